This is an optimization exercise on Yosys and OpenROAD, whose aim is small area, not a production implementation. RTL that was checked went through simulation tests only; none was proved equivalent to the original. Runs are listed by start time; runs that overlapped did not see each other's results, and the first one shown may already differ from the original design. The series may have gaps, and a smaller design here may also do less where the tests do not look. Only the layout flow was run in runs 3 and 4; the RTL was not checked for function there. Power and IR drop assume default switching activity.

**flow/config.mk**
```make
export PLATFORM = sky130hd
export DESIGN_NAME = async_fifo_dual
export DESIGN_NICKNAME = async_fifo_dual
export VERILOG_FILES = /design/flow/design.v
export SDC_FILE = /design/flow/constraint.sdc
export NUM_CORES = 4
export LEC_CHECK = 0
export CAP_MARGIN = 20
export CORE_MARGIN = 2
export CORE_UTILIZATION = 40
export SLEW_MARGIN = 20
```
**flow/constraint.sdc**
```tcl
create_clock -name core_clock -period 13.0 [get_ports {clk}]
set_input_delay 2.6000 -clock core_clock [delete_from_list [all_inputs] [get_ports {clk}]]
set_output_delay 2.6000 -clock core_clock [all_outputs]
set_load 0.01 [all_outputs]
```
**flow/design.v**
```verilog
module afd_fifo #(
    parameter AW = 4                     
) (
    input  wire          clk,
    input  wire          rst_n,          
    input  wire          enq,            
    input  wire [7:0]    enq_data,
    output wire          wfull,          
    output wire [AW:0]   wcount,         
    input  wire          deq,            
    output wire [AW:0]   rcount,         
    output wire          rfull,
    output wire [7:0]    rdata,          
    output reg           view_evt        
);
    localparam PW = AW + 1;
    localparam [PW-1:0] CAP = 1 << AW;
    reg [7:0] mem [0:(1<<AW)-1];
    reg [PW-1:0] wptr;         
    reg [PW-1:0] wpub;         
    reg [PW-1:0] wgray;        
    reg [PW-1:0] rq_s1;        
    reg [PW-1:0] rq;           
    reg          fl_req;       
    reg [PW-1:0] fl_mark;      
    reg          fl_pend;      
    reg [PW-1:0] fl_next;      
    reg          fa_s1;        
    reg          fa;           
    reg [PW-1:0] rhead;        
    reg [PW-1:0] rpub;         
    reg [PW-1:0] rgray;        
    reg [PW-1:0] wq_s1;        
    reg [PW-1:0] wq;           
    reg          fr_s1;        
    reg          fr;           
    reg          fl_ack;       
    reg          drain;        
    reg [PW-1:0] target;       
    wire [PW-1:0] rqb;         
    wire [PW-1:0] wqb;         
    wire [PW-1:0] wq_s1b;      
    assign rqb[PW-1]    = rq[PW-1];
    assign wqb[PW-1]    = wq[PW-1];
    assign wq_s1b[PW-1] = wq_s1[PW-1];
    genvar gi;
    generate
        for (gi = PW - 2; gi >= 0; gi = gi - 1) begin : g_ungray
            assign rqb[gi]    = rqb[gi+1]    ^ rq[gi];
            assign wqb[gi]    = wqb[gi+1]    ^ wq[gi];
            assign wq_s1b[gi] = wq_s1b[gi+1] ^ wq_s1[gi];
        end
    endgenerate
    wire [PW-1:0] wdist = wptr - rqb;
    wire [PW-1:0] rdist = wqb - rhead;
    assign wcount = wdist;
    assign wfull  = (wdist == CAP);
    assign rcount = drain ? {PW{1'b0}} : rdist;
    assign rfull  = (rcount == CAP);
    assign rdata  = mem[rhead[AW-1:0]];
    wire enq_ok = enq & ~wfull;
    wire deq_ok = deq & (rcount != {PW{1'b0}});
    reg [PW-1:0] n_wptr, n_wpub, n_fl_mark, n_fl_next, lim;
    reg          n_fl_req, n_fl_pend, n_fa;
    always @(*) begin
        n_wptr    = wptr;
        n_wpub    = wpub;
        n_fl_req  = fl_req;
        n_fl_mark = fl_mark;
        n_fl_pend = fl_pend;
        n_fl_next = fl_next;
        n_fa      = fa;
        if (enq) begin
            if (wfull) begin
                if (fl_req == fa) begin
                    n_fl_mark = wptr;
                    n_fl_req  = ~fl_req;
                end else begin
                    n_fl_next = wptr;
                    n_fl_pend = 1'b1;
                end
            end else begin
                n_wptr = wptr + 1'b1;
            end
        end
        if (fa_s1 != fa) begin
            n_fa = fa_s1;
            if (n_fa == n_fl_req && n_fl_pend) begin
                n_fl_mark = n_fl_next;
                n_fl_req  = ~n_fl_req;
                n_fl_pend = 1'b0;
            end
        end
        lim = (n_fl_req != n_fa) ? n_fl_mark : n_wptr;
        if (wpub != lim)
            n_wpub = wpub + 1'b1;
    end
    always @(posedge clk) begin
        if (!rst_n) begin
            wptr    <= {PW{1'b0}};
            wpub    <= {PW{1'b0}};
            wgray   <= {PW{1'b0}};
            rq_s1   <= {PW{1'b0}};
            rq      <= {PW{1'b0}};
            fl_req  <= 1'b0;
            fl_mark <= {PW{1'b0}};
            fl_pend <= 1'b0;
            fl_next <= {PW{1'b0}};
            fa_s1   <= 1'b0;
            fa      <= 1'b0;
        end else begin
            wptr    <= n_wptr;
            wpub    <= n_wpub;
            wgray   <= n_wpub ^ (n_wpub >> 1);
            rq_s1   <= rgray;
            rq      <= rq_s1;               
            fl_req  <= n_fl_req;
            fl_mark <= n_fl_mark;
            fl_pend <= n_fl_pend;
            fl_next <= n_fl_next;
            fa_s1   <= fl_ack;
            fa      <= n_fa;
        end
    end
    always @(posedge clk) begin
        if (rst_n && enq_ok)
            mem[wptr[AW-1:0]] <= enq_data;
    end
    reg [PW-1:0] n_rhead, n_rpub, n_wq, n_target, n_wqb;
    reg          n_fr, n_fl_ack, n_drain;
    always @(*) begin
        n_rhead  = rhead;
        n_rpub   = rpub;
        n_wq     = wq;
        n_wqb    = wqb;
        n_fr     = fr;
        n_fl_ack = fl_ack;
        n_drain  = drain;
        n_target = target;
        view_evt = 1'b0;
        if (deq_ok)
            n_rhead = rhead + 1'b1;
        if (wq_s1 != wq) begin
            n_wq     = wq_s1;
            n_wqb    = wq_s1b;
            view_evt = 1'b1;
            if (n_drain) begin
                if ((n_target - n_rhead) <= (n_wqb - n_rhead)) begin
                    n_rhead = n_target;
                    n_drain = 1'b0;
                end else begin
                    n_rhead = n_wqb;
                end
            end
        end
        if (fr_s1 != fr) begin
            n_fr     = fr_s1;
            n_target = fl_mark;
            n_fl_ack = n_fr;
            n_drain  = (n_target != n_rhead);
            view_evt = 1'b1;
            if (n_drain) begin
                if ((n_target - n_rhead) <= (n_wqb - n_rhead)) begin
                    n_rhead = n_target;
                    n_drain = 1'b0;
                end else begin
                    n_rhead = n_wqb;
                end
            end
        end
        if (rpub != n_rhead)
            n_rpub = rpub + 1'b1;
    end
    always @(posedge clk) begin
        if (!rst_n) begin
            rhead  <= {PW{1'b0}};
            rpub   <= {PW{1'b0}};
            rgray  <= {PW{1'b0}};
            wq_s1  <= {PW{1'b0}};
            wq     <= {PW{1'b0}};
            fr_s1  <= 1'b0;
            fr     <= 1'b0;
            fl_ack <= 1'b0;
            drain  <= 1'b0;
            target <= {PW{1'b0}};
        end else begin
            rhead  <= n_rhead;
            rpub   <= n_rpub;
            rgray  <= n_rpub ^ (n_rpub >> 1);
            wq_s1  <= wgray;
            wq     <= n_wq;
            fr_s1  <= fl_req;
            fr     <= n_fr;
            fl_ack <= n_fl_ack;
            drain  <= n_drain;
            target <= n_target;
        end
    end
endmodule
module async_fifo_dual (
    input  wire        clk,
    input  wire        rst_n,           
    input  wire        a_valid,
    input  wire [11:0] a_cmd,
    output reg  [18:0] a_rsp,
    output reg         a_rsp_valid,
    output wire        a_err,
    input  wire        ser_ext,         
    input  wire        s_valid,
    input  wire [11:0] s_cmd,
    output reg  [18:0] s_rsp,
    output reg         s_rsp_valid,
    input  wire        p_txe,
    input  wire        p_rxne,
    input  wire [7:0]  p_rdata,
    output reg  [7:0]  p_wdata,
    output reg         p_wr,
    output reg         p_rd,
    output reg         p_clr_rxne,
    output wire        p_txeie,
    output wire        irq
);
    localparam AW_TX = 5;               
    localparam AW_RX = 4;               
    localparam [3:0] A_NOP      = 4'h0,
                     A_TX_ENQ   = 4'h1,
                     A_TX_COUNT = 4'h2,
                     A_TX_FULL  = 4'h3,
                     A_RX_DEQ   = 4'h4,
                     A_RX_COUNT = 4'h5,
                     A_ERR_READ = 4'h6,
                     A_ERR_CLR  = 4'h7;
    localparam [3:0] S_NOP      = 4'h0,
                     S_ISR      = 4'h1,
                     S_TX_DEQ   = 4'h2,
                     S_RX_ENQ   = 4'h3,
                     S_TX_COUNT = 4'h4,
                     S_TX_FULL  = 4'h5;
    reg              tx_enq, tx_deq, rx_enq, rx_deq;
    reg  [7:0]       rx_enq_data;
    wire             tx_wfull, tx_rfull, rx_wfull, rx_rfull;
    wire [AW_TX:0]   tx_wcount, tx_rcount;
    wire [AW_RX:0]   rx_wcount, rx_rcount;
    wire [7:0]       tx_rdata, rx_rdata;
    wire             tx_view_evt, rx_view_evt;
    afd_fifo #(.AW(AW_TX)) u_txf (
        .clk      (clk),
        .rst_n    (rst_n),
        .enq      (tx_enq),
        .enq_data (a_cmd[7:0]),
        .wfull    (tx_wfull),
        .wcount   (tx_wcount),
        .deq      (tx_deq),
        .rcount   (tx_rcount),
        .rfull    (tx_rfull),
        .rdata    (tx_rdata),
        .view_evt (tx_view_evt)
    );
    afd_fifo #(.AW(AW_RX)) u_rxf (
        .clk      (clk),
        .rst_n    (rst_n),
        .enq      (rx_enq),
        .enq_data (rx_enq_data),
        .wfull    (rx_wfull),
        .wcount   (rx_wcount),
        .deq      (rx_deq),
        .rcount   (rx_rcount),
        .rfull    (rx_rfull),
        .rdata    (rx_rdata),
        .view_evt (rx_view_evt)
    );
    reg err_tx;                         
    reg err_rx;                         
    reg err_rx_s1, err_rx_q;            
    reg ec_req, ec_pend;                
    reg ec_ack_s1, ec_ack_q;            
    reg ec_req_s1, ec_req_q, ec_ack;    
    reg armed;                          
    assign a_err   = err_tx | err_rx_q;
    assign p_txeie = armed;
    assign irq     = (p_txe & armed) | p_rxne;
    wire [3:0] a_op = a_cmd[11:8];
    wire       a_go = rst_n & a_valid;
    reg [15:0] a_val;
    reg        a_f0, a_ill;
    reg        n_err_tx, n_ec_req, n_ec_pend, n_ec_ack_q;
    always @(*) begin
        tx_enq     = 1'b0;
        rx_deq     = 1'b0;
        a_val      = 16'd0;
        a_f0       = 1'b0;
        a_ill      = 1'b0;
        n_err_tx   = err_tx;
        n_ec_req   = ec_req;
        n_ec_pend  = ec_pend;
        n_ec_ack_q = ec_ack_q;
        if (a_go) begin
            case (a_op)
                A_NOP: ;
                A_TX_ENQ: begin
                    tx_enq = 1'b1;
                    if (tx_wfull)
                        n_err_tx = 1'b1;    
                    else
                        a_f0 = 1'b1;
                end
                A_TX_COUNT: a_val = {{(15-AW_TX){1'b0}}, tx_wcount};
                A_TX_FULL:  a_f0  = tx_wfull;
                A_RX_DEQ: begin
                    rx_deq = 1'b1;
                    if (rx_rcount != 0) begin
                        a_val = {8'd0, rx_rdata};
                        a_f0  = 1'b1;
                    end
                end
                A_RX_COUNT: a_val = {{(15-AW_RX){1'b0}}, rx_rcount};
                A_ERR_READ: begin
                    a_val = {14'd0, err_rx_q, err_tx};
                    a_f0  = err_tx | err_rx_q;
                end
                A_ERR_CLR: begin
                    n_err_tx = 1'b0;
                    if (ec_req == ec_ack_q)
                        n_ec_req = ~ec_req;
                    else
                        n_ec_pend = 1'b1;
                end
                default: a_ill = 1'b1;
            endcase
        end
        if (ec_ack_s1 != ec_ack_q) begin
            n_ec_ack_q = ec_ack_s1;
            if (n_ec_ack_q == n_ec_req && n_ec_pend) begin
                n_ec_req  = ~n_ec_req;
                n_ec_pend = 1'b0;
            end
        end
    end
    always @(posedge clk) begin
        if (!rst_n) begin
            a_rsp       <= 19'd0;
            a_rsp_valid <= 1'b0;
            err_tx      <= 1'b0;
            err_rx_s1   <= 1'b0;
            err_rx_q    <= 1'b0;
            ec_req      <= 1'b0;
            ec_pend     <= 1'b0;
            ec_ack_s1   <= 1'b0;
            ec_ack_q    <= 1'b0;
        end else begin
            a_rsp_valid <= a_valid;
            if (a_valid)
                a_rsp <= {a_ill, 1'b0, a_f0, a_val};
            err_tx      <= n_err_tx;
            err_rx_s1   <= err_rx;
            err_rx_q    <= err_rx_s1;       
            ec_req      <= n_ec_req;
            ec_pend     <= n_ec_pend;
            ec_ack_s1   <= ec_ack;
            ec_ack_q    <= n_ec_ack_q;
        end
    end
    wire [3:0] s_op = ser_ext ? s_cmd[11:8] : S_ISR;
    wire       s_go = rst_n & (ser_ext ? s_valid : irq);
    wire       txp  = p_txe & armed;
    wire       rxp  = p_rxne;
    reg [15:0] s_val;
    reg        s_f0, s_f1, s_ill;
    reg        n_err_rx, n_ec_req_q, n_ec_ack, n_armed;
    always @(*) begin
        tx_deq      = 1'b0;
        rx_enq      = 1'b0;
        rx_enq_data = s_cmd[7:0];
        p_wdata     = 8'd0;
        p_wr        = 1'b0;
        p_rd        = 1'b0;
        p_clr_rxne  = 1'b0;
        s_val       = 16'd0;
        s_f0        = 1'b0;
        s_f1        = 1'b0;
        s_ill       = 1'b0;
        n_err_rx    = err_rx;
        n_ec_req_q  = ec_req_q;
        n_ec_ack    = ec_ack;
        n_armed     = armed;
        if (ec_req_s1 != ec_req_q) begin
            n_ec_req_q = ec_req_s1;
            n_err_rx   = 1'b0;
            n_ec_ack   = n_ec_req_q;
        end
        if (s_go) begin
            case (s_op)
                S_NOP: ;
                S_ISR: begin
                    if (txp) begin
                        tx_deq = 1'b1;
                        if (tx_rcount == 0) begin
                            n_armed = 1'b0;
                        end else begin
                            p_wdata    = tx_rdata;
                            p_wr       = 1'b1;
                            s_val[7:0] = tx_rdata;
                            s_f0       = 1'b1;
                        end
                    end
                    if (rxp) begin
                        p_rd        = 1'b1;
                        p_clr_rxne  = 1'b1;
                        rx_enq      = 1'b1;
                        rx_enq_data = p_rdata;
                        s_val[15:8] = p_rdata;
                        s_f1        = 1'b1;
                        if (rx_wfull)
                            n_err_rx = 1'b1;
                    end
                end
                S_TX_DEQ: begin
                    tx_deq = 1'b1;
                    if (tx_rcount == 0) begin
                        n_armed = 1'b0;
                    end else begin
                        s_val = {8'd0, tx_rdata};
                        s_f0  = 1'b1;
                    end
                end
                S_RX_ENQ: begin
                    rx_enq = 1'b1;
                    if (rx_wfull)
                        n_err_rx = 1'b1;
                    else
                        s_f0 = 1'b1;
                end
                S_TX_COUNT: s_val = {{(15-AW_TX){1'b0}}, tx_rcount};
                S_TX_FULL:  s_f0  = tx_rfull;
                default:    s_ill = 1'b1;
            endcase
        end
        if (tx_view_evt)
            n_armed = 1'b1;
    end
    always @(posedge clk) begin
        if (!rst_n) begin
            s_rsp       <= 19'd0;
            s_rsp_valid <= 1'b0;
            err_rx      <= 1'b0;
            ec_req_s1   <= 1'b0;
            ec_req_q    <= 1'b0;
            ec_ack      <= 1'b0;
            armed       <= 1'b0;
        end else begin
            s_rsp_valid <= s_go;
            if (s_go)
                s_rsp <= {s_ill, s_f1, s_f0, s_val};
            err_rx      <= n_err_rx;
            ec_req_s1   <= ec_req;
            ec_req_q    <= n_ec_req_q;
            ec_ack      <= n_ec_ack;
            armed       <= n_armed;
        end
    end
endmodule
```
**flow/run.sh**
```bash
#!/bin/bash
# synth_recipe.tcl (not shown) runs the flow's synth.tcl, then flattens the netlist and writes it again
# the make line also repeats each setting of config.mk as NAME=value (left out here)
make -C /OpenROAD-flow-scripts/flow DESIGN_CONFIG=/design/flow/config.mk WORK_HOME=/design/flow/orfs CLKGATE_MAP_FILE= SYNTH_SCRIPT=/design/flow/synth_recipe.tcl finish
```
==> impl_metrics.env, run 1 <==
export IMPL_p_per_area_nw_per_um2=155
export IMPL_worstSetupPathType="flop to flop"
export IMPL_synth_avg_cell_area_sq_um=12.1
export IMPL_skew_ps=44.1
export IMPL_grt_pass1_vias=18100
export IMPL_cts_hold_fix_buffers=0
export IMPL_fin_util_pct=46.1
export IMPL_setup_tns_ps=0
export IMPL_yosys_top_cells_area="edfxtp_1 41%, dfxtp_1 14%, mux4_2 5.8%, mux2i_1 4.4%, ha_1 4.0%"
export IMPL_max_freq_ghz=0.0836
export IMPL_irDropWorstVdd_v=0.000124
export IMPL_cellLeakagePower_nw=11.0
export IMPL_via_per_inst=5.41
export IMPL_relSlewSlack_pct=26.1
export IMPL_slew_violations=0
export IMPL_synth_most_common_cell="edfxtp_1"
export IMPL_met2_length_mm=33.1
export IMPL_area_growth_syn_to_layout_pct=13.5
export IMPL_vias=18100
export IMPL_root_buffer="clkbuf_16"
export IMPL_firstDrtPassIters=5
export IMPL_drc=0
export IMPL_synth_ff_type="edfxtp_1"
export IMPL_antenna_found_initial=1
export IMPL_whs_ps=429
export IMPL_hold_viol=0
export IMPL_synth_top_area_share_pct=41.2
export IMPL_drtIter0Drc=1413
export IMPL_end_kind="flop"
export IMPL_clkPwrFrac_pct=35.6
export IMPL_netlist_top_cells_count="384 x edfxtp_1, 195 x dfxtp_1, 191 x nor2_1"
export IMPL_grt_max_degree=70
export IMPL_maxCapViolCount=0
export IMPL_antenna_cells=0
export IMPL_portBuffers=83
export IMPL_clock_sinks=579
export IMPL_fillCellCount=6265
export IMPL_crit_required_ps=13560
export IMPL_clk_insertion_delay_late_ps=670
export IMPL_slowest_delay_ps=600
export IMPL_post_cts_buffers=0
export IMPL_cp_start_kind="flop"
export IMPL_yosys_area_top_type="edfxtp_1"
export IMPL_status="finished clean"
export IMPL_cts_tree="done"
export IMPL_ys_types=96
export IMPL_setup_viol=0
export IMPL_switching_power_w=0.00143
export IMPL_synth_edff_count=384
export IMPL_period_minus_slack_ps=11960
export IMPL_routed_wl_mm=70.1
export IMPL_power_internal_w=0.00350
export IMPL_num_rows=96
export IMPL_core_sq_um=68900
export IMPL_grt_pass1_wl_mm=107
export IMPL_top_layer="met4"
export IMPL_ant_nets=0
export IMPL_syn_area_sq_um=28000
export IMPL_ctsResizeCount=0
export IMPL_ys_seq_area_share_pct=55.2
export IMPL_numCtsBuffers=61
export IMPL_crit_fanout=10
export IMPL_synthCells=2308
export IMPL_num_io_pins=93
export IMPL_met1_length_mm=31.6
export IMPL_synth_warnings=3
export IMPL_worstPathArrival_ps=12510
export IMPL_fin_crit_sh_pct=92.0
export IMPL_switching_share_pct=29.0
export IMPL_dieArea_sq_um=72100
export IMPL_fin_nets=2508
export IMPL_slowest_stage="a2bb2oi_1"
export IMPL_pwr_share_seq_pct=40.9
export IMPL_path_clk_slew_ps=70
export IMPL_tightest_slew_ps=1110
export IMPL_dp_hpwl_mm=47.4
export IMPL_worstHoldPathType="flop to flop"
export IMPL_die_height_microns=269
export IMPL_async_flop_share_pct=0
export IMPL_rsz0062_at_grt="false"
export IMPL_dpl_cell_count=3236
export IMPL_wl_per_cell_microns=20.9
export IMPL_final_cells=3353
export IMPL_cts_path_max_buffers=3
export IMPL_wl_met3_mm=3.61
export IMPL_yosys_register_bits=579
export IMPL_gp_congestion=0.907
export IMPL_initial_utilization_pct=40.6
export IMPL_drive_gt1_share_pct=10.2
export IMPL_power_frac_comb_pct=23.5
export IMPL_grt_total_usage_pct=19.4
export IMPL_h_tree_depth=2
export IMPL_grt_overflow=0
export IMPL_die_w_microns=269
## power by group through the flow
stage	Combinational (W)	Sequential, W	Clock [W]
3_5_place_dp	0.00116	0.00206	0
6_report	0.00116	0.00202	0.00176
2_1_floorplan	0.000901	0.00205	0
3_3_place_gp	0.00115	0.00206	0
5_1_grt	0.00129	0.00202	0.00187
4_1_cts	0.00116	0.00202	0.00179
## final cells by class
| cell class | count | area (sq um) | area share [%] |
|---|---|---|---|
| Clock buffer | 88 | 1720 | 5.41 |
| Clock inverter | 27 | 338 | 1.06 |
| Inverter | 107 | 404 | 1.27 |
| Multi-Input combinational cell | 1513 | 11700 | 36.8 |
| Sequential cell | 579 | 15400 | 48.6 |
| Tap cell | 931 | 1160 | 3.67 |
| Timing Repair Buffer | 108 | 1000 | 3.15 |
## per-stage QoR
stage | instance area [sq um] | power [W] | setup slack [ps]
finish | 31800 | 0.00494 | 1040
global route | 31800 | 0.00518 | 284
CTS | 31800 | 0.00498 | 1190
detailed placement | 29700 | 0.00322 | 816
global placement | 29700 | 0.00321 | 1040
floorplan | 28000 | 0.00295 | 2410
## cell usage in the layout (no fill, tap or decap), drive strengths merged, types with 73 or more instances in the layout
master,synthesis,routed
mux2i,124,124
ha,89,89
o21ai,73,73
nand2,148,148
edfxtp,384,384
clkbuf,79,88
xnor2,98,98
clkdlybuf4s50,0,79
inv,106,108
nor2,192,192
dfxtp,195,195
and2,79,79
a21oi,105,105
## cells by family after synthesis
family / after synthesis / share of synthesized area [%]
xor+xnor: 160 / 5.11
simple gates: 642 / 11.3
flops: 579 / 55.2
buf+inv: 224 / 3.29
other cells: 1 / 0.0134
mux: 210 / 10.8
fa+ha+maj: 105 / 4.91
compound gates: 387 / 9.38
## worst max-delay path, delay by kind of cell (launching register included)
| family | cells | cell delay (ps) |
|---|---|---|
| adder cells (fa/ha/maj) | 8 | 2610 |
| buffers and inverters | 5 | 430 |
| AND/OR/NAND/NOR | 9 | 1590 |
| XOR/XNOR | 8 | 1810 |
| multiplexers | 1 | 250 |
| flip-flops | 1 | 540 |
| AO/OA/AOI/OAI | 17 | 4630 |
## sequential cells by signal (all words and copies together), names as in the netlist, 6 cells and up
signal / cells
u_txf.wq_s1: 6
u_txf.mem: 256
u_txf.rq: 6
u_txf.fl_next: 6
u_txf.wgray: 6
u_txf.rhead: 6
u_txf.rq_s1: 6
u_txf.wq: 6
u_txf.rgray: 6
u_txf.target: 6
a_rsp: 10
u_txf.wptr: 6
s_rsp: 19
u_rxf.mem: 128
u_txf.fl_mark: 6
## metal layers
| layer | global-route usage, % | up-vias |
|---|---|---|
| met3 | 3.35 | 116 |
| li1 | - | 8594 |
| met1 | 26.5 | 8936 |
| met2 | 32.0 | 490 |
| met4 | 5.42 | 0 |
| met5 | 0 | - |
## final timing paths
kind	startpoint	endpoint	slack, ps	depth (start not counted)
min	u_rxf.wgray[0]	u_rxf.wq_s1[0]	430	1
min reg2reg	u_rxf.wgray[0]	u_rxf.wq_s1[0]	430	1
max reg2reg	u_txf.wq[5]	u_txf.rgray[4]	1040	48
max	u_txf.wq[5]	u_txf.rgray[4]	1040	48
==> run 2, diff against run 1 <==
--- a/flow/design.v
+++ b/flow/design.v
@@ -11,189 +11,92 @@
     output wire [AW:0]   rcount,         
     output wire          rfull,
     output wire [7:0]    rdata,          
-    output reg           view_evt        
+    output wire          view_evt        
 );
     localparam PW = AW + 1;
-    localparam [PW-1:0] CAP = 1 << AW;
     reg [7:0] mem [0:(1<<AW)-1];
     reg [PW-1:0] wptr;         
-    reg [PW-1:0] wpub;         
-    reg [PW-1:0] wgray;        
-    reg [PW-1:0] rq_s1;        
-    reg [PW-1:0] rq;           
-    reg          fl_req;       
+    reg [PW-1:0] wcnt;         
     reg [PW-1:0] fl_mark;      
-    reg          fl_pend;      
     reg [PW-1:0] fl_next;      
-    reg          fa_s1;        
-    reg          fa;           
+    reg          fl_pend;      
+    reg [4:1]    ph;           
+    reg          rm1, rm2;     
     reg [PW-1:0] rhead;        
     reg [PW-1:0] rpub;         
-    reg [PW-1:0] rgray;        
-    reg [PW-1:0] wq_s1;        
-    reg [PW-1:0] wq;           
-    reg          fr_s1;        
-    reg          fr;           
-    reg          fl_ack;       
-    reg          drain;        
+    reg [PW-1:0] wview;        
     reg [PW-1:0] target;       
-    wire [PW-1:0] rqb;         
-    wire [PW-1:0] wqb;         
-    wire [PW-1:0] wq_s1b;      
-    assign rqb[PW-1]    = rq[PW-1];
-    assign wqb[PW-1]    = wq[PW-1];
-    assign wq_s1b[PW-1] = wq_s1[PW-1];
-    genvar gi;
-    generate
-        for (gi = PW - 2; gi >= 0; gi = gi - 1) begin : g_ungray
-            assign rqb[gi]    = rqb[gi+1]    ^ rq[gi];
-            assign wqb[gi]    = wqb[gi+1]    ^ wq[gi];
-            assign wq_s1b[gi] = wq_s1b[gi+1] ^ wq_s1[gi];
-        end
-    endgenerate
-    wire [PW-1:0] wdist = wptr - rqb;
-    wire [PW-1:0] rdist = wqb - rhead;
-    assign wcount = wdist;
-    assign wfull  = (wdist == CAP);
-    assign rcount = drain ? {PW{1'b0}} : rdist;
-    assign rfull  = (rcount == CAP);
+    reg          drain;        
+    reg          wm1, wm2;     
+    assign wcount = wcnt;
+    assign wfull  = wcnt[PW-1];
+    assign rcount = wview - rhead;
+    assign rfull  = rcount[PW-1];
     assign rdata  = mem[rhead[AW-1:0]];
     wire enq_ok = enq & ~wfull;
     wire deq_ok = deq & (rcount != {PW{1'b0}});
-    reg [PW-1:0] n_wptr, n_wpub, n_fl_mark, n_fl_next, lim;
-    reg          n_fl_req, n_fl_pend, n_fa;
-    always @(*) begin
-        n_wptr    = wptr;
-        n_wpub    = wpub;
-        n_fl_req  = fl_req;
-        n_fl_mark = fl_mark;
-        n_fl_pend = fl_pend;
-        n_fl_next = fl_next;
-        n_fa      = fa;
-        if (enq) begin
-            if (wfull) begin
-                if (fl_req == fa) begin
-                    n_fl_mark = wptr;
-                    n_fl_req  = ~fl_req;
-                end else begin
-                    n_fl_next = wptr;
-                    n_fl_pend = 1'b1;
-                end
-            end else begin
-                n_wptr = wptr + 1'b1;
-            end
-        end
-        if (fa_s1 != fa) begin
-            n_fa = fa_s1;
-            if (n_fa == n_fl_req && n_fl_pend) begin
-                n_fl_mark = n_fl_next;
-                n_fl_req  = ~n_fl_req;
-                n_fl_pend = 1'b0;
-            end
-        end
-        lim = (n_fl_req != n_fa) ? n_fl_mark : n_wptr;
-        if (wpub != lim)
-            n_wpub = wpub + 1'b1;
-    end
+    wire          busy     = |ph;                     
+    wire          ovf      = enq & wfull;
+    wire          issue    = ovf & ~busy;
+    wire          reissue  = ph[4] & (fl_pend | ovf);
+    wire [PW-1:0] n_wptr   = wptr + enq_ok;
+    wire [PW-1:0] n_mark   = (issue | (reissue & ovf)) ? wptr :
+                             reissue ? fl_next : fl_mark;
+    wire          n_busy   = ph[1] | ph[2] | ph[3] | issue | reissue;
+    wire [PW-1:0] lim      = n_busy ? n_mark : n_wptr;
+    wire [PW-1:0] n_wview  = wview + wm2;
+    wire [PW-1:0] wpub     = n_wview + wm1;
+    wire          wmove    = (wpub != lim);
     always @(posedge clk) begin
         if (!rst_n) begin
             wptr    <= {PW{1'b0}};
-            wpub    <= {PW{1'b0}};
-            wgray   <= {PW{1'b0}};
-            rq_s1   <= {PW{1'b0}};
-            rq      <= {PW{1'b0}};
-            fl_req  <= 1'b0;
+            wcnt    <= {PW{1'b0}};
             fl_mark <= {PW{1'b0}};
-            fl_pend <= 1'b0;
             fl_next <= {PW{1'b0}};
-            fa_s1   <= 1'b0;
-            fa      <= 1'b0;
+            fl_pend <= 1'b0;
+            ph      <= 4'd0;
+            rm1     <= 1'b0;
+            rm2     <= 1'b0;
         end else begin
             wptr    <= n_wptr;
-            wpub    <= n_wpub;
-            wgray   <= n_wpub ^ (n_wpub >> 1);
-            rq_s1   <= rgray;
-            rq      <= rq_s1;               
-            fl_req  <= n_fl_req;
-            fl_mark <= n_fl_mark;
-            fl_pend <= n_fl_pend;
-            fl_next <= n_fl_next;
-            fa_s1   <= fl_ack;
-            fa      <= n_fa;
+            wcnt    <= wcnt + enq_ok - rm2;
+            fl_mark <= n_mark;
+            if (ovf & busy)
+                fl_next <= wptr;
+            fl_pend <= (fl_pend | (ovf & busy)) & ~ph[4];
+            ph      <= {ph[3:1], issue | reissue};
+            rm1     <= rmove;
+            rm2     <= rm1;
         end
     end
     always @(posedge clk) begin
         if (rst_n && enq_ok)
             mem[wptr[AW-1:0]] <= enq_data;
     end
-    reg [PW-1:0] n_rhead, n_rpub, n_wq, n_target, n_wqb;
-    reg          n_fr, n_fl_ack, n_drain;
-    always @(*) begin
-        n_rhead  = rhead;
-        n_rpub   = rpub;
-        n_wq     = wq;
-        n_wqb    = wqb;
-        n_fr     = fr;
-        n_fl_ack = fl_ack;
-        n_drain  = drain;
-        n_target = target;
-        view_evt = 1'b0;
-        if (deq_ok)
-            n_rhead = rhead + 1'b1;
-        if (wq_s1 != wq) begin
-            n_wq     = wq_s1;
-            n_wqb    = wq_s1b;
-            view_evt = 1'b1;
-            if (n_drain) begin
-                if ((n_target - n_rhead) <= (n_wqb - n_rhead)) begin
-                    n_rhead = n_target;
-                    n_drain = 1'b0;
-                end else begin
-                    n_rhead = n_wqb;
-                end
-            end
-        end
-        if (fr_s1 != fr) begin
-            n_fr     = fr_s1;
-            n_target = fl_mark;
-            n_fl_ack = n_fr;
-            n_drain  = (n_target != n_rhead);
-            view_evt = 1'b1;
-            if (n_drain) begin
-                if ((n_target - n_rhead) <= (n_wqb - n_rhead)) begin
-                    n_rhead = n_target;
-                    n_drain = 1'b0;
-                end else begin
-                    n_rhead = n_wqb;
-                end
-            end
-        end
-        if (rpub != n_rhead)
-            n_rpub = rpub + 1'b1;
-    end
+    wire          capture  = ph[2];
+    wire          jump     = capture | (drain & wm2);
+    wire [PW-1:0] n_target = capture ? fl_mark : target;
+    wire [PW-1:0] n_rhead  = jump ? n_wview : rhead + deq_ok;
+    wire          rmove    = (rpub != n_rhead);
+    assign view_evt = wm2 | capture;
     always @(posedge clk) begin
         if (!rst_n) begin
             rhead  <= {PW{1'b0}};
             rpub   <= {PW{1'b0}};
-            rgray  <= {PW{1'b0}};
-            wq_s1  <= {PW{1'b0}};
-            wq     <= {PW{1'b0}};
-            fr_s1  <= 1'b0;
-            fr     <= 1'b0;
-            fl_ack <= 1'b0;
-            drain  <= 1'b0;
+            wview  <= {PW{1'b0}};
             target <= {PW{1'b0}};
+            drain  <= 1'b0;
+            wm1    <= 1'b0;
+            wm2    <= 1'b0;
         end else begin
             rhead  <= n_rhead;
-            rpub   <= n_rpub;
-            rgray  <= n_rpub ^ (n_rpub >> 1);
-            wq_s1  <= wgray;
-            wq     <= n_wq;
-            fr_s1  <= fl_req;
-            fr     <= n_fr;
-            fl_ack <= n_fl_ack;
-            drain  <= n_drain;
+            rpub   <= rpub + rmove;
+            wview  <= n_wview;
             target <= n_target;
+            if (jump)
+                drain <= (n_wview != n_target);
+            wm1    <= wmove;
+            wm2    <= wm1;
         end
     end
 endmodule
==> run 2 against run 1 <==
- still clean on timing, DRC and antenna
- global-route usage decreased by 1.8 points
- core utilization increased by 0.48 points
- worst hold slack improved by 7.2 ps
- via count decreased by 25%
- sequential share of layout area increased by 6.7 points
- clock-buffer cell count decreased by 11
- highest routed layer unchanged
==> impl_metrics.env, run 2 <==
export IMPL_final_common_cell="edfxtp_1"
export IMPL_setup_tns_ps=0
export IMPL_top_layer="met4"
export IMPL_netlist_top_cells_count="384 x edfxtp_1, 150 x dfxtp_1, 149 x nor2_1"
export IMPL_synth_edff_count=384
export IMPL_cp_start_kind="input port"
export IMPL_initial_utilization_pct=40.5
export IMPL_p_per_area_nw_per_um2=143
export IMPL_ys_seq_area_share_pct=63.5
export IMPL_grt_pass1_vias=13600
export IMPL_max_freq_ghz=0.122
export IMPL_drive_gt1_share_pct=11.8
export IMPL_die_w_microns=243
export IMPL_final_cells=2539
export IMPL_relSlewSlack_pct=30.4
export IMPL_path_clk_slew_ps=60
export IMPL_dpl_cell_count=2431
export IMPL_worstPathArrival_ps=5560
export IMPL_power_internal_w=0.00291
export IMPL_vias=13700
export IMPL_fin_crit_sh_pct=62.8
export IMPL_yosys_top_cells_area="edfxtp_1 50%, dfxtp_1 13%, mux4_2 7.1%, mux2i_1 4.4%, nor2_1 2.4%"
export IMPL_via_per_inst=5.39
export IMPL_wl_per_cell_microns=20.7
export IMPL_syn_area_sq_um=22900
export IMPL_worstHoldPathType="flop to flop"
export IMPL_status="finished clean"
export IMPL_post_cts_buffers=0
export IMPL_ant_nets=0
export IMPL_rsz0062_at_grt="false"
export IMPL_synth_avg_cell_area_sq_um=13.8
export IMPL_setup_viol=0
export IMPL_antenna_found_initial=1
export IMPL_irDropWorstVdd_v=0.000145
export IMPL_cts_path_max_buffers=3
export IMPL_routed_wl_mm=52.4
export IMPL_crit_fanout=9
export IMPL_antenna_cells=0
export IMPL_power_frac_comb_pct=6.9
export IMPL_met2_length_mm=24.4
export IMPL_yosys_register_bits=534
export IMPL_cts_tree="done"
export IMPL_fin_nets=1817
export IMPL_clkPwrFrac_pct=43.2
export IMPL_num_rows=87
export IMPL_core_sq_um=56500
export IMPL_maxCapViolCount=0
export IMPL_synthCells=1654
export IMPL_cts_hold_fix_buffers=0
export IMPL_grt_pass1_wl_mm=80.9
export IMPL_clock_sinks=534
export IMPL_synth_ff_type="edfxtp_1"
export IMPL_dieArea_sq_um=59200
export IMPL_async_flop_share_pct=0
export IMPL_area_growth_syn_to_layout_pct=14.8
export IMPL_clk_insertion_delay_late_ps=630
export IMPL_hold_viol=0
export IMPL_synth_most_common_cell="edfxtp_1"
export IMPL_synth_warnings=3
export IMPL_firstDrtPassIters=5
export IMPL_h_tree_depth=2
export IMPL_grt_total_usage_pct=17.6
export IMPL_switching_share_pct=22.7
export IMPL_die_height_microns=243
export IMPL_root_buffer="clkbuf_16"
export IMPL_ys_types=80
export IMPL_gp_congestion=0.857
export IMPL_ctsResizeCount=0
export IMPL_cellLeakagePower_nw=8.69
export IMPL_crit_required_ps=10400
export IMPL_period_minus_slack_ps=8160
export IMPL_drc=0
export IMPL_largest_reg_flops=256
export IMPL_portBuffers=83
export IMPL_switching_power_w=0.000856
export IMPL_mostFrequentLayoutCells="384 x edfxtp_1, 149 x nor2_1, 147 x dfxtp_1"
export IMPL_synth_top_area_share_pct=50.3
export IMPL_tightest_slew_ps=1040
export IMPL_num_io_pins=93
export IMPL_skew_ps=47.4
export IMPL_worstSetupPathType="input port to output port"
export IMPL_pwr_share_seq_pct=49.9
export IMPL_dp_hpwl_mm=35.0
export IMPL_yosys_area_top_type="edfxtp_1"
export IMPL_grt_max_degree=65
export IMPL_met1_length_mm=23.9
export IMPL_wl_met3_mm=2.66
export IMPL_slew_violations=0
export IMPL_grt_overflow=0
export IMPL_numCtsBuffers=57
export IMPL_end_kind="output port"
export IMPL_drtIter0Drc=993
==> run 2: per-layer routing <==
metal / global-route usage (%) / up-vias
li1: - / 6391
met1: 24.4 / 6823
met2: 28.3 / 378
met3: 2.83 / 89
met4: 5.99 / 0
met5: 0 / -
==> run 2: path summary, 6_finish.rpt <==
| kind | endpoint | cells after the start | start | slack (ps) |
|---|---|---|---|---|
| max | p_wdata[0] | 6 | s_cmd[8] | 4840 |
| min | err_rx_q | 1 | err_rx_s1 | 440 |
| min reg2reg | err_rx_q | 1 | err_rx_s1 | 440 |
| max reg2reg | u_txf.rpub[4] | 22 | u_txf.rhead[3] | 7550 |
==> run 2: cells by family after synthesis <==
group / share of synthesized area (%)
buffers and inverters: 2.69
AOI/OAI and AO/OA: 7.13
muxes: 11.7
other: 0.0164
DFF: 63.5
adders and majority gates: 2.53
and+or+nand+nor: 9.26
xor gates and xnor gates: 3.21
==> run 2: power groups by stage <==
stage | Clock, W | Sequential [W] | Combinational (W)
final | 0.00163 | 0.00188 | 0.000260
after global routing | 0.00174 | 0.00188 | 0.000293
after CTS | 0.00167 | 0.00188 | 0.000262
after detailed placement | 0 | 0.00192 | 0.000261
after global placement | 0 | 0.00192 | 0.000253
after floorplan | 0 | 0.00190 | 0.000187
==> run 2: critical path, stage by stage <==
cell and delay, ps:
clkdlybuf4s50_1 570, inv_1 70, o41ai_1 560, nand4b_1 840, nor2_1 340, clkdlybuf4s50_1 570
==> run 2: through the flow <==
step | worst slack [ps] | cell area, sq um | utilization (%) | hold WS (ps) | power, W
after detailed placement | 4860 | 24400 | 43.2 | 428 | 0.00218
after CTS | 4850 | 26300 | 46.6 | 440 | 0.00382
final | 4840 | 26300 | 46.6 | 437 | 0.00377
after global routing | 4690 | 26300 | 46.6 | 450 | 0.00391
after floorplan | 6270 | 22900 | - | 412 | 0.00209
after global placement | 4910 | 24400 | 43.2 | 419 | 0.00217
==> run 2: area by class of cell <==
class                           instances  area [sq um]
Clock buffer                           77          1590
Clock inverter                         31           330
Fill cell                            4942         30200
Inverter                               46           174
Multi-Input combinational cell        994          7790
Sequential cell                       534         14500
Tap cell                              756           946
Timing Repair Buffer                  101           926
==> run 3, diff against run 2 <==
--- a/flow/design.v
+++ b/flow/design.v
@@ -25,7 +25,6 @@
     reg [PW-1:0] rhead;        
     reg [PW-1:0] rpub;         
     reg [PW-1:0] wview;        
-    reg [PW-1:0] target;       
     reg          drain;        
     reg          wm1, wm2;     
     assign wcount = wcnt;
@@ -75,7 +74,6 @@
     end
     wire          capture  = ph[2];
     wire          jump     = capture | (drain & wm2);
-    wire [PW-1:0] n_target = capture ? fl_mark : target;
     wire [PW-1:0] n_rhead  = jump ? n_wview : rhead + deq_ok;
     wire          rmove    = (rpub != n_rhead);
     assign view_evt = wm2 | capture;
@@ -84,7 +82,6 @@
             rhead  <= {PW{1'b0}};
             rpub   <= {PW{1'b0}};
             wview  <= {PW{1'b0}};
-            target <= {PW{1'b0}};
             drain  <= 1'b0;
             wm1    <= 1'b0;
             wm2    <= 1'b0;
@@ -92,9 +89,8 @@
             rhead  <= n_rhead;
             rpub   <= rpub + rmove;
             wview  <= n_wview;
-            target <= n_target;
             if (jump)
-                drain <= (n_wview != n_target);
+                drain <= (n_wview != fl_mark);
             wm1    <= wmove;
             wm2    <= wm1;
         end
@@ -175,9 +171,8 @@
     reg err_tx;                         
     reg err_rx;                         
     reg err_rx_s1, err_rx_q;            
-    reg ec_req, ec_pend;                
-    reg ec_ack_s1, ec_ack_q;            
-    reg ec_req_s1, ec_req_q, ec_ack;    
+    reg ec_pend;                        
+    reg [4:1] ec_ph;
     reg armed;                          
     assign a_err   = err_tx | err_rx_q;
     assign p_txeie = armed;
@@ -186,7 +181,7 @@
     wire       a_go = rst_n & a_valid;
     reg [15:0] a_val;
     reg        a_f0, a_ill;
-    reg        n_err_tx, n_ec_req, n_ec_pend, n_ec_ack_q;
+    reg        n_err_tx, ec_clr;
     always @(*) begin
         tx_enq     = 1'b0;
         rx_deq     = 1'b0;
@@ -194,9 +189,7 @@
         a_f0       = 1'b0;
         a_ill      = 1'b0;
         n_err_tx   = err_tx;
-        n_ec_req   = ec_req;
-        n_ec_pend  = ec_pend;
-        n_ec_ack_q = ec_ack_q;
+        ec_clr     = 1'b0;
         if (a_go) begin
             case (a_op)
                 A_NOP: ;
@@ -223,22 +216,14 @@
                 end
                 A_ERR_CLR: begin
                     n_err_tx = 1'b0;
-                    if (ec_req == ec_ack_q)
-                        n_ec_req = ~ec_req;
-                    else
-                        n_ec_pend = 1'b1;
+                    ec_clr   = 1'b1;
                 end
                 default: a_ill = 1'b1;
             endcase
         end
-        if (ec_ack_s1 != ec_ack_q) begin
-            n_ec_ack_q = ec_ack_s1;
-            if (n_ec_ack_q == n_ec_req && n_ec_pend) begin
-                n_ec_req  = ~n_ec_req;
-                n_ec_pend = 1'b0;
-            end
-        end
     end
+    wire ec_busy  = |ec_ph;
+    wire ec_issue = (ec_clr & ~ec_busy) | (ec_ph[4] & (ec_pend | ec_clr));
     always @(posedge clk) begin
         if (!rst_n) begin
             a_rsp       <= 19'd0;
@@ -246,10 +231,8 @@
             err_tx      <= 1'b0;
             err_rx_s1   <= 1'b0;
             err_rx_q    <= 1'b0;
-            ec_req      <= 1'b0;
             ec_pend     <= 1'b0;
-            ec_ack_s1   <= 1'b0;
-            ec_ack_q    <= 1'b0;
+            ec_ph       <= 4'd0;
         end else begin
             a_rsp_valid <= a_valid;
             if (a_valid)
@@ -257,10 +240,8 @@
             err_tx      <= n_err_tx;
             err_rx_s1   <= err_rx;
             err_rx_q    <= err_rx_s1;       
-            ec_req      <= n_ec_req;
-            ec_pend     <= n_ec_pend;
-            ec_ack_s1   <= ec_ack;
-            ec_ack_q    <= n_ec_ack_q;
+            ec_pend     <= (ec_pend | (ec_clr & ec_busy)) & ~ec_ph[4];
+            ec_ph       <= {ec_ph[3:1], ec_issue};
         end
     end
     wire [3:0] s_op = ser_ext ? s_cmd[11:8] : S_ISR;
@@ -269,7 +250,7 @@
     wire       rxp  = p_rxne;
     reg [15:0] s_val;
     reg        s_f0, s_f1, s_ill;
-    reg        n_err_rx, n_ec_req_q, n_ec_ack, n_armed;
+    reg        n_err_rx, n_armed;
     always @(*) begin
         tx_deq      = 1'b0;
         rx_enq      = 1'b0;
@@ -283,14 +264,9 @@
         s_f1        = 1'b0;
         s_ill       = 1'b0;
         n_err_rx    = err_rx;
-        n_ec_req_q  = ec_req_q;
-        n_ec_ack    = ec_ack;
         n_armed     = armed;
-        if (ec_req_s1 != ec_req_q) begin
-            n_ec_req_q = ec_req_s1;
-            n_err_rx   = 1'b0;
-            n_ec_ack   = n_ec_req_q;
-        end
+        if (ec_ph[2])
+            n_err_rx = 1'b0;
         if (s_go) begin
             case (s_op)
                 S_NOP: ;
@@ -346,18 +322,12 @@
             s_rsp       <= 19'd0;
             s_rsp_valid <= 1'b0;
             err_rx      <= 1'b0;
-            ec_req_s1   <= 1'b0;
-            ec_req_q    <= 1'b0;
-            ec_ack      <= 1'b0;
             armed       <= 1'b0;
         end else begin
             s_rsp_valid <= s_go;
             if (s_go)
                 s_rsp <= {s_ill, s_f1, s_f0, s_val};
             err_rx      <= n_err_rx;
-            ec_req_s1   <= ec_req;
-            ec_req_q    <= n_ec_req_q;
-            ec_ack      <= n_ec_ack;
             armed       <= n_armed;
         end
     end
--- a/flow/config.mk
+++ b/flow/config.mk
@@ -7,5 +7,7 @@
 export LEC_CHECK = 0
 export CAP_MARGIN = 20
 export CORE_MARGIN = 2
-export CORE_UTILIZATION = 40
+export CORE_UTILIZATION = 65
+export CTS_CLUSTER_DIAMETER = 60
+export CTS_CLUSTER_SIZE = 30
 export SLEW_MARGIN = 20
==> run 3 against run 2 <==
- still clean
- cell area is 6.2% lower
- power is 13% lower
- core utilization is 27 points higher
- maximum frequency is 6.9% lower
- critical endpoint is now p_rd
- largest cell class unchanged
==> impl_metrics.env, run 3 <==
export IMPL_ys_types=76
export IMPL_vias=13300
export IMPL_tightest_slew_ps=1090
export IMPL_fin_crit_sh_pct=67.4
export IMPL_synth_avg_cell_area_sq_um=14.2
export IMPL_yosys_area_top_type="edfxtp_1"
export IMPL_drc=0
export IMPL_fin_nets=1710
export IMPL_setup_viol=0
export IMPL_fillCellCount=2158
export IMPL_fin_util_pct=73.6
export IMPL_placed_area_sq_um=23400
export IMPL_slew_violations=0
export IMPL_num_io_pins=93
export IMPL_status="finished clean"
export IMPL_gp_congestion=0.935
export IMPL_max_freq_ghz=0.114
export IMPL_drtIter0Drc=1232
export IMPL_holdPathEnd="u_rxf.rm2"
export IMPL_rsz0062_at_grt="false"
export IMPL_timing_rr_end="u_txf.rpub[4]"
export IMPL_syn_area_sq_um=22200
export IMPL_netlist_top_cells_count="384 x edfxtp_1, 138 x dfxtp_1, 135 x nor2_1"
export IMPL_synth_warnings=3
export IMPL_routed_wl_mm=50.6
export IMPL_crit_fanout=24
export IMPL_p_per_area_nw_per_um2=134
export IMPL_maxCapViolCount=0
export IMPL_cp_start_kind="input port"
export IMPL_numCtsBuffers=37
export IMPL_yosys_register_bits=522
export IMPL_clk_insertion_delay_late_ps=550
export IMPL_ctsResizeCount=0
export IMPL_grt_total_usage_pct=28.8
export IMPL_yosys_top_cells_area="edfxtp_1 52%, dfxtp_1 12%, mux4_2 7.9%, mux2i_1 3.8%, nor2_1 2.3%"
export IMPL_ff_latch_area_sq_um=14300
export IMPL_setup_tns_ps=0
export IMPL_core_sq_um=33500
export IMPL_cts_hold_fix_buffers=0
export IMPL_slowest_stage="nand3_1"
export IMPL_fin_area_sq_um=24700
export IMPL_worstSetupPathType="input port to output port"
export IMPL_cp_cell_sequence="clkdlybuf4s50_1 > a211o_1 > nand3_1 > nor2_1 > nand2_1 > clkinv_1 > clkdlybuf4s50_1"
export IMPL_portBuffers=83
export IMPL_synth_edff_count=384
export IMPL_dp_hpwl_mm=33.6
export IMPL_drive_gt1_share_pct=11.4
export IMPL_cts_path_max_buffers=3
export IMPL_skew_ps=37.4
export IMPL_worstPathArrival_ps=6170
export IMPL_period_minus_slack_ps=8770
export IMPL_grt_max_degree=79
export IMPL_dpl_cell_count=2036
export IMPL_relSlewSlack_pct=27.4
export IMPL_r2r_cells=22
export IMPL_slowest_delay_ps=790
export IMPL_irDropWorstVdd_v=0.000169
export IMPL_hold_viol=0
export IMPL_holdCritStartpoint="u_rxf.rm1"
export IMPL_antenna_cells=0
export IMPL_grt_overflow=0
export IMPL_cellLeakagePower_nw=8.18
export IMPL_ant_nets=0
export IMPL_largest_reg_flops=256
export IMPL_final_cells=2101
export IMPL_die_height_microns=189
export IMPL_multi_input_area_sq_um=7420
export IMPL_antenna_found_initial=1
export IMPL_crit_required_ps=10400
export IMPL_end_kind="output port"
export IMPL_h_tree_depth=2
export IMPL_final_common_cell="edfxtp_1"
export IMPL_grt_pass1_vias=12700
export IMPL_synth_top_area_share_pct=52.0
export IMPL_mostFrequentLayoutCells="384 x edfxtp_1, 135 x nor2_1, 135 x dfxtp_1"
export IMPL_async_flop_share_pct=0
export IMPL_synth_most_common_cell="edfxtp_1"
export IMPL_via_per_inst=6.33
export IMPL_wl_per_cell_microns=24.1
export IMPL_cts_tree="done"
export IMPL_grt_pass1_wl_mm=76.6
export IMPL_r2r_setup_slack_ps=7450
export IMPL_firstDrtPassIters=7
export IMPL_worstHoldPathType="flop to flop"
export IMPL_path_clk_slew_ps=70
export IMPL_clock_sinks=522
export IMPL_area_growth_syn_to_layout_pct=11.2
export IMPL_dieArea_sq_um=35600
export IMPL_whs_ps=451
export IMPL_num_rows=67
export IMPL_die_w_microns=189
export IMPL_path_common_cell="clkdlybuf4s50_1"
export IMPL_root_buffer="clkbuf_16"
export IMPL_post_cts_buffers=0
export IMPL_initial_utilization_pct=66.2
export IMPL_ys_seq_area_share_pct=64.4
export IMPL_synthCells=1559
export IMPL_r2r_start="u_txf.rhead[3]"
export IMPL_whs_path_depth=1
export IMPL_synth_ff_type="edfxtp_1"
==> run 3: cell count changes in the layout (fill, tap and decap cells not counted), moves of 9 or more <==
cell | previous run | this run
clkinv_1 | 12 | 3
o21ai_0 | 53 | 38
mux2i_1 | 100 | 85
xnor2_1 | 51 | 39
xor2_1 | 33 | 44
clkinv_2 | 12 | 0
nor2_1 | 149 | 135
dfxtp_1 | 147 | 135
a21oi_1 | 56 | 41
clkbuf_16 | 59 | 37
==> run 3: cells by family (layout without fill, tap and decap cells) <==
logic type,after synthesis,in the layout,synth area share [%]
buffers and inverters,131,217,2.54
other,1,9,0.0169
flip-flops,522,522,64.4
multiplexers,163,163,11.8
AND/OR/NAND/NOR,398,398,8.53
AO/OA/AOI/OAI,217,217,6.83
XOR/XNOR,83,83,3.28
adder cells (fa/ha/maj),44,44,2.62
==> run 3: final cells by class <==
| class | count | area share, % |
|---|---|---|
| sequential | 522 | 57.9 |
| multi-input combinational | 914 | 30.1 |
| timing repair buffer | 102 | 3.84 |
| clock buffer | 39 | 3.78 |
| tap | 448 | 2.27 |
| clock inverter | 26 | 1.34 |
| inverter | 50 | 0.760 |
==> run 3: metrics by stage <==
step,total power (W),worst slack (ps)
4_1_cts,0.00331,4260
2_1_floorplan,0.00204,6560
6_report,0.00330,4230
3_3_place_gp,0.00211,4390
3_5_place_dp,0.00212,4260
5_1_grt,0.00341,4000
==> run 3: worst max-delay path by stage <==
stage	startpoint	to	cells after the start
4_1_cts	ser_ext	p_wdata[1]	7
5_1_grt	ser_ext	p_rd	7
3_5_place_dp	ser_ext	p_wdata[1]	7
3_3_place_gp	ser_ext	p_rd	7
6_report	ser_ext	p_rd	7
2_1_floorplan	p_txe	p_rd	6
==> run 3: worst max-delay path, delay by kind of cell <==
family	cells	cell delay (ps)
and+or+nand+nor	3	1410
AOI/OAI and AO/OA	1	400
buffers and inverters	3	1740
==> run 3: layer usage <==
metal	wire length, microns	track usage [%]
met1	22000	44.3
met5	12	0
met2	23600	44.5
met3	4210	4.60
met4	733	5.29
==> run 3: where the power goes <==
part	total [W]	internal, W	leakage, nW	switching, W
clock	0.00121	0.000601	0.606	0.000611
combinational	0.000247	0.000107	3.00	0.000140
sequential	0.00184	0.00181	4.57	0.0000241
==> run 4, diff against run 3 <==
--- a/flow/config.mk
+++ b/flow/config.mk
@@ -7,7 +7,7 @@
 export LEC_CHECK = 0
 export CAP_MARGIN = 20
 export CORE_MARGIN = 2
-export CORE_UTILIZATION = 65
-export CTS_CLUSTER_DIAMETER = 60
-export CTS_CLUSTER_SIZE = 30
+export CORE_UTILIZATION = 70
+export CTS_CLUSTER_DIAMETER = 100
+export CTS_CLUSTER_SIZE = 25
 export SLEW_MARGIN = 20
==> run 4 against run 3 <==
- still clean on timing, DRC and antenna
- global-route usage grew 3.1 points
- combinational power is essentially flat
- final cell count shrank 3.2%
- clock-buffer cell count grew 1
- register-to-register slack gained 240 ps
- non-clock buffer count is the same
- die area shrank 7.0%
- cell area shrank 2.6%
- core utilization grew 3.0 points
==> impl_metrics.env, run 4 <==
export IMPL_status="finished clean"
export IMPL_cp_start_kind="input port"
export IMPL_path_clk_slew_ps=90
export IMPL_irDropWorstVdd_v=0.000129
export IMPL_slew_violations=0
export IMPL_maxCapViolCount=0
export IMPL_grt_overflow=0
export IMPL_ff_latch_area_sq_um=14300
export IMPL_relSlewSlack_pct=26.1
export IMPL_dpl_cell_count=1990
export IMPL_h_tree_depth=1
export IMPL_grt_total_usage_pct=31.9
export IMPL_via_per_inst=6.64
export IMPL_max_freq_ghz=0.114
export IMPL_num_rows=65
export IMPL_crit_required_ps=10400
export IMPL_placed_area_sq_um=23400
export IMPL_mostFrequentLayoutCells="384 x edfxtp_1, 135 x nor2_1, 135 x dfxtp_1"
export IMPL_num_io_pins=93
export IMPL_grt_pass1_vias=13000
export IMPL_synth_top_area_share_pct=52.0
export IMPL_area_growth_syn_to_layout_pct=8.38
export IMPL_worstHoldPathType="flop to flop"
export IMPL_fin_area_sq_um=24000
export IMPL_syn_area_sq_um=22200
export IMPL_synth_avg_cell_area_sq_um=14.2
export IMPL_tightest_slew_ps=1100
export IMPL_place_ws_ps=4260
export IMPL_dieArea_sq_um=33100
export IMPL_antenna_found_initial=3
export IMPL_cts_hold_fix_buffers=0
export IMPL_cellLeakagePower_nw=7.93
export IMPL_p_per_area_nw_per_um2=122
export IMPL_post_cts_buffers=0
export IMPL_cts_path_max_buffers=3
export IMPL_ys_seq_area_share_pct=64.4
export IMPL_crit_buf_inv=2
export IMPL_routed_wl_mm=52.0
export IMPL_final_cells=2033
export IMPL_numCtsBuffers=24
export IMPL_worstPathArrival_ps=6210
export IMPL_cts_tree="done"
export IMPL_ant_nets=0
export IMPL_async_flop_share_pct=0
export IMPL_dp_hpwl_mm=33.8
export IMPL_fillCellCount=1904
export IMPL_root_buffer="clkbuf_16"
export IMPL_hold_viol=0
export IMPL_end_kind="output port"
export IMPL_setup_tns_ps=0
export IMPL_final_common_cell="edfxtp_1"
export IMPL_die_height_microns=182
export IMPL_synth_edff_count=384
export IMPL_synth_ff_type="edfxtp_1"
export IMPL_ctsResizeCount=0
export IMPL_rsz0062_at_grt="false"
export IMPL_grt_pass1_wl_mm=78.3
export IMPL_synth_most_common_cell="edfxtp_1"
export IMPL_wl_per_cell_microns=25.6
export IMPL_firstDrtPassIters=5
export IMPL_cp_cell_sequence="clkdlybuf4s50_1 > a211o_1 > nand3_1 > nor2_1 > nand4_1 > nor2_1 > clkdlybuf4s50_1"
export IMPL_setup_viol=0
export IMPL_die_w_microns=182
export IMPL_critPathTopFamily="simple AND/OR/NAND/NOR gates"
export IMPL_period_minus_slack_ps=8810
export IMPL_drc=0
export IMPL_multi_input_area_sq_um=7430
export IMPL_initial_utilization_pct=70.7
export IMPL_drtIter0Drc=1553
export IMPL_portBuffers=83
export IMPL_yosys_top_cells_area="edfxtp_1 52%, dfxtp_1 12%, mux4_2 7.9%, mux2i_1 3.8%, nor2_1 2.3%"
export IMPL_fin_nets=1697
export IMPL_largest_reg_flops=256
export IMPL_clock_sinks=522
export IMPL_core_sq_um=31400
export IMPL_slowest_delay_ps=790
export IMPL_drive_gt1_share_pct=9.51
export IMPL_gp_congestion=0.919
export IMPL_synth_warnings=3
export IMPL_power_w=0.00293
export IMPL_crit_fanout=24
export IMPL_vias=13500
export IMPL_yosys_register_bits=522
export IMPL_synthCells=1559
export IMPL_slowest_stage="clkdlybuf4s50_1"
export IMPL_skew_ps=18.8
export IMPL_netlist_top_cells_count="384 x edfxtp_1, 138 x dfxtp_1, 135 x nor2_1"
export IMPL_timing_final_ws_setup_ps=4190
export IMPL_clk_insertion_delay_late_ps=570
export IMPL_yosys_area_top_type="edfxtp_1"
export IMPL_ys_types=76
export IMPL_grt_max_degree=79
export IMPL_worstSetupPathType="input port to output port"
export IMPL_fin_crit_sh_pct=67.7
-- run 4: cell counts after synthesis --
No cell type changed its count.
-- run 4: worst reg2reg max path, stage by stage (launching register included) --
cell and delay [ps]:
dfxtp_1 710, inv_1 530, ha_1 400, and2_1 140
o21ai_0 140, o31ai_1 90, a211oi_1 470, nand4_1 280
nand3_1 230, inv_1 80, ha_1 210, ha_1 220
xnor2_1 130, nand2_1 90, o21ai_0 130, xnor2_1 180
nor4_1 270, nand3_1 140, ha_1 230, ha_1 200
nand3_1 100, xor2_1 150, nor2_1 50
-- run 4: worst paths after layout --
path                                       to            from  cells after the start  slack, ps
worst max register to register  u_txf.rpub[4]  u_txf.rhead[3]                     22       7690
worst min-delay path                u_rxf.rm2       u_rxf.rm1                      1        450
worst min register to register      u_rxf.rm2       u_rxf.rm1                      1        450
worst max-delay path               p_wdata[0]         ser_ext                      7       4190
-- run 4: kinds of logic (layout without fill, tap and decap cells) --
| group | Yosys count | count (layout) | synth area share (%) |
|---|---|---|---|
| AND/OR/NAND/NOR | 398 | 398 | 8.53 |
| flip-flops | 522 | 522 | 64.4 |
| adder cells (fa/ha/maj) | 44 | 44 | 2.62 |
| buffers and inverters | 131 | 194 | 2.54 |
| multiplexers | 163 | 163 | 11.8 |
| XOR/XNOR | 83 | 83 | 3.28 |
| other | 1 | 10 | 0.0169 |
| AO/OA/AOI/OAI | 217 | 217 | 6.83 |
-- run 4: cell type report --
class / instances / area share, %
flip-flops and latches: 522 / 59.5
multi-input cells: 914 / 30.9
repair buffers: 102 / 3.90
clock buffers: 40 / 2.75
well taps: 402 / 2.09
inverters: 50 / 0.781
clock inverters: 2 / 0.0885
diodes: 1 / 0.0104
-- run 4: metal layers --
| metal | share of wire, % | vias to the layer above | track usage, % |
|---|---|---|---|
| li1 | - | 5977 | - |
| met1 | 41 | 6637 | 47.9 |
| met2 | 46 | 761 | 48.4 |
| met3 | 10 | 110 | 5.74 |
| met4 | 3.2 | 4 | 9.94 |
| met5 | 0.044 | - | 0 |
-- run 4: power by group --
part	switching, W	leakage (nW)	internal, W	total (W)
clock	0.000492	0.325	0.000353	0.000845
sequential	0.0000242	4.57	0.00181	0.00184
combinational	0.000142	3.03	0.000106	0.000248
-- run 4: per-stage QoR --
stage	hold WS [ps]	utilization [%]
after detailed placement	425	74.4
after global routing	463	76.6
final	448	76.6
after floorplan	404	-
after CTS	447	76.6
after global placement	419	74.5
==> run 5, diff against run 4 <==
--- a/flow/design.v
+++ b/flow/design.v
@@ -1,100 +1,17 @@
-module afd_fifo #(
-    parameter AW = 4                     
-) (
-    input  wire          clk,
-    input  wire          rst_n,          
-    input  wire          enq,            
-    input  wire [7:0]    enq_data,
-    output wire          wfull,          
-    output wire [AW:0]   wcount,         
-    input  wire          deq,            
-    output wire [AW:0]   rcount,         
-    output wire          rfull,
-    output wire [7:0]    rdata,          
-    output wire          view_evt        
+module afd_aoi222 (
+    input  wire a0, input wire b0,
+    input  wire a1, input wire b1,
+    input  wire a2, input wire b2,
+    output wire y
 );
-    localparam PW = AW + 1;
-    reg [7:0] mem [0:(1<<AW)-1];
-    reg [PW-1:0] wptr;         
-    reg [PW-1:0] wcnt;         
-    reg [PW-1:0] fl_mark;      
-    reg [PW-1:0] fl_next;      
-    reg          fl_pend;      
-    reg [4:1]    ph;           
-    reg          rm1, rm2;     
-    reg [PW-1:0] rhead;        
-    reg [PW-1:0] rpub;         
-    reg [PW-1:0] wview;        
-    reg          drain;        
-    reg          wm1, wm2;     
-    assign wcount = wcnt;
-    assign wfull  = wcnt[PW-1];
-    assign rcount = wview - rhead;
-    assign rfull  = rcount[PW-1];
-    assign rdata  = mem[rhead[AW-1:0]];
-    wire enq_ok = enq & ~wfull;
-    wire deq_ok = deq & (rcount != {PW{1'b0}});
-    wire          busy     = |ph;                     
-    wire          ovf      = enq & wfull;
-    wire          issue    = ovf & ~busy;
-    wire          reissue  = ph[4] & (fl_pend | ovf);
-    wire [PW-1:0] n_wptr   = wptr + enq_ok;
-    wire [PW-1:0] n_mark   = (issue | (reissue & ovf)) ? wptr :
-                             reissue ? fl_next : fl_mark;
-    wire          n_busy   = ph[1] | ph[2] | ph[3] | issue | reissue;
-    wire [PW-1:0] lim      = n_busy ? n_mark : n_wptr;
-    wire [PW-1:0] n_wview  = wview + wm2;
-    wire [PW-1:0] wpub     = n_wview + wm1;
-    wire          wmove    = (wpub != lim);
-    always @(posedge clk) begin
-        if (!rst_n) begin
-            wptr    <= {PW{1'b0}};
-            wcnt    <= {PW{1'b0}};
-            fl_mark <= {PW{1'b0}};
-            fl_next <= {PW{1'b0}};
-            fl_pend <= 1'b0;
-            ph      <= 4'd0;
-            rm1     <= 1'b0;
-            rm2     <= 1'b0;
-        end else begin
-            wptr    <= n_wptr;
-            wcnt    <= wcnt + enq_ok - rm2;
-            fl_mark <= n_mark;
-            if (ovf & busy)
-                fl_next <= wptr;
-            fl_pend <= (fl_pend | (ovf & busy)) & ~ph[4];
-            ph      <= {ph[3:1], issue | reissue};
-            rm1     <= rmove;
-            rm2     <= rm1;
-        end
-    end
-    always @(posedge clk) begin
-        if (rst_n && enq_ok)
-            mem[wptr[AW-1:0]] <= enq_data;
-    end
-    wire          capture  = ph[2];
-    wire          jump     = capture | (drain & wm2);
-    wire [PW-1:0] n_rhead  = jump ? n_wview : rhead + deq_ok;
-    wire          rmove    = (rpub != n_rhead);
-    assign view_evt = wm2 | capture;
-    always @(posedge clk) begin
-        if (!rst_n) begin
-            rhead  <= {PW{1'b0}};
-            rpub   <= {PW{1'b0}};
-            wview  <= {PW{1'b0}};
-            drain  <= 1'b0;
-            wm1    <= 1'b0;
-            wm2    <= 1'b0;
-        end else begin
-            rhead  <= n_rhead;
-            rpub   <= rpub + rmove;
-            wview  <= n_wview;
-            if (jump)
-                drain <= (n_wview != fl_mark);
-            wm1    <= wmove;
-            wm2    <= wm1;
-        end
-    end
+    assign y = ~((a0 & b0) | (a1 & b1) | (a2 & b2));
+endmodule
+module afd_aoi22 (
+    input  wire a0, input wire b0,
+    input  wire a1, input wire b1,
+    output wire y
+);
+    assign y = ~((a0 & b0) | (a1 & b1));
 endmodule
 module async_fifo_dual (
     input  wire        clk,
@@ -137,37 +54,193 @@
                      S_TX_FULL  = 4'h5;
     reg              tx_enq, tx_deq, rx_enq, rx_deq;
     reg  [7:0]       rx_enq_data;
-    wire             tx_wfull, tx_rfull, rx_wfull, rx_rfull;
-    wire [AW_TX:0]   tx_wcount, tx_rcount;
-    wire [AW_RX:0]   rx_wcount, rx_rcount;
-    wire [7:0]       tx_rdata, rx_rdata;
-    wire             tx_view_evt, rx_view_evt;
-    afd_fifo #(.AW(AW_TX)) u_txf (
-        .clk      (clk),
-        .rst_n    (rst_n),
-        .enq      (tx_enq),
-        .enq_data (a_cmd[7:0]),
-        .wfull    (tx_wfull),
-        .wcount   (tx_wcount),
-        .deq      (tx_deq),
-        .rcount   (tx_rcount),
-        .rfull    (tx_rfull),
-        .rdata    (tx_rdata),
-        .view_evt (tx_view_evt)
-    );
-    afd_fifo #(.AW(AW_RX)) u_rxf (
-        .clk      (clk),
-        .rst_n    (rst_n),
-        .enq      (rx_enq),
-        .enq_data (rx_enq_data),
-        .wfull    (rx_wfull),
-        .wcount   (rx_wcount),
-        .deq      (rx_deq),
-        .rcount   (rx_rcount),
-        .rfull    (rx_rfull),
-        .rdata    (rx_rdata),
-        .view_evt (rx_view_evt)
-    );
+    reg  [7:0]    tx_mem [0:31];
+    reg  [5:0]    tx_wptr;       
+    reg  [5:0]    tx_wcnt;       
+    reg  [5:0]    tx_fl_mark;    
+    reg  [5:0]    tx_fl_next;    
+    reg           tx_fl_pend;    
+    reg  [4:1]    tx_ph;         
+    reg           tx_rm1, tx_rm2;   
+    reg  [5:0]    tx_rhead;      
+    reg  [5:0]    tx_rpub;       
+    reg  [5:0]    tx_wview;      
+    reg           tx_drain;      
+    reg           tx_wm1, tx_wm2;   
+    wire [5:0]    tx_wcount = tx_wcnt;
+    wire          tx_wfull  = tx_wcnt[5];
+    wire [5:0]    tx_rcount = tx_wview - tx_rhead;
+    wire          tx_rfull  = tx_rcount[5];
+    wire          tx_enq_ok = tx_enq & ~tx_wfull;
+    wire          tx_deq_ok = tx_deq & (tx_rcount != 6'd0);
+    wire          tx_busy    = |tx_ph;
+    wire          tx_ovf     = tx_enq & tx_wfull;
+    wire          tx_issue   = tx_ovf & ~tx_busy;
+    wire          tx_reissue = tx_ph[4] & (tx_fl_pend | tx_ovf);
+    wire [5:0]    tx_n_wptr  = tx_wptr + tx_enq_ok;
+    wire [5:0]    tx_n_mark  = (tx_issue | (tx_reissue & tx_ovf)) ? tx_wptr :
+                             tx_reissue ? tx_fl_next : tx_fl_mark;
+    wire          tx_n_busy  = tx_ph[1] | tx_ph[2] | tx_ph[3] | tx_issue | tx_reissue;
+    wire [5:0]    tx_lim     = tx_n_busy ? tx_n_mark : tx_n_wptr;
+    wire [5:0]    tx_n_wview = tx_wview + tx_wm2;
+    wire [5:0]    tx_wpub    = tx_n_wview + tx_wm1;
+    wire          tx_wmove   = (tx_wpub != tx_lim);
+    wire          tx_capture = tx_ph[2];
+    wire          tx_jump    = tx_capture | (tx_drain & tx_wm2);
+    wire [5:0]    tx_n_rhead = tx_jump ? tx_n_wview : tx_rhead + tx_deq_ok;
+    wire          tx_rmove   = (tx_rpub != tx_n_rhead);
+    wire          tx_view_evt = tx_wm2 | tx_capture;
+    always @(posedge clk) begin
+        if (!rst_n) begin
+            tx_wptr    <= 6'd0;
+            tx_wcnt    <= 6'd0;
+            tx_fl_pend <= 1'b0;
+            tx_ph      <= 4'd0;
+            tx_rm1     <= 1'b0;
+            tx_rm2     <= 1'b0;
+            tx_rhead   <= 6'd0;
+            tx_rpub    <= 6'd0;
+            tx_wview   <= 6'd0;
+            tx_drain   <= 1'b0;
+            tx_wm1     <= 1'b0;
+            tx_wm2     <= 1'b0;
+        end else begin
+            tx_wptr    <= tx_n_wptr;
+            tx_wcnt    <= tx_wcnt + tx_enq_ok - tx_rm2;
+            tx_fl_pend <= (tx_fl_pend | (tx_ovf & tx_busy)) & ~tx_ph[4];
+            tx_ph      <= {tx_ph[3:1], tx_issue | tx_reissue};
+            tx_rm1     <= tx_rmove;
+            tx_rm2     <= tx_rm1;
+            tx_rhead   <= tx_n_rhead;
+            tx_rpub    <= tx_rpub + tx_rmove;
+            tx_wview   <= tx_n_wview;
+            if (tx_jump)
+                tx_drain <= (tx_n_wview != tx_fl_mark);
+            tx_wm1     <= tx_wmove;
+            tx_wm2     <= tx_wm1;
+        end
+    end
+    always @(posedge clk) begin
+        tx_fl_mark <= tx_n_mark;
+        if (tx_ovf & tx_busy)
+            tx_fl_next <= tx_wptr;
+    end
+    always @(posedge clk) begin
+        if (rst_n && tx_enq_ok)
+            tx_mem[tx_wptr[4:0]] <= a_cmd[7:0];
+    end
+    wire [31:0]   tx_sel = 32'd1 << tx_rhead[4:0];
+    wire [7:0]    tx_rdata;
+    genvar tx_b, tx_k;
+    generate
+        for (tx_b = 0; tx_b < 8; tx_b = tx_b + 1) begin : g_tx_rd
+            wire [10:0] y;
+            for (tx_k = 0; tx_k < 10; tx_k = tx_k + 1) begin : g_grp
+                afd_aoi222 u_aoi (
+                    .a0(tx_sel[3*tx_k]),   .b0(tx_mem[3*tx_k][tx_b]),
+                    .a1(tx_sel[3*tx_k+1]), .b1(tx_mem[3*tx_k+1][tx_b]),
+                    .a2(tx_sel[3*tx_k+2]), .b2(tx_mem[3*tx_k+2][tx_b]),
+                    .y (y[tx_k]));
+            end
+            afd_aoi22 u_aoi (
+                .a0(tx_sel[30]), .b0(tx_mem[30][tx_b]),
+                .a1(tx_sel[31]), .b1(tx_mem[31][tx_b]),
+                .y (y[10]));
+            assign tx_rdata[tx_b] = ~&y;
+        end
+    endgenerate
+    reg  [7:0]    rx_mem [0:15];
+    reg  [4:0]    rx_wptr;       
+    reg  [4:0]    rx_wcnt;       
+    reg  [4:0]    rx_fl_mark;    
+    reg  [4:0]    rx_fl_next;    
+    reg           rx_fl_pend;    
+    reg  [4:1]    rx_ph;         
+    reg           rx_rm1, rx_rm2;   
+    reg  [4:0]    rx_rhead;      
+    reg  [4:0]    rx_rpub;       
+    reg  [4:0]    rx_wview;      
+    reg           rx_drain;      
+    reg           rx_wm1, rx_wm2;   
+    wire [4:0]    rx_wcount = rx_wcnt;
+    wire          rx_wfull  = rx_wcnt[4];
+    wire [4:0]    rx_rcount = rx_wview - rx_rhead;
+    wire          rx_rfull  = rx_rcount[4];
+    wire          rx_enq_ok = rx_enq & ~rx_wfull;
+    wire          rx_deq_ok = rx_deq & (rx_rcount != 5'd0);
+    wire          rx_busy    = |rx_ph;
+    wire          rx_ovf     = rx_enq & rx_wfull;
+    wire          rx_issue   = rx_ovf & ~rx_busy;
+    wire          rx_reissue = rx_ph[4] & (rx_fl_pend | rx_ovf);
+    wire [4:0]    rx_n_wptr  = rx_wptr + rx_enq_ok;
+    wire [4:0]    rx_n_mark  = (rx_issue | (rx_reissue & rx_ovf)) ? rx_wptr :
+                             rx_reissue ? rx_fl_next : rx_fl_mark;
+    wire          rx_n_busy  = rx_ph[1] | rx_ph[2] | rx_ph[3] | rx_issue | rx_reissue;
+    wire [4:0]    rx_lim     = rx_n_busy ? rx_n_mark : rx_n_wptr;
+    wire [4:0]    rx_n_wview = rx_wview + rx_wm2;
+    wire [4:0]    rx_wpub    = rx_n_wview + rx_wm1;
+    wire          rx_wmove   = (rx_wpub != rx_lim);
+    wire          rx_capture = rx_ph[2];
+    wire          rx_jump    = rx_capture | (rx_drain & rx_wm2);
+    wire [4:0]    rx_n_rhead = rx_jump ? rx_n_wview : rx_rhead + rx_deq_ok;
+    wire          rx_rmove   = (rx_rpub != rx_n_rhead);
+    wire          rx_view_evt = rx_wm2 | rx_capture;
+    always @(posedge clk) begin
+        if (!rst_n) begin
+            rx_wptr    <= 5'd0;
+            rx_wcnt    <= 5'd0;
+            rx_fl_pend <= 1'b0;
+            rx_ph      <= 4'd0;
+            rx_rm1     <= 1'b0;
+            rx_rm2     <= 1'b0;
+            rx_rhead   <= 5'd0;
+            rx_rpub    <= 5'd0;
+            rx_wview   <= 5'd0;
+            rx_drain   <= 1'b0;
+            rx_wm1     <= 1'b0;
+            rx_wm2     <= 1'b0;
+        end else begin
+            rx_wptr    <= rx_n_wptr;
+            rx_wcnt    <= rx_wcnt + rx_enq_ok - rx_rm2;
+            rx_fl_pend <= (rx_fl_pend | (rx_ovf & rx_busy)) & ~rx_ph[4];
+            rx_ph      <= {rx_ph[3:1], rx_issue | rx_reissue};
+            rx_rm1     <= rx_rmove;
+            rx_rm2     <= rx_rm1;
+            rx_rhead   <= rx_n_rhead;
+            rx_rpub    <= rx_rpub + rx_rmove;
+            rx_wview   <= rx_n_wview;
+            if (rx_jump)
+                rx_drain <= (rx_n_wview != rx_fl_mark);
+            rx_wm1     <= rx_wmove;
+            rx_wm2     <= rx_wm1;
+        end
+    end
+    always @(posedge clk) begin
+        rx_fl_mark <= rx_n_mark;
+        if (rx_ovf & rx_busy)
+            rx_fl_next <= rx_wptr;
+    end
+    always @(posedge clk) begin
+        if (rst_n && rx_enq_ok)
+            rx_mem[rx_wptr[3:0]] <= rx_enq_data;
+    end
+    wire [15:0]   rx_sel = 16'd1 << rx_rhead[3:0];
+    wire [7:0]    rx_rdata;
+    genvar rx_b, rx_k;
+    generate
+        for (rx_b = 0; rx_b < 8; rx_b = rx_b + 1) begin : g_rx_rd
+            wire [5:0] y;
+            for (rx_k = 0; rx_k < 5; rx_k = rx_k + 1) begin : g_grp
+                afd_aoi222 u_aoi (
+                    .a0(rx_sel[3*rx_k]),   .b0(rx_mem[3*rx_k][rx_b]),
+                    .a1(rx_sel[3*rx_k+1]), .b1(rx_mem[3*rx_k+1][rx_b]),
+                    .a2(rx_sel[3*rx_k+2]), .b2(rx_mem[3*rx_k+2][rx_b]),
+                    .y (y[rx_k]));
+            end
+            assign y[5] = ~(rx_sel[15] & rx_mem[15][rx_b]);
+            assign rx_rdata[rx_b] = ~&y;
+        end
+    endgenerate
     reg err_tx;                         
     reg err_rx;                         
     reg err_rx_s1, err_rx_q;            
==> flow/flow/run.sh (new file) <==
#!/bin/bash
# Standard ORFS layout with two placement/CTS arguments changed:
#  - port buffers use the smallest buffer cell
#  - CTS clusters up to 25 sinks within 100 um and adds no dummy loads
set -euo pipefail
export BUFFER_PORTS_ARGS="-buffer_cell sky130_fd_sc_hd__buf_1"
export CTS_ARGS="-sink_clustering_enable -repair_clock_nets -sink_clustering_size 25 -sink_clustering_max_diameter 100 -dont_use_dummy_load"
bash standard.sh > standard_flow.log 2>&1
==> flow/standard.sh (new file) <==
#!/bin/bash
# synth_recipe.tcl (not shown) runs the flow's synth.tcl, then flattens the netlist and writes it again
# the make line also repeats each setting of config.mk as NAME=value (left out here)
make -C /OpenROAD-flow-scripts/flow DESIGN_CONFIG=/design/flow/config.mk WORK_HOME=/design/flow/orfs CLKGATE_MAP_FILE= SYNTH_SCRIPT=/design/flow/synth_recipe.tcl "${@:-finish}"
--- a/flow/config.mk
+++ b/flow/config.mk
@@ -8,6 +8,5 @@
 export CAP_MARGIN = 20
 export CORE_MARGIN = 2
 export CORE_UTILIZATION = 70
-export CTS_CLUSTER_DIAMETER = 100
-export CTS_CLUSTER_SIZE = 25
 export SLEW_MARGIN = 20
+export SYNTH_HIERARCHICAL = 1
removed: flow/run.sh
==> run 5 against run 4 <==
- routed wire length down 6.5%
- combinational power increased by 9.7%
- final cell count down 1.2%
- first-iteration DRC count increased by 24%
- clock power down 5.4%
- synthesized cell count decreased by 1.7%
- largest cell class unchanged
- power up 0.36%
- critical path depth rose by 1
- still clean on timing, DRC and antenna
- largest power group unchanged
- non-clock buffer count down 4
- clock-buffer cell count down 16
- maximum frequency rose by 20%
- critical path type unchanged
==> impl_metrics.env, run 5 <==
export IMPL_status="finished clean"
export IMPL_via_per_inst=6.70
export IMPL_path_clk_slew_ps=90
export IMPL_gp_congestion=0.889
export IMPL_synth_avg_cell_area_sq_um=13.7
export IMPL_fillCellCount=1902
export IMPL_end_kind="output port"
export IMPL_ant_nets=0
export IMPL_slew_violations=0
export IMPL_worstHoldPathType="flop to flop"
export IMPL_post_cts_buffers=0
export IMPL_dieArea_sq_um=31500
export IMPL_drtIter0Drc=1918
export IMPL_r2r_setup_slack_ps=8290
export IMPL_cp_start_kind="input port"
export IMPL_drc=0
export IMPL_area_growth_syn_to_layout_pct=6.28
export IMPL_setup_viol=0
export IMPL_crit_fanout=55
export IMPL_yosys_register_bits=522
export IMPL_synth_fa_ha_area_share_pct=2.76
export IMPL_period_minus_slack_ps=7370
export IMPL_num_rows=63
export IMPL_die_height_microns=177
export IMPL_setup_tns_ps=0
export IMPL_cellLeakagePower_nw=7.52
export IMPL_maxCapViolCount=0
export IMPL_irDropWorstVdd_v=0.000153
export IMPL_ys_types=79
export IMPL_initial_utilization_pct=71.0
export IMPL_netlist_top_cells_count="395 x edfxtp_1, 188 x nor2_1, 127 x dfxtp_1"
export IMPL_crit_buf_inv=6
export IMPL_synth_comb_area_leader="compound AO/OA/AOI/OAI gates"
export IMPL_async_flop_share_pct=0
export IMPL_vias=13400
export IMPL_clock_sinks=522
export IMPL_portBuffers=83
export IMPL_dpl_cell_count=1984
export IMPL_cts_tree="done"
export IMPL_ctsResizeCount=0
export IMPL_h_tree_depth=1
export IMPL_routed_wl_mm=48.7
export IMPL_crit_required_ps=10400
export IMPL_synth_top_area_share_pct=56.3
export IMPL_grt_pass1_vias=12800
export IMPL_cts_hold_fix_buffers=0
export IMPL_fin_crit_sh_pct=56.7
export IMPL_syn_area_sq_um=21100
export IMPL_ys_seq_area_share_pct=68.4
export IMPL_rsz0062_at_grt="false"
export IMPL_drive_gt1_share_pct=4.70
export IMPL_root_buffer="clkbuf_16"
export IMPL_synth_edff_count=395
export IMPL_synthMuxAreaShare_pct=1.02
export IMPL_die_w_microns=177
export IMPL_worstPathArrival_ps=4770
export IMPL_synth_simple_area_share_pct=11.0
export IMPL_final_cells=2008
export IMPL_firstDrtPassIters=6
export IMPL_num_io_pins=93
export IMPL_critPathLaunch="rst_n"
export IMPL_antenna_cells=0
export IMPL_synth_xor_area_share_pct=3.37
export IMPL_grt_pass1_wl_mm=72.9
export IMPL_slowest_delay_ps=470
export IMPL_cp_cell_sequence="clkbuf_2 > buf_4 > o211ai_1 > buf_4 > inv_1 > nand3_1 > inv_1 > buf_1"
export IMPL_grt_overflow=0
export IMPL_mostFrequentLayoutCells="395 x edfxtp_1, 188 x nor2_1, 127 x dfxtp_1"
export IMPL_clk_insertion_delay_late_ps=570
export IMPL_dp_hpwl_mm=33.8
export IMPL_wl_per_cell_microns=24.2
export IMPL_fin_area_sq_um=22400
export IMPL_cts_path_max_buffers=3
export IMPL_grt_total_usage_pct=30.8
export IMPL_final_common_cell="edfxtp_1"
export IMPL_skew_ps=36.9
export IMPL_largest_reg_flops=256
export IMPL_synth_warnings=7
export IMPL_hold_viol=0
export IMPL_antenna_found_initial=0
export IMPL_slowest_stage="inv_1"
export IMPL_yosys_area_top_type="edfxtp_1"
export IMPL_fin_nets=1703
export IMPL_worstSetupPathType="input port to output port"
export IMPL_max_freq_ghz=0.136
export IMPL_synth_ff_type="edfxtp_1"
export IMPL_r2r_start="tx_rhead[0]"
export IMPL_numCtsBuffers=24
export IMPL_p_per_area_nw_per_um2=131
export IMPL_holdCritStartpoint="err_rx_s1"
export IMPL_synthCells=1533
export IMPL_synth_compound_area_share_pct=11.4
export IMPL_yosys_top_cells_area="edfxtp_1 56%, dfxtp_1 12%, a222oi_1 5.7%, nor2_1 3.4%, ha_1 2.4%"
export IMPL_critPathTopFamily="buffers and inverters"
export IMPL_grt_max_degree=66
export IMPL_synth_most_common_cell="edfxtp_1"
export IMPL_placed_area_sq_um=21800
export IMPL_tightest_slew_ps=1100
export IMPL_relSlewSlack_pct=26.0
export IMPL_core_sq_um=29600
run 5: cell count changes in the layout (fill, tap and decap cells not counted), sizes merged, moves of 11 or more:
cell,previous run,this run
a21oi,41,54
a221oi,25,1
clkbuf,40,25
clkdlybuf4s50,76,0
buf,26,97
mux2i,85,20
o21ai,47,22
mux4,78,0
a222oi,0,120
dfxtp,138,127
nor2,135,188
edfxtp,384,395
run 5: Yosys stat by module (local to each module, per instance):
| module | area [sq um] | flops+latches | copies in the design | cells inside |
|---|---|---|---|---|
| async_fifo_dual | 19800 | 522 | 1 | 1405 |
| afd_aoi22 | 12.5 | 0 | 8 | 1 |
| afd_aoi222 | 10.0 | 0 | 120 | 1 |
run 5: layout make-up:
class                   instances  area (sq um)  share of cell area (%)
inverters                      50           188                   0.839
multi-input cells             924          6270                    28.0
well taps                     390           488                    2.18
clock buffers                  24           601                    2.68
flip-flops and latches        522         14400                    64.4
repair buffers                 98           425                    1.90
run 5: through the flow:
stage / hold slack [ps] / total power, W / setup WS, ps / util, %
2_1_floorplan: 403 / 0.00209 / 6450 / -
3_3_place_gp: 417 / 0.00217 / 5750 / 73.4
3_5_place_dp: 424 / 0.00218 / 5660 / 73.4
4_1_cts: 447 / 0.00295 / 5660 / 75.5
5_1_grt: 471 / 0.00303 / 5420 / 75.5
6_report: 445 / 0.00294 / 5630 / 75.5
run 5: worst paths after layout:
path | endpoint | depth (start not counted)
setup / recovery | p_clr_rxne | 8
hold / removal | err_rx_q | 1
setup reg to reg | tx_rpub[4] | 21
hold reg to reg | err_rx_q | 1
run 5: worst reg2reg max path: cells and delay by family, from the launching register on:
family | cells | cell delay, ps
simple gates | 7 | 1210
buf+inv | 2 | 140
xor+xnor | 4 | 760
fa+ha+maj | 6 | 1520
flops | 1 | 530
compound gates | 2 | 420
run 5: layer usage:
metal  track usage [%]  wire length (microns)  up-vias
met2              52.3                  24000      699
met4              11.8                   2010        0
met1              41.4                  19200     6561
li1                  -                      -     6075
met5                 0                      0        -
met3              2.93                   3520      112
run 5: kinds of logic after synthesis:
family                     Yosys count
muxes                               21
other                                1
DFF                                522
AOI/OAI and AO/OA                  284
xor gates and xnor gates            81
and+or+nand+nor                    485
buffers and inverters               95
adders and majority gates           44
run 5: power breakdown:
group          leakage (nW)  switching, W  internal, W
Clock                 0.296      0.000468     0.000331
Sequential             4.59     0.0000362      0.00183
Combinational          2.63      0.000157     0.000115
Total                  7.52      0.000661      0.00228
==> run 6, diff against run 5 <==
==> flow/run.sh (new file) <==
#!/bin/bash
# synth_recipe.tcl (not shown) runs the flow's synth.tcl, then flattens the netlist and writes it again
# the make line also repeats each setting of config.mk as NAME=value (left out here)
make -C /OpenROAD-flow-scripts/flow DESIGN_CONFIG=/design/flow/config.mk WORK_HOME=/design/flow/orfs CLKGATE_MAP_FILE= SYNTH_SCRIPT=/design/flow/synth_recipe.tcl finish
--- a/flow/config.mk
+++ b/flow/config.mk
@@ -8,5 +8,7 @@
 export CAP_MARGIN = 20
 export CORE_MARGIN = 2
 export CORE_UTILIZATION = 70
+export CTS_CLUSTER_DIAMETER = 100
+export CTS_CLUSTER_SIZE = 25
 export SLEW_MARGIN = 20
 export SYNTH_HIERARCHICAL = 1
removed: flow/flow/run.sh
removed: flow/standard.sh
==> run 6 against run 5 <==
- still clean on timing, DRC and antenna
- synthesized cell count did not move
- critical path depth did not move
- sequential share of layout area fell by 1.3 points
- combinational power rose by 3%
- critical path type unchanged
- critical endpoint is now p_rd
==> impl_metrics.env, run 6 <==
export IMPL_path_clk_slew_ps=110
export IMPL_power_w=0.00297
export IMPL_grt_overflow=0
export IMPL_fin_area_sq_um=22800
export IMPL_r2r_cells=21
export IMPL_synthCells=1533
export IMPL_mostFrequentLayoutCells="395 x edfxtp_1, 188 x nor2_1, 127 x dfxtp_1"
export IMPL_fin_crit_sh_pct=60.2
export IMPL_drive_gt1_share_pct=4.69
export IMPL_grt_pass1_vias=13100
export IMPL_irDropWorstVdd_v=0.000154
export IMPL_ctsResizeCount=0
export IMPL_synth_ff_type="edfxtp_1"
export IMPL_drc=0
export IMPL_cp_start_kind="input port"
export IMPL_synth_top_area_share_pct=56.3
export IMPL_portBuffers=83
export IMPL_synth_warnings=7
export IMPL_die_w_microns=177
export IMPL_ys_seq_area_share_pct=68.4
export IMPL_largest_reg_flops=256
export IMPL_multi_input_area_sq_um=6270
export IMPL_relSlewSlack_pct=29.2
export IMPL_routed_wl_mm=49.2
export IMPL_worstSetupPathType="input port to output port"
export IMPL_period_minus_slack_ps=7820
export IMPL_initial_utilization_pct=71.0
export IMPL_num_rows=63
export IMPL_antenna_found_initial=0
export IMPL_crit_fanout=23
export IMPL_clock_sinks=522
export IMPL_tightest_slew_ps=1050
export IMPL_maxCapViolCount=0
export IMPL_fillCellCount=1861
export IMPL_dieArea_sq_um=31500
export IMPL_grt_total_usage_pct=31.5
export IMPL_synth_edff_count=395
export IMPL_yosys_register_bits=522
export IMPL_firstDrtPassIters=8
export IMPL_cellLeakagePower_nw=7.70
export IMPL_r2r_setup_slack_ps=7970
export IMPL_cts_hold_fix_buffers=0
export IMPL_post_cts_buffers=0
export IMPL_netlist_top_cells_count="395 x edfxtp_1, 188 x nor2_1, 127 x dfxtp_1"
export IMPL_hold_viol=0
export IMPL_h_tree_depth=1
export IMPL_setup_viol=0
export IMPL_core_sq_um=29600
export IMPL_fin_nets=1695
export IMPL_placed_area_sq_um=22200
export IMPL_p_per_area_nw_per_um2=130
export IMPL_vias=13600
export IMPL_max_freq_ghz=0.128
export IMPL_cts_path_max_buffers=3
export IMPL_antenna_cells=0
export IMPL_final_common_cell="edfxtp_1"
export IMPL_skew_ps=18.8
export IMPL_grt_pass1_wl_mm=75.3
export IMPL_ff_latch_area_sq_um=14400
export IMPL_die_height_microns=177
export IMPL_async_flop_share_pct=0
export IMPL_gp_congestion=0.883
export IMPL_yosys_top_cells_area="edfxtp_1 56%, dfxtp_1 12%, a222oi_1 5.7%, nor2_1 3.4%, ha_1 2.4%"
export IMPL_root_buffer="clkbuf_16"
export IMPL_setup_tns_ps=0
export IMPL_synth_avg_cell_area_sq_um=13.7
export IMPL_syn_area_sq_um=21100
export IMPL_ant_nets=0
export IMPL_num_io_pins=93
export IMPL_area_growth_syn_to_layout_pct=8.51
export IMPL_cts_tree="done"
export IMPL_rsz0062_at_grt="false"
export IMPL_ys_types=79
export IMPL_numCtsBuffers=24
export IMPL_synth_most_common_cell="edfxtp_1"
export IMPL_dp_hpwl_mm=33.9
export IMPL_grt_max_degree=56
export IMPL_crit_required_ps=10400
export IMPL_worstPathArrival_ps=5220
export IMPL_via_per_inst=6.76
export IMPL_slew_violations=0
export IMPL_drtIter0Drc=2151
export IMPL_clk_insertion_delay_late_ps=570
export IMPL_wl_per_cell_microns=24.5
export IMPL_status="finished clean"
export IMPL_end_kind="output port"
export IMPL_worstHoldPathType="flop to flop"
export IMPL_whs_path_depth=1
export IMPL_yosys_area_top_type="edfxtp_1"
==> run 6: changes by cell type in the layout (fill, tap and decap cells not counted), sizes merged <==
cell           previous run  this run
buf                      97        14
clkdlybuf4s50             0        76
clkbuf                   25        31
clkinv                    0         2
==> run 6: final cells by class <==
class,count,share of cell area (%)
repair buffers,90,3.71
clock inverters,2,0.0931
clock buffers,31,2.74
well taps,390,2.14
inverters,50,0.822
multi-input cells,924,27.4
flip-flops and latches,522,63.0
==> run 6: Yosys stat by module, one instance, submodules excluded <==
module,times used,cells
afd_aoi22,8,1
afd_aoi222,120,1
async_fifo_dual,1,1405
==> run 6: final timing paths <==
kind                    start    endpoint
setup / recovery      ser_ext        p_rd
hold / removal         tx_rm1      tx_rm2
setup reg to reg  tx_rhead[0]  tx_rpub[4]
hold reg to reg        tx_rm1      tx_rm2
==> run 6: metrics by stage <==
stage | setup slack [ps] | std cells | util [%] | hold WS [ps]
after floorplan | 6450 | 1541 | - | 403
after global placement | 5300 | 1976 | 74.9 | 415
after detailed placement | 5180 | 1976 | 74.9 | 420
after CTS | 5180 | 2009 | 77.1 | 443
after global routing | 5000 | 2009 | 77.1 | 455
final | 5180 | 2009 | 77.1 | 437
==> run 6: kinds of logic after synthesis <==
logic type | count (synthesis) | share of synthesized area [%]
adder cells (fa/ha/maj) | 44 | 2.76
AO/OA/AOI/OAI | 284 | 11.4
AND/OR/NAND/NOR | 485 | 11.0
flip-flops | 522 | 68.4
buffers and inverters | 95 | 2.04
other | 1 | 0.0178
XOR/XNOR | 81 | 3.37
multiplexers | 21 | 1.02
==> run 6: routing by layer <==
layer  global-route usage [%]  vias up  wire length, microns
met3                     3.60      135                  3800
met1                     42.7     6616                 19400
met2                     52.9      758                 24100
met4                     12.3        0                  1960
li1                         -     6081                     -
met5                        0        -                     0
==> run 6: critical path, stage by stage <==
cell	delay [ps]
clkdlybuf4s50_1	530
nand2b_1	140
o211ai_1	100
buf_4	270
inv_1	130
nand3_1	370
inv_1	450
clkdlybuf4s50_1	620
==> run 6: power by group <==
part | total, W | internal (W) | switching, W
logic | 0.000281 | 0.000124 | 0.000157
clock network | 0.000818 | 0.000342 | 0.000476
registers | 0.00187 | 0.00183 | 0.0000372
==> run 7, diff against run 6 <==
==> flow/flow/run.sh (new file) <==
#!/bin/bash
# Standard ORFS layout with two placement/CTS arguments changed:
#  - port buffers use the smallest buffer cell
#  - CTS clusters up to 25 sinks within 100 um and adds no dummy loads
set -euo pipefail
export BUFFER_PORTS_ARGS="-buffer_cell sky130_fd_sc_hd__buf_1"
export CTS_ARGS="-sink_clustering_enable -repair_clock_nets -sink_clustering_size 25 -sink_clustering_max_diameter 100 -dont_use_dummy_load"
bash standard.sh > standard_flow.log 2>&1
==> flow/standard.sh (new file) <==
#!/bin/bash
# synth_recipe.tcl (not shown) runs the flow's synth.tcl, then flattens the netlist and writes it again
# the make line also repeats each setting of config.mk as NAME=value (left out here)
make -C /OpenROAD-flow-scripts/flow DESIGN_CONFIG=/design/flow/config.mk WORK_HOME=/design/flow/orfs CLKGATE_MAP_FILE= SYNTH_SCRIPT=/design/flow/synth_recipe.tcl "${@:-finish}"
==> flow/config.mk (replaced) <==
export PLATFORM = sky130hd
export DESIGN_NAME = async_fifo_dual
export DESIGN_NICKNAME = async_fifo_dual
export VERILOG_FILES = /design/flow/design.v
export SDC_FILE = /design/flow/constraint.sdc
export NUM_CORES = 4
export LEC_CHECK = 0
export CAP_MARGIN = 0
export CORE_MARGIN = 2
export CORE_UTILIZATION = 80
export SLEW_MARGIN = 0
export SYNTH_HIERARCHICAL = 1
removed: flow/run.sh
==> run 7 against run 6 <==
- still clean
- area after synthesis unchanged
- non-clock buffer count increased by 6
- critical path depth unchanged
- flip-flop and latch count unchanged
- via count increased by 3.5%
- die area decreased by 12%
- critical path type unchanged
- critical endpoint is now p_clr_rxne
- largest power group unchanged
- highest routed layer unchanged
==> impl_metrics.env, run 7 <==
export IMPL_grt_overflow=0
export IMPL_clkPwrFrac_pct=27.1
export IMPL_syn_area_sq_um=21100
export IMPL_vias=14100
export IMPL_timing_final_ws_setup_ps=5670
export IMPL_h_tree_depth=1
export IMPL_worstSetupPathType="input port to output port"
export IMPL_dieArea_sq_um=27600
export IMPL_yosys_register_bits=522
export IMPL_fillCellCount=1310
export IMPL_initial_utilization_pct=81.0
export IMPL_cp_cell_sequence="clkbuf_2 > buf_4 > o211ai_1 > buf_4 > inv_1 > nand3_1 > inv_1 > buf_1"
export IMPL_worstHoldPathType="flop to flop"
export IMPL_portBuffers=83
export IMPL_status="finished clean"
export IMPL_switching_power_w=0.000664
export IMPL_via_per_inst=7.20
export IMPL_synth_edff_count=395
export IMPL_cts_tree="done"
export IMPL_synth_top_area_share_pct=56.3
export IMPL_root_buffer="clkbuf_16"
export IMPL_slowest_delay_ps=470
export IMPL_drtIter0Drc=2506
export IMPL_cp_start_kind="input port"
export IMPL_relSlewSlack_pct=11.8
export IMPL_switching_share_pct=22.5
export IMPL_final_common_cell="edfxtp_1"
export IMPL_setup_tns_ps=0
export IMPL_power_frac_comb_pct=9.4
export IMPL_placed_area_sq_um=21700
export IMPL_p_per_area_nw_per_um2=132
export IMPL_grtUsageMet1_pct=47.4
export IMPL_max_freq_ghz=0.136
export IMPL_place_ws_ps=5720
export IMPL_met2_usage_pct=62.0
export IMPL_pwr_share_seq_pct=63.5
export IMPL_async_flop_share_pct=0
export IMPL_dpl_cell_count=1927
export IMPL_crit_fanout=55
export IMPL_path_clk_slew_ps=100
export IMPL_whs_ps=446
export IMPL_largest_reg_flops=256
export IMPL_drc=0
export IMPL_tightest_slew_ps=1310
export IMPL_die_height_microns=166
export IMPL_mostFrequentLayoutCells="395 x edfxtp_1, 188 x nor2_1, 127 x dfxtp_1"
export IMPL_crit_required_ps=10400
export IMPL_skew_ps=16.8
export IMPL_period_minus_slack_ps=7330
export IMPL_hold_viol=0
export IMPL_met3_usage_pct=4.12
export IMPL_num_io_pins=93
export IMPL_final_cells=1952
export IMPL_cts_path_max_buffers=3
export IMPL_ant_nets=0
export IMPL_netlist_top_cells_count="395 x edfxtp_1, 188 x nor2_1, 127 x dfxtp_1"
export IMPL_ctsResizeCount=0
export IMPL_power_internal_w=0.00228
export IMPL_grt_pass1_wl_mm=77.4
export IMPL_gp_congestion=0.910
export IMPL_ys_types=79
export IMPL_ys_seq_area_share_pct=68.4
export IMPL_core_sq_um=26000
export IMPL_grt_max_degree=66
export IMPL_slowest_stage="inv_1"
export IMPL_synth_ff_type="edfxtp_1"
export IMPL_synthCells=1533
export IMPL_yosys_top_cells_area="edfxtp_1 56%, dfxtp_1 12%, a222oi_1 5.7%, nor2_1 3.4%, ha_1 2.4%"
export IMPL_clk_insertion_delay_late_ps=560
export IMPL_wl_per_cell_microns=26.0
export IMPL_yosys_area_top_type="edfxtp_1"
export IMPL_maxCapViolCount=0
export IMPL_area_growth_syn_to_layout_pct=5.79
export IMPL_slew_violations=0
export IMPL_grt_busiest_layer="met2"
export IMPL_synth_avg_cell_area_sq_um=13.7
export IMPL_firstDrtPassIters=8
export IMPL_synth_warnings=7
export IMPL_fin_nets=1701
export IMPL_irDropWorstVdd_v=0.000193
export IMPL_grt_pass1_vias=13500
export IMPL_die_w_microns=166
export IMPL_fin_area_sq_um=22300
export IMPL_fin_crit_sh_pct=56.4
export IMPL_setup_viol=0
export IMPL_clock_sinks=522
export IMPL_grt_total_usage_pct=36.4
export IMPL_post_cts_buffers=0
export IMPL_cts_hold_fix_buffers=0
export IMPL_num_rows=59
export IMPL_antenna_found_initial=0
export IMPL_drive_gt1_share_pct=4.33
export IMPL_cellLeakagePower_nw=7.50
export IMPL_numCtsBuffers=24
export IMPL_dp_hpwl_mm=34.1
export IMPL_end_kind="output port"
export IMPL_worstPathArrival_ps=4730
export IMPL_synth_most_common_cell="edfxtp_1"
export IMPL_rsz0062_at_grt="false"
export IMPL_routed_wl_mm=50.8
[run 7: stage by stage]
| stage | total power (W) | utilization, % |
|---|---|---|
| global route | 0.00302 | 85.7 |
| finish | 0.00294 | 85.7 |
| detailed placement | 0.00217 | 83.4 |
| global placement | 0.00216 | 83.4 |
| CTS | 0.00294 | 85.7 |
| floorplan | 0.00209 | - |
[run 7: worst paths after layout]
| check | from | end | slack (ps) | cells after the start |
|---|---|---|---|---|
| hold reg to reg | tx_rm1 | tx_rm2 | 450 | 1 |
| setup reg to reg | tx_rhead[1] | tx_rpub[4] | 7890 | 22 |
| setup / recovery | rst_n | p_clr_rxne | 5670 | 8 |
| hold / removal | tx_rm1 | tx_rm2 | 450 | 1 |
[run 7: kinds of logic (layout without fill, tap and decap cells)]
family	count (synthesis)	in the layout	share of synthesized area (%)
compound gates	284	284	11.4
xor+xnor	81	81	3.37
fa+ha+maj	44	44	2.76
buf+inv	95	170	2.04
flops	522	522	68.4
mux	21	21	1.02
other cells	1	10	0.0178
simple gates	485	485	11.0
[run 7: final cells by class]
class / instances / area, sq um / area share (%)
tap: 335 / 419 / 1.88
multi-input combinational: 924 / 6250 / 28.1
timing repair buffer: 96 / 410 / 1.84
inverter: 50 / 188 / 0.843
sequential: 522 / 14400 / 64.7
antenna: 1 / 2.50 / 0.0112
clock buffer: 24 / 601 / 2.70
[run 7: modules after synthesis (local to each module, per instance)]
module | flip-flops and latches | times used | cells inside
async_fifo_dual | 522 | 1 | 1405
afd_aoi22 | 0 | 8 | 1
afd_aoi222 | 0 | 120 | 1
[run 7: power by group through the flow]
stage               registers (W)  logic (W)  clock network (W)
global route              0.00187   0.000305           0.000845
finish                    0.00187   0.000276           0.000797
global placement          0.00190   0.000255                  0
CTS                       0.00187   0.000273           0.000795
floorplan                 0.00190   0.000198                  0
detailed placement        0.00191   0.000268                  0
[run 7: layer usage]
metal / vias up / wire [microns]
li1: 6069 / -
met1: 6750 / 17800
met2: 1066 / 25300
met3: 179 / 4900
met4: 0 / 2750
met5: - / 0
[run 7: critical path, delay by kind of cell]
family | cells | cell delay [ps]
AOI/OAI and AO/OA | 1 | 160
buffers and inverters | 6 | 1560
and+or+nand+nor | 1 | 410
==> run 8, diff against run 7 <==
--- a/flow/design.v
+++ b/flow/design.v
@@ -56,7 +56,6 @@
     reg  [7:0]       rx_enq_data;
     reg  [7:0]    tx_mem [0:31];
     reg  [5:0]    tx_wptr;       
-    reg  [5:0]    tx_wcnt;       
     reg  [5:0]    tx_fl_mark;    
     reg  [5:0]    tx_fl_next;    
     reg           tx_fl_pend;    
@@ -67,8 +66,8 @@
     reg  [5:0]    tx_wview;      
     reg           tx_drain;      
     reg           tx_wm1, tx_wm2;   
-    wire [5:0]    tx_wcount = tx_wcnt;
-    wire          tx_wfull  = tx_wcnt[5];
+    wire [5:0]    tx_wcount = tx_wptr - tx_rpub + tx_rm1 + tx_rm2;
+    wire          tx_wfull  = tx_wcount[5];
     wire [5:0]    tx_rcount = tx_wview - tx_rhead;
     wire          tx_rfull  = tx_rcount[5];
     wire          tx_enq_ok = tx_enq & ~tx_wfull;
@@ -81,10 +80,10 @@
     wire [5:0]    tx_n_mark  = (tx_issue | (tx_reissue & tx_ovf)) ? tx_wptr :
                              tx_reissue ? tx_fl_next : tx_fl_mark;
     wire          tx_n_busy  = tx_ph[1] | tx_ph[2] | tx_ph[3] | tx_issue | tx_reissue;
-    wire [5:0]    tx_lim     = tx_n_busy ? tx_n_mark : tx_n_wptr;
     wire [5:0]    tx_n_wview = tx_wview + tx_wm2;
     wire [5:0]    tx_wpub    = tx_n_wview + tx_wm1;
-    wire          tx_wmove   = (tx_wpub != tx_lim);
+    wire          tx_wmove   = tx_n_busy ? (tx_wpub != tx_n_mark) :
+                                        ((tx_wpub != tx_wptr) | tx_enq_ok);
     wire          tx_capture = tx_ph[2];
     wire          tx_jump    = tx_capture | (tx_drain & tx_wm2);
     wire [5:0]    tx_n_rhead = tx_jump ? tx_n_wview : tx_rhead + tx_deq_ok;
@@ -93,7 +92,6 @@
     always @(posedge clk) begin
         if (!rst_n) begin
             tx_wptr    <= 6'd0;
-            tx_wcnt    <= 6'd0;
             tx_fl_pend <= 1'b0;
             tx_ph      <= 4'd0;
             tx_rm1     <= 1'b0;
@@ -106,7 +104,6 @@
             tx_wm2     <= 1'b0;
         end else begin
             tx_wptr    <= tx_n_wptr;
-            tx_wcnt    <= tx_wcnt + tx_enq_ok - tx_rm2;
             tx_fl_pend <= (tx_fl_pend | (tx_ovf & tx_busy)) & ~tx_ph[4];
             tx_ph      <= {tx_ph[3:1], tx_issue | tx_reissue};
             tx_rm1     <= tx_rmove;
@@ -151,7 +148,6 @@
     endgenerate
     reg  [7:0]    rx_mem [0:15];
     reg  [4:0]    rx_wptr;       
-    reg  [4:0]    rx_wcnt;       
     reg  [4:0]    rx_fl_mark;    
     reg  [4:0]    rx_fl_next;    
     reg           rx_fl_pend;    
@@ -162,8 +158,8 @@
     reg  [4:0]    rx_wview;      
     reg           rx_drain;      
     reg           rx_wm1, rx_wm2;   
-    wire [4:0]    rx_wcount = rx_wcnt;
-    wire          rx_wfull  = rx_wcnt[4];
+    wire [4:0]    rx_wcount = rx_wptr - rx_rpub + rx_rm1 + rx_rm2;
+    wire          rx_wfull  = rx_wcount[4];
     wire [4:0]    rx_rcount = rx_wview - rx_rhead;
     wire          rx_rfull  = rx_rcount[4];
     wire          rx_enq_ok = rx_enq & ~rx_wfull;
@@ -176,10 +172,10 @@
     wire [4:0]    rx_n_mark  = (rx_issue | (rx_reissue & rx_ovf)) ? rx_wptr :
                              rx_reissue ? rx_fl_next : rx_fl_mark;
     wire          rx_n_busy  = rx_ph[1] | rx_ph[2] | rx_ph[3] | rx_issue | rx_reissue;
-    wire [4:0]    rx_lim     = rx_n_busy ? rx_n_mark : rx_n_wptr;
     wire [4:0]    rx_n_wview = rx_wview + rx_wm2;
     wire [4:0]    rx_wpub    = rx_n_wview + rx_wm1;
-    wire          rx_wmove   = (rx_wpub != rx_lim);
+    wire          rx_wmove   = rx_n_busy ? (rx_wpub != rx_n_mark) :
+                                        ((rx_wpub != rx_wptr) | rx_enq_ok);
     wire          rx_capture = rx_ph[2];
     wire          rx_jump    = rx_capture | (rx_drain & rx_wm2);
     wire [4:0]    rx_n_rhead = rx_jump ? rx_n_wview : rx_rhead + rx_deq_ok;
@@ -188,7 +184,6 @@
     always @(posedge clk) begin
         if (!rst_n) begin
             rx_wptr    <= 5'd0;
-            rx_wcnt    <= 5'd0;
             rx_fl_pend <= 1'b0;
             rx_ph      <= 4'd0;
             rx_rm1     <= 1'b0;
@@ -201,7 +196,6 @@
             rx_wm2     <= 1'b0;
         end else begin
             rx_wptr    <= rx_n_wptr;
-            rx_wcnt    <= rx_wcnt + rx_enq_ok - rx_rm2;
             rx_fl_pend <= (rx_fl_pend | (rx_ovf & rx_busy)) & ~rx_ph[4];
             rx_ph      <= {rx_ph[3:1], rx_issue | rx_reissue};
             rx_rm1     <= rx_rmove;
--- a/flow/config.mk
+++ b/flow/config.mk
@@ -5,8 +5,8 @@
 export SDC_FILE = /design/flow/constraint.sdc
 export NUM_CORES = 4
 export LEC_CHECK = 0
-export CAP_MARGIN = 0
+export CAP_MARGIN = 20
 export CORE_MARGIN = 2
-export CORE_UTILIZATION = 80
-export SLEW_MARGIN = 0
+export CORE_UTILIZATION = 70
+export SLEW_MARGIN = 20
 export SYNTH_HIERARCHICAL = 1
==> run 8 against run 7 <==
- register-to-register slack got worse by 20 ps
- combinational power down 11%
- largest power group unchanged
- routed wire length decreased by 2.2%
- first-iteration DRC count shrank 22%
- highest routed layer unchanged
==> impl_metrics.env, run 8 <==
export IMPL_ctsResizeCount=0
export IMPL_grt_pass1_wl_mm=74.3
export IMPL_relSlewSlack_pct=24.4
export IMPL_netlist_top_cells_count="395 x edfxtp_1, 169 x nor2_1, 120 x a222oi_1"
export IMPL_placed_area_sq_um=21500
export IMPL_worstHoldPathType="flop to flop"
export IMPL_r2r_cells=23
export IMPL_slowest_stage="nand4_1"
export IMPL_slew_violations=0
export IMPL_slowest_delay_ps=700
export IMPL_period_minus_slack_ps=8040
export IMPL_async_flop_share_pct=0
export IMPL_synth_ff_type="edfxtp_1"
export IMPL_synth_most_common_cell="edfxtp_1"
export IMPL_largest_reg_flops=256
export IMPL_r2r_start="tx_rhead[0]"
export IMPL_rsz0062_at_grt="false"
export IMPL_cts_hold_fix_buffers=0
export IMPL_die_w_microns=176
export IMPL_setup_tns_ps=0
export IMPL_synth_warnings=7
export IMPL_grt_total_usage_pct=32.0
export IMPL_synth_avg_cell_area_sq_um=13.8
export IMPL_r2r_setup_slack_ps=7870
export IMPL_tightest_slew_ps=1130
export IMPL_firstDrtPassIters=7
export IMPL_cts_path_max_buffers=3
export IMPL_timing_critical_path_to="p_wdata[0]"
export IMPL_yosys_register_bits=511
export IMPL_yosys_area_top_type="edfxtp_1"
export IMPL_irDropWorstVdd_v=0.000144
export IMPL_dieArea_sq_um=31100
export IMPL_final_common_cell="edfxtp_1"
export IMPL_synthCells=1500
export IMPL_vias=13300
export IMPL_fin_nets=1679
export IMPL_crit_fanout=46
export IMPL_crit_required_ps=10400
export IMPL_num_rows=63
export IMPL_wl_met3_mm=4.78
export IMPL_met2_length_mm=24.4
export IMPL_num_io_pins=93
export IMPL_root_buffer="clkbuf_16"
export IMPL_yosys_top_cells_area="edfxtp_1 57%, dfxtp_1 11%, a222oi_1 5.8%, nor2_1 3.1%, ha_1 2.8%"
export IMPL_via_per_inst=6.75
export IMPL_portBuffers=83
export IMPL_clk_insertion_delay_late_ps=570
export IMPL_core_sq_um=29400
export IMPL_cp_cell_sequence="clkbuf_2 > buf_4 > nand3_2 > nor2_1 > nand4_1 > a41oi_1 > buf_1"
export IMPL_initial_utilization_pct=70.6
export IMPL_grt_pass1_vias=12700
export IMPL_ys_types=76
export IMPL_cts_tree="done"
export IMPL_ys_seq_area_share_pct=68.3
export IMPL_drive_gt1_share_pct=4.22
export IMPL_timing_rr_end="tx_rpub[4]"
export IMPL_cp_start_kind="input port"
export IMPL_maxCapViolCount=0
export IMPL_mostFrequentLayoutCells="395 x edfxtp_1, 169 x nor2_1, 120 x a222oi_1"
export IMPL_hold_viol=0
export IMPL_dp_hpwl_mm=34.6
export IMPL_h_tree_depth=1
export IMPL_worstPathArrival_ps=5440
export IMPL_grt_max_degree=61
export IMPL_end_kind="output port"
export IMPL_synth_top_area_share_pct=57.1
export IMPL_antenna_found_initial=0
export IMPL_drtIter0Drc=1965
export IMPL_area_growth_syn_to_layout_pct=6.53
export IMPL_p_per_area_nw_per_um2=129
export IMPL_synth_edff_count=395
export IMPL_max_freq_ghz=0.124
export IMPL_numCtsBuffers=24
export IMPL_critPathLaunch="rst_n"
export IMPL_status="finished clean"
export IMPL_grt_overflow=0
export IMPL_gp_congestion=0.897
export IMPL_top_layer="met4"
export IMPL_setup_viol=0
export IMPL_fin_area_sq_um=22100
export IMPL_post_cts_buffers=0
export IMPL_antenna_cells=0
export IMPL_ant_nets=0
export IMPL_worstSetupPathType="input port to output port"
export IMPL_clock_sinks=511
export IMPL_die_height_microns=176
export IMPL_fin_crit_sh_pct=61.9
export IMPL_wl_per_cell_microns=25.1
export IMPL_routed_wl_mm=49.7
export IMPL_syn_area_sq_um=20800
export IMPL_cellLeakagePower_nw=7.40
export IMPL_drc=0
export IMPL_skew_ps=68.9
export IMPL_met1_length_mm=18.7
export IMPL_path_clk_slew_ps=50
-- run 8: cell count changes in the layout (fill, tap and decap cells not counted), moves of 5 or more --
cell,previous run,this run
nor2_1,188,169
dfxtp_1,127,116
nand3_1,51,40
a31oi_1,7,16
xnor2_1,41,49
ha_1,40,47
and3_1,10,4
o21ai_0,15,21
and4_1,2,7
-- run 8: modules after synthesis, one instance, submodules excluded --
module,cells inside,copies in the design
afd_aoi222,1,120
async_fifo_dual,1372,1
afd_aoi22,1,8
-- run 8: cell families (layout without fill, tap and decap cells) --
| kind of cell | count (synthesis) | after routing | synth area share (%) |
|---|---|---|---|
| AOI/OAI and AO/OA | 280 | 280 | 11.1 |
| xor gates and xnor gates | 88 | 88 | 3.84 |
| adders and majority gates | 51 | 51 | 3.22 |
| buffers and inverters | 90 | 169 | 1.83 |
| DFF | 511 | 511 | 68.3 |
| muxes | 26 | 26 | 1.27 |
| other | 1 | 9 | 0.0181 |
| and+or+nand+nor | 453 | 453 | 10.5 |
-- run 8: routing by layer --
layer	global-route usage, %	vias up
li1	-	5985
met1	43.4	6494
met2	53.3	768
met3	5.40	98
met4	10.9	0
met5	0	-
-- run 8: final cells by class --
class | instances | area [sq um]
timing repair buffer | 96 | 410
clock buffer | 24 | 601
fill | 1898 | 7280
multi-input combinational | 907 | 6260
sequential | 511 | 14200
inverter | 49 | 186
tap | 390 | 488
-- run 8: worst max-delay path, delay by kind of cell --
family                 cells  cell delay, ps
AND/OR/NAND/NOR            3            1740
buffers and inverters      3             660
AO/OA/AOI/OAI              1             420
-- run 8: report_power, final --
group / switching (W) / total [W] / internal [W] / leakage [nW]
logic: 0.000148 / 0.000245 / 0.0000972 / 2.59
registers: 0.0000246 / 0.00181 / 0.00179 / 4.51
clock network: 0.000458 / 0.000788 / 0.000330 / 0.296
-- run 8: per-stage QoR --
stage / total power, W / cells / hold WS, ps / util (%) / setup WS (ps)
final: 0.00284 / 1977 / 437 / 75.3 / 4960
after detailed placement: 0.00209 / 1953 / 429 / 73.1 / 5010
after floorplan: 0.00201 / 1508 / 403 / - / 6420
after CTS: 0.00284 / 1977 / 444 / 75.2 / 5000
after global routing: 0.00293 / 1977 / 466 / 75.3 / 4790
after global placement: 0.00208 / 1953 / 423 / 73.1 / 5090
-- run 8: worst min path at each step --
stage	start	endpoint	depth (start not counted)
final	err_rx_s1	err_rx_q	1
after global routing	rx_rm1	rx_rm2	2
after CTS	err_rx_s1	err_rx_q	1
after detailed placement	err_rx_s1	err_rx_q	1
after global placement	rx_rm1	rx_rm2	2
after floorplan	tx_wptr[5]	tx_fl_next[5]	0
==> run 9, diff against run 8 <==
==> flow/flow/run.sh (replaced) <==
#!/bin/bash
# Standard ORFS layout with two placement/CTS arguments changed:
#  - port buffers use the smallest buffer cell
#  - CTS clusters up to 25 sinks within 100 um and adds no dummy loads
set -euo pipefail
export BUFFER_PORTS_ARGS="-buffer_cell sky130_fd_sc_hd__buf_1"
export CTS_ARGS="-sink_clustering_enable -repair_clock_nets -sink_clustering_size 18 -sink_clustering_max_diameter 60 -dont_use_dummy_load -buf_list sky130_fd_sc_hd__clkbuf_8"
bash standard.sh > standard_flow.log 2>&1
==> run 9 against run 8 <==
- still clean on timing, DRC and antenna
- cell area is 0.48% lower
- routed wire length down 0.62%
- global-route usage hardly changed
- combinational power barely moved
- synthesized cell count stayed put
- maximum frequency is 0.81% lower
- clock-buffer cell count grew 12
- largest cell class unchanged
==> impl_metrics.env, run 9 <==
export IMPL_drc=0
export IMPL_fin_area_sq_um=22000
export IMPL_async_flop_share_pct=0
export IMPL_drive_gt1_share_pct=4.94
export IMPL_portBuffers=83
export IMPL_cts_path_max_buffers=3
export IMPL_die_height_microns=176
export IMPL_placed_area_sq_um=21500
export IMPL_clk_insertion_delay_late_ps=590
export IMPL_final_common_cell="edfxtp_1"
export IMPL_die_w_microns=176
export IMPL_firstDrtPassIters=8
export IMPL_clock_sinks=511
export IMPL_rsz0062_at_grt="false"
export IMPL_antenna_cells=0
export IMPL_worstPathArrival_ps=5510
export IMPL_dpl_cell_count=1953
export IMPL_ctsResizeCount=0
export IMPL_end_kind="output port"
export IMPL_grt_max_degree=61
export IMPL_p_per_area_nw_per_um2=125
export IMPL_drtIter0Drc=1978
export IMPL_tightest_slew_ps=1110
export IMPL_synth_warnings=7
export IMPL_cellLeakagePower_nw=7.36
export IMPL_synth_edff_count=395
export IMPL_setup_viol=0
export IMPL_synth_top_area_share_pct=57.1
export IMPL_synth_ff_type="edfxtp_1"
export IMPL_mostFrequentLayoutCells="395 x edfxtp_1, 169 x nor2_1, 120 x a222oi_1"
export IMPL_cts_tree="done"
export IMPL_numCtsBuffers=36
export IMPL_fin_nets=1691
export IMPL_antenna_found_initial=0
export IMPL_place_ws_ps=5010
export IMPL_irDropWorstVdd_v=0.000105
export IMPL_area_growth_syn_to_layout_pct=6.02
export IMPL_timing_final_ws_setup_ps=4890
export IMPL_grt_pass1_wl_mm=73.9
export IMPL_yosys_top_cells_area="edfxtp_1 57%, dfxtp_1 11%, a222oi_1 5.8%, nor2_1 3.1%, ha_1 2.8%"
export IMPL_relSlewSlack_pct=25.3
export IMPL_vias=13300
export IMPL_max_freq_ghz=0.123
export IMPL_slew_violations=0
export IMPL_setup_tns_ps=0
export IMPL_initial_utilization_pct=70.6
export IMPL_worstHoldPathType="flop to flop"
export IMPL_post_cts_buffers=0
export IMPL_routed_wl_mm=49.4
export IMPL_num_rows=63
export IMPL_whs_path_depth=2
export IMPL_cts_hold_fix_buffers=0
export IMPL_fillCellCount=1892
export IMPL_hold_viol=0
export IMPL_syn_area_sq_um=20800
export IMPL_fin_crit_sh_pct=62.4
export IMPL_path_clk_slew_ps=100
export IMPL_final_cells=1989
export IMPL_grt_overflow=0
export IMPL_period_minus_slack_ps=8110
export IMPL_largest_reg_flops=256
export IMPL_h_tree_depth=2
export IMPL_ant_nets=0
export IMPL_dp_hpwl_mm=34.6
export IMPL_synthCells=1500
export IMPL_crit_required_ps=10400
export IMPL_grt_total_usage_pct=32.0
export IMPL_num_io_pins=93
export IMPL_core_sq_um=29400
export IMPL_r2r_cells=22
export IMPL_crit_fanout=46
export IMPL_root_buffer="clkbuf_8"
export IMPL_ys_seq_area_share_pct=68.3
export IMPL_dieArea_sq_um=31100
export IMPL_via_per_inst=6.70
export IMPL_maxCapViolCount=0
export IMPL_cp_start_kind="input port"
export IMPL_netlist_top_cells_count="395 x edfxtp_1, 169 x nor2_1, 120 x a222oi_1"
export IMPL_status="finished clean"
export IMPL_wl_per_cell_microns=24.8
export IMPL_worstSetupPathType="input port to output port"
export IMPL_skew_ps=73.2
export IMPL_yosys_area_top_type="edfxtp_1"
export IMPL_synth_most_common_cell="edfxtp_1"
export IMPL_ys_types=76
export IMPL_synth_avg_cell_area_sq_um=13.8
export IMPL_yosys_register_bits=511
export IMPL_grt_pass1_vias=12700
export IMPL_gp_congestion=0.897
run 9: cell type report:
cell class / instances / area (sq um) / area share (%)
flip-flops and latches: 511 / 14200 / 64.4
clock buffers: 36 / 495 / 2.25
well taps: 390 / 488 / 2.22
inverters: 49 / 186 / 0.847
multi-input cells: 907 / 6260 / 28.4
repair buffers: 96 / 410 / 1.86
run 9: logic make-up (layout without fill, tap and decap cells):
group | Yosys count | in the layout | share of synthesized area (%)
muxes | 26 | 26 | 1.27
DFF | 511 | 511 | 68.3
adders and majority gates | 51 | 51 | 3.22
other | 1 | 9 | 0.0181
buffers and inverters | 90 | 181 | 1.83
AOI/OAI and AO/OA | 280 | 280 | 11.1
xor gates and xnor gates | 88 | 88 | 3.84
and+or+nand+nor | 453 | 453 | 10.5
run 9: metrics by stage:
step,util (%),power (W),hold slack (ps)
5_1_grt,74.9,0.00285,451
6_report,74.9,0.00276,430
4_1_cts,74.8,0.00276,431
3_5_place_dp,73.1,0.00209,429
3_3_place_gp,73.1,0.00208,423
2_1_floorplan,-,0.00201,403
run 9: power by group:
part	internal, W	switching, W	total (W)
registers	0.00179	0.0000243	0.00181
logic	0.0000972	0.000149	0.000246
clock network	0.000251	0.000450	0.000701
total	0.00213	0.000623	0.00276
run 9: critical path, cell delays in order:
cell and delay [ps]:
clkbuf_2 70, buf_4 400, nand3_2 680, nor2_1 360, nand4_1 740, a41oi_1 430, buf_1 190
run 9: modules after synthesis (local to each module, per instance):
module           flip-flops and latches  cells inside  times used
afd_aoi22                             0             1           8
async_fifo_dual                     511          1372           1
afd_aoi222                            0             1         120
run 9: routing by layer:
layer | global-route usage [%] | vias to the layer above | part of all wire (%)
li1 | - | 6005 | -
met4 | 11.0 | 0 | 3.7
met5 | 0 | - | 0
met3 | 5.90 | 100 | 10
met2 | 52.5 | 732 | 48
met1 | 43.7 | 6483 | 38
run 9: path summary, 6_finish.rpt:
check | start | to | slack, ps
hold reg to reg | err_rx | err_rx_s1 | 430
setup / recovery | rst_n | p_wdata[0] | 4890
hold / removal | err_rx | err_rx_s1 | 430
setup reg to reg | tx_rhead[1] | tx_rpub[4] | 7830
==> run 10, diff against run 9 <==
==> flow/flow/run.sh (replaced) <==
#!/bin/bash
# Standard ORFS layout with two placement/CTS arguments changed:
#  - port buffers use the smallest buffer cell
#  - CTS clusters up to 25 sinks within 100 um and adds no dummy loads
set -euo pipefail
export BUFFER_PORTS_ARGS="-buffer_cell sky130_fd_sc_hd__buf_1"
export CTS_ARGS="-sink_clustering_enable -repair_clock_nets -sink_clustering_size 10 -sink_clustering_max_diameter 40 -dont_use_dummy_load -buf_list sky130_fd_sc_hd__clkbuf_4"
bash standard.sh > standard_flow.log 2>&1
==> run 10 against run 9 <==
- still clean
- final cell count rose by 1.3%
- core utilization fell by 0.14 points
- flip-flop and latch count did not move
==> impl_metrics.env, run 10 <==
export IMPL_status="finished clean"
export IMPL_cts_hold_fix_buffers=0
export IMPL_die_w_microns=176
export IMPL_cts_tree="done"
export IMPL_routed_wl_mm=49.9
export IMPL_worstHoldPathType="flop to flop"
export IMPL_num_io_pins=93
export IMPL_antenna_found_initial=1
export IMPL_synth_avg_cell_area_sq_um=13.8
export IMPL_grt_pass1_vias=12900
export IMPL_portBuffers=83
export IMPL_synth_edff_count=395
export IMPL_dieArea_sq_um=31100
export IMPL_largest_reg_flops=256
export IMPL_mostFrequentLayoutCells="395 x edfxtp_1, 169 x nor2_1, 120 x a222oi_1"
export IMPL_ys_seq_area_share_pct=68.3
export IMPL_gp_congestion=0.897
export IMPL_fin_crit_sh_pct=61.9
export IMPL_end_kind="output port"
export IMPL_synth_top_area_share_pct=57.1
export IMPL_path_clk_slew_ps=100
export IMPL_area_growth_syn_to_layout_pct=5.82
export IMPL_final_common_cell="edfxtp_1"
export IMPL_skew_ps=117
export IMPL_ys_types=76
export IMPL_relSlewSlack_pct=25.3
export IMPL_post_cts_buffers=0
export IMPL_grt_overflow=0
export IMPL_ctsResizeCount=0
export IMPL_cp_cell_sequence="clkbuf_2 > buf_4 > nand3_2 > nor2_1 > nand4_1 > a41oi_1 > buf_1"
export IMPL_num_rows=63
export IMPL_synth_ff_type="edfxtp_1"
export IMPL_slowest_stage="nand4_1"
export IMPL_synth_warnings=7
export IMPL_vias=13600
export IMPL_hold_viol=0
export IMPL_via_per_inst=6.73
export IMPL_fin_nets=1715
export IMPL_slowest_delay_ps=700
export IMPL_netlist_top_cells_count="395 x edfxtp_1, 169 x nor2_1, 120 x a222oi_1"
export IMPL_ant_nets=0
export IMPL_drc=0
export IMPL_cts_path_max_buffers=3
export IMPL_clk_insertion_delay_late_ps=780
export IMPL_die_height_microns=176
export IMPL_worstPathArrival_ps=5450
export IMPL_yosys_top_cells_area="edfxtp_1 57%, dfxtp_1 11%, a222oi_1 5.8%, nor2_1 3.1%, ha_1 2.8%"
export IMPL_wl_per_cell_microns=24.8
export IMPL_firstDrtPassIters=8
export IMPL_p_per_area_nw_per_um2=124
export IMPL_fin_area_sq_um=22000
export IMPL_clock_sinks=511
export IMPL_tightest_slew_ps=1110
export IMPL_synthCells=1500
export IMPL_worstSetupPathType="input port to output port"
export IMPL_maxCapViolCount=0
export IMPL_h_tree_depth=2
export IMPL_irDropWorstVdd_v=0.000111
export IMPL_placed_area_sq_um=21500
export IMPL_drtIter0Drc=1918
export IMPL_setup_tns_ps=0
export IMPL_initial_utilization_pct=70.6
export IMPL_grt_max_degree=61
export IMPL_core_sq_um=29400
export IMPL_crit_buf_inv=3
export IMPL_syn_area_sq_um=20800
export IMPL_root_buffer="clkbuf_4"
export IMPL_yosys_area_top_type="edfxtp_1"
export IMPL_async_flop_share_pct=0
export IMPL_rsz0062_at_grt="false"
export IMPL_synth_most_common_cell="edfxtp_1"
export IMPL_drive_gt1_share_pct=6.35
export IMPL_cellLeakagePower_nw=7.38
export IMPL_grt_total_usage_pct=32.3
export IMPL_period_minus_slack_ps=8050
export IMPL_cp_start_kind="input port"
export IMPL_critPathTopFamily="simple AND/OR/NAND/NOR gates"
export IMPL_dp_hpwl_mm=34.6
export IMPL_yosys_register_bits=511
export IMPL_grt_pass1_wl_mm=74.8
export IMPL_max_freq_ghz=0.124
export IMPL_numCtsBuffers=60
export IMPL_setup_viol=0
export IMPL_crit_required_ps=10400
export IMPL_crit_fanout=46
export IMPL_slew_violations=0
## run 10: where the power goes
group          internal (W)  switching [W]
clock              0.000211       0.000468
combinational     0.0000972       0.000148
sequential          0.00179      0.0000242
## run 10: worst paths after layout
| kind | start | end | slack [ps] | cells after the start |
|---|---|---|---|---|
| max reg2reg | tx_rhead[1] | tx_rpub[4] | 7840 | 22 |
| max | rst_n | p_wdata[0] | 4950 | 7 |
| min | err_rx | err_rx_s1 | 430 | 2 |
| min reg2reg | err_rx | err_rx_s1 | 430 | 2 |
## run 10: Yosys stat by module (local to each module, per instance)
module           cells inside  area [sq um]  times used
afd_aoi222                  1          10.0         120
afd_aoi22                   1          12.5           8
async_fifo_dual          1372         19500           1
## run 10: stage by stage
step / utilization (%) / setup slack [ps] / total power, W / instances / hold WS (ps)
2_1_floorplan: - / 6420 / 0.00201 / 1508 / 403
4_1_cts: 74.7 / 5000 / 0.00274 / 2013 / 432
3_3_place_gp: 73.1 / 5090 / 0.00208 / 1953 / 423
6_report: 74.7 / 4950 / 0.00273 / 2014 / 431
5_1_grt: 74.7 / 4780 / 0.00283 / 2014 / 457
3_5_place_dp: 73.1 / 5010 / 0.00209 / 1953 / 429
## run 10: final cells by class
cell class	instances	area, sq um
fill	1939	7420
clock buffer	60	450
timing repair buffer	96	410
sequential	511	14200
inverter	49	186
tap	390	488
multi-input combinational	907	6260
antenna	1	2.50
## run 10: routing by layer
metal	share of wire [%]	global-route usage, %
met2	48	53.2
met4	3.6	10.8
met1	38	44.0
met3	9.8	6.03
met5	0	0
## run 10: worst min-delay path, cell delays in order, from the launching register on
cell,delay [ps]
dfxtp_1,310
nand2_1,70
inv_1,50
## run 10: logic make-up after synthesis
kind of cell	Yosys count	synth area share (%)
compound gates	280	11.1
other cells	1	0.0181
flops	511	68.3
buf+inv	90	1.83
xor+xnor	88	3.84
mux	26	1.27
fa+ha+maj	51	3.22
simple gates	453	10.5
==> run 11, diff against run 10 <==
==> flow/flow/run.sh (replaced) <==
#!/bin/bash
# Standard ORFS layout with two placement/CTS arguments changed:
#  - port buffers use the smallest buffer cell
#  - CTS clusters up to 25 sinks within 100 um and adds no dummy loads
set -euo pipefail
export BUFFER_PORTS_ARGS="-buffer_cell sky130_fd_sc_hd__buf_1"
export CTS_ARGS="-sink_clustering_enable -repair_clock_nets -sink_clustering_size 14 -sink_clustering_max_diameter 50 -dont_use_dummy_load -buf_list \"sky130_fd_sc_hd__clkbuf_4 sky130_fd_sc_hd__clkbuf_8\""
bash standard.sh > standard_flow.log 2>&1
==> run 11 against run 10 <==
- critical endpoint unchanged
- worst setup slack got worse by 9.7 ps
- final cell count fell by 0.84%
- critical path type unchanged
- register-to-register slack got worse by 40 ps
- worst hold slack improved by 13 ps
- routed wire length fell by 1.2%
- via count fell by 0.94%
- largest power group unchanged
- first-iteration DRC count fell by 7.5%
==> impl_metrics.env, run 11 <==
export IMPL_drive_gt1_share_pct=5.41
export IMPL_met3_usage_pct=5.62
export IMPL_slew_violations=0
export IMPL_grt_total_usage_pct=32.0
export IMPL_hold_viol=0
export IMPL_initial_utilization_pct=70.6
export IMPL_cellLeakagePower_nw=7.42
export IMPL_ant_nets=0
export IMPL_placed_area_sq_um=21500
export IMPL_setup_tns_ps=0
export IMPL_tightest_slew_ps=1160
export IMPL_rsz0062_at_grt="false"
export IMPL_numCtsBuffers=44
export IMPL_cp_cell_sequence="clkbuf_2 > buf_4 > nand3_2 > nor2_1 > nand4_1 > a41oi_1 > buf_1"
export IMPL_clk_insertion_delay_late_ps=590
export IMPL_gp_congestion=0.897
export IMPL_cts_path_max_buffers=3
export IMPL_die_w_microns=176
export IMPL_period_minus_slack_ps=8060
export IMPL_die_height_microns=176
export IMPL_grt_pass1_wl_mm=73.9
export IMPL_syn_area_sq_um=20800
export IMPL_firstDrtPassIters=8
export IMPL_area_growth_syn_to_layout_pct=6.55
export IMPL_synth_avg_cell_area_sq_um=13.8
export IMPL_max_freq_ghz=0.124
export IMPL_grt_max_degree=61
export IMPL_netlist_top_cells_count="395 x edfxtp_1, 169 x nor2_1, 120 x a222oi_1"
export IMPL_status="finished clean"
export IMPL_grt_busiest_layer="met2"
export IMPL_cts_tree="done"
export IMPL_wl_per_cell_microns=24.7
export IMPL_yosys_register_bits=511
export IMPL_irDropWorstVdd_v=0.0000984
export IMPL_relSlewSlack_pct=22.3
export IMPL_ctsResizeCount=0
export IMPL_slowest_delay_ps=700
export IMPL_grt_pass1_vias=12700
export IMPL_async_flop_share_pct=0
export IMPL_post_cts_buffers=0
export IMPL_met2_usage_pct=52.9
export IMPL_slowest_stage="nand4_1"
export IMPL_grt_overflow=0
export IMPL_grtUsageMet1_pct=43.7
export IMPL_skew_ps=64.4
export IMPL_fin_crit_sh_pct=62.0
export IMPL_fin_area_sq_um=22100
export IMPL_routed_wl_mm=49.3
export IMPL_cp_start_kind="input port"
export IMPL_crit_required_ps=10400
export IMPL_via_per_inst=6.73
export IMPL_synth_ff_type="edfxtp_1"
export IMPL_setup_viol=0
export IMPL_worstPathArrival_ps=5460
export IMPL_final_common_cell="edfxtp_1"
export IMPL_synth_edff_count=395
export IMPL_root_buffer="clkbuf_8"
export IMPL_drtIter0Drc=1774
export IMPL_num_io_pins=93
export IMPL_core_sq_um=29400
export IMPL_end_kind="output port"
export IMPL_ys_seq_area_share_pct=68.3
export IMPL_synth_warnings=7
export IMPL_ys_types=76
export IMPL_h_tree_depth=2
export IMPL_cts_hold_fix_buffers=0
export IMPL_multi_input_area_sq_um=6260
export IMPL_synth_most_common_cell="edfxtp_1"
export IMPL_fillCellCount=1889
export IMPL_p_per_area_nw_per_um2=128
export IMPL_drc=0
export IMPL_worstSetupPathType="input port to output port"
export IMPL_ff_latch_area_sq_um=14200
export IMPL_worstHoldPathType="flop to flop"
export IMPL_fin_nets=1699
export IMPL_yosys_area_top_type="edfxtp_1"
export IMPL_vias=13400
export IMPL_portBuffers=83
export IMPL_clock_sinks=511
export IMPL_synth_top_area_share_pct=57.1
export IMPL_num_rows=63
export IMPL_antenna_cells=0
export IMPL_dp_hpwl_mm=34.6
export IMPL_yosys_top_cells_area="edfxtp_1 57%, dfxtp_1 11%, a222oi_1 5.8%, nor2_1 3.1%, ha_1 2.8%"
export IMPL_crit_fanout=46
export IMPL_path_clk_slew_ps=70
export IMPL_maxCapViolCount=0
export IMPL_dieArea_sq_um=31100
export IMPL_power_w=0.00282
export IMPL_antenna_found_initial=0
export IMPL_synthCells=1500
export IMPL_largest_reg_flops=256
export IMPL_mostFrequentLayoutCells="395 x edfxtp_1, 169 x nor2_1, 120 x a222oi_1"
==> run 11: cell counts after synthesis <==
No cell type changed its count.
==> run 11: path summary, 6_finish.rpt <==
kind / startpoint / endpoint / slack, ps / cells after the start
setup / recovery: rst_n / p_wdata[0] / 4940 / 7
hold / removal: tx_rm1 / tx_rm2 / 440 / 2
setup reg to reg: tx_rhead[1] / tx_rpub[4] / 7800 / 22
hold reg to reg: tx_rm1 / tx_rm2 / 440 / 2
==> run 11: metal layers <==
metal  part of all wire, %  up-vias
li1                      -     6020
met1                    38     6555
met2                    49      752
met3                   9.9      104
met4                   3.4        0
met5                     0        -
==> run 11: layout make-up <==
cell class / count / area share (%)
Inverter: 49 / 0.842
Timing Repair Buffer: 96 / 1.85
Tap cell: 390 / 2.21
Multi-Input combinational cell: 907 / 28.3
Clock buffer: 44 / 2.74
Sequential cell: 511 / 64.1
==> run 11: power breakdown <==
group          total (W)  switching, W  internal [W]
Combinational   0.000246      0.000148     0.0000972
Sequential       0.00181     0.0000240       0.00179
Clock           0.000767      0.000464      0.000303
Total            0.00282      0.000636       0.00219
==> run 11: Yosys stat by module (local to each module, per instance) <==
module           cells  cell area [sq um]
afd_aoi222           1               10.0
afd_aoi22            1               12.5
async_fifo_dual   1372              19500
==> run 11: metrics by stage <==
step / util [%] / setup slack [ps] / hold WS, ps / std cells
2_1_floorplan: - / 6420 / 403 / 1508
3_3_place_gp: 73.1 / 5090 / 423 / 1953
3_5_place_dp: 73.1 / 5010 / 429 / 1953
4_1_cts: 75.2 / 5000 / 443 / 1997
5_1_grt: 75.3 / 4790 / 463 / 1997
6_report: 75.3 / 4940 / 444 / 1997
==> run 11: cells by family (layout without fill, tap and decap cells) <==
family	after synthesis	in the layout	share of synthesized area [%]
flip-flops	511	511	68.3
AND/OR/NAND/NOR	453	453	10.5
XOR/XNOR	88	88	3.84
other	1	9	0.0181
multiplexers	26	26	1.27
AO/OA/AOI/OAI	280	280	11.1
buffers and inverters	90	189	1.83
adder cells (fa/ha/maj)	51	51	3.22
==> run 11: worst max-delay path, delay by kind of cell <==
family	cells	cell delay [ps]
AOI/OAI and AO/OA	1	420
and+or+nand+nor	3	1740
buffers and inverters	3	660
==> run 12, diff against run 11 <==
==> flow/flow/run.sh (replaced) <==
#!/bin/bash
# Standard ORFS layout (standard.sh) with two arguments changed:
#  - port buffers use the smallest buffer cell (every port still gets one)
#  - CTS uses clkbuf_4 clusters of up to 10 sinks within 40 um, no dummy loads
# The make output goes to standard_flow.log; each ORFS step keeps its own log
# under orfs/logs.
set -euo pipefail
export BUFFER_PORTS_ARGS="-buffer_cell sky130_fd_sc_hd__buf_1"
export CTS_ARGS="-sink_clustering_enable -repair_clock_nets -sink_clustering_size 10 -sink_clustering_max_diameter 40 -dont_use_dummy_load -buf_list sky130_fd_sc_hd__clkbuf_4"
bash standard.sh > standard_flow.log 2>&1
==> run 12 against run 11 <==
- still clean on timing, DRC and antenna
- worst hold slack got worse by 13 ps
- power decreased by 3.1%
- first-iteration DRC count increased by 8.1%
- die area unchanged
- via count increased by 0.95%
- maximum frequency increased by 0.12%
- combinational power about the same
- routed wire length increased by 1.2%
- critical path depth unchanged
- largest cell class unchanged
==> impl_metrics.env, run 12 <==
export IMPL_grt_max_degree=61
export IMPL_ys_types=76
export IMPL_grt_total_usage_pct=32.3
export IMPL_h_tree_depth=2
export IMPL_worstPathArrival_ps=5450
export IMPL_top_layer="met4"
export IMPL_cellLeakagePower_nw=7.38
export IMPL_ctsResizeCount=0
export IMPL_synth_simple_area_share_pct=10.5
export IMPL_synth_top_area_share_pct=57.1
export IMPL_grt_pass1_vias=12900
export IMPL_drc=0
export IMPL_routed_wl_mm=49.9
export IMPL_yosys_register_bits=511
export IMPL_synth_ff_type="edfxtp_1"
export IMPL_crit_fanout=46
export IMPL_setup_viol=0
export IMPL_fin_util_pct=74.7
export IMPL_grt_overflow=0
export IMPL_relSlewSlack_pct=25.3
export IMPL_slew_violations=0
export IMPL_synth_compound_area_share_pct=11.1
export IMPL_netlist_top_cells_count="395 x edfxtp_1, 169 x nor2_1, 120 x a222oi_1"
export IMPL_final_common_cell="edfxtp_1"
export IMPL_vias=13600
export IMPL_whs_ps=431
export IMPL_met1_length_mm=19.0
export IMPL_ant_nets=0
export IMPL_rsz0062_at_grt="false"
export IMPL_dpl_cell_count=1953
export IMPL_skew_ps=117
export IMPL_num_rows=63
export IMPL_synth_most_common_cell="edfxtp_1"
export IMPL_fin_crit_sh_pct=61.9
export IMPL_worstHoldPathType="flop to flop"
export IMPL_synth_edff_count=395
export IMPL_period_minus_slack_ps=8050
export IMPL_synth_fa_ha_area_share_pct=3.22
export IMPL_irDropWorstVdd_v=0.000111
export IMPL_clock_sinks=511
export IMPL_dieArea_sq_um=31100
export IMPL_crit_required_ps=10400
export IMPL_yosys_area_top_type="edfxtp_1"
export IMPL_largest_reg_flops=256
export IMPL_max_freq_ghz=0.124
export IMPL_met2_length_mm=24.2
export IMPL_root_buffer="clkbuf_4"
export IMPL_fillCellCount=1939
export IMPL_status="finished clean"
export IMPL_synth_comb_area_leader="compound AO/OA/AOI/OAI gates"
export IMPL_yosys_top_cells_area="edfxtp_1 57%, dfxtp_1 11%, a222oi_1 5.8%, nor2_1 3.1%, ha_1 2.8%"
export IMPL_synth_avg_cell_area_sq_um=13.8
export IMPL_clk_insertion_delay_late_ps=780
export IMPL_syn_area_sq_um=20800
export IMPL_placed_area_sq_um=21500
export IMPL_core_sq_um=29400
export IMPL_worstSetupPathType="input port to output port"
export IMPL_numCtsBuffers=60
export IMPL_ys_seq_area_share_pct=68.3
export IMPL_portBuffers=83
export IMPL_end_kind="output port"
export IMPL_cts_hold_fix_buffers=0
export IMPL_synth_warnings=7
export IMPL_die_height_microns=176
export IMPL_tightest_slew_ps=1110
export IMPL_antenna_found_initial=1
export IMPL_drtIter0Drc=1918
export IMPL_grt_pass1_wl_mm=74.8
export IMPL_synthMuxAreaShare_pct=1.27
export IMPL_post_cts_buffers=0
export IMPL_cts_path_max_buffers=3
export IMPL_firstDrtPassIters=8
export IMPL_fin_area_sq_um=22000
export IMPL_r2r_setup_slack_ps=7840
export IMPL_cts_tree="done"
export IMPL_die_w_microns=176
export IMPL_mostFrequentLayoutCells="395 x edfxtp_1, 169 x nor2_1, 120 x a222oi_1"
export IMPL_setup_tns_ps=0
export IMPL_wl_met3_mm=4.89
export IMPL_synth_xor_area_share_pct=3.84
export IMPL_ff_latch_area_sq_um=14200
export IMPL_via_per_inst=6.73
export IMPL_maxCapViolCount=0
export IMPL_path_clk_slew_ps=100
export IMPL_dp_hpwl_mm=34.6
export IMPL_fin_nets=1715
export IMPL_hold_viol=0
export IMPL_final_cells=2014
export IMPL_drive_gt1_share_pct=6.35
export IMPL_p_per_area_nw_per_um2=124
export IMPL_multi_input_area_sq_um=6260
export IMPL_async_flop_share_pct=0
export IMPL_gp_congestion=0.897
export IMPL_initial_utilization_pct=70.6
export IMPL_synthCells=1500
export IMPL_wl_per_cell_microns=24.8
export IMPL_area_growth_syn_to_layout_pct=5.82
export IMPL_num_io_pins=93
export IMPL_cp_start_kind="input port"
run 12: modules after synthesis (local to each module, per instance):
module	cells	times used	cell area, sq um	flops+latches
async_fifo_dual	1372	1	19500	511
afd_aoi222	1	120	10.0	0
afd_aoi22	1	8	12.5	0
run 12: metal layers:
metal / vias up / track usage (%)
met1: 6566 / 44.0
met2: 788 / 53.2
met5: - / 0
met4: 0 / 10.8
li1: 6084 / -
met3: 120 / 6.03
run 12: logic make-up after synthesis:
| logic type | Yosys count |
|---|---|
| other cells | 1 |
| flops | 511 |
| compound gates | 280 |
| simple gates | 453 |
| buf+inv | 90 |
| mux | 26 |
| xor+xnor | 88 |
| fa+ha+maj | 51 |
run 12: area by class of cell:
class / count / area share (%)
sequential: 511 / 64.5
multi-input combinational: 907 / 28.5
tap: 390 / 2.22
clock buffer: 60 / 2.05
timing repair buffer: 96 / 1.87
inverter: 49 / 0.848
antenna: 1 / 0.0114
run 12: where the power goes:
part	switching (W)	internal (W)
Clock	0.000468	0.000211
Combinational	0.000148	0.0000972
Sequential	0.0000242	0.00179
Total	0.000641	0.00209
run 12: metrics by stage:
stage	worst slack (ps)	power [W]
final	4950	0.00273
after global routing	4780	0.00283
after CTS	5000	0.00274
after detailed placement	5010	0.00209
after global placement	5090	0.00208
after floorplan	6420	0.00201
run 12: critical path: stages:
cell      delay (ps)
clkbuf_2          70
buf_4            410
nand3_2          680
nor2_1           360
nand4_1          700
a41oi_1          420
buf_1            190
run 12: final timing paths:
check	start	to	cells after the start
max	rst_n	p_wdata[0]	7
min	err_rx	err_rx_s1	2
max reg2reg	tx_rhead[1]	tx_rpub[4]	22
min reg2reg	err_rx	err_rx_s1	2
==> run 13, diff against run 12 <==
==> flow/flow/run.sh (replaced) <==
#!/bin/bash
# Layout: the standard flow (standard.sh) with these changes:
#  - synthesis: ORFS's synthesis script unchanged except for the ABC mapping
#    script (flow/abc_relaxed.script: ORFS's speed script with the delay
#    relaxed for area in &nf and without the final buffering and resizing,
#    the clock period leaves ample slack); registers are untouched by ABC, so
#    they are the standard synthesis's, and synth_recipe.tcl's wrapper
#    (-nofsm -noshare, flatten, rename) is kept as is;
#  - port buffers use the smallest buffer cell (every port still gets one);
#  - CTS uses clkbuf_4 clusters of up to 10 sinks within 40 um, no dummy loads.
# Make's output goes to standard_flow.log; each ORFS step keeps its own log
# under orfs/logs.
set -euo pipefail
W=$(pwd)
F=$(cd "$(dirname "$0")" && pwd)

cp "$FLOW_HOME/scripts/synth.tcl" own_synth.tcl
cp "$FLOW_HOME/scripts/synth_preamble.tcl" own_synth_preamble.tcl
sed -i "s#source \$::env(SCRIPTS_DIR)/synth_preamble.tcl#source $W/own_synth_preamble.tcl#" own_synth.tcl
sed -i "s#set abc_script \$::env(SCRIPTS_DIR)/abc_speed.script#set abc_script $F/abc_relaxed.script#" own_synth_preamble.tcl
sed "s#source \$::env(SCRIPTS_DIR)/synth.tcl#source $W/own_synth.tcl#" synth_recipe.tcl > own_synth_recipe.tcl
sed "s#SYNTH_SCRIPT=[^ ]*synth_recipe.tcl#SYNTH_SCRIPT=$W/own_synth_recipe.tcl#" standard.sh > own_standard.sh
grep -q "own_synth_preamble.tcl" own_synth.tcl
grep -q "abc_relaxed.script" own_synth_preamble.tcl
grep -q "own_synth.tcl" own_synth_recipe.tcl
grep -q "own_synth_recipe.tcl" own_standard.sh

export BUFFER_PORTS_ARGS="-buffer_cell sky130_fd_sc_hd__buf_1"
export CTS_ARGS="-sink_clustering_enable -repair_clock_nets -sink_clustering_size 10 -sink_clustering_max_diameter 40 -dont_use_dummy_load -buf_list sky130_fd_sc_hd__clkbuf_4"
bash own_standard.sh > standard_flow.log 2>&1
==> flow/flow/abc_relaxed.script (new file) <==
&get -n
&st
&dch
&nf -R 1000 -p
&st
&syn2
&if -g -K 6
&synch2
&nf -R 1000 -p
&st
&syn2
&if -g -K 6
&synch2
&nf -R 1000 -p
&st
&syn2
&if -g -K 6
&synch2
&nf -R 1000 -p
&st
&syn2
&if -g -K 6
&synch2
&nf -R 1000 -p
&st
&syn2
&if -g -K 6
&synch2
&nf -R 1000 -p
&put
topo
==> run 13 against run 12 <==
- clock-buffer cell count is the same
- global-route usage shrank 1.1 points
- sequential power is essentially flat
- critical path depth grew 3
- power shrank 0.42%
- combinational power shrank 5%
==> impl_metrics.env, run 13 <==
export IMPL_core_sq_um=28700
export IMPL_crit_buf_inv=4
export IMPL_synth_warnings=7
export IMPL_hold_viol=0
export IMPL_critPathTopFamily="simple AND/OR/NAND/NOR gates"
export IMPL_async_flop_share_pct=0
export IMPL_mostFrequentLayoutCells="395 x edfxtp_1, 123 x nor2_1, 122 x a222oi_1"
export IMPL_grt_pass1_wl_mm=72.4
export IMPL_post_cts_buffers=0
export IMPL_switching_power_w=0.000632
export IMPL_max_freq_ghz=0.138
export IMPL_switching_share_pct=23.2
export IMPL_setup_tns_ps=0
export IMPL_cts_tree="done"
export IMPL_antenna_found_initial=2
export IMPL_cts_path_max_buffers=3
export IMPL_fin_crit_sh_pct=55.7
export IMPL_portBuffers=83
export IMPL_holdCritStartpoint="ec_ph[1]"
export IMPL_synthCells=1438
export IMPL_holdPathEnd="ec_ph[2]"
export IMPL_ant_nets=0
export IMPL_via_per_inst=6.65
export IMPL_r2r_start="tx_rhead[1]"
export IMPL_power_internal_w=0.00209
export IMPL_cellLeakagePower_nw=7.20
export IMPL_drtIter0Drc=2117
export IMPL_crit_required_ps=10400
export IMPL_cp_start_kind="input port"
export IMPL_netlist_top_cells_count="395 x edfxtp_1, 123 x nor2_1, 122 x a222oi_1"
export IMPL_root_buffer="clkbuf_4"
export IMPL_cts_hold_fix_buffers=0
export IMPL_initial_utilization_pct=71.2
export IMPL_place_ws_ps=5800
export IMPL_slew_violations=0
export IMPL_status="finished clean"
export IMPL_ys_seq_area_share_pct=69.4
export IMPL_tightest_slew_ps=1180
export IMPL_clkPwrFrac_pct=24.9
export IMPL_dp_hpwl_mm=33.1
export IMPL_slowest_delay_ps=390
export IMPL_firstDrtPassIters=6
export IMPL_routed_wl_mm=47.5
export IMPL_h_tree_depth=2
export IMPL_period_minus_slack_ps=7240
export IMPL_grt_max_degree=101
export IMPL_yosys_register_bits=511
export IMPL_pwr_share_seq_pct=66.5
export IMPL_slowest_stage="nand2_1"
export IMPL_worstHoldPathType="flop to flop"
export IMPL_yosys_area_top_type="edfxtp_1"
export IMPL_final_common_cell="edfxtp_1"
export IMPL_wl_per_cell_microns=24.0
export IMPL_p_per_area_nw_per_um2=125
export IMPL_setup_viol=0
export IMPL_grt_pass1_vias=12500
export IMPL_whs_path_depth=1
export IMPL_ctsResizeCount=0
export IMPL_ys_types=51
export IMPL_clk_insertion_delay_late_ps=760
export IMPL_grt_overflow=0
export IMPL_drive_gt1_share_pct=5.13
export IMPL_worstSetupPathType="input port to output port"
export IMPL_crit_fanout=29
export IMPL_relSlewSlack_pct=20.5
export IMPL_fillCellCount=1818
export IMPL_timing_rr_end="tx_rpub[4]"
export IMPL_synth_most_common_cell="edfxtp_1"
export IMPL_drc=0
export IMPL_grt_total_usage_pct=31.2
export IMPL_synth_edff_count=395
export IMPL_cp_cell_sequence="buf_1 > nand2_1 > nand2b_1 > or2_0 > nand3_1 > buf_4 > nor2_1 > nand2_1 > clkinv_1 > buf_1"
export IMPL_fin_nets=1689
export IMPL_worstPathArrival_ps=4640
export IMPL_rsz0062_at_grt="false"
export IMPL_r2r_cells=22
export IMPL_maxCapViolCount=0
export IMPL_gp_congestion=0.885
export IMPL_synth_ff_type="edfxtp_1"
export IMPL_die_height_microns=175
export IMPL_die_w_microns=175
export IMPL_num_io_pins=93
export IMPL_yosys_top_cells_area="edfxtp_1 58%, dfxtp_1 11%, a222oi_1 6.0%, ha_1 2.9%, xnor2_1 2.3%"
export IMPL_timing_final_ws_setup_ps=5760
export IMPL_vias=13200
export IMPL_synth_top_area_share_pct=58.0
export IMPL_largest_reg_flops=256
export IMPL_clock_sinks=511
export IMPL_power_frac_comb_pct=8.5
export IMPL_r2r_setup_slack_ps=7960
export IMPL_skew_ps=65.2
export IMPL_area_growth_syn_to_layout_pct=6.61
export IMPL_numCtsBuffers=60
export IMPL_end_kind="output port"
export IMPL_dieArea_sq_um=30600
export IMPL_syn_area_sq_um=20400
export IMPL_synth_avg_cell_area_sq_um=14.2
export IMPL_path_clk_slew_ps=90
export IMPL_irDropWorstVdd_v=0.000108
export IMPL_num_rows=62
[run 13: worst max path at each step]
stage,end,start,slack [ps],depth (start not counted)
after floorplan,p_rd,p_txe,5980,8
after global placement,p_rd,p_txe,5890,10
after detailed placement,p_rd,p_txe,5800,10
after CTS,p_rd,p_txe,5790,10
after global routing,p_rd,p_txe,5620,10
final,p_rd,p_txe,5760,10
[run 13: per-stage QoR]
step	hold WS, ps	power, W	instances	instance area, sq um	util [%]
2_1_floorplan	413	0.00200	1446	20500	-
3_3_place_gp	444	0.00207	1921	21300	74.3
3_5_place_dp	459	0.00208	1921	21300	74.3
4_1_cts	472	0.00273	1981	21800	75.9
5_1_grt	489	0.00282	1982	21800	76.0
6_report	473	0.00272	1982	21800	76.0
[run 13: cell type report]
| type | count | area [sq um] | share of cell area, % |
|---|---|---|---|
| sequential | 511 | 14200 | 65.1 |
| multi-input combinational | 885 | 6090 | 27.9 |
| tap | 384 | 480 | 2.20 |
| clock buffer | 60 | 450 | 2.07 |
| timing repair buffer | 101 | 448 | 2.05 |
| inverter | 40 | 150 | 0.689 |
| antenna | 1 | 2.50 | 0.0115 |
[run 13: Yosys stat by module (local to each module, per instance)]
module	flip-flops and latches	times used	cells inside	area (sq um)
afd_aoi22	0	8	1	7.51
afd_aoi222	0	120	1	10.0
async_fifo_dual	511	1	1310	19200
[run 13: cell families (layout without fill, tap and decap cells)]
family	Yosys count	in the layout	synth area share [%]
xor+xnor	92	92	3.94
compound gates	265	265	10.5
simple gates	447	447	10.8
mux	21	21	1.03
buf+inv	50	201	1.10
other cells	1	10	0.0183
flops	511	511	69.4
fa+ha+maj	51	51	3.27
[run 13: power groups by stage]
stage | clock network (W) | logic, W | registers [W]
final | 0.000679 | 0.000232 | 0.00181
after global routing | 0.000748 | 0.000258 | 0.00181
after CTS | 0.000685 | 0.000231 | 0.00181
after detailed placement | 0 | 0.000230 | 0.00185
after global placement | 0 | 0.000223 | 0.00185
after floorplan | 0 | 0.000154 | 0.00184
[run 13: metal layers]
layer	vias to the layer above	routed length (microns)	GRT usage, %
met5	-	13	0
met4	2	1190	8.72
met3	84	5100	5.83
met2	749	21600	47.8
met1	6375	19600	46.7
li1	5968	-	-
==> run 14, diff against run 13 <==
--- a/flow/flow/run.sh
+++ b/flow/flow/run.sh
@@ -1,9 +1,10 @@
 #!/bin/bash
 # Layout: the standard flow (standard.sh) with these changes:
 #  - synthesis: ORFS's synthesis script unchanged except for the ABC mapping
-#    script (flow/abc_relaxed.script: ORFS's speed script with the delay
-#    relaxed for area in &nf and without the final buffering and resizing,
-#    the clock period leaves ample slack); registers are untouched by ABC, so
+#    script (flow/abc_relaxed.script: AIG clean-up, choices, then one &nf
+#    mapping with the delay relaxed for area and no final buffering or
+#    resizing; the clock period leaves ample slack); registers are untouched
+#    by ABC, so
 #    they are the standard synthesis's, and synth_recipe.tcl's wrapper
 #    (-nofsm -noshare, flatten, rename) is kept as is;
 #  - port buffers use the smallest buffer cell (every port still gets one);
==> flow/flow/abc_relaxed.script (replaced) <==
strash
ifraig
dc2
strash
&get -n
&dch -f
&nf -R 1000 -p
&put
topo
==> run 14 against run 13 <==
- power down 2.2%
- register-to-register slack worse by 1100 ps
- still clean on timing, DRC and antenna
- combinational power down 19%
- largest power group unchanged
- critical path type is now flop to output port
- critical endpoint is now p_wdata[3]
==> impl_metrics.env, run 14 <==
export IMPL_status="finished clean"
export IMPL_ys_seq_area_share_pct=70.2
export IMPL_maxCapViolCount=0
export IMPL_gp_congestion=0.950
export IMPL_synth_avg_cell_area_sq_um=14.4
export IMPL_vias=13300
export IMPL_end_kind="output port"
export IMPL_yosys_top_cells_area="edfxtp_1 59%, dfxtp_1 12%, a222oi_1 5.9%, ha_1 2.9%, nor2_1 2.3%"
export IMPL_yosys_register_bits=511
export IMPL_core_sq_um=28500
export IMPL_cts_tree="done"
export IMPL_via_per_inst=6.79
export IMPL_power_w=0.00266
export IMPL_slew_violations=0
export IMPL_area_growth_syn_to_layout_pct=7.28
export IMPL_cts_path_max_buffers=3
export IMPL_h_tree_depth=2
export IMPL_netlist_top_cells_count="395 x edfxtp_1, 123 x nor2_1, 120 x a222oi_1"
export IMPL_final_common_cell="edfxtp_1"
export IMPL_cellLeakagePower_nw=7.15
export IMPL_dp_hpwl_mm=32.5
export IMPL_drtIter0Drc=1956
export IMPL_ant_nets=0
export IMPL_relSlewSlack_pct=23.6
export IMPL_placed_area_sq_um=21200
export IMPL_irDropWorstVdd_v=0.000109
export IMPL_ys_types=48
export IMPL_synth_top_area_share_pct=58.7
export IMPL_largest_reg_flops=256
export IMPL_worstHoldPathType="flop to flop"
export IMPL_syn_area_sq_um=20200
export IMPL_clk_insertion_delay_late_ps=760
export IMPL_portBuffers=83
export IMPL_async_flop_share_pct=0
export IMPL_cp_start_kind="flop"
export IMPL_synth_most_common_cell="edfxtp_1"
export IMPL_worstPathArrival_ps=4800
export IMPL_hold_viol=0
export IMPL_initial_utilization_pct=70.7
export IMPL_antenna_found_initial=2
export IMPL_crit_required_ps=10400
export IMPL_grt_pass1_vias=12500
export IMPL_tightest_slew_ps=1140
export IMPL_ctsResizeCount=0
export IMPL_die_w_microns=174
export IMPL_grt_total_usage_pct=31.3
export IMPL_grt_pass1_wl_mm=72.1
export IMPL_synthCells=1404
export IMPL_numCtsBuffers=60
export IMPL_synth_edff_count=395
export IMPL_dieArea_sq_um=30200
export IMPL_crit_fanout=22
export IMPL_firstDrtPassIters=7
export IMPL_p_per_area_nw_per_um2=123
export IMPL_fin_crit_sh_pct=56.9
export IMPL_fin_util_pct=75.9
export IMPL_clock_sinks=511
export IMPL_rsz0062_at_grt="false"
export IMPL_setup_tns_ps=0
export IMPL_cts_hold_fix_buffers=0
export IMPL_worstSetupPathType="flop to output port"
export IMPL_synth_ff_type="edfxtp_1"
export IMPL_period_minus_slack_ps=7400
export IMPL_path_clk_slew_ps=110
export IMPL_synth_warnings=7
export IMPL_grt_overflow=0
export IMPL_fin_area_sq_um=21700
export IMPL_skew_ps=107
export IMPL_routed_wl_mm=47.2
export IMPL_num_io_pins=93
export IMPL_whs_ps=427
export IMPL_mostFrequentLayoutCells="395 x edfxtp_1, 123 x nor2_1, 120 x a222oi_1"
export IMPL_fin_nets=1665
export IMPL_wl_per_cell_microns=24.1
export IMPL_root_buffer="clkbuf_4"
export IMPL_yosys_area_top_type="edfxtp_1"
export IMPL_max_freq_ghz=0.135
export IMPL_die_height_microns=174
export IMPL_post_cts_buffers=0
export IMPL_num_rows=62
export IMPL_drive_gt1_share_pct=6.36
export IMPL_grt_max_degree=58
export IMPL_setup_viol=0
export IMPL_drc=0
export IMPL_r2r_setup_slack_ps=6880
run 14: worst paths after layout:
check,start,end,cells after the start
max,tx_rhead[3],p_wdata[3],9
min,tx_rm1,tx_rm2,2
max reg2reg,tx_rhead[3],tx_rpub[4],20
min reg2reg,tx_rm1,tx_rm2,2
run 14: where the power goes:
part	internal (W)	total, W	switching (W)	leakage [nW]
Sequential	0.00178	0.00180	0.0000183	4.51
Combinational	0.0000714	0.000188	0.000117	2.37
Clock	0.000211	0.000678	0.000468	0.276
run 14: critical path: stages (launching register included):
cell	delay, ps
dfxtp_1	900
clkinv_1	610
ha_1	510
a21o_1	170
a21oi_1	170
xnor2_1	190
nor4_1	750
or3_1	470
nor2_1	120
buf_1	150
run 14: logic make-up after synthesis:
family,after synthesis,share of synthesized area (%)
AOI/OAI and AO/OA,295,11.3
xor gates and xnor gates,69,2.99
adders and majority gates,51,3.31
buffers and inverters,54,1.19
DFF,511,70.2
muxes,16,0.849
other,1,0.0186
and+or+nand+nor,407,10.1
run 14: Yosys stat by module, one instance, submodules excluded:
module           flip-flops and latches  area [sq um]
async_fifo_dual                     511         18900
afd_aoi222                            0          10.0
afd_aoi22                             0          7.51
run 14: per-layer routing:
layer | global-route usage (%) | wire, microns | vias up
met3 | 4.56 | 4410 | 121
met1 | 42.2 | 17700 | 6412
met4 | 11.6 | 1720 | 0
met5 | 0 | 0 | -
met2 | 52.7 | 23400 | 800
li1 | - | - | 5978
run 14: stage by stage:
stage          instances  setup WS [ps]
2_1_floorplan       1412           5250
3_3_place_gp        1895           5960
3_5_place_dp        1896           5900
4_1_cts             1956           5820
5_1_grt             1958           5360
6_report            1959           5600
run 14: final cells by class:
class / count / area (sq um)
sequential: 511 / 14200
inverter: 44 / 165
fill: 1882 / 6890
clock buffer: 60 / 450
antenna: 2 / 5.00
multi-input combinational: 847 / 5860
timing repair buffer: 111 / 520
tap: 384 / 480
==> run 15, diff against run 14 <==
--- a/flow/config.mk
+++ b/flow/config.mk
@@ -5,8 +5,8 @@
 export SDC_FILE = /design/flow/constraint.sdc
 export NUM_CORES = 4
 export LEC_CHECK = 0
-export CAP_MARGIN = 20
+export CAP_MARGIN = 0
 export CORE_MARGIN = 2
 export CORE_UTILIZATION = 70
-export SLEW_MARGIN = 20
+export SLEW_MARGIN = 0
 export SYNTH_HIERARCHICAL = 1
==> run 15 against run 14 <==
- still clean on timing, DRC and antenna
- via count fell by 0.56%
- maximum frequency rose by 1.8%
- routed wire length grew 0.23%
==> impl_metrics.env, run 15 <==
export IMPL_largest_reg_flops=256
export IMPL_synth_most_common_cell="edfxtp_1"
export IMPL_p_per_area_nw_per_um2=123
export IMPL_clk_insertion_delay_late_ps=730
export IMPL_ys_seq_area_share_pct=70.2
export IMPL_cellLeakagePower_nw=7.12
export IMPL_numCtsBuffers=60
export IMPL_timing_rr_end="tx_rpub[4]"
export IMPL_yosys_register_bits=511
export IMPL_vias=13200
export IMPL_holdPathEnd="tx_rm2"
export IMPL_synth_edff_count=395
export IMPL_r2r_cells=20
export IMPL_synthCells=1404
export IMPL_final_common_cell="edfxtp_1"
export IMPL_synth_top_area_share_pct=58.7
export IMPL_path_clk_slew_ps=100
export IMPL_post_cts_buffers=0
export IMPL_placed_area_sq_um=21200
export IMPL_drc=0
export IMPL_syn_area_sq_um=20200
export IMPL_hold_viol=0
export IMPL_synth_warnings=7
export IMPL_ys_types=48
export IMPL_tightest_slew_ps=1240
export IMPL_yosys_area_top_type="edfxtp_1"
export IMPL_wl_per_cell_microns=24.2
export IMPL_grt_max_degree=58
export IMPL_die_height_microns=174
export IMPL_core_sq_um=28500
export IMPL_synth_ff_type="edfxtp_1"
export IMPL_firstDrtPassIters=6
export IMPL_synth_avg_cell_area_sq_um=14.4
export IMPL_cts_path_max_buffers=3
export IMPL_grt_pass1_vias=12600
export IMPL_whs_ps=426
export IMPL_dpl_cell_count=1895
export IMPL_grt_pass1_wl_mm=72.6
export IMPL_cts_tree="done"
export IMPL_routed_wl_mm=47.3
export IMPL_num_io_pins=93
export IMPL_fin_util_pct=75.7
export IMPL_setup_tns_ps=0
export IMPL_relSlewSlack_pct=16.6
export IMPL_r2r_start="tx_rhead[3]"
export IMPL_whs_path_depth=2
export IMPL_maxCapViolCount=0
export IMPL_setup_viol=0
export IMPL_mostFrequentLayoutCells="395 x edfxtp_1, 123 x nor2_1, 120 x a222oi_1"
export IMPL_ant_nets=0
export IMPL_via_per_inst=6.76
export IMPL_r2r_setup_slack_ps=7060
export IMPL_clock_sinks=511
export IMPL_crit_fanout=22
export IMPL_dieArea_sq_um=30200
export IMPL_worstSetupPathType="flop to output port"
export IMPL_holdCritStartpoint="tx_rm1"
export IMPL_slew_violations=0
export IMPL_max_freq_ghz=0.138
export IMPL_final_cells=1957
export IMPL_end_kind="output port"
export IMPL_drtIter0Drc=1781
export IMPL_die_w_microns=174
export IMPL_yosys_top_cells_area="edfxtp_1 59%, dfxtp_1 12%, a222oi_1 5.9%, ha_1 2.9%, nor2_1 2.3%"
export IMPL_irDropWorstVdd_v=0.000100
export IMPL_async_flop_share_pct=0
export IMPL_grt_overflow=0
export IMPL_grt_total_usage_pct=31.5
export IMPL_h_tree_depth=2
export IMPL_worstPathArrival_ps=4660
export IMPL_antenna_found_initial=2
export IMPL_period_minus_slack_ps=7260
export IMPL_status="finished clean"
export IMPL_fin_crit_sh_pct=55.9
export IMPL_multi_input_area_sq_um=5820
export IMPL_num_rows=62
export IMPL_skew_ps=58.6
export IMPL_fin_area_sq_um=21600
export IMPL_initial_utilization_pct=70.7
export IMPL_area_growth_syn_to_layout_pct=7.05
export IMPL_cts_hold_fix_buffers=0
export IMPL_ctsResizeCount=0
export IMPL_netlist_top_cells_count="395 x edfxtp_1, 123 x nor2_1, 120 x a222oi_1"
export IMPL_fillCellCount=1871
export IMPL_gp_congestion=0.950
export IMPL_root_buffer="clkbuf_4"
export IMPL_worstHoldPathType="flop to flop"
export IMPL_ff_latch_area_sq_um=14200
export IMPL_crit_required_ps=10400
export IMPL_drive_gt1_share_pct=5.79
export IMPL_dp_hpwl_mm=32.5
export IMPL_portBuffers=83
export IMPL_fin_nets=1663
export IMPL_cp_start_kind="flop"
export IMPL_rsz0062_at_grt="false"
## run 15: changes by cell type in the layout (fill, tap and decap cells not counted)
cell and delta:
buf_4 -1, buf_2 -1, nor3_2 -7, nor3_1 +7
## run 15: per-layer routing
layer  part of all wire [%]  global-route usage, %
met3                    9.2                   4.76
met2                     49                   52.5
met1                     38                   42.5
met5                      0                      0
met4                    3.9                   12.3
## run 15: how the worst max path moves through the flow
stage,start,end,slack [ps],depth (start not counted)
after floorplan,p_txe,p_rd,5250,5
after detailed placement,rst_n,p_wdata[3],5910,7
after CTS,tx_rhead[3],p_wdata[3],5810,9
after global placement,rst_n,p_wdata[4],5960,7
final,tx_rhead[3],p_wdata[3],5740,9
after global routing,tx_rhead[3],p_wdata[3],5490,9
## run 15: cell families (layout without fill, tap and decap cells)
family / after synthesis / after routing / synth area share (%)
XOR/XNOR: 69 / 69 / 2.99
multiplexers: 16 / 16 / 0.849
adder cells (fa/ha/maj): 51 / 51 / 3.31
AND/OR/NAND/NOR: 407 / 407 / 10.1
buffers and inverters: 54 / 213 / 1.19
flip-flops: 511 / 511 / 70.2
other: 1 / 11 / 0.0186
AO/OA/AOI/OAI: 295 / 295 / 11.3
## run 15: cell type report
class | instances | share of cell area (%)
timing repair buffer | 109 | 2.35
clock buffer | 60 | 2.08
antenna | 2 | 0.0232
multi-input combinational | 847 | 26.9
inverter | 44 | 0.764
sequential | 511 | 65.6
tap | 384 | 2.22
## run 15: through the flow
step           setup slack [ps]  power, W
2_1_floorplan              5250   0.00195
3_3_place_gp               5960   0.00201
3_5_place_dp               5910   0.00202
4_1_cts                    5810   0.00268
5_1_grt                    5490   0.00277
6_report                   5740   0.00266
## run 15: report_power, final
part,switching [W],internal (W)
logic,0.000117,0.0000714
clock network,0.000469,0.000211
registers,0.0000178,0.00178
## run 15: critical path, cell delays in order, from the launching register on
cell and delay, ps:
dfxtp_1 850, clkinv_1 570, ha_1 490, a21o_1 180, a21oi_1 170, xnor2_1 180
nor4_1 760, or3_1 470, nor2_1 120, buf_1 150
## run 15: Yosys stat by module, one instance, submodules excluded
module | cell area [sq um] | flops+latches | times used | cells inside
async_fifo_dual | 18900 | 511 | 1 | 1276
afd_aoi22 | 7.51 | 0 | 8 | 1
afd_aoi222 | 10.0 | 0 | 120 | 1
==> run 16, diff against run 15 <==
--- a/flow/flow/run.sh
+++ b/flow/flow/run.sh
@@ -8,7 +8,7 @@
 #    they are the standard synthesis's, and synth_recipe.tcl's wrapper
 #    (-nofsm -noshare, flatten, rename) is kept as is;
 #  - port buffers use the smallest buffer cell (every port still gets one);
-#  - CTS uses clkbuf_4 clusters of up to 10 sinks within 40 um, no dummy loads.
+#  - CTS uses clkbuf_4 clusters of up to 11 sinks within 36 um, no dummy loads.
 # Make's output goes to standard_flow.log; each ORFS step keeps its own log
 # under orfs/logs.
 set -euo pipefail
@@ -27,5 +27,5 @@
 grep -q "own_synth_recipe.tcl" own_standard.sh
 
 export BUFFER_PORTS_ARGS="-buffer_cell sky130_fd_sc_hd__buf_1"
-export CTS_ARGS="-sink_clustering_enable -repair_clock_nets -sink_clustering_size 10 -sink_clustering_max_diameter 40 -dont_use_dummy_load -buf_list sky130_fd_sc_hd__clkbuf_4"
+export CTS_ARGS="-sink_clustering_enable -repair_clock_nets -sink_clustering_size 11 -sink_clustering_max_diameter 36 -dont_use_dummy_load -buf_list sky130_fd_sc_hd__clkbuf_4"
 bash own_standard.sh > standard_flow.log 2>&1
==> run 16 against run 15 <==
- core utilization increased by 0.26 points
- area after synthesis unchanged
- maximum frequency increased by 1.1%
- die area unchanged
- still clean on timing, DRC and antenna
- critical endpoint unchanged
- via count increased by 0.50%
- worst setup slack improved by 76 ps
==> impl_metrics.env, run 16 <==
export IMPL_status="finished clean"
export IMPL_synth_simple_area_share_pct=10.1
export IMPL_grt_overflow=0
export IMPL_vias=13300
export IMPL_dp_hpwl_mm=32.5
export IMPL_worstPathArrival_ps=4590
export IMPL_yosys_area_top_type="edfxtp_1"
export IMPL_synth_top_area_share_pct=58.7
export IMPL_drtIter0Drc=1749
export IMPL_whs_ps=423
export IMPL_grt_max_degree=58
export IMPL_ant_nets=0
export IMPL_grtUsageMet1_pct=42.0
export IMPL_synth_comb_area_leader="compound AO/OA/AOI/OAI gates"
export IMPL_rsz0062_at_grt="false"
export IMPL_grt_pass1_vias=12600
export IMPL_relSlewSlack_pct=16.1
export IMPL_cp_start_kind="flop"
export IMPL_maxCapViolCount=0
export IMPL_initial_utilization_pct=70.7
export IMPL_power_w=0.00272
export IMPL_synth_edff_count=395
export IMPL_antenna_found_initial=2
export IMPL_skew_ps=131
export IMPL_synth_fa_ha_area_share_pct=3.31
export IMPL_met2_usage_pct=52.4
export IMPL_yosys_register_bits=511
export IMPL_tightest_slew_ps=1250
export IMPL_grt_pass1_wl_mm=72.5
export IMPL_mostFrequentLayoutCells="395 x edfxtp_1, 123 x nor2_1, 120 x a222oi_1"
export IMPL_netlist_top_cells_count="395 x edfxtp_1, 123 x nor2_1, 120 x a222oi_1"
export IMPL_synth_most_common_cell="edfxtp_1"
export IMPL_clk_insertion_delay_late_ps=730
export IMPL_cts_tree="done"
export IMPL_hold_viol=0
export IMPL_grt_total_usage_pct=31.6
export IMPL_cts_path_max_buffers=3
export IMPL_gp_congestion=0.950
export IMPL_fin_crit_sh_pct=55.3
export IMPL_synth_xor_area_share_pct=2.99
export IMPL_synth_warnings=7
export IMPL_p_per_area_nw_per_um2=125
export IMPL_ys_seq_area_share_pct=70.2
export IMPL_die_height_microns=174
export IMPL_irDropWorstVdd_v=0.000110
export IMPL_ctsResizeCount=0
export IMPL_via_per_inst=6.76
export IMPL_slew_violations=0
export IMPL_firstDrtPassIters=8
export IMPL_portBuffers=83
export IMPL_drc=0
export IMPL_fin_util_pct=76.0
export IMPL_routed_wl_mm=47.5
export IMPL_synthMuxAreaShare_pct=0.849
export IMPL_period_minus_slack_ps=7190
export IMPL_met3_usage_pct=5.81
export IMPL_final_common_cell="edfxtp_1"
export IMPL_ys_types=48
export IMPL_root_buffer="clkbuf_4"
export IMPL_num_io_pins=93
export IMPL_max_freq_ghz=0.139
export IMPL_path_clk_slew_ps=100
export IMPL_syn_area_sq_um=20200
export IMPL_synth_avg_cell_area_sq_um=14.4
export IMPL_setup_tns_ps=0
export IMPL_dieArea_sq_um=30200
export IMPL_setup_viol=0
export IMPL_num_rows=62
export IMPL_wl_per_cell_microns=24.1
export IMPL_synth_compound_area_share_pct=11.3
export IMPL_synth_ff_type="edfxtp_1"
export IMPL_fin_nets=1673
export IMPL_h_tree_depth=3
export IMPL_clock_sinks=511
export IMPL_worstSetupPathType="flop to output port"
export IMPL_die_w_microns=174
export IMPL_worstHoldPathType="flop to flop"
export IMPL_drive_gt1_share_pct=6.39
export IMPL_grt_busiest_layer="met2"
export IMPL_largest_reg_flops=256
export IMPL_async_flop_share_pct=0
export IMPL_synthCells=1404
export IMPL_end_kind="output port"
export IMPL_crit_required_ps=10400
export IMPL_area_growth_syn_to_layout_pct=7.42
export IMPL_numCtsBuffers=70
export IMPL_cellLeakagePower_nw=7.17
export IMPL_post_cts_buffers=0
export IMPL_cts_hold_fix_buffers=0
export IMPL_yosys_top_cells_area="edfxtp_1 59%, dfxtp_1 12%, a222oi_1 5.9%, ha_1 2.9%, nor2_1 2.3%"
export IMPL_crit_fanout=22
export IMPL_core_sq_um=28500
==> run 16: critical path: stages (launching register included) <==
cell and delay (ps):
dfxtp_1 850, clkinv_1 580, ha_1 490, a21o_1 180, a21oi_1 170, xnor2_1 190
nor4_1 760, or3_1 460, nor2_1 120, buf_1 150
==> run 16: per-module statistics from Yosys (local to each module, per instance) <==
| module | times used | area [sq um] | flops+latches |
|---|---|---|---|
| afd_aoi22 | 8 | 7.51 | 0 |
| afd_aoi222 | 120 | 10.0 | 0 |
| async_fifo_dual | 1 | 18900 | 511 |
==> run 16: worst paths after layout <==
| path | cells past startpoint | start | slack, ps | to |
|---|---|---|---|---|
| max | 9 | tx_rhead[3] | 5810 | p_wdata[3] |
| min | 2 | tx_rm1 | 420 | tx_rm2 |
| max reg2reg | 20 | tx_rhead[3] | 7070 | tx_rpub[4] |
| min reg2reg | 2 | tx_rm1 | 420 | tx_rm2 |
==> run 16: power by group <==
part,internal [W],switching [W]
registers,0.00178,0.0000179
logic,0.0000714,0.000118
clock network,0.000248,0.000482
total,0.00210,0.000618
==> run 16: cell type report <==
type	instances	area [sq um]
inverter	44	165
sequential	511	14200
antenna	2	5.00
tap	384	480
fill	1848	6860
clock buffer	70	526
multi-input combinational	847	5820
timing repair buffer	109	508
==> run 16: cell families (layout without fill, tap and decap cells) <==
group / Yosys count / count (layout)
adders and majority gates: 51 / 51
buffers and inverters: 54 / 223
other: 1 / 11
muxes: 16 / 16
and+or+nand+nor: 407 / 407
AOI/OAI and AO/OA: 295 / 295
DFF: 511 / 511
xor gates and xnor gates: 69 / 69
==> run 16: through the flow <==
stage | cells | setup slack (ps) | cell area [sq um]
floorplan | 1412 | 5250 | 20200
global placement | 1895 | 5960 | 21200
detailed placement | 1895 | 5910 | 21200
CTS | 1965 | 5900 | 21700
global route | 1966 | 5580 | 21700
finish | 1967 | 5810 | 21700
==> run 16: routing by layer <==
layer	wire [microns]	vias up
met5	0	-
met4	1860	0
met3	4620	126
met2	23200	801
met1	17800	6381
li1	-	5995

==> afterwards: timing with drivers on the ports <==
In the flow no input, the clock included, has a driving cell. The finished layouts below were timed again as built, in two steps.
Step 1: set_driving_cell puts a clkbuf_16 on clk and a buf_2 on each other input, an assumption about the parent block.
Step 2 also shifts input and output timing later by t, the mid clock arrival at the registers, as if the neighbouring blocks saw the same clock.
Three values: ideal ports, drivers, drivers and shift; two values: the first two.
run | t, ns | slack for setup (ns) | hold slack, ns | cell pins on the clock port's net
run 1 | 0.709 | 1.042 / 1.042 / 0.599 | 0.429 / 0.429 / 0.429 | 1
run 2 | 0.667 | 4.836 / 4.810 / 4.810 | 0.437 / 0.437 / 0.437 | 1
run 3 | 0.587 | 4.232 / 4.158 / 4.158 | 0.451 / 0.451 / 0.451 | 1
run 4 | 0.614 | 4.194 / 4.168 / 4.168 | 0.448 / 0.448 / 0.448 | 1
run 5 | 0.603 | 5.631 / 5.604 / 5.604 | 0.445 / 0.445 / 0.445 | 1
run 6 | 0.611 | 5.180 / 5.160 / 5.160 | 0.437 / 0.437 / 0.437 | 1
run 7 | 0.610 | 5.666 / 5.644 / 5.644 | 0.446 / 0.446 / 0.446 | 1
run 8 | 0.586 | 4.955 / 4.934 / 4.934 | 0.437 / 0.437 / 0.437 | 1
run 9 | 0.601 | 4.889 / 4.868 / 4.868 | 0.430 / 0.430 / 0.430 | 1
run 10 | 0.769 | 4.952 / 4.930 / 4.930 | 0.431 / 0.431 / 0.431 | 1
run 11 | 0.602 | 4.942 / 4.921 / 4.921 | 0.444 / 0.444 / 0.444 | 1
run 12 | 0.769 | 4.952 / 4.930 / 4.930 | 0.431 / 0.431 / 0.431 | 1
run 13 | 0.776 | 5.756 / 5.735 / 5.735 | 0.473 / 0.473 / 0.473 | 1
run 14 | 0.752 | 5.604 / 5.556 / 5.834 | 0.427 / 0.427 / 0.427 | 1
run 15 | 0.756 | 5.736 / 5.688 / 5.832 | 0.426 / 0.426 / 0.426 | 1
run 16 | 0.718 | 5.812 / 5.761 / 5.825 | 0.423 / 0.423 / 0.423 | 1
After both steps every run listed still meets setup and hold. The setup slack of run 1, which loses most, moves by 0.000 ns with the drivers and by -0.443 ns with both steps.
